Background: an optimization exercise with open tools, aiming at small area. Do not read the settings as production practice. Where RTL was checked, it was by simulation tests only, not by an equivalence proof against the original. Runs are listed by start time; runs that overlapped did not see each other's results, and the first one shown may already differ from the original design. Some runs may be left out. An edit can pass the tests and still lose a function that they never use. No functional check of the RTL was part of runs 1 and 13. The clock cells of runs 7 to 11, 13 to 19, 21 and 22 come from the design's own scripts or RTL, not from TritonCTS. No driver is modelled on the clock port, so clock power and skew are understated where the tree is cut down; a real chip needs a root buffer or a tree. Power is estimated from default activity; no workload was simulated.

### design/flow/config.mk
export PLATFORM = sky130hd
export DESIGN_NAME = ri_codec
export DESIGN_NICKNAME = ri_codec
export VERILOG_FILES = /design/flow/design.v
export SDC_FILE = /design/flow/constraint.sdc
export NUM_CORES = 4
export LEC_CHECK = 0
export CAP_MARGIN = 20
export CORE_MARGIN = 2
export CORE_UTILIZATION = 40
export SLEW_MARGIN = 20
### design/flow/constraint.sdc
create_clock -name core_clock -period 10.0 [get_ports {clk}]
set_input_delay 2.0000 -clock core_clock [delete_from_list [all_inputs] [get_ports {clk}]]
set_output_delay 2.0000 -clock core_clock [all_outputs]
set_load 0.01 [all_outputs]
### design/flow/design.v
module ri_classifier (
    input  wire        rising,
    input  wire [15:0] elapsed,
    output reg  [1:0]  sym,       
    output reg         valid      
);
    localparam [15:0] HDR_LO  = 16'd250, HDR_HI  = 16'd350;
    localparam [15:0] ONE_LO  = 16'd150, ONE_HI  = 16'd250;
    localparam [15:0] ZERO_LO = 16'd50,  ZERO_HI = 16'd150;
    always @(*) begin
        sym   = 2'b00;
        valid = 1'b0;
        if (rising) begin
            if (elapsed > HDR_LO && elapsed < HDR_HI) begin
                sym   = 2'b10;
                valid = 1'b1;
            end
        end else begin
            if (elapsed > ONE_LO && elapsed < ONE_HI) begin
                sym   = 2'b01;
                valid = 1'b1;
            end else if (elapsed > ZERO_LO && elapsed < ZERO_HI) begin
                sym   = 2'b00;
                valid = 1'b1;
            end
        end
    end
endmodule
module ri_event_queue #(
    parameter N = 4
) (
    input  wire       clk,
    input  wire       rst_n,
    input  wire       put,
    input  wire [1:0] put_ev,
    input  wire       get,
    output wire [1:0] head_ev,    
    output wire       empty
);
    localparam SLOTS = N + 1;
    localparam AW    = $clog2(SLOTS);
    reg [1:0]    slot [0:SLOTS-1];
    reg [AW-1:0] head, tail;
    function [AW-1:0] inc;
        input [AW-1:0] i;
        inc = (i == SLOTS - 1) ? {AW{1'b0}} : i + 1'b1;
    endfunction
    wire [AW-1:0] tail_after_get = get ? inc(tail) : tail;
    wire          full_now       = (inc(head) == tail_after_get);
    assign empty   = (head == tail);
    assign head_ev = slot[tail];
    always @(posedge clk) begin
        if (!rst_n) begin
            head <= {AW{1'b0}};
            tail <= {AW{1'b0}};
        end else begin
            if (put) begin
                slot[head] <= put_ev;
                head       <= inc(head);
                tail       <= full_now ? inc(tail_after_get) : tail_after_get;
            end else begin
                tail <= tail_after_get;
            end
        end
    end
endmodule
module ri_hex_parse (
    input  wire [47:0] data,      
    output reg         ok,
    output reg  [15:0] value
);
    localparam [7:0] TERM = 8'h78;    
    reg        scanning;
    reg        bad;
    reg  [3:0] nib;
    reg        is_hex;
    reg  [7:0] b;
    reg  [2:0] ndig;
    integer    i;
    always @(*) begin
        scanning = 1'b1;
        bad      = 1'b0;
        value    = 16'h0000;
        ndig     = 3'd0;
        nib      = 4'h0;
        is_hex   = 1'b0;
        b        = 8'h00;
        for (i = 5; i >= 0; i = i - 1) begin
            b = data[8*i +: 8];
            if (scanning) begin
                if (b == TERM) begin
                    scanning = 1'b0;
                end else begin
                    is_hex = 1'b1;
                    nib    = 4'h0;
                    if (b >= 8'h30 && b <= 8'h39)      nib = b[3:0];
                    else if (b >= 8'h41 && b <= 8'h46) nib = b[3:0] + 4'd9;
                    else if (b >= 8'h61 && b <= 8'h66) nib = b[3:0] + 4'd9;
                    else                                is_hex = 1'b0;
                    if (!is_hex) bad = 1'b1;
                    case (ndig)
                        3'd0: value[3:0]   = nib;
                        3'd1: value[7:4]   = nib;
                        3'd2: value[11:8]  = nib;
                        3'd3: value[15:12] = nib;
                        default: ;
                    endcase
                    ndig = ndig + 3'd1;
                end
            end
        end
        ok = !bad && (ndig != 3'd0);
        if (!ok) value = 16'h0000;
    end
endmodule
module ri_encoder (
    input  wire        clk,
    input  wire        rst_n,
    input  wire        start,         
    input  wire [15:0] start_cmd,
    input  wire [15:0] count,         
    output reg         active,
    output reg         pin,
    output reg  [15:0] cmd,           
    output wire        phase_start,   
    output wire        done           
);
    localparam [15:0] TX_HDR_HIGH = 16'd300, TX_HDR_LOW  = 16'd100;
    localparam [15:0] TX_BIT_HIGH = 16'd100;
    localparam [15:0] TX_ONE_LOW  = 16'd200, TX_ZERO_LOW = 16'd100;
    localparam [15:0] TX_TRL_HIGH = 16'd100, TX_TRL_LOW  = 16'd100;
    reg  [3:0]  phase;    
    reg         half;     
    reg  [15:0] d1, d2;
    function [31:0] thresholds;
        input [3:0]  k;
        input [15:0] c;
        begin
            if (k == 4'd0)
                thresholds = {TX_HDR_HIGH, TX_HDR_HIGH + TX_HDR_LOW};
            else if (k == 4'd13)
                thresholds = {TX_TRL_HIGH, TX_TRL_HIGH + TX_TRL_LOW};
            else if (c[4'd12 - k])
                thresholds = {TX_BIT_HIGH, TX_BIT_HIGH + TX_ONE_LOW};
            else
                thresholds = {TX_BIT_HIGH, TX_BIT_HIGH + TX_ZERO_LOW};
        end
    endfunction
    wire hit       = active && (half ? (count >= d1) : (count >= d2));
    wire go_low    = hit && half;
    wire phase_end = hit && !half;
    assign phase_start = phase_end && (phase != 4'd13);
    assign done        = phase_end && (phase == 4'd13);
    wire [31:0] first_t = thresholds(4'd0, start_cmd);
    wire [31:0] next_t  = thresholds(phase + 4'd1, cmd);
    always @(posedge clk) begin
        if (!rst_n) begin
            active <= 1'b0;
            pin    <= 1'b0;
            cmd    <= 16'h0000;
            phase  <= 4'd0;
            half   <= 1'b0;
            d1     <= 16'h0000;
            d2     <= 16'h0000;
        end else if (start) begin
            cmd    <= start_cmd;
            phase  <= 4'd0;
            d1     <= first_t[31:16];
            d2     <= first_t[15:0];
            pin    <= 1'b1;
            half   <= 1'b1;
            active <= 1'b1;
        end else if (go_low) begin
            pin  <= 1'b0;
            half <= 1'b0;
        end else if (phase_start) begin
            phase <= phase + 4'd1;
            d1    <= next_t[31:16];
            d2    <= next_t[15:0];
            pin   <= 1'b1;
            half  <= 1'b1;
        end else if (done) begin
            active <= 1'b0;
        end
    end
endmodule
module ri_codec (
    input  wire        clk,
    input  wire        rst_n,
    input  wire        tick,          
    input  wire        edge_valid,    
    input  wire        edge_rising,   
    input  wire        uart_valid,    
    input  wire [7:0]  uart_data,
    output wire        ri_out,        
    output wire        input_en,      
    output wire        frame_active,  
    output reg         rx_valid,      
    output wire [11:0] rx_cmd,
    output reg         tx_valid,      
    output wire [15:0] tx_cmd
);
    localparam [1:0] EV_FRAME   = 2'b10;
    localparam [1:0] EV_UART    = 2'b11;
    localparam [2:0] HB_THRESHOLD = 3'd6;
    reg  [15:0] pt_count;      
    reg  [3:0]  dec_tick;      
    reg  [11:0] dec_buf;       
    reg  [11:0] dec_cmd;       
    reg         dec_fip;       
    reg         ctl_input_en;  
    reg  [47:0] hb_data;       
    reg  [2:0]  hb_len;
    reg         hb_armed;
    wire        tx_active, tx_pin, tx_phase_start, tx_done;
    wire [15:0] tx_cmd_r;
    wire        tx_start;
    wire [15:0] parse_value;
    wire        parse_ok;
    ri_encoder u_enc (
        .clk        (clk),
        .rst_n      (rst_n),
        .start      (tx_start),
        .start_cmd  (parse_value),
        .count      (pt_count),
        .active     (tx_active),
        .pin        (tx_pin),
        .cmd        (tx_cmd_r),
        .phase_start(tx_phase_start),
        .done       (tx_done)
    );
    wire [1:0] q_ev;
    wire       q_empty;
    wire       do_get = !tx_active && !q_empty;
    wire ev_frame = do_get && (q_ev == EV_FRAME);
    wire ev_bit   = do_get && (q_ev[1] == 1'b0);
    wire ev_uart  = do_get && (q_ev == EV_UART);
    ri_hex_parse u_parse (
        .data (hb_data),
        .ok   (parse_ok),
        .value(parse_value)
    );
    assign tx_start       = ev_uart && parse_ok;
    wire   parse_fail     = ev_uart && !parse_ok;
    wire        bit_val      = q_ev[0];
    wire        materialise  = ev_bit && (dec_tick == 4'd12);
    wire [11:0] buf_written  = (dec_tick >= 4'd1 && dec_tick <= 4'd12)
                             ? (dec_buf & ~(12'd1 << (4'd12 - dec_tick)))
                               | ({11'd0, bit_val} << (4'd12 - dec_tick))
                             : dec_buf;
    wire        input_en_mid = tx_done ? 1'b1 : (tx_start ? 1'b0 : ctl_input_en);
    wire        armed_mid    = hb_armed | tx_done | parse_fail;
    wire [2:0]  len_mid      = ev_uart ? 3'd0 : hb_len;
    wire [15:0] count_mid    = (tx_start || tx_phase_start || tx_done) ? 16'd0 : pt_count;
    wire [1:0] sym;
    wire       sym_valid;
    ri_classifier u_cls (
        .rising (edge_rising),
        .elapsed(count_mid),
        .sym    (sym),
        .valid  (sym_valid)
    );
    wire edge_taken = edge_valid && input_en_mid;
    wire edge_put   = edge_taken && sym_valid;
    wire uart_taken = uart_valid && armed_mid;
    wire uart_ready = uart_taken && (len_mid + 3'd1 == HB_THRESHOLD);
    ri_event_queue #(.N(4)) u_q (
        .clk    (clk),
        .rst_n  (rst_n),
        .put    (edge_put || uart_ready),
        .put_ev (edge_put ? sym : EV_UART),
        .get    (do_get),
        .head_ev(q_ev),
        .empty  (q_empty)
    );
    wire [15:0] count_post = edge_taken ? 16'd0 : count_mid;
    always @(posedge clk) begin
        if (!rst_n) begin
            pt_count     <= 16'd0;
            dec_tick     <= 4'd0;
            dec_buf      <= 12'd0;
            dec_cmd      <= 12'd0;
            dec_fip      <= 1'b0;
            ctl_input_en <= 1'b1;
            hb_len       <= 3'd0;
            hb_armed     <= 1'b1;
            rx_valid     <= 1'b0;
            tx_valid     <= 1'b0;
        end else begin
            pt_count     <= tick ? count_post + 16'd1 : count_post;
            ctl_input_en <= input_en_mid;
            rx_valid     <= materialise;
            tx_valid     <= tx_start;
            if (ev_frame) begin
                dec_tick <= 4'd0;
                dec_buf  <= 12'd0;
                dec_fip  <= 1'b1;
            end else if (ev_bit) begin
                dec_buf <= buf_written;
                if (materialise) begin
                    dec_tick <= 4'd0;
                    dec_cmd  <= buf_written;
                    dec_fip  <= 1'b0;
                end else begin
                    dec_tick <= dec_tick + 4'd1;
                end
            end
            if (uart_taken) begin
                hb_data[8*len_mid +: 8] <= uart_data;
                hb_len   <= len_mid + 3'd1;
                hb_armed <= !uart_ready;
            end else begin
                hb_len   <= len_mid;
                hb_armed <= armed_mid;
            end
        end
    end
    assign ri_out       = tx_pin;
    assign input_en     = ctl_input_en;
    assign frame_active = dec_fip;
    assign rx_cmd       = dec_cmd;
    assign tx_cmd       = tx_cmd_r;
endmodule
### design/flow/run.sh
#!/bin/bash
# synth_recipe.tcl (not shown) runs the flow's synth.tcl, then flattens the netlist and writes it again
# the make line also repeats each setting of config.mk as NAME=value (left out here)
make -C /OpenROAD-flow-scripts/flow DESIGN_CONFIG=/design/flow/config.mk WORK_HOME=/design/flow/orfs CLKGATE_MAP_FILE= SYNTH_SCRIPT=/design/flow/synth_recipe.tcl finish
==> reports/metrics.cfg, run 1 <==
[synthesis]
avgSynthCellArea_um2 = 9.09
synth.top_cell.area_share_pct = 18.4
synth_common_cells = 120 x nand2_1, 91 x nor2_1, 87 x dfxtp_1
synth_fp_nets = 1124
synthTopCellsByArea = dfxtp_1 18%, edfxtp_1 18%, ha_1 9.3%
ys.flop_type = dfxtp_1
ys_types = 98
async_flop_share_pct = 0
yosys.area.top_type = dfxtp_1
synthesis.area_um2 = 9460
ys_seq_elements = 145
ys_seq_area_share_pct = 36.8
ys_warn_count = 5
synthCells = 1040
synth_most_common_cell = nand2_1
synth-edff-count = 58

[sta]
setup_tns_ps = 0
rsz0062_at_grt = no
relSlewSlack_pct = 44.9
tightest_slew_ps = 822
hold_violations = 0
post-route-period-util_pct = 61.4
final-setup-viol-count = 0
min_period_ps = 6140
skew_ps = 15.3
report.final.slew_viol_count = 0
max_freq_mhz = 163

[die]
core_area_um2 = 23300
dieArea_um2 = 24900
fp.dieW_um = 158
die_h_um = 158
rows = 56
start_util_pct = 40.5
top_level_ports = 47

[hold_path]
hp-start = u_enc.cmd[11]
hold_depth = 2
hold_end = u_enc.cmd[11]
hp-class = flip-flop to flip-flop

[clock_tree]
cts_resized = 0
hold_buffers = 0
cts_made_buffers = 17
clock_path_buffers = 2
cts.sinks = 145
clk_latency_ps = 440
root_buffer = clkbuf_16
post_cts_buffers = 0
tritoncts = done
htreeDepth = 4
cts.reportedPaths.clkPinSlew_ps = 70

[routing]
post_drt_wl_per_cell_um = 16.9
wl_um = 23500
dr.first_iter.drc_count = 685
firstDrtPassIters = 5
drc = 0
ant_nets = 0
viasPerCell = 5.56
via_count = 7764

[placement]
gp_congestion = 0.859
place_inst = 1364
portBuffers = 46
dp_hpwl_um = 17200
place_area_um2 = 10100

[setup_path]
worstSetupPathType = flip-flop to flip-flop
worst_setup_path_end_kind = flip-flop
r2r-end = pt_count[14]
required_ps = 10310
r2r-start = hb_data[32]
crit_arrival_ps = 6450
slowest_stage = or4b_1
r2r_slack_ps = 3860
cp_max_fo = 19
max_stage_delay_ps = 550
worst-path-buf-inv = 2
cp_top_family = simple AND/OR/NAND/NOR gates
reg2regPathDepth = 27
timing.critical_path.mode_cell = ha_1
cp-start-kind = flip-flop

[power_and_ir_drop]
switching_share_pct = 31.2
power.density_nw_per_um2 = 145
internal_power_mw = 1.07
p_seq_share_pct = 43.6
comb_power_share_pct = 14.6
power_switching_mw = 0.485
power.clock.fraction_pct = 41.8
leakage_nw = 3.98
vdd_drop_max_mv = 0.0724

[grt]
overflow = 0
grt_start_max_net_pins = 49
grt_antenna_before_repair = 0
grt_pass1_wl_um = 38200
grt_usage_pct = 19.5
grt_pass1_vias = 7288

[final_layout]
num_antenna_cells = 0
syn2layout_area_growth_pct = 13.5
final_cell_count_no_fill = 1396
design_area_um2 = 10700
finish.utilization_pct = 46.0
final_nets = 1148
drive_above_1_share_pct = 7.99

[status]
outcome = finished clean

[run]
maxCapViolCount = 0

state kept, by name, indices dropped and copies added (netlist names), 3 cells and up:
| register | count |
|---|---|
| pt_count | 16 |
| dec_cmd | 12 |
| hb_data | 48 |
| u_q.tail | 3 |
| u_enc.d2 | 6 |
| dec_buf | 12 |
| u_enc.phase | 4 |
| hb_len | 3 |
| u_enc.cmd | 16 |
| u_q.head | 3 |
| u_q.slot | 10 |
| dec_tick | 4 |
final cells by class:
class                           count  area, um2
Clock inverter                     15        184
Fill cell                        2254      12600
Inverter                           55        206
Clock buffer                       17        425
Sequential cell                   145       3480
Tap cell                          319        399
Multi-Input combinational cell    796       5550
Timing Repair Buffer               49        483
kinds of logic (layout without fill, tap and decap cells):
family,Yosys count,after routing,synth area share [%]
AO/OA/AOI/OAI,267,267,20.2
XOR/XNOR,34,34,3.15
adder cells (fa/ha/maj),70,70,9.26
buffers and inverters,99,136,4.46
flip-flops,145,145,36.8
multiplexers,26,26,3.84
other,1,1,0.0397
AND/OR/NAND/NOR,398,398,22.2
worst reg2reg max path, cell delays in order, from the launching register on:
cell,delay (ps)
edfxtp_1,500
inv_1,140
ha_1,200
nand2_1,70
or4b_1,550
nand2_1,160
inv_1,110
ha_1,300
nor3_1,180
nor2_1,80
ha_1,180
ha_1,330
nor2_1,110
o21ai_0,80
ha_1,320
o21ai_0,90
a31oi_1,190
a41o_1,310
a21oi_4,90
and3_1,480
nor2_2,270
and3_1,190
ha_1,180
nand4_1,180
nor3_1,400
nand3_1,150
xor2_1,150
nor2_1,50
cell usage in the layout, fill, tap and decap left out, drive strengths merged, types with 5 or more instances in the layout:
cell type | netlist | routed
nor3b | 5 | 5
nand3 | 34 | 34
nor3 | 21 | 21
a21o | 6 | 6
o22a | 7 | 7
ha | 70 | 70
nand2 | 120 | 120
a31oi | 9 | 9
clkbuf | 24 | 17
xnor2 | 15 | 15
nand3b | 6 | 6
or3b | 5 | 5
and3 | 10 | 10
nand2b | 18 | 18
mux4 | 6 | 6
a22o | 17 | 17
or3 | 8 | 8
nor2 | 95 | 95
a22oi | 14 | 14
nor4b | 10 | 10
a21oi | 49 | 49
nand4b | 6 | 6
dfxtp | 87 | 87
clkdlybuf4s50 | 0 | 46
o21ai | 58 | 58
nor4 | 10 | 10
clkinv | 0 | 6
inv | 55 | 64
and2 | 9 | 9
nor2b | 15 | 15
o21bai | 6 | 6
o211ai | 9 | 9
a211oi | 35 | 35
nand4 | 12 | 12
o31ai | 8 | 8
edfxtp | 58 | 58
mux2i | 18 | 18
xor2 | 19 | 19
per-layer routing:
| layer | up-vias | wire, um | part of all wire (%) | GRT usage [%] |
|---|---|---|---|---|
| met1 | 3639 | 11600 | 49 | 27.6 |
| met3 | 28 | 1230 | 5.2 | 3.78 |
| li1 | 3893 | - | - | - |
| met2 | 204 | 10300 | 44 | 29.9 |
| met5 | - | 0 | 0 | 0 |
| met4 | 0 | 376 | 1.6 | 6.36 |
per-stage QoR:
| step | power (mW) | hold WS [ps] | setup WS, ps |
|---|---|---|---|
| 3_5_place_dp | 0.915 | 471 | 3890 |
| 5_1_grt | 1.62 | 511 | 3310 |
| 6_report | 1.55 | 481 | 3860 |
| 4_1_cts | 1.57 | 481 | 3870 |
| 3_3_place_gp | 0.913 | 468 | 3980 |
| 2_1_floorplan | 0.850 | 453 | 4540 |
how the worst max path moves through the flow:
| stage | start | end | slack (ps) | depth (start not counted) |
|---|---|---|---|---|
| after CTS | hb_data[32] | pt_count[14] | 3870 | 27 |
| final | hb_data[32] | pt_count[14] | 3860 | 27 |
| after detailed placement | hb_data[32] | pt_count[14] | 3890 | 27 |
| after global placement | hb_data[32] | pt_count[14] | 3980 | 27 |
| after global routing | hb_data[32] | pt_count[12] | 3310 | 27 |
| after floorplan | hb_data[32] | hb_data[0] | 4540 | 20 |
power by group through the flow:
stage / clock, mW / combinational, mW / sequential, mW
CTS: 0.662 / 0.227 / 0.676
detailed placement: 0 / 0.226 / 0.689
finish: 0.649 / 0.227 / 0.676
floorplan: 0 / 0.175 / 0.675
global placement: 0 / 0.225 / 0.688
global route: 0.683 / 0.258 / 0.681
==> run 2, diff against run 1 <==
==> design/flow/design.v (replaced) <==
module ri_codec (
    input  wire        clk,
    input  wire        rst_n,
    input  wire        tick,          
    input  wire        edge_valid,    
    input  wire        edge_rising,   
    input  wire        uart_valid,    
    input  wire [7:0]  uart_data,
    output wire        ri_out,        
    output wire        input_en,      
    output wire        frame_active,  
    output reg         rx_valid,      
    output wire [11:0] rx_cmd,
    output reg         tx_valid,      
    output wire [15:0] tx_cmd
);
    reg  [15:0] pt;        
    reg  [3:0]  tk;        
    reg  [11:0] bbuf;      
    reg         fip;       
    reg  [2:0]  len;       
    reg         bad;       
    reg         lastx;     
    reg  [15:0] val;       
    reg         act;       
    reg         pin;       
    reg  [3:0]  ph;        
    reg         qv;        
    reg  [1:0]  qt;        
    wire       ph_hdr = (ph == 4'd0);
    wire       ph_trl = (ph == 4'd13);
    wire       bitv   = val[4'd12 - ph];
    wire       c100 = pt[6] & pt[5] & pt[2];
    wire       c200 = pt[7] & pt[6] & pt[3];
    wire       c300 = pt[8] & pt[5] & pt[3] & pt[2];
    wire       c400 = pt[8] & pt[7] & pt[4];
    wire       hit  = act & (pin ? (ph_hdr ? c300 : c100)
                                 : (ph_hdr ? c400 : ((bitv & !ph_trl) ? c300 : c200)));
    wire       go_low      = hit & pin;
    wire       phase_end   = hit & !pin;
    wire       phase_start = phase_end & !ph_trl;
    wire       done        = phase_end & ph_trl;
    wire ev_frame = qv & (qt == 2'b10);
    wire ev_bit   = qv & !qt[1];
    wire ev_uart  = qv & (qt == 2'b11);
    wire tx_start = ev_uart & !bad & !lastx;
    wire materialise = ev_bit & (tk == 4'd12);
    wire act_mid   = tx_start | (act & !done);
    wire armed_mid = act ? done : !tx_start;
    wire zero_pt   = tx_start | phase_start | done;
    wire edge_taken = edge_valid & !act_mid;
    wire hdr  = pt > 16'd250 && pt < 16'd350;
    wire one  = pt > 16'd150 && pt < 16'd250;
    wire zro  = pt > 16'd50  && pt < 16'd150;
    wire edge_put = edge_taken & !zero_pt & (edge_rising ? hdr : (one | zro));
    wire [1:0] edge_ev = {edge_rising, one};
    wire uart_taken = uart_valid & armed_mid;
    wire uart_ready = uart_taken & (len == 3'd5);
    wire       is_x   = (uart_data == 8'h78);
    wire       is_dig = (uart_data[7:4] == 4'h3) & (uart_data[3:0] <= 4'd9);
    wire       is_let = (uart_data[7:5] == 3'b010 || uart_data[7:5] == 3'b011) &
                        (uart_data[4:3] == 2'b00) &
                        (uart_data[2:0] != 3'd0) & (uart_data[2:0] != 3'd7);
    wire [3:0] nib    = uart_data[6] ? {1'b0, uart_data[2:0]} + 4'd9 : uart_data[3:0];
    always @(posedge clk) begin
        if (!rst_n) begin
            pt    <= 16'd0;
            tk    <= 4'd0;
            fip   <= 1'b0;
            len   <= 3'd0;
            act   <= 1'b0;
            pin   <= 1'b0;
            qv    <= 1'b0;
            rx_valid <= 1'b0;
            tx_valid <= 1'b0;
        end else begin
            pt <= ((zero_pt | edge_taken) ? 16'd0 : pt) + {15'd0, tick};
            rx_valid <= materialise;
            tx_valid <= tx_start;
            act <= act_mid;
            if (tx_start) begin
                pin <= 1'b1;
            end else if (go_low) begin
                pin <= 1'b0;
            end else if (phase_start) begin
                pin <= 1'b1;
            end
            if (ev_frame) begin
                tk  <= 4'd0;
                fip <= 1'b1;
            end else if (ev_bit) begin
                if (materialise) begin
                    tk  <= 4'd0;
                    fip <= 1'b0;
                end else begin
                    tk  <= tk + 4'd1;
                end
            end
            qv <= edge_put | uart_ready;
            if (uart_taken)
                len <= (len == 3'd5) ? 3'd0 : len + 3'd1;
        end
    end
    always @(posedge clk) begin
        if (tx_start)
            ph <= 4'd0;
        else if (phase_start)
            ph <= ph + 4'd1;
        if (ev_bit)
            bbuf <= {bbuf[10:0], qt[0]};
        qt <= edge_put ? edge_ev : 2'b11;
        if (uart_taken) begin
            lastx <= is_x;
            bad   <= !is_x & (!(is_dig | is_let) | (bad & (len != 3'd0)));
            val   <= is_x ? 16'd0 : {val[11:0], nib};
        end
    end
    assign ri_out       = pin;
    assign input_en     = !act;
    assign frame_active = fip;
    assign rx_cmd       = bbuf;
    assign tx_cmd       = val;
endmodule
==> run 2 against run 1 <==
Net effect: clock power fell by 63%; worst hold slack got worse by 32 ps; die area fell by 64%; largest power group unchanged; highest routed layer unchanged.
==> reports/metrics.cfg, run 2 <==
[grt]
grt_usage_pct = 16.4  ; was 19.5%
grt_antenna_before_repair = 0  ; unchanged
grt_start_max_net_pins = 23  ; was 49
grt_pass1_vias = 2314  ; was 7288
grt_pass1_wl_um = 11200  ; was 38200 um
overflow = 0  ; unchanged

[power_and_ir_drop]
leakage_nw = 1.43  ; was 3.98 nW
internal_power_mw = 0.443  ; was 1.07 mW
p_seq_share_pct = 50.9  ; was 43.6%
power.clock.fraction_pct = 42.7  ; was 41.8%
comb_power_share_pct = 6.4  ; was 14.6%
switching_share_pct = 21.7  ; was 31.2%
vdd_drop_max_mv = 0.0764  ; was 0.0724 mV
power.density_nw_per_um2 = 141  ; was 145 nW/um2
power_switching_mw = 0.123  ; was 0.485 mW

[sta]
report.final.slew_viol_count = 0  ; unchanged
post-route-period-util_pct = 42.2  ; was 61.4%
max_freq_mhz = 237  ; was 163 MHz
tightest_slew_ps = 822  ; about the same
rsz0062_at_grt = no  ; unchanged
setup_tns_ps = 0  ; unchanged
final-setup-viol-count = 0  ; unchanged
hold_violations = 0  ; unchanged
skew_ps = 7.15  ; was 15.3 ps
min_period_ps = 4220  ; was 6140 ps
relSlewSlack_pct = 44.1  ; was 44.9%
setup_ws_ps = 5780  ; was 3860 ps

[synthesis]
synth_common_cells = 35 x dfxtp_1, 30 x edfxtp_1, 25 x nand2_1, 25 x nor2_1  ; was 120 x nand2_1, 91 x nor2_1, 87 x dfxtp_1
yosys.area.top_type = edfxtp_1  ; was dfxtp_1
ys_warn_count = 1  ; was 5
synthCells = 316  ; was 1040
synthTopCellsByArea = edfxtp_1 28%, dfxtp_1 21%, ha_1 4.2%  ; was dfxtp_1 18%, edfxtp_1 18%, ha_1 9.3%
ys_types = 52  ; was 98
synth_xor_area_share_pct = 5.82  ; was 3.15%
synth_fp_nets = 341  ; was 1124
avgSynthCellArea_um2 = 10.3  ; was 9.09 um2
synth_comb_area_leader = simple AND/OR/NAND/NOR gates  ; unchanged
synthesis.area_um2 = 3270  ; was 9460 um2
ys.flop_type = dfxtp_1  ; unchanged
synth-simple-area-share_pct = 21.9  ; was 22.2%
ys_seq_elements = 65  ; was 145
synth.top_cell.area_share_pct = 27.6  ; was 18.4%
async_flop_share_pct = 0  ; unchanged
synth_compound_area_share_pct = 7.62  ; was 20.2%
synth_most_common_cell = dfxtp_1  ; was nand2_1
synth-edff-count = 30  ; was 58
synth_adder_area_share_pct = 4.21  ; was 9.26%
ys_seq_area_share_pct = 49.0  ; was 36.8%
muxShareOfSynthArea_pct = 6.97  ; was 3.84%

[setup_path]
cp_max_fo = 15  ; was 19
cp-start-kind = input pin  ; was flip-flop
r2r_slack_ps = 6060  ; was 3860 ps
worstSetupPathType = input pin to flip-flop  ; was flip-flop to flip-flop
max_stage_delay_ps = 470  ; was 550 ps
slowest_stage = nor3_1  ; was or4b_1
required_ps = 10240  ; was 10310 ps
worst_setup_path_end_kind = flip-flop  ; unchanged
crit_chain = clkdlybuf4s50_1, nand2_1, nand2_1, nor3_1, ha_1, nand3_1, nor3_1, nand3_1, xor2_1, nor4_1
crit_arrival_ps = 4460  ; was 6450 ps

[final_layout]
syn2layout_area_growth_pct = 22.5  ; was 13.5%
finish.utilization_pct = 51.2  ; was 46.0%
mostFrequentLayoutCell = clkdlybuf4s50_1  ; was nand2_1
final_nets = 381  ; was 1148
num_antenna_cells = 0  ; unchanged
largestRegisters = pt x16, val x16, bbuf x12  ; was hb_data x48, pt_count x16, u_enc.cmd x16
final_cell_mix = 46 x clkdlybuf4s50_1, 35 x dfxtp_1, 30 x edfxtp_1  ; was 120 x nand2_1, 91 x nor2_1, 87 x dfxtp_1
drive_above_1_share_pct = 8.86  ; was 7.99%

[clock_tree]
tritoncts = done  ; unchanged
cts_made_buffers = 9  ; was 17
cts.reportedPaths.clkPinSlew_ps = 70  ; about the same
clk_latency_ps = 340  ; was 440 ps
post_cts_buffers = 0  ; unchanged
htreeDepth = 3  ; was 4
cts.sinks = 65  ; was 145
root_buffer = clkbuf_8  ; was clkbuf_16
clock_path_buffers = 2  ; unchanged
hold_buffers = 0  ; unchanged
cts_resized = 0  ; unchanged

[die]
core_area_um2 = 7810  ; was 23300 um2
start_util_pct = 41.8  ; was 40.5%
die_h_um = 94.4  ; was 158 um
fp.dieW_um = 94.4  ; was 158 um
top_level_ports = 47  ; unchanged
rows = 32  ; was 56
dieArea_um2 = 8910  ; was 24900 um2

[status]
outcome = finished clean  ; unchanged

[run]
maxCapViolCount = 0  ; unchanged

[routing]
dr.first_iter.drc_count = 110  ; was 685
firstDrtPassIters = 5  ; unchanged
post_drt_wl_per_cell_um = 14.5  ; was 16.9 um
via_count = 2443  ; was 7764
viasPerCell = 5.28  ; was 5.56
wl_um = 6690  ; was 23500 um
drc = 0  ; unchanged
ant_nets = 0  ; unchanged

[placement]
portBuffers = 46  ; unchanged
gp_congestion = 0.833  ; was 0.859
pre_cts_ws_ps = 5430  ; was 3890 ps
dp_hpwl_um = 4730  ; was 17200 um

[hold_path]
hp-class = flip-flop to flip-flop  ; unchanged

-- run 2: worst max-delay path: cells and delay by family --
kind,cells,cell delay [ps]
simple gates,7,1670
fa+ha+maj,1,200
xor+xnor,1,170
buf+inv,1,420
-- run 2: layer usage --
layer  part of all wire, %  global-route usage (%)  routed length (um)
met1                    49                    22.7                3270
met2                    45                    24.3                3030
met3                   4.7                    4.55                 312
met4                   1.2                    6.64                  81
met5                     0                       0                   0
-- run 2: cell families after synthesis --
kind of cell    Yosys count
buf+inv                  32
flops                    65
compound gates           37
fa+ha+maj                11
xor+xnor                 20
simple gates            135
mux                      16
-- run 2: per-stage QoR --
stage / instances / power (mW) / hold slack (ps) / area, um2
floorplan: 316 / 0.311 / 458 / 3270
global placement: 447 / 0.330 / 437 / 3780
detailed placement: 447 / 0.331 / 433 / 3780
CTS: 463 / 0.574 / 458 / 4000
global route: 463 / 0.590 / 472 / 4000
finish: 463 / 0.566 / 449 / 4000
-- run 2: final timing paths --
kind / from / end / depth (start not counted)
setup / recovery: edge_valid / pt[15] / 10
hold / removal: bbuf[5] / bbuf[6] / 0
setup reg to reg: ph[0] / pt[8] / 14
hold reg to reg: bbuf[5] / bbuf[6] / 0
-- run 2: layout make-up --
| type | count | area [um2] |
|---|---|---|
| Inverter | 13 | 48.8 |
| Clock inverter | 7 | 95.1 |
| Multi-Input combinational cell | 219 | 1530 |
| Tap cell | 102 | 128 |
| Clock buffer | 9 | 124 |
| Fill cell | 725 | 3810 |
| Sequential cell | 65 | 1600 |
| Timing Repair Buffer | 48 | 475 |
-- run 2: power by group through the flow --
stage | clock network, mW | registers, mW | logic, mW
after floorplan | 0 | 0.295 | 0.0164
after global placement | 0 | 0.294 | 0.0360
after detailed placement | 0 | 0.294 | 0.0363
after CTS | 0.249 | 0.288 | 0.0365
after global routing | 0.261 | 0.289 | 0.0398
final | 0.241 | 0.288 | 0.0362
==> run 3, diff against run 2 <==
--- a/design/flow/design.v
+++ b/design/flow/design.v
@@ -11,5 +11,5 @@
     output wire        frame_active,  
-    output reg         rx_valid,      
+    output wire        rx_valid,      
     output wire [11:0] rx_cmd,
-    output reg         tx_valid,      
+    output wire        tx_valid,      
     output wire [15:0] tx_cmd
@@ -27,4 +27,3 @@
     reg  [3:0]  ph;        
-    reg         qv;        
-    reg  [1:0]  qt;        
+    reg  [1:0]  q;         
     wire       ph_hdr = (ph == 4'd0);
@@ -42,7 +41,8 @@
     wire       done        = phase_end & ph_trl;
-    wire ev_frame = qv & (qt == 2'b10);
-    wire ev_bit   = qv & !qt[1];
-    wire ev_uart  = qv & (qt == 2'b11);
+    wire ev_frame = (q == 2'b01);
+    wire ev_bit   = q[1];
+    wire ev_uart  = len[2] & len[1];
     wire tx_start = ev_uart & !bad & !lastx;
-    wire materialise = ev_bit & (tk == 4'd12);
+    wire tk12     = (tk == 4'd12);
+    wire tk13     = (tk == 4'd13);
     wire act_mid   = tx_start | (act & !done);
@@ -50,2 +50,3 @@
     wire zero_pt   = tx_start | phase_start | done;
+    wire [2:0] len_mid = ev_uart ? 3'd0 : len;
     wire edge_taken = edge_valid & !act_mid;
@@ -55,9 +56,6 @@
     wire edge_put = edge_taken & !zero_pt & (edge_rising ? hdr : (one | zro));
-    wire [1:0] edge_ev = {edge_rising, one};
     wire uart_taken = uart_valid & armed_mid;
-    wire uart_ready = uart_taken & (len == 3'd5);
     wire       is_x   = (uart_data == 8'h78);
     wire       is_dig = (uart_data[7:4] == 4'h3) & (uart_data[3:0] <= 4'd9);
-    wire       is_let = (uart_data[7:5] == 3'b010 || uart_data[7:5] == 3'b011) &
-                        (uart_data[4:3] == 2'b00) &
+    wire       is_let = (uart_data[7:6] == 2'b01) & (uart_data[4:3] == 2'b00) &
                         (uart_data[2:0] != 3'd0) & (uart_data[2:0] != 3'd7);
@@ -72,9 +70,5 @@
             pin   <= 1'b0;
-            qv    <= 1'b0;
-            rx_valid <= 1'b0;
-            tx_valid <= 1'b0;
+            q     <= 2'b00;
         end else begin
             pt <= ((zero_pt | edge_taken) ? 16'd0 : pt) + {15'd0, tick};
-            rx_valid <= materialise;
-            tx_valid <= tx_start;
             act <= act_mid;
@@ -91,4 +85,4 @@
             end else if (ev_bit) begin
-                if (materialise) begin
-                    tk  <= 4'd0;
+                if (tk12) begin
+                    tk  <= 4'd13;
                     fip <= 1'b0;
@@ -97,6 +91,7 @@
                 end
+            end else if (tk13) begin
+                tk <= 4'd0;
             end
-            qv <= edge_put | uart_ready;
-            if (uart_taken)
-                len <= (len == 3'd5) ? 3'd0 : len + 3'd1;
+            q <= edge_put ? (edge_rising ? 2'b01 : {1'b1, one}) : 2'b00;
+            len <= uart_taken ? len_mid + 3'd1 : len_mid;
         end
@@ -105,11 +100,10 @@
         if (tx_start)
-            ph <= 4'd0;
-        else if (phase_start)
+            ph <= 4'd15;
+        else if (phase_start || ph == 4'd15)
             ph <= ph + 4'd1;
         if (ev_bit)
-            bbuf <= {bbuf[10:0], qt[0]};
-        qt <= edge_put ? edge_ev : 2'b11;
+            bbuf <= {bbuf[10:0], q[0]};
         if (uart_taken) begin
             lastx <= is_x;
-            bad   <= !is_x & (!(is_dig | is_let) | (bad & (len != 3'd0)));
+            bad   <= !is_x & (!(is_dig | is_let) | (bad & (len_mid != 3'd0)));
             val   <= is_x ? 16'd0 : {val[11:0], nib};
@@ -120,3 +114,5 @@
     assign frame_active = fip;
+    assign rx_valid     = tk13;
     assign rx_cmd       = bbuf;
+    assign tx_valid     = act & (ph == 4'd15);
     assign tx_cmd       = val;
--- a/design/flow/config.mk
+++ b/design/flow/config.mk
@@ -7,2 +7,3 @@
 export LEC_CHECK = 0
+export ABC_AREA = 1
 export CAP_MARGIN = 20
@@ -10,2 +11,5 @@
 export CORE_UTILIZATION = 40
+export CTS_BUF_LIST = sky130_fd_sc_hd__clkbuf_16
+export CTS_CLUSTER_DIAMETER = 200
+export CTS_CLUSTER_SIZE = 70
 export SLEW_MARGIN = 20
==> run 3 against run 2 <==
Net effect: still clean; count of clock-buffer cells in the layout unchanged; power increased by 8.1%; via count grew 17%; critical endpoint is now tx_valid; highest routed layer unchanged.
==> reports/metrics.cfg, run 3 <==
[clock_tree]
post_cts_buffers = 0  ; unchanged
tritoncts = done  ; unchanged
clock_path_buffers = 2  ; unchanged
cts_resized = 0  ; unchanged
cts_made_buffers = 9  ; unchanged
cts.sinks = 62  ; was 65
root_buffer = clkbuf_16  ; was clkbuf_8
cts.reportedPaths.clkPinSlew_ps = 50  ; was 70 ps
clk_latency_ps = 330  ; was 340 ps
htreeDepth = 3  ; unchanged
hold_buffers = 0  ; unchanged

[grt]
grt_pass1_vias = 2633  ; was 2314
grt_usage_pct = 17.0  ; was 16.4%
overflow = 0  ; unchanged
grt_antenna_before_repair = 0  ; unchanged
grt_start_max_net_pins = 20  ; was 23
grt_pass1_wl_um = 12100  ; was 11200 um

[synthesis]
async_flop_share_pct = 0  ; unchanged
synth_common_cells = 83 x nand2_1, 65 x inv_1, 58 x nor2_1  ; was 35 x dfxtp_1, 30 x edfxtp_1, 25 x nand2_1, 25 x nor2_1
synthTopCellsByArea = edfxtp_1 27%, dfxtp_1 19%, nand2_1 9.3%  ; was edfxtp_1 28%, dfxtp_1 21%, ha_1 4.2%
synth_most_common_cell = nand2_1  ; was dfxtp_1
synth-edff-count = 30  ; unchanged
synth.top_cell.area_share_pct = 26.8  ; was 27.6%
ys_seq_elements = 62  ; was 65
synthesis.area_um2 = 3360  ; was 3270 um2
synth_fp_nets = 453  ; was 341
avgSynthCellArea_um2 = 7.91  ; was 10.3 um2
ys.flop_type = dfxtp_1  ; unchanged
synthCells = 425  ; was 316
ys_types = 42  ; was 52
yosys.area.top_type = edfxtp_1  ; unchanged
ys_warn_count = 1  ; unchanged
ys_seq_area_share_pct = 45.8  ; was 49.0%

[final_layout]
design_area_um2 = 4170  ; was 4000 um2
largestRegisters = pt x16, val x16, bbuf x12  ; unchanged
final_cell_mix = 83 x nand2_1, 65 x inv_1, 58 x nor2_1  ; was 46 x clkdlybuf4s50_1, 35 x dfxtp_1, 30 x edfxtp_1
drive_above_1_share_pct = 7.71  ; was 8.86%
syn2layout_area_growth_pct = 24.0  ; was 22.5%
num_antenna_cells = 0  ; unchanged
finish.utilization_pct = 51.0  ; was 51.2%
final_nets = 503  ; was 381
final_cell_count_no_fill = 585  ; was 463
mostFrequentLayoutCell = nand2_1  ; was clkdlybuf4s50_1

[routing]
dr.first_iter.drc_count = 122  ; was 110
post_drt_wl_per_cell_um = 12.3  ; was 14.5 um
viasPerCell = 4.88  ; was 5.28
via_count = 2852  ; was 2443
ant_nets = 0  ; unchanged
drc = 0  ; unchanged
firstDrtPassIters = 4  ; was 5
wl_um = 7180  ; was 6690 um

[placement]
place_area_um2 = 3900  ; was 3780 um2
portBuffers = 46  ; unchanged
place_inst = 569  ; was 447
dp_hpwl_um = 5330  ; was 4730 um
pre_cts_ws_ps = 5770  ; was 5430 ps
gp_congestion = 0.878  ; was 0.833

[setup_path]
required_ps = 8000  ; was 10240 ps
worst_setup_path_end_kind = primary output  ; was flip-flop
cp-start-kind = flip-flop  ; was input pin
cp_max_fo = 13  ; was 15
max_stage_delay_ps = 650  ; was 470 ps
crit_arrival_ps = 2010  ; was 4460 ps
slowest_stage = dfxtp_1  ; was nor3_1
worstSetupPathType = flip-flop to primary output  ; was input pin to flip-flop
crit_chain = ha_1, nand3_1, nor2_1, clkdlybuf4s50_1  ; was clkdlybuf4s50_1, nand2_1, nand2_1, nor3_1, ha_1, nand3_1, nor3_1, nand3_1, xor2_1, nor4_1

[die]
core_area_um2 = 8180  ; was 7810 um2
rows = 33  ; was 32
top_level_ports = 47  ; unchanged
start_util_pct = 41.1  ; was 41.8%
fp.dieW_um = 95.7  ; was 94.4 um
dieArea_um2 = 9160  ; was 8910 um2
die_h_um = 95.7  ; was 94.4 um

[sta]
skew_ps = 7.31  ; was 7.15 ps
rsz0062_at_grt = no  ; unchanged
report.final.slew_viol_count = 0  ; unchanged
max_freq_mhz = 249  ; was 237 MHz
post-route-period-util_pct = 40.1  ; was 42.2%
relSlewSlack_pct = 52.8  ; was 44.1%
final-setup-viol-count = 0  ; unchanged
setup_tns_ps = 0  ; unchanged
min_period_ps = 4010  ; was 4220 ps
setup_ws_ps = 5990  ; was 5780 ps
hold_violations = 0  ; unchanged
tightest_slew_ps = 708  ; was 822 ps
whs_ps = 450  ; was 449 ps

[power_and_ir_drop]
leakage_nw = 1.67  ; was 1.43 nW
fin_total_pwr_mw = 0.612  ; was 0.566 mW
vdd_drop_max_mv = 0.0935  ; was 0.0764 mV
power.density_nw_per_um2 = 147  ; was 141 nW/um2

[run]
maxCapViolCount = 0  ; unchanged

[hold_path]
hp-class = flip-flop to flip-flop  ; unchanged

[status]
outcome = finished clean  ; unchanged

## run 3: layout make-up
cell class	count	area [um2]
Tap cell	105	131
Clock buffer	9	225
Multi-Input combinational cell	285	1490
Timing Repair Buffer	47	468
Clock inverter	7	41.3
Fill cell	773	4010
Sequential cell	62	1540
Inverter	70	270
## run 3: final timing paths
| path | cells after the start | slack, ps | startpoint | end |
|---|---|---|---|---|
| worst max-delay path | 4 | 5990 | ph[0] | tx_valid |
| worst max register to register | 26 | 6030 | ph[0] | pt[12] |
| worst min-delay path | 0 | 450 | bbuf[5] | bbuf[6] |
| worst min register to register | 0 | 450 | bbuf[5] | bbuf[6] |
## run 3: critical path, delay by kind of cell, from the launching register on
family	cells	cell delay (ps)
adder cells (fa/ha/maj)	1	280
buffers and inverters	1	540
flip-flops	1	650
AND/OR/NAND/NOR	2	220
## run 3: power by group
| part | switching, mW | internal, mW | leakage [nW] |
|---|---|---|---|
| clock | 0.111 | 0.165 | 0.125 |
| sequential | 0.00662 | 0.274 | 0.537 |
| combinational | 0.0300 | 0.0254 | 1.01 |
| total | 0.147 | 0.465 | 1.67 |
## run 3: layer usage
metal | vias to the layer above | share of wire [%] | GRT usage [%]
li1 | 1502 | - | -
met2 | 59 | 45 | 26.0
met4 | 0 | 1.7 | 7.86
met5 | - | 0 | 0
met3 | 10 | 4.9 | 4.31
met1 | 1281 | 48 | 22.5
## run 3: cells by family (layout without fill, tap and decap cells)
family	after synthesis	in the layout	synth area share, %
buffers and inverters	78	133	9.78
adder cells (fa/ha/maj)	14	14	5.21
XOR/XNOR	1	1	0.260
AO/OA/AOI/OAI	61	61	10.1
flip-flops	62	62	45.8
AND/OR/NAND/NOR	209	209	28.8
==> run 4, diff against run 3 <==
==> design/flow/flow/run.sh (new file) <==
#!/bin/bash
# The standard layout, with two changes: the port buffers are the smallest
# buffer (buf_1) instead of the default choice, and the clock tree uses one
# level of large clock buffers without dummy loads.
set -euo pipefail
export BUFFER_PORTS_ARGS="-buffer_cell sky130_fd_sc_hd__buf_1"
export CTS_ARGS="-sink_clustering_enable -repair_clock_nets -dont_use_dummy_load -buf_list sky130_fd_sc_hd__clkbuf_16 -sink_clustering_size 70 -sink_clustering_max_diameter 200"
bash standard.sh > standard.log 2>&1
==> design/flow/standard.sh (new file) <==
#!/bin/bash
# synth_recipe.tcl (not shown) runs the flow's synth.tcl, then flattens the netlist and writes it again
# the make line also repeats each setting of config.mk as NAME=value (left out here)
make -C /OpenROAD-flow-scripts/flow DESIGN_CONFIG=/design/flow/config.mk WORK_HOME=/design/flow/orfs CLKGATE_MAP_FILE= SYNTH_SCRIPT=/design/flow/synth_recipe.tcl "${@:-finish}"
--- a/design/flow/config.mk
+++ b/design/flow/config.mk
@@ -11,5 +11,2 @@
 export CORE_UTILIZATION = 40
-export CTS_BUF_LIST = sky130_fd_sc_hd__clkbuf_16
-export CTS_CLUSTER_DIAMETER = 200
-export CTS_CLUSTER_SIZE = 70
 export SLEW_MARGIN = 20
removed: design/flow/run.sh
==> run 4 against run 3 <==
Net effect: still clean on timing, DRC and antenna; utilization is 4.0 points lower; routed wire length fell by 0.64%; sequential cell count unchanged; clock power shrank 8.3%; worst hold slack got worse by 12 ps; sequential share of layout area increased by 3.2 points; maximum frequency is 8.8% higher; design area decreased by 7.9%; first-iteration DRC count rose by 9.8%; global-route usage is essentially flat; synthesized cell count unchanged; largest cell class unchanged.
==> reports/metrics.cfg, run 4 <==
[status]
outcome = finished clean  ; unchanged

[setup_path]
worstSetupPathType = flip-flop to flip-flop  ; was flip-flop to primary output
crit_arrival_ps = 3900  ; was 2010 ps
worst_setup_path_end_kind = flip-flop  ; was primary output
required_ps = 10210  ; was 8000 ps
cp-start-kind = flip-flop  ; unchanged
cp_max_fo = 13  ; unchanged
reg2regPathDepth = 26  ; unchanged

[synthesis]
async_flop_share_pct = 0  ; unchanged
ys.flop_type = dfxtp_1  ; unchanged
synth.top_cell.area_share_pct = 26.8  ; unchanged
avgSynthCellArea_um2 = 7.91  ; unchanged
yosys.area.top_type = edfxtp_1  ; unchanged
synthCells = 425  ; unchanged
ys_seq_elements = 62  ; unchanged
synth-edff-count = 30  ; unchanged
synth_most_common_cell = nand2_1  ; unchanged
synthesis.area_um2 = 3360  ; unchanged
ys_seq_area_share_pct = 45.8  ; unchanged
ys_warn_count = 1  ; unchanged
synth_common_cells = 83 x nand2_1, 65 x inv_1, 58 x nor2_1  ; unchanged
ys_types = 42  ; unchanged
synthTopCellsByArea = edfxtp_1 27%, dfxtp_1 19%, nand2_1 9.3%  ; unchanged
synth_fp_nets = 453  ; unchanged

[grt]
grt_antenna_before_repair = 0  ; unchanged
grt_usage_pct = 17.0  ; about the same
grt_pass1_vias = 2695  ; was 2633
grt_pass1_wl_um = 12000  ; was 12100 um
overflow = 0  ; unchanged
grt_start_max_net_pins = 20  ; unchanged

[sta]
rsz0062_at_grt = no  ; unchanged
min_period_ps = 3690  ; was 4010 ps
report.final.slew_viol_count = 0  ; unchanged
final-setup-viol-count = 0  ; unchanged
skew_ps = 18.1  ; was 7.31 ps
relSlewSlack_pct = 45.4  ; was 52.8%
hold_violations = 0  ; unchanged
max_freq_mhz = 271  ; was 249 MHz
setup_tns_ps = 0  ; unchanged
tightest_slew_ps = 818  ; was 708 ps
post-route-period-util_pct = 36.9  ; was 40.1%

[clock_tree]
clock_path_buffers = 2  ; unchanged
tritoncts = done  ; unchanged
hold_buffers = 0  ; unchanged
cts.reportedPaths.clkPinSlew_ps = 60  ; was 50 ps
cts_resized = 0  ; unchanged
clk_latency_ps = 330  ; about the same
cts_made_buffers = 9  ; unchanged
cts.sinks = 62  ; unchanged
post_cts_buffers = 0  ; unchanged
htreeDepth = 3  ; unchanged
root_buffer = clkbuf_16  ; unchanged

[routing]
drc = 0  ; unchanged
viasPerCell = 4.93  ; was 4.88
wl_um = 7130  ; was 7180 um
firstDrtPassIters = 5  ; was 4
via_count = 2850  ; was 2852
post_drt_wl_per_cell_um = 12.3  ; about the same
dr.first_iter.drc_count = 134  ; was 122
ant_nets = 0  ; unchanged

[run]
maxCapViolCount = 0  ; unchanged

[placement]
place_inst = 569  ; unchanged
portBuffers = 46  ; unchanged
gp_congestion = 0.931  ; was 0.878
dp_hpwl_um = 5350  ; was 5330 um

[power_and_ir_drop]
power.density_nw_per_um2 = 151  ; was 147 nW/um2
vdd_drop_max_mv = 0.0872  ; was 0.0935 mV
leakage_nw = 1.53  ; was 1.67 nW

[final_layout]
drive_above_1_share_pct = 6.55  ; was 7.71%
syn2layout_area_growth_pct = 14.2  ; was 24.0%
largestRegisters = pt x16, val x16, bbuf x12  ; unchanged
final_cell_count_no_fill = 578  ; was 585
num_antenna_cells = 0  ; unchanged
mostFrequentLayoutCell = nand2_1  ; unchanged
final_cell_mix = 83 x nand2_1, 65 x inv_1, 58 x nor2_1  ; unchanged
final_nets = 503  ; unchanged

[die]
rows = 33  ; unchanged
fp.dieW_um = 95.7  ; unchanged
start_util_pct = 41.1  ; unchanged
core_area_um2 = 8180  ; unchanged
dieArea_um2 = 9160  ; unchanged
top_level_ports = 47  ; unchanged
die_h_um = 95.7  ; unchanged

[hold_path]
hp-class = flip-flop to flip-flop  ; unchanged
hold_depth = 0  ; unchanged

run 4: cell count changes in the layout (fill, tap and decap cells not counted):
cell	delta
clkinvlp_4	-3
clkinv_2	-3
buf_1	+46
clkinv_1	-1
clkdlybuf4s50_1	-46
run 4: area by class of cell:
| class | count | area (um2) |
|---|---|---|
| clock buffers | 9 | 225 |
| fillers | 816 | 4330 |
| inverters | 70 | 270 |
| multi-input cells | 285 | 1490 |
| flip-flops and latches | 62 | 1540 |
| well taps | 105 | 131 |
| repair buffers | 47 | 180 |
run 4: worst paths after layout:
kind	slack, ps	end	from
worst max-delay path	6310	pt[12]	ph[0]
worst min-delay path	440	bbuf[5]	bbuf[4]
worst max register to register	6310	pt[12]	ph[0]
worst min register to register	440	bbuf[5]	bbuf[4]
run 4: cells by family (layout without fill, tap and decap cells):
kind of cell	count (synthesis)	in the layout	synth area share [%]
xor gates and xnor gates	1	1	0.260
and+or+nand+nor	209	209	28.8
buffers and inverters	78	126	9.78
adders and majority gates	14	14	5.21
DFF	62	62	45.8
AOI/OAI and AO/OA	61	61	10.1
run 4: power breakdown:
part	switching [mW]	internal, mW	total, mW
Sequential	0.00692	0.275	0.282
Clock	0.0960	0.157	0.253
Combinational	0.0296	0.0164	0.0460
run 4: worst max-delay path, cell delays in order (launching register included):
cell      delay (ps)
dfxtp_1          580
inv_2            180
ha_1             410
inv_1            110
nand3_1          100
nand3_1           70
nand3b_1         100
nand3_1           80
nand2_1           70
nand3_2           70
and2_4           150
nand2_2           50
nand2_2           70
clkinv_4         100
nand2_8           70
nor2_1           100
ha_1             180
ha_1             150
inv_1             60
nor2_1           100
inv_1             70
nor2_1           220
nand3_2          150
nor2_1           160
nand2_1           70
nand2_1           60
nor2_1            60
run 4: per-stage QoR:
step           util, %  worst slack, ps  power [mW]  area [um2]  hold WS [ps]
3_5_place_dp      44.2             6150       0.333        3620           439
5_1_grt           47.0             5770       0.603        3840           451
6_report          47.0             6310       0.580        3840           438
4_1_cts           47.0             6300       0.588        3840           445
2_1_floorplan        -             6530       0.319        3360           431
3_3_place_gp      44.2             6260       0.331        3620           430
run 4: per-layer routing:
| metal | routed length (um) | share of wire (%) | track usage, % |
|---|---|---|---|
| met5 | 0 | 0 | 0 |
| met4 | 135 | 1.9 | 7.98 |
| met3 | 366 | 5.1 | 4.46 |
| met2 | 3210 | 45 | 25.8 |
| met1 | 3420 | 48 | 22.6 |
==> run 5, diff against run 4 <==
--- a/design/flow/config.mk
+++ b/design/flow/config.mk
@@ -7,6 +7,6 @@
 export LEC_CHECK = 0
-export ABC_AREA = 1
 export CAP_MARGIN = 20
 export CORE_MARGIN = 2
-export CORE_UTILIZATION = 40
+export CORE_UTILIZATION = 70
+export PLACE_DENSITY = 0.8
 export SLEW_MARGIN = 20
==> run 5 against run 4 <==
Net effect: still clean; first-iteration DRC count is 54% higher; routed wire length is 14% lower; maximum frequency is 6.5% lower; die area is 43% lower; clock skew is 2.3 ps lower; register-to-register slack worse by 260 ps; combinational power is 36% lower; critical path type unchanged; critical endpoint is now pt[14]; largest power group unchanged; highest routed layer unchanged.
==> reports/metrics.cfg, run 5 <==
[clock_tree]
htreeDepth = 3  ; unchanged
root_buffer = clkbuf_16  ; unchanged
tritoncts = done  ; unchanged
hold_buffers = 0  ; unchanged
cts.reportedPaths.clkPinSlew_ps = 50  ; was 60 ps
clk_latency_ps = 330  ; about the same
cts_resized = 0  ; unchanged
cts_made_buffers = 9  ; unchanged
post_cts_buffers = 0  ; unchanged
clock_path_buffers = 2  ; unchanged
cts.sinks = 62  ; unchanged

[sta]
setup_tns_ps = 0  ; unchanged
relSlewSlack_pct = 54.0  ; was 45.4%
report.final.slew_viol_count = 0  ; unchanged
whs_ps = 433  ; was 438 ps
max_freq_mhz = 253  ; was 271 MHz
rsz0062_at_grt = no  ; unchanged
hold_violations = 0  ; unchanged
final-setup-viol-count = 0  ; unchanged
min_period_ps = 3950  ; was 3690 ps
tightest_slew_ps = 688  ; was 818 ps
setup_ws_ps = 6050  ; was 6310 ps
skew_ps = 15.8  ; was 18.1 ps
post-route-period-util_pct = 39.5  ; was 36.9%

[synthesis]
ys_types = 53  ; was 42
synthTopCellsByArea = edfxtp_1 28%, dfxtp_1 20%, ha_1 5.4%  ; was edfxtp_1 27%, dfxtp_1 19%, nand2_1 9.3%
synth_common_cells = 33 x nor2_1, 32 x dfxtp_1, 30 x edfxtp_1  ; was 83 x nand2_1, 65 x inv_1, 58 x nor2_1
ys_warn_count = 1  ; unchanged
synth_most_common_cell = nor2_1  ; was nand2_1
synthesis.area_um2 = 3270  ; was 3360 um2
ys_seq_area_share_pct = 47.1  ; was 45.8%
synth.top_cell.area_share_pct = 27.5  ; was 26.8%
ys_seq_elements = 62  ; unchanged
yosys.area.top_type = edfxtp_1  ; unchanged
async_flop_share_pct = 0  ; unchanged
synth_fp_nets = 367  ; was 453
synthCells = 339  ; was 425
avgSynthCellArea_um2 = 9.65  ; was 7.91 um2
ys.flop_type = dfxtp_1  ; unchanged
synth-edff-count = 30  ; unchanged

[placement]
pre_cts_ws_ps = 6100  ; was 6150 ps
place_area_um2 = 3430  ; was 3620 um2
gp_congestion = 0.895  ; was 0.931
portBuffers = 46  ; unchanged
dp_hpwl_um = 4320  ; was 5350 um

[final_layout]
final_nets = 408  ; was 503
largestRegisters = pt x16, val x16, bbuf x12  ; unchanged
mostFrequentLayoutCell = buf_1  ; was nand2_1
drive_above_1_share_pct = 5.03  ; was 6.55%
design_area_um2 = 3660  ; was 3840 um2
num_antenna_cells = 0  ; unchanged
final_cell_mix = 46 x buf_1, 33 x nor2_1, 32 x dfxtp_1  ; was 83 x nand2_1, 65 x inv_1, 58 x nor2_1
syn2layout_area_growth_pct = 11.9  ; was 14.2%
finish.utilization_pct = 82.9  ; was 47.0%
n_fill_cell = 276  ; was 816

[routing]
via_count = 2566  ; was 2850
drc = 0  ; unchanged
viasPerCell = 5.97  ; was 4.93
firstDrtPassIters = 4  ; was 5
post_drt_wl_per_cell_um = 14.2  ; was 12.3 um
dr.first_iter.drc_count = 207  ; was 134
wl_um = 6120  ; was 7130 um
ant_nets = 0  ; unchanged

[hold_path]
hold_depth = 0  ; unchanged
hp-class = flip-flop to flip-flop  ; unchanged

[die]
rows = 24  ; was 33
core_area_um2 = 4410  ; was 8180 um2
die_h_um = 72.4  ; was 95.7 um
top_level_ports = 47  ; unchanged
dieArea_um2 = 5240  ; was 9160 um2
start_util_pct = 74.1  ; was 41.1%
fp.dieW_um = 72.4  ; was 95.7 um

[power_and_ir_drop]
power_switching_mw = 0.112  ; was 0.133 mW
leakage_nw = 1.42  ; was 1.53 nW
power.density_nw_per_um2 = 151  ; about the same
comb_power_share_pct = 5.4  ; was 7.9%
switching_share_pct = 20.2  ; was 22.8%
power.clock.fraction_pct = 44.4  ; was 43.5%
p_seq_share_pct = 50.3  ; was 48.5%
internal_power_mw = 0.441  ; was 0.448 mW
vdd_drop_max_mv = 0.122  ; was 0.0872 mV

[setup_path]
cp.depth = 16  ; was 26
cp_max_fo = 12  ; was 13
crit_chain = inv_1, ha_1, mux2i_1, nand3_1, and4_1, a22o_1, a21o_1, or3_1, nor2_1, ha_1, ha_1, nand2_1, nor2_1, nand2_1, xor2_1, nor2_1
crit_arrival_ps = 4150  ; was 3900 ps
required_ps = 10210  ; about the same
cp_top_family = simple AND/OR/NAND/NOR gates  ; unchanged
max_stage_delay_ps = 580  ; about the same
cp-start-kind = flip-flop  ; unchanged
slowest_stage = ha_1  ; was dfxtp_1
worst-path-buf-inv = 1  ; was 5
worstSetupPathType = flip-flop to flip-flop  ; unchanged
worst_setup_path_end_kind = flip-flop  ; unchanged
reg2regPathDepth = 16  ; was 26

[grt]
grt_pass1_wl_um = 10100  ; was 12000 um
overflow = 0  ; unchanged
grt_antenna_before_repair = 0  ; unchanged
grt_pass1_vias = 2298  ; was 2695
grt_usage_pct = 25.0  ; was 17.0%
grt_start_max_net_pins = 20  ; unchanged

[status]
outcome = finished clean  ; unchanged

[run]
maxCapViolCount = 0  ; unchanged

## run 5: changes by cell type after synthesis, moves of 8 or more
cell	previous run	this run
nor2b_1	0	14
o21ai_0	20	11
inv_1	65	16
clkbuf_1	2	10
mux2i_1	0	14
a21oi_1	24	13
xor2_1	1	11
nor2_1	58	33
nand2_1	83	27
## run 5: kinds of logic after synthesis
kind of cell	count (synthesis)	share of synthesized area, %
mux	15	4.63
compound gates	52	10.4
fa+ha+maj	14	5.35
simple gates	145	23.1
xor+xnor	18	4.82
flops	62	47.1
buf+inv	33	4.55
## run 5: worst register-to-register path, delay by kind of cell (launching register included)
kind / cells / cell delay [ps]
flip-flops: 1 / 520
adder cells (fa/ha/maj): 3 / 1050
AND/OR/NAND/NOR: 8 / 1220
XOR/XNOR: 1 / 150
multiplexers: 1 / 270
buffers and inverters: 1 / 160
AO/OA/AOI/OAI: 2 / 480
## run 5: routing by layer
metal / share of wire (%) / GRT usage, %
met4: 2.3 / 13.0
met1: 47 / 33.1
met3: 5.3 / 5.14
met2: 45 / 38.7
met5: 0 / 0
## run 5: final timing paths
check         from  endpoint  slack (ps)
min           q[0]   bbuf[0]         430
min reg2reg   q[0]   bbuf[0]         430
max          ph[0]    pt[14]        6050
max reg2reg  ph[0]    pt[14]        6050
## run 5: power by group through the flow
stage	combinational, mW	clock, mW	sequential (mW)
2_1_floorplan	0.0186	0	0.283
3_3_place_gp	0.0284	0	0.282
3_5_place_dp	0.0296	0	0.282
4_1_cts	0.0298	0.249	0.278
5_1_grt	0.0336	0.258	0.278
6_report	0.0296	0.245	0.278
## run 5: stage by stage
step	power, mW	std cells
final	0.553	430
after detailed placement	0.312	421
after floorplan	0.302	339
after global routing	0.570	430
after CTS	0.557	430
after global placement	0.311	421
## run 5: final cells by class
class                           count  area [um2]  area share (%)
Inverter                           16        60.1            1.64
Sequential cell                    62        1540            42.1
Tap cell                           52        65.1            1.78
Timing Repair Buffer               47         180            4.92
Clock buffer                        9         225            6.15
Multi-Input combinational cell    244        1590            43.4
==> run 6, diff against run 5 <==
--- a/design/flow/config.mk
+++ b/design/flow/config.mk
@@ -9,4 +9,3 @@
 export CORE_MARGIN = 2
-export CORE_UTILIZATION = 70
-export PLACE_DENSITY = 0.8
+export CORE_UTILIZATION = 40
 export SLEW_MARGIN = 20
==> run 6 against run 5 <==
Net effect: critical path depth did not move; worst setup slack improved by 23 ps; sequential power barely moved; still clean; worst hold slack improved by 5.2 ps; largest cell class unchanged; register-to-register slack improved by 20 ps; highest routed layer unchanged; critical endpoint unchanged.
==> reports/metrics.cfg, run 6 <==
[status]
outcome = finished clean  ; unchanged

[routing]
dr.first_iter.drc_count = 111  ; was 207
via_count = 2499  ; was 2566
ant_nets = 0  ; unchanged
wl_um = 6270  ; was 6120 um
wl_met2_um = 2790  ; was 2780 um
drc = 0  ; unchanged
top_layer = met4  ; unchanged
dr_wl_met3_um = 206  ; was 327 um
viasPerCell = 5.20  ; was 5.97
post_drt_wl_per_cell_um = 13.0  ; was 14.2 um
wl_met1_um = 3150  ; was 2870 um
firstDrtPassIters = 4  ; unchanged

[setup_path]
crit_start = ph[0]  ; unchanged
r2r-end = pt[14]  ; unchanged
r2r-start = ph[0]  ; unchanged
cp_max_fo = 12  ; unchanged
cp-start-kind = flip-flop  ; unchanged
worstSetupPathType = flip-flop to flip-flop  ; unchanged
reg2regPathDepth = 16  ; unchanged
required_ps = 10200  ; was 10210 ps
r2r_slack_ps = 6080  ; was 6050 ps
crit_arrival_ps = 4130  ; was 4150 ps
worst_setup_path_end_kind = flip-flop  ; unchanged

[grt]
grt_pass1_vias = 2289  ; was 2298
grt_pass1_wl_um = 10500  ; was 10100 um
grt_start_max_net_pins = 20  ; unchanged
grt_antenna_before_repair = 0  ; unchanged
overflow = 0  ; unchanged
grt_usage_pct = 15.2  ; was 25.0%

[clock_tree]
cts.sinks = 62  ; unchanged
htreeDepth = 3  ; unchanged
clk_latency_ps = 330  ; about the same
cts_made_buffers = 9  ; unchanged
cts.reportedPaths.clkPinSlew_ps = 50  ; about the same
root_buffer = clkbuf_16  ; unchanged
cts_resized = 0  ; unchanged
post_cts_buffers = 0  ; unchanged
hold_buffers = 0  ; unchanged
clock_path_buffers = 2  ; unchanged
tritoncts = done  ; unchanged

[synthesis]
synth.top_cell.area_share_pct = 27.5  ; unchanged
yosys.area.top_type = edfxtp_1  ; unchanged
ys_seq_elements = 62  ; unchanged
synth-edff-count = 30  ; unchanged
synthesis.area_um2 = 3270  ; unchanged
synthTopCellsByArea = edfxtp_1 28%, dfxtp_1 20%, ha_1 5.4%  ; unchanged
avgSynthCellArea_um2 = 9.65  ; unchanged
ys_seq_area_share_pct = 47.1  ; unchanged
synthCells = 339  ; unchanged
ys.flop_type = dfxtp_1  ; unchanged
synth_common_cells = 33 x nor2_1, 32 x dfxtp_1, 30 x edfxtp_1  ; unchanged
async_flop_share_pct = 0  ; unchanged
ys_types = 53  ; unchanged
ys_warn_count = 1  ; unchanged
synth_fp_nets = 367  ; unchanged
synth_most_common_cell = nor2_1  ; unchanged

[final_layout]
mostFrequentLayoutCell = buf_1  ; unchanged
final_nets = 409  ; was 408
n_fill_cell = 751  ; was 276
drive_above_1_share_pct = 5.28  ; was 5.03%
final_cell_mix = 46 x buf_1, 33 x nor2_1, 32 x dfxtp_1  ; unchanged
largestRegisters = pt x16, val x16, bbuf x12  ; unchanged
seqCellArea_um2 = 1540  ; unchanged
multi_input_area_um2 = 1590  ; unchanged
syn2layout_area_growth_pct = 14.0  ; was 11.9%
num_antenna_cells = 0  ; unchanged

[placement]
gp_congestion = 0.813  ; was 0.895
portBuffers = 46  ; unchanged
dp_hpwl_um = 4580  ; was 4320 um

[hold_path]
hold_depth = 0  ; unchanged
hp-class = flip-flop to flip-flop  ; unchanged
hold_end = bbuf[0]  ; unchanged
hp-start = q[0]  ; unchanged

[sta]
report.final.slew_viol_count = 0  ; unchanged
post-route-period-util_pct = 39.2  ; was 39.5%
skew_ps = 19.4  ; was 15.8 ps
tightest_slew_ps = 745  ; was 688 ps
setup_tns_ps = 0  ; unchanged
relSlewSlack_pct = 50.2  ; was 54.0%
min_period_ps = 3920  ; was 3950 ps
hold_violations = 0  ; unchanged
final-setup-viol-count = 0  ; unchanged
rsz0062_at_grt = no  ; unchanged
max_freq_mhz = 255  ; was 253 MHz

[die]
top_level_ports = 47  ; unchanged
start_util_pct = 41.9  ; was 74.1%
fp.dieW_um = 94.4  ; was 72.4 um
dieArea_um2 = 8920  ; was 5240 um2
core_area_um2 = 7810  ; was 4410 um2
die_h_um = 94.4  ; was 72.4 um
rows = 32  ; was 24

[power_and_ir_drop]
power.density_nw_per_um2 = 149  ; was 151 nW/um2
vdd_drop_max_mv = 0.0958  ; was 0.122 mV
fin_total_pwr_mw = 0.556  ; was 0.553 mW
leakage_nw = 1.43  ; was 1.42 nW

[run]
maxCapViolCount = 0  ; unchanged

run 6: cell counts after synthesis:
Identical to the previous run, type by type.
run 6: kinds of logic after synthesis:
group,share of synthesized area (%)
AND/OR/NAND/NOR,23.1
flip-flops,47.1
AO/OA/AOI/OAI,10.4
buffers and inverters,4.55
XOR/XNOR,4.82
multiplexers,4.63
adder cells (fa/ha/maj),5.35
run 6: worst max path at each step:
stage,slack [ps],endpoint,cells past startpoint
floorplan,6320,bad,5
finish,6080,pt[14],16
detailed placement,6050,pt[14],11
global placement,6160,pt[14],11
global route,5700,pt[12],16
CTS,6070,pt[14],16
run 6: area by class of cell:
cell class | instances | share of cell area, %
Tap cell | 102 | 3.42
Timing Repair Buffer | 48 | 5.03
Clock buffer | 9 | 6.04
Sequential cell | 62 | 41.3
Inverter | 16 | 1.61
Multi-Input combinational cell | 244 | 42.6
run 6: per-stage QoR:
stage	hold WS (ps)	instances	utilization, %	area, um2	setup WS, ps
2_1_floorplan	409	339	-	3270	6320
3_3_place_gp	428	472	44.9	3500	6160
3_5_place_dp	432	472	44.9	3500	6050
4_1_cts	442	481	47.8	3730	6070
5_1_grt	446	481	47.8	3730	5700
6_report	438	481	47.8	3730	6080
run 6: where the power goes:
part | total (mW) | switching (mW) | internal [mW]
clock | 0.248 | 0.0920 | 0.156
combinational | 0.0297 | 0.0174 | 0.0123
sequential | 0.278 | 0.00459 | 0.273
run 6: routing by layer:
| layer | global-route usage [%] | vias to the layer above |
|---|---|---|
| met5 | 0 | - |
| met2 | 22.8 | 38 |
| met1 | 20.6 | 1162 |
| li1 | - | 1289 |
| met3 | 3.91 | 10 |
| met4 | 6.76 | 0 |
run 6: critical path, cell delays in order (launching register included):
cell and delay (ps):
dfxtp_1 520, inv_1 170, ha_1 580, mux2i_1 250, nand3_1 80, and4_1 240
a22o_1 280, a21o_1 200, or3_1 340, nor2_1 110, ha_1 220, ha_1 250
nand2_1 100, nor2_1 190, nand2_1 90, xor2_1 130, nor2_1 60
==> run 7, diff against run 6 <==
==> design/flow/flow/run.sh (replaced) <==
#!/bin/bash
# The standard layout (standard.sh, standard synthesis included) with
# two changes:
#  - the port buffers are the smallest buffer, buf_1, instead of the default;
#  - the clock tree is built by flow/manual_cts.tcl (a PRE_CTS_TCL hook): the
#    clock port drives 4 clkbuf_8, each driving one cluster of registers.
# All tool output goes to standard.log here and to ORFS's logs under orfs/.
set -euo pipefail
here=$(pwd)
export BUFFER_PORTS_ARGS="-buffer_cell sky130_fd_sc_hd__buf_1"
export PRE_CTS_TCL="$here/flow/manual_cts.tcl"
export MANUAL_CTS_CELL=sky130_fd_sc_hd__clkbuf_8
export MANUAL_CTS_COUNT=4
bash standard.sh > standard.log 2>&1
==> design/flow/flow/manual_cts.tcl (new file) <==
proc manual_clock_tree { cell k } {
  set block [ord::get_db_block]
  set master [[ord::get_db] findMaster $cell]
  set clknet [$block findNet clk]
  set sinks {}
  foreach iterm [$clknet getITerms] {
    set bb [[$iterm getInst] getBBox]
    lappend sinks [list $iterm [expr ([$bb xMin] + [$bb xMax]) / 2.0] [expr ([$bb yMin] + [$bb yMax]) / 2.0]]
  }
  set n [llength $sinks]
  set sorted [lsort -real -index 1 $sinks]
  set cx {}
  set cy {}
  for {set c 0} {$c < $k} {incr c} {
    set s [lindex $sorted [expr int(($c + 0.5) * $n / $k)]]
    lappend cx [lindex $s 1]
    lappend cy [lindex $s 2]
  }
  for {set it 0} {$it < 50} {incr it} {
    set sx [lrepeat $k 0.0]
    set sy [lrepeat $k 0.0]
    set cnt [lrepeat $k 0]
    set assign {}
    foreach s $sinks {
      set best 0
      set bd 1e30
      for {set c 0} {$c < $k} {incr c} {
        set d [expr abs([lindex $s 1] - [lindex $cx $c]) + abs([lindex $s 2] - [lindex $cy $c])]
        if {$d < $bd} {
          set bd $d
          set best $c
        }
      }
      lappend assign $best
      lset sx $best [expr [lindex $sx $best] + [lindex $s 1]]
      lset sy $best [expr [lindex $sy $best] + [lindex $s 2]]
      lset cnt $best [expr [lindex $cnt $best] + 1]
    }
    for {set c 0} {$c < $k} {incr c} {
      if {[lindex $cnt $c] > 0} {
        lset cx $c [expr [lindex $sx $c] / [lindex $cnt $c]]
        lset cy $c [expr [lindex $sy $c] / [lindex $cnt $c]]
      }
    }
  }
  set nets {}
  for {set c 0} {$c < $k} {incr c} {
    set inst [odb::dbInst_create $block $master clkbuf_leaf_$c]
    set net [odb::dbNet_create $block clknet_leaf_$c]
    $net setSigType CLOCK
    [$inst findITerm A] connect $clknet
    [$inst findITerm X] connect $net
    $inst setLocation [expr int([lindex $cx $c])] [expr int([lindex $cy $c])]
    $inst setPlacementStatus PLACED
    lappend nets $net
  }
  foreach s $sinks a $assign {
    set iterm [lindex $s 0]
    $iterm disconnect
    $iterm connect [lindex $nets $a]
  }
  puts "manual clock tree: $k x $cell for $n sinks, cluster sizes $cnt"
}

manual_clock_tree $::env(MANUAL_CTS_CELL) $::env(MANUAL_CTS_COUNT)
set_propagated_clock [all_clocks]

# The tree is built: make the flow's clock_tree_synthesis call a no-op.
rename clock_tree_synthesis ""
proc clock_tree_synthesis { args } {
  puts "clock_tree_synthesis skipped: clock tree built by manual_cts.tcl"
}
--- a/design/flow/config.mk
+++ b/design/flow/config.mk
@@ -9,3 +9,4 @@
 export CORE_MARGIN = 2
-export CORE_UTILIZATION = 40
+export CORE_UTILIZATION = 70
+export PLACE_DENSITY = 0.8
 export SLEW_MARGIN = 20
==> run 7 against run 6 <==
Net effect: global-route usage grew 6.6 points; worst hold slack gained 2.1 ps; power shrank 28%; cell count shrank 12%; sequential cell count is the same; combinational power is essentially flat; design area shrank 6.4%; largest cell class unchanged.
==> reports/metrics.cfg, run 7 <==
[status]
outcome = finished clean  ; unchanged

[synthesis]
synthesis.area_um2 = 3270  ; unchanged
ys_seq_elements = 62  ; unchanged
synth_fp_nets = 367  ; unchanged
ys.flop_type = dfxtp_1  ; unchanged
avgSynthCellArea_um2 = 9.65  ; unchanged
synth-edff-count = 30  ; unchanged
yosys.area.top_type = edfxtp_1  ; unchanged
synthCells = 339  ; unchanged
ys_types = 53  ; unchanged
ys_warn_count = 1  ; unchanged
synth.top_cell.area_share_pct = 27.5  ; unchanged
synth_common_cells = 33 x nor2_1, 32 x dfxtp_1, 30 x edfxtp_1  ; unchanged
async_flop_share_pct = 0  ; unchanged
synth_most_common_cell = nor2_1  ; unchanged
ys_seq_area_share_pct = 47.1  ; unchanged
synthTopCellsByArea = edfxtp_1 28%, dfxtp_1 20%, ha_1 5.4%  ; unchanged

[grt]
grt_pass1_vias = 2196  ; was 2289
gr-usage-met3_pct = 1.39  ; was 3.91%
busiest_layer = met2  ; unchanged
met2_usage_pct = 36.9  ; was 22.8%
overflow = 0  ; unchanged
met1_usage_pct = 31.1  ; was 20.6%
grt_start_max_net_pins = 20  ; unchanged
grt_usage_pct = 21.8  ; was 15.2%
grt_pass1_wl_um = 9580  ; was 10500 um
grt_antenna_before_repair = 0  ; unchanged

[final_layout]
multi_input_area_um2 = 1590  ; unchanged
final_cell_mix = 46 x buf_1, 33 x nor2_1, 32 x dfxtp_1  ; unchanged
final_nets = 403  ; was 409
n_fill_cell = 291  ; was 751
largestRegisters = pt x16, val x16, bbuf x12  ; unchanged
drive_above_1_share_pct = 3.75  ; was 5.28%
seqCellArea_um2 = 1540  ; unchanged
syn2layout_area_growth_pct = 6.65  ; was 14.0%
mostFrequentLayoutCell = buf_1  ; unchanged
num_antenna_cells = 0  ; unchanged

[routing]
viasPerCell = 5.82  ; was 5.20
firstDrtPassIters = 5  ; was 4
dr.first_iter.drc_count = 175  ; was 111
drc = 0  ; unchanged
wl_um = 5740  ; was 6270 um
post_drt_wl_per_cell_um = 13.5  ; was 13.0 um
ant_nets = 0  ; unchanged
via_count = 2472  ; was 2499

[die]
top_level_ports = 47  ; unchanged
start_util_pct = 74.1  ; was 41.9%
fp.dieW_um = 72.4  ; was 94.4 um
die_h_um = 72.4  ; was 94.4 um
rows = 24  ; was 32
dieArea_um2 = 5240  ; was 8920 um2
core_area_um2 = 4410  ; was 7810 um2

[power_and_ir_drop]
leakage_nw = 1.34  ; was 1.43 nW
vdd_drop_max_mv = 0.111  ; was 0.0958 mV
power.density_nw_per_um2 = 114  ; was 149 nW/um2

[setup_path]
crit_start = ph[0]  ; unchanged
crit_arrival_ps = 4000  ; was 4130 ps
reg2regPathDepth = 16  ; unchanged
cp_max_fo = 12  ; unchanged
cp-start-kind = flip-flop  ; unchanged
r2r-end = pt[14]  ; unchanged
critical_path.endpoint = pt[14]  ; unchanged
worst_setup_path_end_kind = flip-flop  ; unchanged
r2r-start = ph[0]  ; unchanged
r2r_slack_ps = 6050  ; was 6080 ps
required_ps = 10050  ; was 10200 ps
worstSetupPathType = flip-flop to flip-flop  ; unchanged

[placement]
dp_hpwl_um = 4320  ; was 4580 um
portBuffers = 46  ; unchanged
pre_cts_ws_ps = 6100  ; was 6050 ps
gp_congestion = 0.895  ; was 0.813

[sta]
setup_ws_ps = 6050  ; was 6080 ps
final-setup-viol-count = 0  ; unchanged
setup_tns_ps = 0  ; unchanged
relSlewSlack_pct = 54.2  ; was 50.2%
skew_ps = 28.0  ; was 19.4 ps
whs_ps = 440  ; was 438 ps
tightest_slew_ps = 686  ; was 745 ps
post-route-period-util_pct = 39.5  ; was 39.2%
min_period_ps = 3950  ; was 3920 ps
max_freq_mhz = 253  ; was 255 MHz
hold_violations = 0  ; unchanged
report.final.slew_viol_count = 0  ; unchanged
rsz0062_at_grt = no  ; unchanged

[run]
maxCapViolCount = 0  ; unchanged

[clock_tree]
hold_buffers = 0  ; unchanged
post_cts_buffers = 0  ; unchanged
cts_resized = 0  ; unchanged
clk_latency_ps = 160  ; was 330 ps
cts.reportedPaths.clkPinSlew_ps = 100  ; was 50 ps

[hold_path]
hp-start = q[0]  ; unchanged
hp-class = flip-flop to flip-flop  ; unchanged

==> run 7: power by group <==
group          switching (mW)  internal, mW  leakage [nW]
registers             0.00437         0.272         0.542
logic                  0.0175        0.0119         0.768
clock network          0.0560        0.0369        0.0288
total                  0.0779         0.321          1.34
==> run 7: routing by layer <==
layer / part of all wire, % / up-vias
met1: 47 / 1118
li1: - / 1269
met3: 6.0 / 10
met4: 1.9 / 0
met2: 46 / 75
met5: 0 / -
==> run 7: critical path, cell delays in order (launching register included) <==
cell and delay (ps):
dfxtp_1 540, inv_1 160, ha_1 580, mux2i_1 260
nand3_1 90, and4_1 230, a22o_1 280, a21o_1 200
or3_1 340, nor2_1 110, ha_1 220, ha_1 240
nand2_1 100, nor2_1 190, nand2_1 90, xor2_1 150
nor2_1 60
==> run 7: cell type report <==
| class | count | share of cell area, % |
|---|---|---|
| Inverter | 16 | 1.72 |
| Sequential cell | 62 | 44.2 |
| Buffer | 4 | 1.58 |
| Timing Repair Buffer | 47 | 5.16 |
| Multi-Input combinational cell | 244 | 45.5 |
| Tap cell | 52 | 1.86 |
==> run 7: how the worst min path moves through the flow <==
stage | end | slack [ps] | cells past startpoint
after detailed placement | bbuf[0] | 420 | 0
after global routing | bbuf[0] | 460 | 0
after CTS | bbuf[0] | 440 | 0
after global placement | bbuf[0] | 420 | 0
after floorplan | bbuf[0] | 410 | 0
final | bbuf[0] | 440 | 0
==> run 7: kinds of logic (layout without fill, tap and decap cells) <==
family | count (synthesis) | after routing | share of synthesized area, %
xor+xnor | 18 | 18 | 4.82
simple gates | 145 | 145 | 23.1
flops | 62 | 62 | 47.1
buf+inv | 33 | 67 | 4.55
fa+ha+maj | 14 | 14 | 5.35
compound gates | 52 | 52 | 10.4
mux | 15 | 15 | 4.63
==> run 7: per-stage QoR <==
stage	utilization (%)	instance area [um2]	power, mW	std cells
finish	79.1	3490	0.399	425
global placement	77.8	3430	0.311	421
global route	79.1	3490	0.414	425
CTS	79.1	3490	0.402	425
floorplan	-	3270	0.302	339
detailed placement	77.8	3430	0.312	421
==> run 8, diff against run 7 <==
--- a/design/flow/config.mk
+++ b/design/flow/config.mk
@@ -7,2 +7,3 @@
 export LEC_CHECK = 0
+export ABC_CLOCK_PERIOD_IN_PS = 100000
 export CAP_MARGIN = 20
==> run 8 against run 7 <==
Net effect: worst setup slack is the same; clock skew is the same; die area unchanged; sequential cell count did not move; register-to-register slack hardly changed; first-iteration DRC count is the same; power stayed put; clock power barely moved; critical path depth unchanged; design area unchanged; largest cell class unchanged; routed wire length stayed put; via count is the same; critical path type unchanged.
==> reports/metrics.cfg, run 8 <==
[status]
outcome = finished clean  ; unchanged

[power_and_ir_drop]
leakage_nw = 1.34  ; unchanged
power.density_nw_per_um2 = 114  ; unchanged
vdd_drop_max_mv = 0.111  ; unchanged
fin_total_pwr_mw = 0.399  ; unchanged

[die]
fp.dieW_um = 72.4  ; unchanged
rows = 24  ; unchanged
die_h_um = 72.4  ; unchanged
start_util_pct = 74.1  ; unchanged
core_area_um2 = 4410  ; unchanged
dieArea_um2 = 5240  ; unchanged
top_level_ports = 47  ; unchanged

[synthesis]
ys.flop_type = dfxtp_1  ; unchanged
ys_seq_area_share_pct = 47.1  ; unchanged
synth_common_cells = 33 x nor2_1, 32 x dfxtp_1, 30 x edfxtp_1  ; unchanged
synthTopCellsByArea = edfxtp_1 28%, dfxtp_1 20%, ha_1 5.4%  ; unchanged
synth_fp_nets = 367  ; unchanged
ys_warn_count = 1  ; unchanged
ys_seq_elements = 62  ; unchanged
synthesis.area_um2 = 3270  ; unchanged
synth_most_common_cell = nor2_1  ; unchanged
synth-edff-count = 30  ; unchanged
ys_types = 53  ; unchanged
avgSynthCellArea_um2 = 9.65  ; unchanged
synth.top_cell.area_share_pct = 27.5  ; unchanged
async_flop_share_pct = 0  ; unchanged
yosys.area.top_type = edfxtp_1  ; unchanged
synthCells = 339  ; unchanged

[setup_path]
r2r-end = pt[14]  ; unchanged
reg2regPathDepth = 16  ; unchanged
crit_arrival_ps = 4000  ; about the same
r2r-start = ph[0]  ; unchanged
cp_max_fo = 12  ; unchanged
crit_start = ph[0]  ; unchanged
worstSetupPathType = flip-flop to flip-flop  ; unchanged
required_ps = 10050  ; about the same
r2r_slack_ps = 6050  ; about the same
worst_setup_path_end_kind = flip-flop  ; unchanged
critical_path.endpoint = pt[14]  ; unchanged
cp-start-kind = flip-flop  ; unchanged

[sta]
rsz0062_at_grt = no  ; unchanged
tightest_slew_ps = 686  ; unchanged
setup_ws_ps = 6050  ; unchanged
min_period_ps = 3950  ; unchanged
max_freq_mhz = 253  ; unchanged
report.final.slew_viol_count = 0  ; unchanged
skew_ps = 28.0  ; unchanged
setup_tns_ps = 0  ; unchanged
hold_violations = 0  ; unchanged
post-route-period-util_pct = 39.5  ; unchanged
relSlewSlack_pct = 54.2  ; unchanged
final-setup-viol-count = 0  ; unchanged

[grt]
overflow = 0  ; unchanged
grt_antenna_before_repair = 0  ; unchanged
grt_start_max_net_pins = 20  ; unchanged
grt_pass1_vias = 2196  ; unchanged
grt_pass1_wl_um = 9580  ; unchanged
grt_usage_pct = 21.8  ; unchanged

[final_layout]
drive_above_1_share_pct = 3.75  ; unchanged
final_cell_mix = 46 x buf_1, 33 x nor2_1, 32 x dfxtp_1  ; unchanged
finish.utilization_pct = 79.1  ; unchanged
num_antenna_cells = 0  ; unchanged
final_nets = 403  ; unchanged
mostFrequentLayoutCell = buf_1  ; unchanged
syn2layout_area_growth_pct = 6.65  ; unchanged
largestRegisters = pt x16, val x16, bbuf x12  ; unchanged

[placement]
dp_hpwl_um = 4320  ; unchanged
portBuffers = 46  ; unchanged
pre_cts_ws_ps = 6100  ; unchanged
gp_congestion = 0.895  ; unchanged

[routing]
via_count = 2472  ; unchanged
firstDrtPassIters = 5  ; unchanged
dr.first_iter.drc_count = 175  ; unchanged
wl_met2_um = 2610  ; unchanged
ant_nets = 0  ; unchanged
post_drt_wl_per_cell_um = 13.5  ; unchanged
viasPerCell = 5.82  ; unchanged
top_layer = met4  ; unchanged
dr_wl_met3_um = 342  ; unchanged
wl_um = 5740  ; unchanged
drc = 0  ; unchanged
wl_met1_um = 2670  ; unchanged

[clock_tree]
cts_resized = 0  ; unchanged
hold_buffers = 0  ; unchanged
clk_latency_ps = 160  ; about the same
post_cts_buffers = 0  ; unchanged
cts.reportedPaths.clkPinSlew_ps = 100  ; about the same

[hold_path]
hp-class = flip-flop to flip-flop  ; unchanged

[run]
maxCapViolCount = 0  ; unchanged

==> run 8: cell counts after synthesis <==
Identical to the previous run, type by type.
==> run 8: logic make-up (layout without fill, tap and decap cells) <==
logic type               after synthesis  count (layout)  share of synthesized area (%)
AO/OA/AOI/OAI                         52              52                           10.4
XOR/XNOR                              18              18                           4.82
adder cells (fa/ha/maj)               14              14                           5.35
buffers and inverters                 33              67                           4.55
flip-flops                            62              62                           47.1
multiplexers                          15              15                           4.63
AND/OR/NAND/NOR                      145             145                           23.1
==> run 8: per-stage QoR <==
step	area, um2	hold WS (ps)	instances
6_report	3490	440	425
4_1_cts	3490	445	425
5_1_grt	3490	463	425
3_5_place_dp	3430	419	421
3_3_place_gp	3430	422	421
2_1_floorplan	3270	409	339
==> run 8: power breakdown <==
group	switching, mW	internal (mW)	leakage (nW)	total [mW]
clock network	0.0560	0.0369	0.0288	0.0929
logic	0.0175	0.0119	0.768	0.0294
registers	0.00437	0.272	0.542	0.276
==> run 8: critical path: stages (launching register included) <==
cell and delay, ps:
dfxtp_1 540, inv_1 160, ha_1 580, mux2i_1 260, nand3_1 90, and4_1 230, a22o_1 280, a21o_1 200
or3_1 340, nor2_1 110, ha_1 220, ha_1 240, nand2_1 100, nor2_1 190, nand2_1 90, xor2_1 150
nor2_1 60
==> run 8: worst min-delay path by stage <==
stage               cells past startpoint  slack [ps]  endpoint  startpoint
floorplan                               0         410   bbuf[0]        q[0]
global placement                        0         420   bbuf[0]        q[0]
detailed placement                      0         420   bbuf[0]        q[0]
CTS                                     0         440   bbuf[0]        q[0]
global route                            0         460   bbuf[0]        q[0]
finish                                  0         440   bbuf[0]        q[0]
==> run 8: layer usage <==
metal	vias to the layer above	track usage (%)
met3	10	1.39
li1	1269	-
met1	1118	31.1
met4	0	4.61
met2	75	36.9
met5	-	0
==> run 8: area by class of cell <==
| type | count | area (um2) |
|---|---|---|
| Buffer | 4 | 55.1 |
| Fill cell | 291 | 925 |
| Inverter | 16 | 60.1 |
| Multi-Input combinational cell | 244 | 1590 |
| Sequential cell | 62 | 1540 |
| Tap cell | 52 | 65.1 |
| Timing Repair Buffer | 47 | 180 |
==> run 9, diff against run 8 <==
--- a/design/flow/design.v
+++ b/design/flow/design.v
@@ -30,3 +30,4 @@
     wire       ph_trl = (ph == 4'd13);
-    wire       bitv   = val[4'd12 - ph];
+    wire       bitv   = ph[1] ? (ph[0] ? val[13] : val[14])
+                              : (ph[0] ? val[15] : val[12]);
     wire       c100 = pt[6] & pt[5] & pt[2];
@@ -62,2 +63,3 @@
     wire [3:0] nib    = uart_data[6] ? {1'b0, uart_data[2:0]} + 4'd9 : uart_data[3:0];
+    wire       rot    = phase_start & (ph[1:0] == 2'b00);
     always @(posedge clk) begin
@@ -108,4 +110,7 @@
             bad   <= !is_x & (!(is_dig | is_let) | (bad & (len_mid != 3'd0)));
-            val   <= is_x ? 16'd0 : {val[11:0], nib};
         end
+        if (rot)
+            val <= {val[11:0], val[15:12]};
+        else if (uart_taken)
+            val <= is_x ? 16'd0 : {val[11:0], nib};
     end
--- a/design/flow/config.mk
+++ b/design/flow/config.mk
@@ -7,3 +7,2 @@
 export LEC_CHECK = 0
-export ABC_CLOCK_PERIOD_IN_PS = 100000
 export CAP_MARGIN = 20
==> run 9 against run 8 <==
Net effect: first-iteration DRC count is 29% lower; clock skew decreased by 12 ps; die area shrank 6.1%; power grew 0.50%; clock power is 4.2% higher; critical path depth down 8; still clean; synthesized cell count down 10%; global-route usage grew 1.2 points; via count decreased by 5.3%.
==> reports/metrics.cfg, run 9 <==
[final_layout]
final_nets = 374  ; was 403
largestRegisters = pt x16, val x16, bbuf x12  ; unchanged
mostFrequentLayoutCell = buf_1  ; unchanged
final_cell_count_no_fill = 396  ; was 425
drive_above_1_share_pct = 4.07  ; was 3.75%
n_fill_cell = 312  ; was 291
num_antenna_cells = 0  ; unchanged
syn2layout_area_growth_pct = 7.89  ; was 6.65%
final_cell_mix = 46 x buf_1, 32 x dfxtp_1, 30 x nor2_1, 30 x edfxtp_1, 21 x nand2_1  ; was 46 x buf_1, 33 x nor2_1, 32 x dfxtp_1

[run]
maxCapViolCount = 0  ; unchanged

[synthesis]
yosys.area.top_type = edfxtp_1  ; unchanged
synth_compound_area_share_pct = 11.8  ; was 10.4%
synth_fp_nets = 333  ; was 367
synth_comb_area_leader = simple AND/OR/NAND/NOR gates  ; unchanged
synth_xor_area_share_pct = 4.29  ; was 4.82%
synthesis.area_um2 = 3060  ; was 3270 um2
synth-simple-area-share_pct = 23.0  ; was 23.1%
synth-edff-count = 30  ; unchanged
synth_most_common_cell = dfxtp_1  ; was nor2_1
synthTopCellsByArea = edfxtp_1 29%, dfxtp_1 21%, ha_1 5.7%  ; was edfxtp_1 28%, dfxtp_1 20%, ha_1 5.4%
synth_common_cells = 32 x dfxtp_1, 30 x edfxtp_1, 30 x nor2_1  ; was 33 x nor2_1, 32 x dfxtp_1, 30 x edfxtp_1
synth_adder_area_share_pct = 5.72  ; was 5.35%
synthCells = 305  ; was 339
synth.top_cell.area_share_pct = 29.4  ; was 27.5%
ys_warn_count = 1  ; unchanged
ys.flop_type = dfxtp_1  ; unchanged
muxShareOfSynthArea_pct = 1.06  ; was 4.63%
ys_seq_area_share_pct = 50.3  ; was 47.1%
ys_seq_elements = 62  ; unchanged
async_flop_share_pct = 0  ; unchanged
avgSynthCellArea_um2 = 10.0  ; was 9.65 um2
ys_types = 52  ; was 53

[clock_tree]
hold_buffers = 0  ; unchanged
cts_resized = 0  ; unchanged
cts.reportedPaths.clkPinSlew_ps = 80  ; was 100 ps
post_cts_buffers = 0  ; unchanged
clk_latency_ps = 160  ; about the same

[setup_path]
crit_arrival_ps = 3900  ; was 4000 ps
worstSetupPathType = input pin to flip-flop  ; was flip-flop to flip-flop
worst_setup_path_end_kind = flip-flop  ; unchanged
cp_max_fo = 12  ; unchanged
required_ps = 9890  ; was 10050 ps
cp-start-kind = input pin  ; was flip-flop
reg2regPathDepth = 14  ; was 16

[sta]
setup_ws_ps = 5980  ; was 6050 ps
final-setup-viol-count = 0  ; unchanged
hold_violations = 0  ; unchanged
tightest_slew_ps = 808  ; was 686 ps
relSlewSlack_pct = 46.1  ; was 54.2%
min_period_ps = 4020  ; was 3950 ps
setup_tns_ps = 0  ; unchanged
report.final.slew_viol_count = 0  ; unchanged
post-route-period-util_pct = 40.2  ; was 39.5%
rsz0062_at_grt = no  ; unchanged
max_freq_mhz = 249  ; was 253 MHz
skew_ps = 16.5  ; was 28.0 ps

[routing]
dr.first_iter.drc_count = 124  ; was 175
ant_nets = 0  ; unchanged
viasPerCell = 5.91  ; was 5.82
post_drt_wl_per_cell_um = 14.9  ; was 13.5 um
firstDrtPassIters = 4  ; was 5
top_layer = met4  ; unchanged
wl_met1_um = 2540  ; was 2670 um
drc = 0  ; unchanged
via_count = 2340  ; was 2472
wl_met2_um = 3080  ; was 2610 um
wl_um = 5880  ; was 5740 um
dr_wl_met3_um = 218  ; was 342 um

[die]
start_util_pct = 71.3  ; was 74.1%
die_h_um = 70.1  ; was 72.4 um
core_area_um2 = 4290  ; was 4410 um2
rows = 24  ; unchanged
top_level_ports = 47  ; unchanged
fp.dieW_um = 70.1  ; was 72.4 um
dieArea_um2 = 4920  ; was 5240 um2

[grt]
grt_start_max_net_pins = 20  ; unchanged
grt_pass1_wl_um = 9440  ; was 9580 um
grt_antenna_before_repair = 0  ; unchanged
grt_usage_pct = 23.0  ; was 21.8%
overflow = 0  ; unchanged
grt_pass1_vias = 2135  ; was 2196

[placement]
place_inst = 392  ; was 421
dp_hpwl_um = 4360  ; was 4320 um
gp_congestion = 0.816  ; was 0.895
pre_cts_ws_ps = 5780  ; was 6100 ps
portBuffers = 46  ; unchanged

[power_and_ir_drop]
power.density_nw_per_um2 = 121  ; was 114 nW/um2
fin_total_pwr_mw = 0.401  ; was 0.399 mW
leakage_nw = 1.17  ; was 1.34 nW
vdd_drop_max_mv = 0.0919  ; was 0.111 mV

[status]
outcome = finished clean  ; unchanged

[hold_path]
hp-class = flip-flop to flip-flop  ; unchanged
hold_depth = 0  ; unchanged

-- run 9: cell types whose count changed in the layout (fill, tap and decap cells not counted), sizes merged, moves of 4 or more --
| cell | delta |
|---|---|
| nand2 | -6 |
| and2 | +4 |
| o21ai | -5 |
| a21boi | -4 |
| nand3 | -9 |
| xor2 | -5 |
| mux2i | -13 |
-- run 9: area by class of cell --
| type | count | area [um2] | area share (%) |
|---|---|---|---|
| well taps | 52 | 65.1 | 1.97 |
| inverters | 17 | 63.8 | 1.93 |
| plain buffers | 4 | 55.1 | 1.67 |
| multi-input cells | 215 | 1410 | 42.5 |
| repair buffers | 46 | 173 | 5.23 |
| flip-flops and latches | 62 | 1540 | 46.7 |
-- run 9: cells by family after synthesis --
logic type	Yosys count
simple gates	132
flops	62
compound gates	52
buf+inv	28
xor+xnor	15
fa+ha+maj	14
mux	2
-- run 9: worst paths after layout --
check        endpoint          from  slack [ps]
max            val[5]  uart_data[0]        5980
min           bbuf[9]       bbuf[8]         460
max reg2reg    pt[10]         ph[0]        6680
min reg2reg   bbuf[9]       bbuf[8]         460
-- run 9: critical path, stage by stage --
cell	delay, ps
buf_1	140
inv_1	80
ha_1	160
nand2b_1	80
nor4b_1	660
and2_1	270
nor2b_2	410
nor2b_1	100
-- run 9: power by group --
group          switching (mW)  leakage [nW]  total, mW  internal (mW)
Sequential            0.00377         0.501      0.276          0.272
Clock                  0.0598        0.0288     0.0968         0.0370
Combinational          0.0170         0.637     0.0281         0.0111
-- run 9: stage by stage --
step           instance area [um2]  util, %  hold slack (ps)
2_1_floorplan                 3060        -              409
4_1_cts                       3300     76.9              461
6_report                      3300     76.9              463
3_3_place_gp                  3250     75.6              427
5_1_grt                       3300     76.9              474
3_5_place_dp                  3250     75.6              426
-- run 9: metal layers --
layer  GRT usage, %  vias up
met5              0        -
li1               -     1168
met1           30.5     1117
met2           42.9       52
met4           2.56        0
met3           1.73        3
==> run 10, diff against run 9 <==
--- a/design/flow/design.v
+++ b/design/flow/design.v
@@ -52,7 +52,9 @@
     wire [2:0] len_mid = ev_uart ? 3'd0 : len;
+    wire       pt_lo = ~|pt[15:9];
+    wire [8:0] x     = pt[8:0];
+    wire       hdr   = pt_lo & (x >= 9'd251) & (x <= 9'd349);
+    wire       bitw  = pt_lo & (x >= 9'd51) & (x <= 9'd249) & (x != 9'd150);
+    wire       one   = x[7] & (x[6:0] >= 7'd23);
     wire edge_taken = edge_valid & !act_mid;
-    wire hdr  = pt > 16'd250 && pt < 16'd350;
-    wire one  = pt > 16'd150 && pt < 16'd250;
-    wire zro  = pt > 16'd50  && pt < 16'd150;
-    wire edge_put = edge_taken & !zero_pt & (edge_rising ? hdr : (one | zro));
+    wire edge_put   = edge_valid & !act & !tx_start & (edge_rising ? hdr : bitw);
     wire uart_taken = uart_valid & armed_mid;
@@ -64,5 +66,16 @@
     wire       rot    = phase_start & (ph[1:0] == 2'b00);
+    wire        pt_clr = !rst_n | zero_pt | edge_taken;
+    wire [15:0] pt_g   = pt & {16{!pt_clr}};
+    wire [16:0] pt_c;
+    assign pt_c[0] = tick & rst_n;
+    genvar gi;
+    generate
+        for (gi = 0; gi < 16; gi = gi + 1) begin : g_pt
+            assign pt_c[gi + 1] = pt_g[gi] & pt_c[gi];
+        end
+    endgenerate
+    always @(posedge clk)
+        pt <= pt_g ^ pt_c[15:0];
     always @(posedge clk) begin
         if (!rst_n) begin
-            pt    <= 16'd0;
             tk    <= 4'd0;
@@ -74,3 +87,2 @@
         end else begin
-            pt <= ((zero_pt | edge_taken) ? 16'd0 : pt) + {15'd0, tick};
             act <= act_mid;
==> design/flow/flow/run.sh (replaced) <==
#!/bin/bash
# The standard layout (standard.sh) with these changes:
#  - synthesis uses flow/synth.tcl: the standard synthesis script with an
#    area-oriented ABC script (flow/area.abc) for the logic mapping;
#  - the port buffers are the smallest buffer, buf_1, instead of the default;
#  - the clock tree is built by flow/manual_cts.tcl (a PRE_CTS_TCL hook): the
#    clock port drives 4 clkbuf_8, each driving one cluster of registers.
# Tool output goes to synth.log and standard.log here and to ORFS's logs.
set -euo pipefail
here=$(pwd)
export BUFFER_PORTS_ARGS="-buffer_cell sky130_fd_sc_hd__buf_1"
export PRE_CTS_TCL="$here/flow/manual_cts.tcl"
export MANUAL_CTS_CELL=sky130_fd_sc_hd__clkbuf_8
export MANUAL_CTS_COUNT=4
export MY_ABC_SCRIPT="$here/flow/area.abc"
sed "s#SYNTH_SCRIPT=[^ ]*#SYNTH_SCRIPT=$here/flow/synth.tcl#" standard.sh > own_synth.sh
grep -q "SYNTH_SCRIPT=$here/flow/synth.tcl" own_synth.sh
bash own_synth.sh synth > synth.log 2>&1
bash standard.sh > standard.log 2>&1
==> design/flow/flow/area.abc (new file) <==
&get -n
&st
&dc2
&synch2
&dc2
&dch -f
&nf -R 1000
&put
topo
==> design/flow/flow/synth.tcl (new file) <==
# The standard synthesis (synth_recipe.tcl, ORFS's synth.tcl) with one change:
# ORFS's abc call maps the logic with flow/area.abc, an area-oriented ABC
# script, instead of abc_speed.script. Registers are mapped before abc by
# dfflibmap as in the standard synthesis, so they are unchanged.
proc synth {args} { yosys synth -nofsm -noshare {*}$args }
proc abc {args} {
  set i [lsearch -exact $args -script]
  lset args [expr {$i + 1}] $::env(MY_ABC_SCRIPT)
  yosys abc {*}$args
}
source $::env(SCRIPTS_DIR)/synth.tcl
# left out here: clear keep_hierarchy, flatten, clean up, hide names made inside functions, write 1_2_yosys.v
==> run 10 against run 9 <==
Net effect: clock skew increased by 10 ps; still clean; sequential cell count unchanged; combinational power increased by 21%; area after synthesis decreased by 7.2%; synthesized cell count decreased by 14%; sequential power increased by 1%; routed wire length decreased by 9.7%; largest power group unchanged; register-to-register slack got worse by 2000 ps; clock power decreased by 1%.
==> reports/metrics.cfg, run 10 <==
[sta]
rsz0062_at_grt = no  ; unchanged
min_period_ps = 5520  ; was 4020 ps
final-setup-viol-count = 0  ; unchanged
setup_tns_ps = 0  ; unchanged
report.final.slew_viol_count = 0  ; unchanged
whs_ps = 457  ; was 463 ps
max_freq_mhz = 181  ; was 249 MHz
skew_ps = 26.6  ; was 16.5 ps
post-route-period-util_pct = 55.2  ; was 40.2%
relSlewSlack_pct = 45.1  ; was 46.1%
hold_violations = 0  ; unchanged
tightest_slew_ps = 823  ; was 808 ps

[die]
core_area_um2 = 3940  ; was 4290 um2
fp.dieW_um = 67.7  ; was 70.1 um
dieArea_um2 = 4580  ; was 4920 um2
die_h_um = 67.7  ; was 70.1 um
rows = 23  ; was 24
top_level_ports = 47  ; unchanged
start_util_pct = 72.1  ; was 71.3%

[setup_path]
cp_top_family = adder cells  ; was simple AND/OR/NAND/NOR gates
critical_path.endpoint = pt[15]  ; was val[5]
worst-path-buf-inv = 1  ; was 2
crit_start = rst_n  ; was uart_data[0]
reg2regPathDepth = 24  ; was 14
r2r_slack_ps = 4650  ; was 6680 ps
cp_max_fo = 16  ; was 12
max_stage_delay_ps = 270  ; was 660 ps
timing.critical_path.mode_cell = ha_1
required_ps = 10060  ; was 9890 ps
r2r-start = ph[0]  ; unchanged
crit_chain = buf_1, nand3_1, a21oi_1, and2_0, ha_1, ha_1, ha_1, ha_1, ha_1, ha_1, ha_1, ha_1, ha_1, ha_1, ha_1, ha_1, ha_1, ha_1, ha_1, xnor2_1  ; was buf_1, inv_1, ha_1, nand2b_1, nor4b_1, and2_1, nor2b_2, nor2b_1
slowest_stage = and2_0  ; was nor4b_1
cp.depth = 20  ; was 8
worstSetupPathType = input pin to flip-flop  ; unchanged
cp-start-kind = input pin  ; unchanged
r2r-end = pt[15]  ; was pt[10]
crit_arrival_ps = 5570  ; was 3900 ps
worst_setup_path_end_kind = flip-flop  ; unchanged

[clock_tree]
clk_latency_ps = 160  ; about the same
cts_resized = 0  ; unchanged
hold_buffers = 0  ; unchanged
cts.reportedPaths.clkPinSlew_ps = 100  ; was 80 ps
post_cts_buffers = 0  ; unchanged

[grt]
overflow = 0  ; unchanged
grt_pass1_wl_um = 8340  ; was 9440 um
grt_pass1_vias = 1812  ; was 2135
grt_usage_pct = 23.5  ; was 23.0%
grt_antenna_before_repair = 0  ; unchanged
grt_start_max_net_pins = 21  ; was 20

[synthesis]
synthCells = 261  ; was 305
synth-edff-count = 30  ; unchanged
yosys.area.top_type = edfxtp_1  ; unchanged
synth_most_common_cell = dfxtp_1  ; unchanged
ys_types = 34  ; was 52
synth_common_cells = 32 x dfxtp_1, 30 x edfxtp_1, 27 x ha_1  ; was 32 x dfxtp_1, 30 x edfxtp_1, 30 x nor2_1
ys_seq_area_share_pct = 54.2  ; was 50.3%
ys_seq_elements = 62  ; unchanged
async_flop_share_pct = 0  ; unchanged
ys.flop_type = dfxtp_1  ; unchanged
synth_fp_nets = 302  ; was 333
ys_warn_count = 1  ; unchanged
synthesis.area_um2 = 2840  ; was 3060 um2
synthTopCellsByArea = edfxtp_1 32%, dfxtp_1 23%, ha_1 12%  ; was edfxtp_1 29%, dfxtp_1 21%, ha_1 5.7%
avgSynthCellArea_um2 = 10.9  ; was 10.0 um2
synth.top_cell.area_share_pct = 31.7  ; was 29.4%

[placement]
portBuffers = 46  ; unchanged
gp_congestion = 0.785  ; was 0.816
dp_hpwl_um = 4050  ; was 4360 um

[run]
maxCapViolCount = 0  ; unchanged

[final_layout]
final_cell_mix = 46 x buf_1, 32 x dfxtp_1, 30 x edfxtp_1  ; was 46 x buf_1, 32 x dfxtp_1, 30 x nor2_1, 30 x edfxtp_1, 21 x nand2_1
drive_above_1_share_pct = 1.92  ; was 4.07%
largestRegisters = pt x16, val x16, bbuf x12  ; unchanged
n_fill_cell = 265  ; was 312
mostFrequentLayoutCell = buf_1  ; unchanged
syn2layout_area_growth_pct = 10.5  ; was 7.89%
multi_input_area_um2 = 1250  ; was 1410 um2
final_nets = 355  ; was 374
seqCellArea_um2 = 1540  ; unchanged
num_antenna_cells = 0  ; unchanged

[power_and_ir_drop]
leakage_nw = 1.19  ; was 1.17 nW
vdd_drop_max_mv = 0.104  ; was 0.0919 mV
power.density_nw_per_um2 = 131  ; was 121 nW/um2

[routing]
dr.first_iter.drc_count = 151  ; was 124
post_drt_wl_per_cell_um = 14.7  ; was 14.9 um
ant_nets = 0  ; unchanged
via_count = 2121  ; was 2340
wl_um = 5310  ; was 5880 um
firstDrtPassIters = 4  ; unchanged
viasPerCell = 5.86  ; was 5.91
drc = 0  ; unchanged

[hold_path]
hp-class = flip-flop to flip-flop  ; unchanged

[status]
outcome = finished clean  ; unchanged

==> run 10: cell types whose count changed in the layout (fill, tap and decap cells not counted), moves of 9 or more <==
cell	change
inv_1	-17
and2_0	+17
clkinv_1	+14
o21ai_0	+10
nand3_1	-12
nor2_1	-16
and2_1	-9
ha_1	+13
==> run 10: layout make-up <==
class | count | share of cell area (%)
sequential | 62 | 49.1
multi-input combinational | 185 | 39.7
timing repair buffer | 47 | 5.74
tap | 50 | 1.99
buffer | 4 | 1.75
inverter | 14 | 1.67
==> run 10: how the worst min path moves through the flow <==
stage | startpoint | to | cells after the start
after global routing | bbuf[8] | bbuf[9] | 0
after CTS | bbuf[8] | bbuf[9] | 0
after detailed placement | bbuf[3] | bbuf[4] | 0
final | bbuf[6] | bbuf[7] | 0
after global placement | bbuf[4] | bbuf[5] | 0
after floorplan | q[0] | bbuf[0] | 0
==> run 10: stage by stage <==
stage / power (mW) / utilization, % / instances / instance area [um2] / setup slack (ps)
final: 0.410 / 79.6 / 362 / 3140 / 4480
after global routing: 0.426 / 79.6 / 362 / 3140 / 4100
after detailed placement: 0.320 / 78.2 / 358 / 3080 / 4270
after global placement: 0.319 / 78.2 / 358 / 3080 / 4380
after CTS: 0.412 / 79.6 / 362 / 3140 / 4440
after floorplan: 0.307 / - / 261 / 2840 / 4780
==> run 10: kinds of logic (layout without fill, tap and decap cells) <==
kind of cell | Yosys count | count (layout) | share of synthesized area (%)
compound gates | 55 | 55 | 11.7
xor+xnor | 3 | 3 | 0.925
fa+ha+maj | 27 | 27 | 11.9
buf+inv | 14 | 65 | 1.85
flops | 62 | 62 | 54.2
mux | 2 | 2 | 1.14
simple gates | 98 | 98 | 18.2
==> run 10: layer usage <==
| layer | GRT usage (%) | up-vias | wire [um] |
|---|---|---|---|
| met4 | 3.06 | 0 | 58 |
| li1 | - | 1049 | - |
| met5 | 0 | - | 0 |
| met3 | 3.33 | 7 | 309 |
| met2 | 40.0 | 62 | 2570 |
| met1 | 32.7 | 1003 | 2370 |
==> run 10: power by group <==
group          switching (mW)  total, mW  internal, mW
Clock                  0.0588     0.0957        0.0370
Sequential            0.00621      0.280         0.274
Combinational          0.0199     0.0341        0.0142
==> run 11, diff against run 10 <==
==> design/flow/flow/area.abc (replaced) <==
&get -n
&st
&dc2
&dc2
&dc2
&dch -f
&nf -R 1000
&put
topo
==> design/flow/flow/synth.tcl (replaced) <==
# The standard synthesis (synth_recipe.tcl, ORFS's synth.tcl) with two changes:
# - no adder extraction (ADDER_MAP_FILE emptied), so abc maps the adders and
#   counters as plain logic;
# - ORFS's abc call maps the logic with flow/area.abc, an area-oriented ABC
#   script, instead of abc_speed.script.
# Registers are mapped before abc by dfflibmap as in the standard synthesis,
# so they are unchanged.
set ::env(ADDER_MAP_FILE) ""
proc synth {args} { yosys synth -nofsm -noshare {*}$args }
proc abc {args} {
  set i [lsearch -exact $args -script]
  lset args [expr {$i + 1}] $::env(MY_ABC_SCRIPT)
  yosys abc {*}$args
}
source $::env(SCRIPTS_DIR)/synth.tcl
# left out here: clear keep_hierarchy, flatten, clean up, hide names made inside functions, write 1_2_yosys.v
==> run 11 against run 10 <==
Net effect: worst setup slack better by 220 ps; routed wire length down 2.0%; global-route usage up 2.9 points; via count down 1.7%; synthesized cell count down 5.4%; worst hold slack worse by 25 ps; sequential power about the same; clock power about the same; power down 3.0%; critical path depth down 1; cell count down 4.4%; maximum frequency up 4.2%.
==> reports/metrics.cfg, run 11 <==
[status]
outcome = finished clean  ; unchanged

[final_layout]
num_antenna_cells = 0  ; unchanged
multi_input_area_um2 = 1010  ; was 1250 um2
drive_above_1_share_pct = 2.01  ; was 1.92%
n_fill_cell = 255  ; was 265
seqCellArea_um2 = 1540  ; unchanged
mostFrequentLayoutCell = buf_1  ; unchanged
design_area_um2 = 2870  ; was 3140 um2
largestRegisters = pt x16, val x16, bbuf x12  ; unchanged
final_nets = 314  ; was 355
syn2layout_area_growth_pct = 11.5  ; was 10.5%
final_cell_mix = 46 x buf_1, 32 x dfxtp_1, 31 x a21oi_1  ; was 46 x buf_1, 32 x dfxtp_1, 30 x edfxtp_1

[synthesis]
ys_warn_count = 1  ; unchanged
synthCells = 247  ; was 261
synthTopCellsByArea = edfxtp_1 35%, dfxtp_1 25%, a21oi_1 6.0%  ; was edfxtp_1 32%, dfxtp_1 23%, ha_1 12%
synthesis.area_um2 = 2570  ; was 2840 um2
async_flop_share_pct = 0  ; unchanged
ys.flop_type = dfxtp_1  ; unchanged
synth-edff-count = 30  ; unchanged
ys_seq_elements = 62  ; unchanged
synth_common_cells = 32 x dfxtp_1, 31 x a21oi_1, 30 x edfxtp_1, 30 x nand2_1, 21 x nor2_1  ; was 32 x dfxtp_1, 30 x edfxtp_1, 27 x ha_1
muxShareOfSynthArea_pct = 0.875  ; was 1.14%
avgSynthCellArea_um2 = 10.4  ; was 10.9 um2
synth_comb_area_leader = simple AND/OR/NAND/NOR gates  ; unchanged
synth-simple-area-share_pct = 20.0  ; was 18.2%
synth_compound_area_share_pct = 16.2  ; was 11.7%
synth_xor_area_share_pct = 2.38  ; was 0.925%
yosys.area.top_type = edfxtp_1  ; unchanged
synth.top_cell.area_share_pct = 35.0  ; was 31.7%
ys_types = 40  ; was 34
ys_seq_area_share_pct = 59.9  ; was 54.2%
synth_fp_nets = 261  ; was 302
synth_adder_area_share_pct = 0  ; was 11.9%
synth_most_common_cell = dfxtp_1  ; unchanged

[clock_tree]
post_cts_buffers = 0  ; unchanged
cts.reportedPaths.clkPinSlew_ps = 100  ; about the same
cts_resized = 0  ; unchanged
clk_latency_ps = 160  ; about the same
hold_buffers = 0  ; unchanged

[sta]
tightest_slew_ps = 880  ; was 823 ps
report.final.slew_viol_count = 0  ; unchanged
skew_ps = 17.6  ; was 26.6 ps
relSlewSlack_pct = 41.2  ; was 45.1%
max_freq_mhz = 189  ; was 181 MHz
setup_tns_ps = 0  ; unchanged
post-route-period-util_pct = 53.0  ; was 55.2%
hold_violations = 0  ; unchanged
final-setup-viol-count = 0  ; unchanged
min_period_ps = 5300  ; was 5520 ps
rsz0062_at_grt = no  ; unchanged

[routing]
drc = 0  ; unchanged
firstDrtPassIters = 4  ; unchanged
viasPerCell = 6.03  ; was 5.86
via_count = 2086  ; was 2121
post_drt_wl_per_cell_um = 15.0  ; was 14.7 um
dr.first_iter.drc_count = 231  ; was 151
ant_nets = 0  ; unchanged
wl_um = 5210  ; was 5310 um

[die]
top_level_ports = 47  ; unchanged
dieArea_um2 = 4180  ; was 4580 um2
die_h_um = 64.7  ; was 67.7 um
start_util_pct = 71.4  ; was 72.1%
rows = 22  ; was 23
core_area_um2 = 3610  ; was 3940 um2
fp.dieW_um = 64.7  ; was 67.7 um

[power_and_ir_drop]
switching_share_pct = 19.8  ; was 20.7%
leakage_nw = 0.961  ; was 1.19 nW
vdd_drop_max_mv = 0.123  ; was 0.104 mV
power.clock.fraction_pct = 24.1  ; was 23.3%
power.density_nw_per_um2 = 139  ; was 131 nW/um2
p_seq_share_pct = 69.7  ; was 68.4%
comb_power_share_pct = 6.2  ; was 8.3%
internal_power_mw = 0.319  ; was 0.325 mW
power_switching_mw = 0.0787  ; was 0.0849 mW

[grt]
grt_pass1_vias = 1984  ; was 1812
overflow = 0  ; unchanged
gr-usage-met3_pct = 2.43  ; was 3.33%
grt_start_max_net_pins = 20  ; was 21
grt_usage_pct = 26.3  ; was 23.5%
met2_usage_pct = 47.1  ; was 40.0%
busiest_layer = met2  ; unchanged
met1_usage_pct = 36.5  ; was 32.7%
grt_pass1_wl_um = 8880  ; was 8340 um
grt_antenna_before_repair = 0  ; unchanged

[setup_path]
crit_start = rst_n  ; unchanged
r2r_slack_ps = 5400  ; was 4650 ps
critical_path.endpoint = pt[15]  ; unchanged
max_stage_delay_ps = 320  ; was 270 ps
required_ps = 10100  ; was 10060 ps
r2r-start = ph[0]  ; unchanged
worstSetupPathType = input pin to flip-flop  ; unchanged
r2r-end = pt[15]  ; unchanged
slowest_stage = buf_1  ; was and2_0
worst_setup_path_end_kind = flip-flop  ; unchanged
cp-start-kind = input pin  ; unchanged
timing.critical_path.mode_cell = nand2_1  ; was ha_1
crit_chain = buf_1, nand2_1, a211oi_1, and4_1, nand2_1, nor3_1, and3_1, nand2_1, nor2_1, nand2_1, nor2_1, and2_0, and3_1, nand2_1, nor2_1, nand2_1, nor2_1, a21oi_1, a21oi_1  ; was buf_1, nand3_1, a21oi_1, and2_0, ha_1, ha_1, ha_1, ha_1, ha_1, ha_1, ha_1, ha_1, ha_1, ha_1, ha_1, ha_1, ha_1, ha_1, ha_1, xnor2_1
reg2regPathDepth = 22  ; was 24
cp_max_fo = 10  ; was 16
crit_arrival_ps = 5400  ; was 5570 ps

[hold_path]
hold_depth = 0  ; unchanged
hp-class = flip-flop to flip-flop  ; unchanged

[run]
maxCapViolCount = 0  ; unchanged

[placement]
dp_hpwl_um = 3870  ; was 4050 um
gp_congestion = 0.882  ; was 0.785
place_area_um2 = 2820  ; was 3080 um2
portBuffers = 46  ; unchanged

## run 11: cell count changes after synthesis, sizes merged, moves of 6 or more
| cell | change |
|---|---|
| ha | -27 |
| nand2 | +8 |
| nand4 | -6 |
| nor2b | -11 |
| a21oi | +16 |
| clkinv | -9 |
| nor2 | +7 |
## run 11: through the flow
stage	total power, mW	cells	hold WS, ps	utilization, %	setup WS [ps]
global route	0.412	346	437	79.6	4250
floorplan	0.297	247	401	-	4340
global placement	0.307	342	416	78.1	4800
detailed placement	0.308	342	413	78.1	4560
CTS	0.399	346	428	79.6	4710
finish	0.398	346	433	79.6	4700
## run 11: layer usage
| metal | routed length, um | vias up |
|---|---|---|
| met5 | 0 | - |
| met4 | 63 | 0 |
| met3 | 293 | 9 |
| met2 | 2600 | 62 |
| met1 | 2250 | 993 |
| li1 | - | 1022 |
## run 11: worst min-delay path by stage
stage / start / endpoint / slack, ps
detailed placement: q[0] / bbuf[0] / 410
global placement: q[0] / bbuf[0] / 420
global route: q[0] / bbuf[0] / 440
finish: q[0] / bbuf[0] / 430
floorplan: q[0] / bbuf[0] / 400
CTS: q[0] / bbuf[0] / 430
## run 11: cell type report
type,count,area share [%]
Sequential cell,62,53.7
Multi-Input combinational cell,180,35.4
Timing Repair Buffer,47,6.28
Tap cell,48,2.09
Buffer,4,1.92
Inverter,5,0.654
## run 11: power by group through the flow
stage | registers [mW] | logic (mW) | clock network [mW]
finish | 0.278 | 0.0245 | 0.0959
global route | 0.278 | 0.0278 | 0.106
CTS | 0.278 | 0.0246 | 0.0967
detailed placement | 0.284 | 0.0245 | 0
global placement | 0.283 | 0.0234 | 0
floorplan | 0.284 | 0.0121 | 0
## run 11: cells by family after synthesis
group                     Yosys count
muxes                               1
AOI/OAI and AO/OA                  69
DFF                                62
xor gates and xnor gates            7
buffers and inverters               5
and+or+nand+nor                   103
## run 11: worst max-delay path: cells and delay by family
family | cells | cell delay (ps)
and+or+nand+nor | 15 | 2670
AOI/OAI and AO/OA | 3 | 410
buffers and inverters | 1 | 320
==> run 12, diff against run 11 <==
--- a/design/flow/design.v
+++ b/design/flow/design.v
@@ -22,3 +22,2 @@
     reg         bad;       
-    reg         lastx;     
     reg  [15:0] val;       
@@ -45,3 +44,3 @@
     wire ev_uart  = len[2] & len[1];
-    wire tx_start = ev_uart & !bad & !lastx;
+    wire tx_start = ev_uart & !bad;
     wire tk12     = (tk == 4'd12);
@@ -120,4 +119,4 @@
         if (uart_taken) begin
-            lastx <= is_x;
-            bad   <= !is_x & (!(is_dig | is_let) | (bad & (len_mid != 3'd0)));
+            bad   <= (len_mid == 3'd5) ? is_x | !(is_dig | is_let) | bad
+                                       : !is_x & (!(is_dig | is_let) | (bad & (len_mid != 3'd0)));
         end
--- a/design/flow/flow/run.sh
+++ b/design/flow/flow/run.sh
@@ -13,3 +13,3 @@
 export MANUAL_CTS_CELL=sky130_fd_sc_hd__clkbuf_8
-export MANUAL_CTS_COUNT=4
+export MANUAL_CTS_COUNT=3
 export MY_ABC_SCRIPT="$here/flow/area.abc"
--- a/design/flow/config.mk
+++ b/design/flow/config.mk
@@ -9,4 +9,4 @@
 export CORE_MARGIN = 2
-export CORE_UTILIZATION = 70
-export PLACE_DENSITY = 0.8
+export CORE_UTILIZATION = 85
+export PLACE_DENSITY = 0.9
 export SLEW_MARGIN = 20
==> run 12 against run 11 <==
Net effect: area after synthesis fell by 0.44%; the flow now stops in global placement without I/O (3_1_place_gp_skip_io); synthesized cell count rose by 0.81%.
==> reports/metrics.cfg, run 12 <==
[status]
outcome = aborted with a tool error  ; was finished clean
stop_stage = global placement without I/O (3_1_place_gp_skip_io)
toolErrorMsg = [ERROR GPL-0301] Utilization 101.502 % exceeds 100%.

[synthesis]
ys.flop_type = dfxtp_1  ; unchanged
synth_common_cells = 32 x a21oi_1, 32 x dfxtp_1, 29 x edfxtp_1  ; was 32 x dfxtp_1, 31 x a21oi_1, 30 x edfxtp_1, 30 x nand2_1, 21 x nor2_1
synth_fp_nets = 263  ; was 261
synthesis.area_um2 = 2560  ; was 2570 um2
synthTopCellsByArea = edfxtp_1 34%, dfxtp_1 25%, a21oi_1 6.2%  ; was edfxtp_1 35%, dfxtp_1 25%, a21oi_1 6.0%
synthCells = 249  ; was 247
ys_seq_elements = 61  ; was 62
yosys.area.top_type = edfxtp_1  ; unchanged
synth.top_cell.area_share_pct = 34.0  ; was 35.0%
ys_types = 37  ; was 40
ys_warn_count = 1  ; unchanged
avgSynthCellArea_um2 = 10.3  ; was 10.4 um2
async_flop_share_pct = 0  ; unchanged
synth-edff-count = 29  ; was 30
ys_seq_area_share_pct = 59.0  ; was 59.9%

[die]
start_util_pct = 91.4  ; was 71.4%
fp.dieW_um = 58.9  ; was 64.7 um
rows = 19  ; was 22
die_h_um = 58.9  ; was 64.7 um

-- run 12: changes by cell type after synthesis, moves of 2 or more --
cell / change
o31ai_1: -2
a21boi_0: -2
nand2_1: -4
clkinv_1: +3
and2_0: +2
nor2_1: +2
and3_1: -2
nand3_1: +2
nor3_1: -4
and4_1: +2
-- run 12: cells by family after synthesis --
| logic type | share of synthesized area [%] |
|---|---|
| flip-flops | 59.0 |
| multiplexers | 0.878 |
| XOR/XNOR | 2.73 |
| buffers and inverters | 1.17 |
| AO/OA/AOI/OAI | 15.2 |
| AND/OR/NAND/NOR | 21.0 |
==> run 13, diff against run 12 <==
--- a/design/flow/design.v
+++ b/design/flow/design.v
@@ -26,3 +26,2 @@
     reg  [3:0]  ph;        
-    reg  [1:0]  q;         
     wire       ph_hdr = (ph == 4'd0);
@@ -41,4 +40,2 @@
     wire       done        = phase_end & ph_trl;
-    wire ev_frame = (q == 2'b01);
-    wire ev_bit   = q[1];
     wire ev_uart  = len[2] & len[1];
@@ -47,2 +44,4 @@
     wire tk13     = (tk == 4'd13);
+    wire tk14     = (tk == 4'd14);
+    wire tk15     = (tk == 4'd15);
     wire act_mid   = tx_start | (act & !done);
@@ -58,2 +57,4 @@
     wire edge_put   = edge_valid & !act & !tx_start & (edge_rising ? hdr : bitw);
+    wire put_bit    = edge_put & !edge_rising;
+    wire put_frame  = edge_put & edge_rising;
     wire uart_taken = uart_valid & armed_mid;
@@ -84,3 +85,2 @@
             pin   <= 1'b0;
-            q     <= 2'b00;
         end else begin
@@ -94,16 +94,15 @@
             end
-            if (ev_frame) begin
+            if (put_frame) begin
+                tk  <= 4'd15;
+            end else if (put_bit) begin
+                tk  <= tk12 ? 4'd14 : tk + 4'd1;
+            end else if (tk15) begin
                 tk  <= 4'd0;
                 fip <= 1'b1;
-            end else if (ev_bit) begin
-                if (tk12) begin
-                    tk  <= 4'd13;
-                    fip <= 1'b0;
-                end else begin
-                    tk  <= tk + 4'd1;
-                end
+            end else if (tk14) begin
+                tk  <= 4'd13;
+                fip <= 1'b0;
             end else if (tk13) begin
-                tk <= 4'd0;
+                tk  <= 4'd0;
             end
-            q <= edge_put ? (edge_rising ? 2'b01 : {1'b1, one}) : 2'b00;
             len <= uart_taken ? len_mid + 3'd1 : len_mid;
@@ -116,4 +115,4 @@
             ph <= ph + 4'd1;
-        if (ev_bit)
-            bbuf <= {bbuf[10:0], q[0]};
+        if (put_bit)
+            bbuf <= {bbuf[10:0], one};
         if (uart_taken) begin
--- a/design/flow/flow/run.sh
+++ b/design/flow/flow/run.sh
@@ -13,3 +13,3 @@
 export MANUAL_CTS_CELL=sky130_fd_sc_hd__clkbuf_8
-export MANUAL_CTS_COUNT=3
+export MANUAL_CTS_COUNT=4
 export MY_ABC_SCRIPT="$here/flow/area.abc"
--- a/design/flow/config.mk
+++ b/design/flow/config.mk
@@ -9,4 +9,4 @@
 export CORE_MARGIN = 2
-export CORE_UTILIZATION = 85
-export PLACE_DENSITY = 0.9
+export CORE_UTILIZATION = 70
+export PLACE_DENSITY = 0.8
 export SLEW_MARGIN = 20
==> run 13 against run 12 <==
Net effect: now clean on timing, DRC and antenna; area after synthesis up 0.15%; synthesized cell count is 3.6% higher.
==> reports/metrics.cfg, run 13 <==
[final_layout]
syn2layout_area_growth_pct = 11.6
num_antenna_cells = 0
drive_above_1_share_pct = 2.27
largestRegisters = pt x16, val x16, bbuf x12
final_cell_mix = 46 x buf_1, 30 x nand2_1, 30 x a21oi_1, 30 x dfxtp_1, 29 x edfxtp_1
mostFrequentLayoutCell = buf_1
final_nets = 325

[die]
start_util_pct = 71.2  ; was 91.4%
core_area_um2 = 3610
top_level_ports = 47
dieArea_um2 = 4170
die_h_um = 64.6  ; was 58.9 um
fp.dieW_um = 64.6  ; was 58.9 um
rows = 22  ; was 19

[synthesis]
avgSynthCellArea_um2 = 9.95  ; was 10.3 um2
synth-edff-count = 29  ; unchanged
synthCells = 258  ; was 249
ys.flop_type = dfxtp_1  ; unchanged
ys_seq_area_share_pct = 57.3  ; was 59.0%
ys_warn_count = 1  ; unchanged
synthesis.area_um2 = 2570  ; was 2560 um2
synthTopCellsByArea = edfxtp_1 34%, dfxtp_1 23%, a21oi_1 5.8%  ; was edfxtp_1 34%, dfxtp_1 25%, a21oi_1 6.2%
synth_common_cells = 30 x a21oi_1, 30 x dfxtp_1, 30 x nand2_1  ; was 32 x a21oi_1, 32 x dfxtp_1, 29 x edfxtp_1
synth_fp_nets = 272  ; was 263
ys_types = 35  ; was 37
async_flop_share_pct = 0  ; unchanged
ys_seq_elements = 59  ; was 61
yosys.area.top_type = edfxtp_1  ; unchanged
synth.top_cell.area_share_pct = 33.9  ; was 34.0%

[setup_path]
cp-start-kind = input pin
required_ps = 10080
crit_start = rst_n
cp_max_fo = 19
slowest_stage = buf_1
crit_chain = buf_1, nand2_1, a211oi_1, buf_4, and4_1, nand2_1, nor3_1, and3_1, nand2_1, nor2_1, nand2_1, nor2_1, and2_0, and3_1, nand2_1, nor2_1, nand2_1, nor2_1, a21oi_1, a21oi_1
crit_arrival_ps = 5570
r2r-end = pt[15]
r2r-start = ph[0]
worst-path-buf-inv = 2
timing.critical_path.mode_cell = nand2_1
reg2regPathDepth = 24
cp_top_family = simple AND/OR/NAND/NOR gates
max_stage_delay_ps = 400
worstSetupPathType = input pin to flip-flop
r2r_slack_ps = 4960
worst_setup_path_end_kind = flip-flop

[sta]
skew_ps = 26.0
min_period_ps = 5490
report.final.slew_viol_count = 0
final-setup-viol-count = 0
setup_tns_ps = 0
max_freq_mhz = 182
post-route-period-util_pct = 54.9
hold_violations = 0
tightest_slew_ps = 693
relSlewSlack_pct = 53.7
rsz0062_at_grt = no
setup_ws_ps = 4510

[routing]
via_count = 2063
firstDrtPassIters = 4
drc = 0
dr.first_iter.drc_count = 157
wl_um = 4860
post_drt_wl_per_cell_um = 13.6
viasPerCell = 5.78
ant_nets = 0

[power_and_ir_drop]
vdd_drop_max_mv = 0.116
leakage_nw = 0.971
power.density_nw_per_um2 = 134

[grt]
grt_start_max_net_pins = 20
met2_usage_pct = 41.9
grt_usage_pct = 23.2
overflow = 0
grt_antenna_before_repair = 0
grt_pass1_vias = 1752
met1_usage_pct = 32.4
grt_pass1_wl_um = 7930
gr-usage-met3_pct = 1.22
busiest_layer = met2

[placement]
gp_congestion = 0.844
dp_hpwl_um = 3630
portBuffers = 46
pre_cts_ws_ps = 4370

[clock_tree]
post_cts_buffers = 0
cts_resized = 0
hold_buffers = 0
cts.reportedPaths.clkPinSlew_ps = 100
clk_latency_ps = 160

[status]
outcome = finished clean  ; was aborted with a tool error

[hold_path]
hp-class = flip-flop to flip-flop
hp-start = bbuf[1]
hold_end = bbuf[2]
hold_depth = 0

[run]
maxCapViolCount = 0

run 13: cell types whose count changed after synthesis, moves of 3 or more:
cell / delta
a31oi_1: +5
nand2_1: +4
o21ai_0: +4
a21boi_0: +3
clkinv_1: -3
nand2b_1: -3
nand4_1: +3
nor2_1: +3
run 13: worst max path at each step:
| stage | cells past startpoint | endpoint | slack, ps |
|---|---|---|---|
| after global routing | 20 | pt[15] | 3990 |
| final | 20 | pt[15] | 4510 |
| after floorplan | 17 | pt[15] | 4350 |
| after global placement | 20 | pt[15] | 4550 |
| after CTS | 20 | pt[15] | 4510 |
| after detailed placement | 20 | pt[15] | 4370 |
run 13: per-layer routing:
layer  wire (um)  share of wire, %
met5           0                 0
met4          44              0.90
met3         181               3.7
met2        2380                49
met1        2260                46
run 13: area by class of cell:
class | count | area [um2]
Buffer | 4 | 55.1
Fill cell | 257 | 741
Inverter | 5 | 18.8
Multi-Input combinational cell | 194 | 1080
Sequential cell | 59 | 1470
Tap cell | 48 | 60.1
Timing Repair Buffer | 47 | 180
run 13: metrics by stage:
step           hold slack [ps]  cell area (um2)  util, %  power, mW  std cells
3_3_place_gp               426             2810     77.9      0.295        353
6_report                   448             2870     79.5      0.384        357
3_5_place_dp               435             2810     77.9      0.297        353
5_1_grt                    456             2870     79.5      0.398        357
2_1_floorplan              431             2570        -      0.286        258
4_1_cts                    456             2860     79.4      0.384        357
run 13: cells by family after synthesis:
group                     share of synthesized area, %
DFF                                               57.3
AOI/OAI and AO/OA                                 17.3
xor gates and xnor gates                          2.73
and+or+nand+nor                                   21.1
muxes                                            0.877
buffers and inverters                            0.731
run 13: where the power goes:
part           internal, mW  switching [mW]  leakage [nW]
Clock                0.0369          0.0557        0.0288
Sequential            0.260         0.00572         0.545
Combinational        0.0106          0.0156         0.397
==> run 14, diff against run 13 <==
--- a/design/flow/design.v
+++ b/design/flow/design.v
@@ -26,2 +26,3 @@
     reg  [3:0]  ph;        
+    reg  [1:0]  q;         
     wire       ph_hdr = (ph == 4'd0);
@@ -40,2 +41,4 @@
     wire       done        = phase_end & ph_trl;
+    wire ev_frame = (q == 2'b01);
+    wire ev_bit   = q[1];
     wire ev_uart  = len[2] & len[1];
@@ -44,4 +47,2 @@
     wire tk13     = (tk == 4'd13);
-    wire tk14     = (tk == 4'd14);
-    wire tk15     = (tk == 4'd15);
     wire act_mid   = tx_start | (act & !done);
@@ -57,4 +58,2 @@
     wire edge_put   = edge_valid & !act & !tx_start & (edge_rising ? hdr : bitw);
-    wire put_bit    = edge_put & !edge_rising;
-    wire put_frame  = edge_put & edge_rising;
     wire uart_taken = uart_valid & armed_mid;
@@ -85,2 +84,3 @@
             pin   <= 1'b0;
+            q     <= 2'b00;
         end else begin
@@ -94,15 +94,16 @@
             end
-            if (put_frame) begin
-                tk  <= 4'd15;
-            end else if (put_bit) begin
-                tk  <= tk12 ? 4'd14 : tk + 4'd1;
-            end else if (tk15) begin
+            if (ev_frame) begin
                 tk  <= 4'd0;
                 fip <= 1'b1;
-            end else if (tk14) begin
-                tk  <= 4'd13;
-                fip <= 1'b0;
+            end else if (ev_bit) begin
+                if (tk12) begin
+                    tk  <= 4'd13;
+                    fip <= 1'b0;
+                end else begin
+                    tk  <= tk + 4'd1;
+                end
             end else if (tk13) begin
-                tk  <= 4'd0;
+                tk <= 4'd0;
             end
+            q <= edge_put ? (edge_rising ? 2'b01 : {1'b1, one}) : 2'b00;
             len <= uart_taken ? len_mid + 3'd1 : len_mid;
@@ -115,4 +116,4 @@
             ph <= ph + 4'd1;
-        if (put_bit)
-            bbuf <= {bbuf[10:0], one};
+        if (ev_bit)
+            bbuf <= {bbuf[10:0], q[0]};
         if (uart_taken) begin
==> run 14 against run 13 <==
Net effect: still clean on timing, DRC and antenna; area after synthesis decreased by 0.15%; worst setup slack improved by 240 ps; sequential cell count increased by 2; cell count decreased by 3.1%; utilization increased by 4.2 points; die area decreased by 0.12%; global-route usage increased by 2.3 points; clock skew decreased by 16 ps; register-to-register slack improved by 310 ps; via count increased by 1.6%; critical endpoint unchanged.
==> reports/metrics.cfg, run 14 <==
[final_layout]
seqCellArea_um2 = 1510  ; was 1470 um2
finish.utilization_pct = 83.6  ; was 79.5%
final_nets = 316  ; was 325
design_area_um2 = 2860  ; was 2870 um2
final_cell_mix = 46 x buf_1, 32 x a21oi_1, 32 x dfxtp_1  ; was 46 x buf_1, 30 x nand2_1, 30 x a21oi_1, 30 x dfxtp_1, 29 x edfxtp_1
syn2layout_area_growth_pct = 11.4  ; was 11.6%
multi_input_area_um2 = 1020  ; was 1080 um2
largestRegisters = pt x16, val x16, bbuf x12  ; unchanged
drive_above_1_share_pct = 2.00  ; was 2.27%
n_fill_cell = 209  ; was 257
mostFrequentLayoutCell = buf_1  ; unchanged
num_antenna_cells = 0  ; unchanged

[synthesis]
synthesis.area_um2 = 2560  ; was 2570 um2
synth.top_cell.area_share_pct = 34.0  ; was 33.9%
synth_fp_nets = 263  ; was 272
avgSynthCellArea_um2 = 10.3  ; was 9.95 um2
synth_common_cells = 32 x a21oi_1, 32 x dfxtp_1, 29 x edfxtp_1  ; was 30 x a21oi_1, 30 x dfxtp_1, 30 x nand2_1
synthTopCellsByArea = edfxtp_1 34%, dfxtp_1 25%, a21oi_1 6.2%  ; was edfxtp_1 34%, dfxtp_1 23%, a21oi_1 5.8%
ys.flop_type = dfxtp_1  ; unchanged
ys_types = 37  ; was 35
yosys.area.top_type = edfxtp_1  ; unchanged
ys_seq_area_share_pct = 59.0  ; was 57.3%
synthCells = 249  ; was 258
async_flop_share_pct = 0  ; unchanged
ys_seq_elements = 61  ; was 59
ys_warn_count = 1  ; unchanged
synth-edff-count = 29  ; unchanged

[power_and_ir_drop]
power.density_nw_per_um2 = 138  ; was 134 nW/um2
switching_share_pct = 19.8  ; was 20.0%
leakage_nw = 0.980  ; was 0.971 nW
comb_power_share_pct = 6.8  ; about the same
p_seq_share_pct = 69.5  ; was 69.1%
vdd_drop_max_mv = 0.0964  ; was 0.116 mV
internal_power_mw = 0.316  ; was 0.307 mW
power_switching_mw = 0.0779  ; was 0.0770 mW
power.clock.fraction_pct = 23.7  ; was 24.1%

[die]
fp.dieW_um = 64.5  ; was 64.6 um
rows = 21  ; was 22
top_level_ports = 47  ; unchanged
core_area_um2 = 3420  ; was 3610 um2
start_util_pct = 75.1  ; was 71.2%
die_h_um = 64.5  ; was 64.6 um
dieArea_um2 = 4160  ; was 4170 um2

[hold_path]
hp-start = q[0]  ; was bbuf[1]
hp-class = flip-flop to flip-flop  ; unchanged

[routing]
drc = 0  ; unchanged
viasPerCell = 6.05  ; was 5.78
via_count = 2095  ; was 2063
firstDrtPassIters = 6  ; was 4
wl_um = 5250  ; was 4860 um
dr.first_iter.drc_count = 197  ; was 157
post_drt_wl_per_cell_um = 15.2  ; was 13.6 um
ant_nets = 0  ; unchanged

[clock_tree]
post_cts_buffers = 0  ; unchanged
cts.reportedPaths.clkPinSlew_ps = 90  ; was 100 ps
clk_latency_ps = 150  ; was 160 ps
hold_buffers = 0  ; unchanged
cts_resized = 0  ; unchanged

[sta]
skew_ps = 10.3  ; was 26.0 ps
final-setup-viol-count = 0  ; unchanged
max_freq_mhz = 190  ; was 182 MHz
min_period_ps = 5250  ; was 5490 ps
setup_tns_ps = 0  ; unchanged
post-route-period-util_pct = 52.5  ; was 54.9%
report.final.slew_viol_count = 0  ; unchanged
rsz0062_at_grt = no  ; unchanged
tightest_slew_ps = 710  ; was 693 ps
hold_violations = 0  ; unchanged
relSlewSlack_pct = 52.6  ; was 53.7%

[setup_path]
slowest_stage = and4_1  ; was buf_1
required_ps = 10080  ; about the same
crit_chain = buf_1, nand3_1, a21oi_1, buf_4, and4_1, nand2_1, nor2_1, and2_0, and3_1, nand2_1, nor2_1, nand2_1, nor2_1, and2_0, and3_1, nand2_1, nor2_1, nand2_1, nor2_1, a21oi_1, a21oi_1  ; was buf_1, nand2_1, a211oi_1, buf_4, and4_1, nand2_1, nor3_1, and3_1, nand2_1, nor2_1, nand2_1, nor2_1, and2_0, and3_1, nand2_1, nor2_1, nand2_1, nor2_1, a21oi_1, a21oi_1
worstSetupPathType = input pin to flip-flop  ; unchanged
worst_setup_path_end_kind = flip-flop  ; unchanged
max_stage_delay_ps = 280  ; was 400 ps
crit_arrival_ps = 5330  ; was 5570 ps
cp-start-kind = input pin  ; unchanged
cp_max_fo = 19  ; unchanged
crit_start = rst_n  ; unchanged
r2r-start = ph[0]  ; unchanged

[placement]
portBuffers = 46  ; unchanged
place_area_um2 = 2800  ; was 2810 um2
gp_congestion = 0.831  ; was 0.844
dp_hpwl_um = 3910  ; was 3630 um

[grt]
grt_pass1_wl_um = 8490  ; was 7930 um
grt_pass1_vias = 1861  ; was 1752
overflow = 0  ; unchanged
grt_antenna_before_repair = 0  ; unchanged
grt_start_max_net_pins = 20  ; unchanged
grt_usage_pct = 25.5  ; was 23.2%

[run]
maxCapViolCount = 0  ; unchanged

[status]
outcome = finished clean  ; unchanged

## run 14: cell type report
| type | instances | share of cell area [%] |
|---|---|---|
| Sequential cell | 61 | 52.9 |
| Multi-Input combinational cell | 180 | 35.8 |
| Timing Repair Buffer | 47 | 6.31 |
| Tap cell | 46 | 2.01 |
| Buffer | 4 | 1.93 |
| Inverter | 8 | 1.05 |
## run 14: metrics by stage
stage	total power [mW]	instances	setup WS, ps	hold slack (ps)
6_report	0.394	346	4750	453
5_1_grt	0.407	346	4220	462
4_1_cts	0.395	346	4760	453
3_5_place_dp	0.306	342	4630	421
3_3_place_gp	0.304	342	4770	422
2_1_floorplan	0.294	249	4730	401
## run 14: power groups by stage
stage	clock network, mW	logic [mW]	registers [mW]
floorplan	0	0.0139	0.280
global placement	0	0.0254	0.279
detailed placement	0	0.0266	0.279
CTS	0.0949	0.0267	0.273
global route	0.102	0.0295	0.275
finish	0.0934	0.0267	0.274
## run 14: cell families after synthesis
logic type                after synthesis  synth area share, %
and+or+nand+nor                       105                 21.0
AOI/OAI and AO/OA                      66                 15.2
DFF                                    61                 59.0
xor gates and xnor gates                8                 2.73
buffers and inverters                   8                 1.17
muxes                                   1                0.878
## run 14: final timing paths
path	endpoint	slack [ps]	cells past startpoint
worst max register to register	pt[15]	5270	24
worst min register to register	bbuf[0]	450	0
worst min-delay path	bbuf[0]	450	0
worst max-delay path	pt[15]	4750	21
## run 14: per-layer routing
metal  up-vias  routed length [um]  GRT usage (%)
met3         8                 315           1.39
met1       977                2200           34.4
met5         -                   0              0
met2        95                2680           46.9
met4         0                  63           3.99
li1       1015                   -              -
## run 14: critical path, delay by kind of cell
family / cells / cell delay (ps)
AOI/OAI and AO/OA: 3 / 280
buffers and inverters: 2 / 470
and+or+nand+nor: 16 / 2580
==> run 15, diff against run 14 <==
--- a/design/flow/design.v
+++ b/design/flow/design.v
@@ -25,8 +25,9 @@
     reg         pin;       
-    reg  [3:0]  ph;        
+    reg         txv;       
     reg  [1:0]  q;         
+    wire [3:0] ph     = val[15:12];    
     wire       ph_hdr = (ph == 4'd0);
     wire       ph_trl = (ph == 4'd13);
-    wire       bitv   = ph[1] ? (ph[0] ? val[13] : val[14])
-                              : (ph[0] ? val[15] : val[12]);
+    wire       bitv   = ph[1] ? (ph[0] ? val[9] : val[10])
+                              : (ph[0] ? val[11] : val[8]);
     wire       c100 = pt[6] & pt[5] & pt[2];
@@ -64,3 +65,4 @@
     wire [3:0] nib    = uart_data[6] ? {1'b0, uart_data[2:0]} + 4'd9 : uart_data[3:0];
-    wire       rot    = phase_start & (ph[1:0] == 2'b00);
+    wire       rot    = phase_start & (ph[1:0] == 2'b00) & (ph[3] | ph[2]);
+    wire       clr_x  = uart_taken & is_x;
     wire        pt_clr = !rst_n | zero_pt | edge_taken;
@@ -84,2 +86,3 @@
             pin   <= 1'b0;
+            txv   <= 1'b0;
             q     <= 2'b00;
@@ -87,2 +90,3 @@
             act <= act_mid;
+            txv <= tx_start;
             if (tx_start) begin
@@ -112,6 +116,2 @@
     always @(posedge clk) begin
-        if (tx_start)
-            ph <= 4'd15;
-        else if (phase_start || ph == 4'd15)
-            ph <= ph + 4'd1;
         if (ev_bit)
@@ -122,6 +122,14 @@
         end
+        if (txv)
+            val[15:12] <= 4'd0;
+        else if (phase_start)
+            val[15:12] <= ph + 4'd1;
+        else if (uart_taken)
+            val[15:12] <= clr_x ? 4'd0 : val[11:8];
+        if (rot || uart_taken)
+            val[11:4] <= clr_x ? 8'd0 : val[7:0];
         if (rot)
-            val <= {val[11:0], val[15:12]};
+            val[3:0] <= val[11:8];
         else if (uart_taken)
-            val <= is_x ? 16'd0 : {val[11:0], nib};
+            val[3:0] <= clr_x ? 4'd0 : nib;
     end
@@ -132,3 +140,3 @@
     assign rx_cmd       = bbuf;
-    assign tx_valid     = act & (ph == 4'd15);
+    assign tx_valid     = txv;
     assign tx_cmd       = val;
==> run 15 against run 14 <==
Net effect: area after synthesis fell by 4.0%; sequential power fell by 4%; clock skew rose by 9.5 ps; utilization fell by 1.6 points; routed wire length fell by 7.1%; sequential cell count fell by 3; synthesized cell count fell by 1.2%.
==> reports/metrics.cfg, run 15 <==
[status]
outcome = finished clean  ; unchanged

[synthesis]
avgSynthCellArea_um2 = 10.0  ; was 10.3 um2
synthTopCellsByArea = edfxtp_1 31%, dfxtp_1 27%, a21oi_1 5.1%  ; was edfxtp_1 34%, dfxtp_1 25%, a21oi_1 6.2%
ys_types = 37  ; unchanged
ys_warn_count = 1  ; unchanged
synth_most_common_cell = dfxtp_1
synthCells = 246  ; was 249
ys.flop_type = dfxtp_1  ; unchanged
async_flop_share_pct = 0  ; unchanged
synth-edff-count = 25  ; was 29
yosys.area.top_type = edfxtp_1  ; unchanged
synthesis.area_um2 = 2460  ; was 2560 um2
ys_seq_elements = 58  ; was 61
ys_seq_area_share_pct = 57.3  ; was 59.0%
synth.top_cell.area_share_pct = 30.5  ; was 34.0%
synth_common_cells = 33 x dfxtp_1, 29 x nand2_1, 25 x a21oi_1, 25 x edfxtp_1, 25 x nor2_1  ; was 32 x a21oi_1, 32 x dfxtp_1, 29 x edfxtp_1
synth_fp_nets = 260  ; was 263

[grt]
overflow = 0  ; unchanged
grt_pass1_vias = 1851  ; was 1861
grt_usage_pct = 24.7  ; was 25.5%
grt_antenna_before_repair = 0  ; unchanged
grt_start_max_net_pins = 20  ; unchanged
grt_pass1_wl_um = 8170  ; was 8490 um

[power_and_ir_drop]
leakage_nw = 0.907  ; was 0.980 nW
power.clock.fraction_pct = 24.1  ; was 23.7%
internal_power_mw = 0.304  ; was 0.316 mW
fin_total_pwr_mw = 0.387  ; was 0.394 mW
power.density_nw_per_um2 = 140  ; was 138 nW/um2
switching_share_pct = 21.4  ; was 19.8%
vdd_drop_max_mv = 0.123  ; was 0.0964 mV
p_seq_share_pct = 67.8  ; was 69.5%
power_switching_mw = 0.0828  ; was 0.0779 mW
comb_power_share_pct = 8.2  ; was 6.8%

[setup_path]
worst_setup_path_end_kind = flip-flop  ; unchanged
required_ps = 10090  ; was 10080 ps
crit_arrival_ps = 5610  ; was 5330 ps
cp_top_family = simple AND/OR/NAND/NOR gates  ; unchanged
cp_max_fo = 19  ; unchanged
crit_chain = buf_1, nand2_1, a211oi_1, buf_4, and4_1, nand2_1, nor2_1, and2_0, and3_1, nand2_1, nor2_1, nand2_1, nor2_1, and2_0, and3_1, nand2_1, nor2_1, nand2_1, nor2_1, a21oi_1, a21oi_1  ; was buf_1, nand3_1, a21oi_1, buf_4, and4_1, nand2_1, nor2_1, and2_0, and3_1, nand2_1, nor2_1, nand2_1, nor2_1, and2_0, and3_1, nand2_1, nor2_1, nand2_1, nor2_1, a21oi_1, a21oi_1
worst-path-buf-inv = 2  ; unchanged
cp-start-kind = input pin  ; unchanged
worstSetupPathType = input pin to flip-flop  ; unchanged
max_stage_delay_ps = 280  ; about the same
timing.critical_path.mode_cell = nand2_1
slowest_stage = buf_1  ; was and4_1

[routing]
viasPerCell = 5.88  ; was 6.05
firstDrtPassIters = 5  ; was 6
drc = 0  ; unchanged
ant_nets = 0  ; unchanged
dr.first_iter.drc_count = 209  ; was 197
post_drt_wl_per_cell_um = 14.2  ; was 15.2 um
via_count = 2017  ; was 2095
wl_um = 4880  ; was 5250 um

[die]
die_h_um = 63.3  ; was 64.5 um
fp.dieW_um = 63.3  ; was 64.5 um
core_area_um2 = 3360  ; was 3420 um2
rows = 21  ; unchanged
dieArea_um2 = 4010  ; was 4160 um2
top_level_ports = 47  ; unchanged
start_util_pct = 73.2  ; was 75.1%

[hold_path]
hp-class = flip-flop to flip-flop  ; unchanged

[sta]
max_freq_mhz = 181  ; was 190 MHz
rsz0062_at_grt = no  ; unchanged
min_period_ps = 5520  ; was 5250 ps
hold_violations = 0  ; unchanged
skew_ps = 19.9  ; was 10.3 ps
post-route-period-util_pct = 55.2  ; was 52.5%
report.final.slew_viol_count = 0  ; unchanged
relSlewSlack_pct = 42.9  ; was 52.6%
final-setup-viol-count = 0  ; unchanged
tightest_slew_ps = 857  ; was 710 ps
setup_ws_ps = 4480  ; was 4750 ps
setup_tns_ps = 0  ; unchanged

[clock_tree]
clk_latency_ps = 150  ; about the same
cts.reportedPaths.clkPinSlew_ps = 90  ; about the same
post_cts_buffers = 0  ; unchanged
hold_buffers = 0  ; unchanged
cts_resized = 0  ; unchanged

[final_layout]
mostFrequentLayoutCell = buf_1  ; unchanged
final_cell_count_no_fill = 343  ; was 346
syn2layout_area_growth_pct = 12.2  ; was 11.4%
final_nets = 313  ; was 316
drive_above_1_share_pct = 2.36  ; was 2.00%
largestRegisters = pt x16, val x16, bbuf x12  ; unchanged
num_antenna_cells = 0  ; unchanged
finish.utilization_pct = 82.1  ; was 83.6%
final_cell_mix = 46 x buf_1, 33 x dfxtp_1, 29 x nand2_1  ; was 46 x buf_1, 32 x a21oi_1, 32 x dfxtp_1

[placement]
pre_cts_ws_ps = 4380  ; was 4630 ps
place_inst = 339  ; was 342
portBuffers = 46  ; unchanged
dp_hpwl_um = 3640  ; was 3910 um
gp_congestion = 0.829  ; was 0.831

[run]
maxCapViolCount = 0  ; unchanged

==> run 15: changes by cell type in the layout (fill, tap and decap cells not counted), sizes merged, moves of 3 or more <==
cell    previous run  this run
a31oi              4        10
and2              16        11
nor3               4         9
edfxtp            29        25
a21oi             32        25
nand2             26        29
==> run 15: cell families after synthesis <==
| group | after synthesis | share of synthesized area [%] |
|---|---|---|
| buffers and inverters | 7 | 1.07 |
| AND/OR/NAND/NOR | 103 | 20.4 |
| flip-flops | 58 | 57.3 |
| XOR/XNOR | 9 | 3.20 |
| AO/OA/AOI/OAI | 68 | 17.0 |
| multiplexers | 1 | 0.915 |
==> run 15: final timing paths <==
path | from | to | slack (ps) | cells after the start
setup / recovery | rst_n | pt[15] | 4480 | 21
hold / removal | q[0] | bbuf[0] | 430 | 0
setup reg to reg | val[12] | pt[15] | 5050 | 24
hold reg to reg | q[0] | bbuf[0] | 430 | 0
==> run 15: per-stage QoR <==
step           cell area [um2]  hold WS (ps)
2_1_floorplan             2460           401
4_1_cts                   2750           430
3_5_place_dp              2700           407
5_1_grt                   2760           449
6_report                  2760           428
3_3_place_gp              2700           407
==> run 15: final cells by class <==
| class | count | area [um2] |
|---|---|---|
| Tap cell | 46 | 57.6 |
| Timing Repair Buffer | 47 | 180 |
| Sequential cell | 58 | 1410 |
| Buffer | 4 | 55.1 |
| Inverter | 7 | 26.3 |
| Fill cell | 239 | 603 |
| Multi-Input combinational cell | 181 | 1030 |
==> run 15: power groups by stage <==
stage	clock [mW]	combinational, mW	sequential, mW
after floorplan	0	0.0179	0.268
after global placement	0	0.0304	0.267
after detailed placement	0	0.0318	0.267
after CTS	0.0919	0.0319	0.262
after global routing	0.102	0.0355	0.263
final	0.0931	0.0316	0.262
==> run 15: layer usage <==
layer  vias up  part of all wire, %  track usage (%)
met2        68                   50             45.1
met4         0                  1.8             4.89
met1       916                   43             32.3
met5         -                    0                0
li1       1024                    -                -
met3         9                  5.5             2.14
==> run 16, diff against run 15 <==
--- a/design/flow/design.v
+++ b/design/flow/design.v
@@ -25,3 +25,2 @@
     reg         pin;       
-    reg         txv;       
     reg  [1:0]  q;         
@@ -44,3 +43,4 @@
     wire ev_bit   = q[1];
-    wire ev_uart  = len[2] & len[1];
+    wire ev_uart  = len[2] & len[1] & !len[0];
+    wire txv      = len[2] & len[1] & len[0];
     wire tx_start = ev_uart & !bad;
@@ -51,3 +51,3 @@
     wire zero_pt   = tx_start | phase_start | done;
-    wire [2:0] len_mid = ev_uart ? 3'd0 : len;
+    wire [2:0] len_mid = (len[2] & len[1]) ? 3'd0 : len;
     wire       pt_lo = ~|pt[15:9];
@@ -86,3 +86,2 @@
             pin   <= 1'b0;
-            txv   <= 1'b0;
             q     <= 2'b00;
@@ -90,3 +89,2 @@
             act <= act_mid;
-            txv <= tx_start;
             if (tx_start) begin
@@ -112,3 +110,3 @@
             q <= edge_put ? (edge_rising ? 2'b01 : {1'b1, one}) : 2'b00;
-            len <= uart_taken ? len_mid + 3'd1 : len_mid;
+            len <= tx_start ? 3'd7 : uart_taken ? len_mid + 3'd1 : len_mid;
         end
==> design/flow/flow/area.abc (replaced) <==
&get -n
&st
&deepsyn -J 20
&dch -f
&nf -R 1000
&put
topo
==> run 16 against run 15 <==
Net effect: cell count decreased by 1.2%; die area down 1.7%; design area is 1.5% lower; global-route usage increased by 0.32 points; highest routed layer unchanged; area after synthesis is 1.8% lower; via count is 0.15% lower; still clean.
==> reports/metrics.cfg, run 16 <==
[status]
outcome = finished clean  ; unchanged

[sta]
final-setup-viol-count = 0  ; unchanged
whs_ps = 445  ; was 428 ps
rsz0062_at_grt = no  ; unchanged
report.final.slew_viol_count = 0  ; unchanged
min_period_ps = 4230  ; was 5520 ps
skew_ps = 24.2  ; was 19.9 ps
setup_tns_ps = 0  ; unchanged
max_freq_mhz = 236  ; was 181 MHz
hold_violations = 0  ; unchanged
post-route-period-util_pct = 42.3  ; was 55.2%
relSlewSlack_pct = 47.1  ; was 42.9%
setup_ws_ps = 5770  ; was 4480 ps
tightest_slew_ps = 794  ; was 857 ps

[die]
die_h_um = 62.8  ; was 63.3 um
fp.dieW_um = 62.8  ; was 63.3 um
core_area_um2 = 3340  ; was 3360 um2
dieArea_um2 = 3940  ; was 4010 um2
rows = 21  ; unchanged
top_level_ports = 47  ; unchanged
start_util_pct = 72.4  ; was 73.2%

[hold_path]
hp-start = q[0]  ; unchanged
hold_depth = 0  ; unchanged
hold_end = bbuf[0]  ; unchanged
hp-class = flip-flop to flip-flop  ; unchanged

[final_layout]
finish.utilization_pct = 81.4  ; was 82.1%
final_nets = 309  ; was 313
drive_above_1_share_pct = 2.05  ; was 2.36%
n_fill_cell = 223  ; was 239
syn2layout_area_growth_pct = 12.4  ; was 12.2%
seqCellArea_um2 = 1390  ; was 1410 um2
largestRegisters = pt x16, val x16, bbuf x12  ; unchanged
final_cell_count_no_fill = 339  ; was 343
multi_input_area_um2 = 1000  ; was 1030 um2
mostFrequentLayoutCell = buf_1  ; unchanged
num_antenna_cells = 0  ; unchanged
final_cell_mix = 46 x buf_1, 32 x dfxtp_1, 25 x edfxtp_1  ; was 46 x buf_1, 33 x dfxtp_1, 29 x nand2_1
design_area_um2 = 2720  ; was 2760 um2

[synthesis]
synth.top_cell.area_share_pct = 31.1  ; was 30.5%
yosys.area.top_type = edfxtp_1  ; unchanged
synth_most_common_cell = dfxtp_1  ; unchanged
ys_types = 36  ; was 37
synthTopCellsByArea = edfxtp_1 31%, dfxtp_1 27%, nor3_1 3.7%  ; was edfxtp_1 31%, dfxtp_1 27%, a21oi_1 5.1%
ys_seq_elements = 57  ; was 58
synthCells = 241  ; was 246
ys.flop_type = dfxtp_1  ; unchanged
synth_fp_nets = 255  ; was 260
async_flop_share_pct = 0  ; unchanged
synth_common_cells = 32 x dfxtp_1, 25 x edfxtp_1, 24 x nor2_1  ; was 33 x dfxtp_1, 29 x nand2_1, 25 x a21oi_1, 25 x edfxtp_1, 25 x nor2_1
synth-edff-count = 25  ; unchanged
avgSynthCellArea_um2 = 10.0  ; about the same
synthesis.area_um2 = 2420  ; was 2460 um2
ys_warn_count = 1  ; unchanged
ys_seq_area_share_pct = 57.6  ; was 57.3%

[routing]
viasPerCell = 5.94  ; was 5.88
firstDrtPassIters = 5  ; unchanged
post_drt_wl_per_cell_um = 14.3  ; was 14.2 um
ant_nets = 0  ; unchanged
drc = 0  ; unchanged
wl_um = 4860  ; was 4880 um
via_count = 2014  ; was 2017
dr.first_iter.drc_count = 186  ; was 209

[run]
maxCapViolCount = 0  ; unchanged

[setup_path]
timing.critical_path.mode_cell = and3_1  ; was nand2_1
worstSetupPathType = input pin to flip-flop  ; unchanged
cp_max_fo = 5  ; was 19
r2r_slack_ps = 6370  ; was 5050 ps
slowest_stage = and3_1  ; was buf_1
r2r-end = val[0]  ; was pt[15]
cp_top_family = simple AND/OR/NAND/NOR gates  ; unchanged
crit_chain = buf_1, and3_1, and2_0, and3_1, and3_1, and2_0, and3_1, and3_1, and3_1, and3_1, nor3_1  ; was buf_1, nand2_1, a211oi_1, buf_4, and4_1, nand2_1, nor2_1, and2_0, and3_1, nand2_1, nor2_1, nand2_1, nor2_1, and2_0, and3_1, nand2_1, nor2_1, nand2_1, nor2_1, a21oi_1, a21oi_1
r2r-start = val[10]  ; was val[12]
worst_setup_path_end_kind = flip-flop  ; unchanged
worst-path-buf-inv = 1  ; was 2
required_ps = 10020  ; was 10090 ps
max_stage_delay_ps = 260  ; was 280 ps
cp-start-kind = input pin  ; unchanged
reg2regPathDepth = 12  ; was 24
crit_arrival_ps = 4250  ; was 5610 ps

[clock_tree]
cts.reportedPaths.clkPinSlew_ps = 100  ; was 90 ps
cts_resized = 0  ; unchanged
hold_buffers = 0  ; unchanged
clk_latency_ps = 150  ; about the same
post_cts_buffers = 0  ; unchanged

[placement]
place_area_um2 = 2660  ; was 2700 um2
portBuffers = 46  ; unchanged
dp_hpwl_um = 3610  ; was 3640 um
place_inst = 335  ; was 339
gp_congestion = 0.969  ; was 0.829
pre_cts_ws_ps = 5590  ; was 4380 ps

[power_and_ir_drop]
power.density_nw_per_um2 = 139  ; was 140 nW/um2
vdd_drop_max_mv = 0.106  ; was 0.123 mV
leakage_nw = 0.930  ; was 0.907 nW
fin_total_pwr_mw = 0.379  ; was 0.387 mW

[grt]
grt_pass1_vias = 1840  ; was 1851
grt_usage_pct = 25.0  ; was 24.7%
grt_start_max_net_pins = 20  ; unchanged
grt_pass1_wl_um = 8200  ; was 8170 um
grt_antenna_before_repair = 0  ; unchanged
overflow = 0  ; unchanged

run 16: cells by family after synthesis:
family | Yosys count | share of synthesized area (%)
and+or+nand+nor | 115 | 24.0
AOI/OAI and AO/OA | 56 | 15.0
xor gates and xnor gates | 7 | 2.54
buffers and inverters | 6 | 0.932
DFF | 57 | 57.6
run 16: worst max path at each step:
stage | end | depth (start not counted) | startpoint
after floorplan | pt[15] | 10 | tick
after global placement | pt[15] | 11 | tick
after detailed placement | pt[15] | 11 | tick
after CTS | pt[15] | 11 | tick
after global routing | pt[15] | 11 | tick
final | pt[15] | 11 | tick
run 16: layer usage:
| metal | wire [um] | part of all wire (%) | track usage, % |
|---|---|---|---|
| met1 | 2160 | 44 | 35.1 |
| met2 | 2400 | 49 | 44.2 |
| met3 | 244 | 5.0 | 1.80 |
| met4 | 64 | 1.3 | 3.06 |
| met5 | 0 | 0 | 0 |
run 16: area by class of cell:
cell class / instances / share of cell area (%)
repair buffers: 48 / 6.91
well taps: 46 / 2.12
plain buffers: 4 / 2.03
inverters: 6 / 0.829
multi-input cells: 178 / 36.9
flip-flops and latches: 57 / 51.2
run 16: where the power goes:
| part | switching (mW) | internal (mW) | total (mW) |
|---|---|---|---|
| registers | 0.00855 | 0.251 | 0.259 |
| logic | 0.0178 | 0.0122 | 0.0300 |
| clock network | 0.0529 | 0.0368 | 0.0897 |
run 16: worst register-to-register path: cells and delay by family (launching register included):
kind            cells  cell delay (ps)
simple gates        6             1380
compound gates      3             1050
buf+inv             3              410
flops               1              400
==> run 17, diff against run 16 <==
--- a/design/flow/design.v
+++ b/design/flow/design.v
@@ -25,3 +25,2 @@
     reg         pin;       
-    reg  [1:0]  q;         
     wire [3:0] ph     = val[15:12];    
@@ -41,4 +40,2 @@
     wire       done        = phase_end & ph_trl;
-    wire ev_frame = (q == 2'b01);
-    wire ev_bit   = q[1];
     wire ev_uart  = len[2] & len[1] & !len[0];
@@ -48,2 +45,4 @@
     wire tk13     = (tk == 4'd13);
+    wire tk14     = (tk == 4'd14);
+    wire tk15     = (tk == 4'd15);
     wire act_mid   = tx_start | (act & !done);
@@ -59,2 +58,4 @@
     wire edge_put   = edge_valid & !act & !tx_start & (edge_rising ? hdr : bitw);
+    wire put_bit    = edge_put & !edge_rising;
+    wire put_frame  = edge_put & edge_rising;
     wire uart_taken = uart_valid & armed_mid;
@@ -86,3 +87,2 @@
             pin   <= 1'b0;
-            q     <= 2'b00;
         end else begin
@@ -96,16 +96,15 @@
             end
-            if (ev_frame) begin
+            if (put_frame) begin
+                tk  <= 4'd15;
+            end else if (put_bit) begin
+                tk  <= tk12 ? 4'd14 : tk + 4'd1;
+            end else if (tk15) begin
                 tk  <= 4'd0;
                 fip <= 1'b1;
-            end else if (ev_bit) begin
-                if (tk12) begin
-                    tk  <= 4'd13;
-                    fip <= 1'b0;
-                end else begin
-                    tk  <= tk + 4'd1;
-                end
+            end else if (tk14) begin
+                tk  <= 4'd13;
+                fip <= 1'b0;
             end else if (tk13) begin
-                tk <= 4'd0;
+                tk  <= 4'd0;
             end
-            q <= edge_put ? (edge_rising ? 2'b01 : {1'b1, one}) : 2'b00;
             len <= tx_start ? 3'd7 : uart_taken ? len_mid + 3'd1 : len_mid;
@@ -114,4 +113,4 @@
     always @(posedge clk) begin
-        if (ev_bit)
-            bbuf <= {bbuf[10:0], q[0]};
+        if (put_bit)
+            bbuf <= {bbuf[10:0], one};
         if (uart_taken) begin
==> run 17 against run 16 <==
Net effect: clock skew rose by 27 ps; register-to-register slack improved by 170 ps; critical path depth is 1 higher; design area fell by 0.55%; synthesized cell count up 0.41%; critical path type unchanged.
==> reports/metrics.cfg, run 17 <==
[die]
dieArea_um2 = 3920  ; was 3940 um2
rows = 21  ; unchanged
fp.dieW_um = 62.6  ; was 62.8 um
die_h_um = 62.6  ; was 62.8 um
start_util_pct = 72.6  ; was 72.4%
top_level_ports = 47  ; unchanged
core_area_um2 = 3310  ; was 3340 um2

[sta]
max_freq_mhz = 226  ; was 236 MHz
post-route-period-util_pct = 44.3  ; was 42.3%
skew_ps = 50.7  ; was 24.2 ps
setup_ws_ps = 5570  ; was 5770 ps
rsz0062_at_grt = no  ; unchanged
relSlewSlack_pct = 44.4  ; was 47.1%
report.final.slew_viol_count = 0  ; unchanged
tightest_slew_ps = 833  ; was 794 ps
final-setup-viol-count = 0  ; unchanged
hold_violations = 0  ; unchanged
min_period_ps = 4430  ; was 4230 ps
setup_tns_ps = 0  ; unchanged

[setup_path]
cp_max_fo = 4  ; was 5
cp-start-kind = input pin  ; unchanged
crit_start = tick  ; unchanged
worstSetupPathType = input pin to flip-flop  ; unchanged
worst_setup_path_end_kind = flip-flop  ; unchanged
r2r-start = val[12]  ; was val[10]
reg2regPathDepth = 11  ; was 12
required_ps = 10010  ; was 10020 ps
crit_arrival_ps = 4450  ; was 4250 ps

[synthesis]
synthCells = 242  ; was 241
ys.flop_type = dfxtp_1  ; unchanged
ys_types = 40  ; was 36
avgSynthCellArea_um2 = 9.93  ; was 10.0 um2
synth_common_cells = 30 x dfxtp_1, 25 x edfxtp_1, 22 x a21oi_1, 22 x nor2_1, 21 x nand2_1  ; was 32 x dfxtp_1, 25 x edfxtp_1, 24 x nor2_1
ys_seq_area_share_pct = 56.2  ; was 57.6%
yosys.area.top_type = edfxtp_1  ; unchanged
synth_fp_nets = 256  ; was 255
synth.top_cell.area_share_pct = 31.2  ; was 31.1%
async_flop_share_pct = 0  ; unchanged
ys_warn_count = 1  ; unchanged
synthTopCellsByArea = edfxtp_1 31%, dfxtp_1 25%, a21oi_1 4.6%  ; was edfxtp_1 31%, dfxtp_1 27%, nor3_1 3.7%
synthesis.area_um2 = 2400  ; was 2420 um2
synth-edff-count = 25  ; unchanged
synth_most_common_cell = dfxtp_1  ; unchanged
ys_seq_elements = 55  ; was 57

[run]
maxCapViolCount = 0  ; unchanged

[final_layout]
mostFrequentLayoutCell = buf_1  ; unchanged
seqCellArea_um2 = 1350  ; was 1390 um2
multi_input_area_um2 = 1020  ; was 1000 um2
final_cell_count_no_fill = 339  ; unchanged
largestRegisters = pt x16, val x16, bbuf x12  ; unchanged
final_nets = 309  ; unchanged
drive_above_1_share_pct = 2.39  ; was 2.05%
n_fill_cell = 240  ; was 223
num_antenna_cells = 0  ; unchanged
syn2layout_area_growth_pct = 12.4  ; about the same
final_cell_mix = 46 x buf_1, 30 x dfxtp_1, 25 x edfxtp_1  ; was 46 x buf_1, 32 x dfxtp_1, 25 x edfxtp_1

[clock_tree]
clk_latency_ps = 170  ; was 150 ps
cts_resized = 0  ; unchanged
cts.reportedPaths.clkPinSlew_ps = 120  ; was 100 ps
post_cts_buffers = 0  ; unchanged
hold_buffers = 0  ; unchanged

[grt]
grt_start_max_net_pins = 24  ; was 20
grt_usage_pct = 23.6  ; was 25.0%
overflow = 0  ; unchanged
grt_pass1_vias = 1711  ; was 1840
grt_pass1_wl_um = 7780  ; was 8200 um
grt_antenna_before_repair = 0  ; unchanged

[hold_path]
hold_depth = 0  ; unchanged
hp-start = bbuf[3]  ; was q[0]
hp-class = flip-flop to flip-flop  ; unchanged

[routing]
via_count = 2035  ; was 2014
post_drt_wl_per_cell_um = 14.1  ; was 14.3 um
dr.first_iter.drc_count = 208  ; was 186
ant_nets = 0  ; unchanged
drc = 0  ; unchanged
wl_um = 4780  ; was 4860 um
viasPerCell = 6.00  ; was 5.94
firstDrtPassIters = 4  ; was 5

[power_and_ir_drop]
leakage_nw = 0.920  ; was 0.930 nW
power.density_nw_per_um2 = 136  ; was 139 nW/um2
switching_share_pct = 20.9  ; about the same
internal_power_mw = 0.290  ; was 0.300 mW
vdd_drop_max_mv = 0.127  ; was 0.106 mV
power_switching_mw = 0.0765  ; was 0.0793 mW
power.clock.fraction_pct = 24.1  ; was 23.7%
p_seq_share_pct = 67.9  ; was 68.4%
comb_power_share_pct = 8.1  ; was 7.9%

[placement]
gp_congestion = 0.881  ; was 0.969
portBuffers = 46  ; unchanged
pre_cts_ws_ps = 5490  ; was 5590 ps
dp_hpwl_um = 3460  ; was 3610 um
place_inst = 335  ; unchanged

[status]
outcome = finished clean  ; unchanged

## run 17: power by group through the flow
stage / combinational (mW) / clock [mW] / sequential, mW
6_report: 0.0296 / 0.0881 / 0.249
5_1_grt: 0.0327 / 0.0974 / 0.250
4_1_cts: 0.0294 / 0.0891 / 0.248
3_5_place_dp: 0.0293 / 0 / 0.253
3_3_place_gp: 0.0283 / 0 / 0.253
2_1_floorplan: 0.0159 / 0 / 0.254
## run 17: cell families after synthesis
group | count (synthesis) | synth area share, %
simple gates | 111 | 23.7
flops | 55 | 56.2
compound gates | 57 | 14.7
xor+xnor | 8 | 2.92
mux | 1 | 0.937
buf+inv | 10 | 1.56
## run 17: worst max-delay path, cell delays in order
cell     delay, ps
buf_1          160
and3_1         220
and2_0         240
and3_1         260
and3_1         260
and3_1         220
and2_0         250
and3_1         240
and2_0         250
nand3_1        140
xor2_1         160
nor2_1          50
## run 17: per-layer routing
layer | track usage, % | wire [um]
met2 | 39.8 | 2290
met3 | 1.80 | 223
met4 | 2.22 | 34
met1 | 35.3 | 2230
met5 | 0 | 0
## run 17: cell type report
type                    count  share of cell area (%)
inverters                  10                    1.39
multi-input cells         177                    37.8
well taps                  46                    2.13
flip-flops and latches     55                    50.0
repair buffers             47                    6.67
plain buffers               4                    2.04
## run 17: final timing paths
kind / to / slack, ps
worst max register to register: val[0] / 6540
worst min-delay path: bbuf[4] / 430
worst min register to register: bbuf[4] / 430
worst max-delay path: pt[15] / 5570
## run 17: through the flow
| stage | util (%) | area (um2) | total power, mW | hold slack, ps |
|---|---|---|---|---|
| 2_1_floorplan | - | 2400 | 0.270 | 462 |
| 3_3_place_gp | 79.8 | 2640 | 0.281 | 429 |
| 3_5_place_dp | 79.8 | 2640 | 0.283 | 434 |
| 4_1_cts | 81.4 | 2700 | 0.367 | 441 |
| 5_1_grt | 81.6 | 2700 | 0.380 | 453 |
| 6_report | 81.6 | 2700 | 0.366 | 429 |
==> run 18, diff against run 17 <==
--- a/design/flow/flow/run.sh
+++ b/design/flow/flow/run.sh
@@ -13,3 +13,3 @@
 export MANUAL_CTS_CELL=sky130_fd_sc_hd__clkbuf_8
-export MANUAL_CTS_COUNT=4
+export MANUAL_CTS_COUNT=3
 export MY_ABC_SCRIPT="$here/flow/area.abc"
==> run 18 against run 17 <==
Net effect: worst setup slack better by 87 ps; sequential share of layout area up 0.26 points; design area down 0.51%; via count down 0.84%; combinational power about the same.
==> reports/metrics.cfg, run 18 <==
[status]
outcome = finished clean  ; unchanged

[setup_path]
crit_arrival_ps = 4410  ; was 4450 ps
timing.critical_path.mode_cell = and3_1  ; unchanged
reg2regPathDepth = 11  ; unchanged
worstSetupPathType = input pin to flip-flop  ; unchanged
cp-start-kind = input pin  ; unchanged
slowest_stage = and3_1  ; unchanged
cp_top_family = simple AND/OR/NAND/NOR gates  ; unchanged
max_stage_delay_ps = 260  ; about the same
worst_setup_path_end_kind = flip-flop  ; unchanged
r2r-end = val[0]  ; unchanged
worst-path-buf-inv = 1  ; unchanged
required_ps = 10060  ; was 10010 ps
r2r_slack_ps = 6620  ; was 6540 ps
cp_max_fo = 4  ; unchanged
r2r-start = val[12]  ; unchanged
crit_chain = buf_1, and3_1, and2_0, and3_1, and3_1, and3_1, and2_0, and3_1, and2_0, nand3_1, xor2_1, nor2_1  ; unchanged

[power_and_ir_drop]
power.clock.fraction_pct = 22.3  ; was 24.1%
switching_share_pct = 21.5  ; was 20.9%
power_switching_mw = 0.0769  ; was 0.0765 mW
leakage_nw = 0.913  ; was 0.920 nW
internal_power_mw = 0.281  ; was 0.290 mW
power.density_nw_per_um2 = 133  ; was 136 nW/um2
comb_power_share_pct = 8.2  ; was 8.1%
vdd_drop_max_mv = 0.0859  ; was 0.127 mV
p_seq_share_pct = 69.5  ; was 67.9%
fin_total_pwr_mw = 0.358  ; was 0.366 mW

[placement]
place_inst = 335  ; unchanged
dp_hpwl_um = 3460  ; unchanged
portBuffers = 46  ; unchanged
gp_congestion = 0.881  ; unchanged

[sta]
final-setup-viol-count = 0  ; unchanged
rsz0062_at_grt = no  ; unchanged
report.final.slew_viol_count = 0  ; unchanged
relSlewSlack_pct = 45.1  ; was 44.4%
min_period_ps = 4350  ; was 4430 ps
hold_violations = 0  ; unchanged
setup_tns_ps = 0  ; unchanged
skew_ps = 8.80  ; was 50.7 ps
post-route-period-util_pct = 43.5  ; was 44.3%
max_freq_mhz = 230  ; was 226 MHz
tightest_slew_ps = 824  ; was 833 ps

[routing]
wl_um = 4670  ; was 4780 um
viasPerCell = 5.97  ; was 6.00
dr.first_iter.drc_count = 182  ; was 208
firstDrtPassIters = 4  ; unchanged
ant_nets = 0  ; unchanged
post_drt_wl_per_cell_um = 13.8  ; was 14.1 um
via_count = 2018  ; was 2035
drc = 0  ; unchanged

[grt]
grt_usage_pct = 23.2  ; was 23.6%
overflow = 0  ; unchanged
grt_start_max_net_pins = 22  ; was 24
grt_antenna_before_repair = 0  ; unchanged
grt_pass1_vias = 1665  ; was 1711
grt_pass1_wl_um = 7650  ; was 7780 um

[clock_tree]
post_cts_buffers = 0  ; unchanged
hold_buffers = 0  ; unchanged
clk_latency_ps = 160  ; was 170 ps
cts.reportedPaths.clkPinSlew_ps = 110  ; was 120 ps
cts_resized = 0  ; unchanged

[die]
core_area_um2 = 3310  ; unchanged
top_level_ports = 47  ; unchanged
die_h_um = 62.6  ; unchanged
dieArea_um2 = 3920  ; unchanged
start_util_pct = 72.6  ; unchanged
rows = 21  ; unchanged
fp.dieW_um = 62.6  ; unchanged

[synthesis]
ys.flop_type = dfxtp_1  ; unchanged
synthCells = 242  ; unchanged
ys_seq_area_share_pct = 56.2  ; unchanged
async_flop_share_pct = 0  ; unchanged
ys_types = 40  ; unchanged
synthesis.area_um2 = 2400  ; unchanged
ys_seq_elements = 55  ; unchanged
synth.top_cell.area_share_pct = 31.2  ; unchanged
synth_common_cells = 30 x dfxtp_1, 25 x edfxtp_1, 22 x a21oi_1, 22 x nor2_1, 21 x nand2_1  ; unchanged
avgSynthCellArea_um2 = 9.93  ; unchanged
synthTopCellsByArea = edfxtp_1 31%, dfxtp_1 25%, a21oi_1 4.6%  ; unchanged
synth_most_common_cell = dfxtp_1  ; unchanged
ys_warn_count = 1  ; unchanged
synth-edff-count = 25  ; unchanged
synth_fp_nets = 256  ; unchanged
yosys.area.top_type = edfxtp_1  ; unchanged

[hold_path]
hold_end = bbuf[9]  ; was bbuf[4]
hp-start = bbuf[8]  ; was bbuf[3]
hold_depth = 0  ; unchanged
hp-class = flip-flop to flip-flop  ; unchanged

[final_layout]
seqCellArea_um2 = 1350  ; unchanged
largestRegisters = pt x16, val x16, bbuf x12  ; unchanged
final_cell_count_no_fill = 338  ; was 339
drive_above_1_share_pct = 2.05  ; was 2.39%
num_antenna_cells = 0  ; unchanged
syn2layout_area_growth_pct = 11.9  ; was 12.4%
n_fill_cell = 240  ; unchanged
final_nets = 308  ; was 309
multi_input_area_um2 = 1020  ; unchanged
mostFrequentLayoutCell = buf_1  ; unchanged
final_cell_mix = 46 x buf_1, 30 x dfxtp_1, 25 x edfxtp_1  ; unchanged

[run]
maxCapViolCount = 0  ; unchanged

[run 18: routing by layer]
metal	part of all wire [%]	GRT usage, %	vias up
met2	48	38.3	54
met3	4.6	1.62	5
met5	0	0	-
met4	0.98	2.22	0
met1	47	35.5	954
li1	-	-	1005
[run 18: worst max-delay path by stage]
stage,start,end,slack [ps],cells past startpoint
after floorplan,tick,pt[15],5890,11
after global placement,tick,pt[15],5630,12
after detailed placement,tick,pt[15],5490,12
after CTS,tick,pt[15],5650,12
after global routing,tick,pt[15],5430,12
final,tick,pt[15],5650,12
[run 18: cells by family (layout without fill, tap and decap cells)]
family,after synthesis,count (layout),synth area share [%]
compound gates,57,57,14.7
simple gates,111,111,23.7
xor+xnor,8,8,2.92
mux,1,1,0.937
buf+inv,10,60,1.56
flops,55,55,56.2
[run 18: cell type report]
cell class | count | share of cell area, %
flip-flops and latches | 55 | 50.3
multi-input cells | 177 | 38.0
repair buffers | 47 | 6.70
well taps | 46 | 2.14
plain buffers | 3 | 1.54
inverters | 10 | 1.40
[run 18: power by group through the flow]
stage          clock, mW  combinational (mW)  sequential, mW
6_report          0.0799              0.0293           0.249
4_1_cts           0.0802              0.0293           0.248
5_1_grt           0.0877              0.0325           0.250
3_5_place_dp           0              0.0293           0.253
2_1_floorplan          0              0.0159           0.254
3_3_place_gp           0              0.0283           0.253
[run 18: worst register-to-register path, cell delays in order (launching register included)]
cell and delay (ps):
dfxtp_1 510, mux4_2 560, a21oi_1 140, or3_1 130
nand4b_1 180, o21ai_0 280, nand2_1 130, or2_0 280
clkinv_1 130, and2_0 420, nor2_1 120, a32o_1 270
[run 18: metrics by stage]
step	utilization [%]	hold WS, ps	worst slack (ps)	area, um2
final	81.2	453	5650	2690
after CTS	81.0	447	5650	2680
after global routing	81.2	452	5430	2690
after detailed placement	79.8	434	5490	2640
after global placement	79.8	429	5630	2640
after floorplan	-	462	5890	2400
==> run 19, diff against run 18 <==
--- a/design/flow/flow/run.sh
+++ b/design/flow/flow/run.sh
@@ -6,3 +6,5 @@
 #  - the clock tree is built by flow/manual_cts.tcl (a PRE_CTS_TCL hook): the
-#    clock port drives 4 clkbuf_8, each driving one cluster of registers.
+#    clock port drives 2 to 4 clock buffers, each driving one cluster of
+#    registers; the smallest tree whose estimated clock-pin slew is under
+#    110 ps is kept.
 # Tool output goes to synth.log and standard.log here and to ORFS's logs.
@@ -12,4 +14,3 @@
 export PRE_CTS_TCL="$here/flow/manual_cts.tcl"
-export MANUAL_CTS_CELL=sky130_fd_sc_hd__clkbuf_8
-export MANUAL_CTS_COUNT=3
+export MANUAL_CTS_SLEW_NS=0.110
 export MY_ABC_SCRIPT="$here/flow/area.abc"
==> design/flow/flow/manual_cts.tcl (replaced) <==

proc mct_kmeans { sinks k order } {
  set n [llength $sinks]
  set keyed {}
  foreach s $sinks {
    set x [lindex $s 1]
    set y [lindex $s 2]
    switch $order {
      x { set key $x }
      y { set key $y }
      s { set key [expr {$x + $y}] }
      d { set key [expr {$x - $y}] }
    }
    lappend keyed [list $key $x $y]
  }
  set sorted [lsort -real -index 0 $keyed]
  set cx {}
  set cy {}
  for {set c 0} {$c < $k} {incr c} {
    set s [lindex $sorted [expr {int(($c + 0.5) * $n / $k)}]]
    lappend cx [lindex $s 1]
    lappend cy [lindex $s 2]
  }
  for {set it 0} {$it < 50} {incr it} {
    set sx [lrepeat $k 0.0]
    set sy [lrepeat $k 0.0]
    set cnt [lrepeat $k 0]
    set assign {}
    foreach s $sinks {
      set best 0
      set bd 1e30
      for {set c 0} {$c < $k} {incr c} {
        set d [expr {abs([lindex $s 1] - [lindex $cx $c]) + abs([lindex $s 2] - [lindex $cy $c])}]
        if {$d < $bd} {
          set bd $d
          set best $c
        }
      }
      lappend assign $best
      lset sx $best [expr {[lindex $sx $best] + [lindex $s 1]}]
      lset sy $best [expr {[lindex $sy $best] + [lindex $s 2]}]
      lset cnt $best [expr {[lindex $cnt $best] + 1}]
    }
    for {set c 0} {$c < $k} {incr c} {
      if {[lindex $cnt $c] > 0} {
        lset cx $c [expr {[lindex $sx $c] / [lindex $cnt $c]}]
        lset cy $c [expr {[lindex $sy $c] / [lindex $cnt $c]}]
      }
    }
  }
  set cost [lrepeat $k 0.0]
  foreach s $sinks a $assign {
    lset cost $a [expr {[lindex $cost $a] + abs([lindex $s 1] - [lindex $cx $a]) + abs([lindex $s 2] - [lindex $cy $a])}]
  }
  set worst 0.0
  foreach c $cost { if {$c > $worst} { set worst $c } }
  return [list $worst $cx $cy $assign]
}

proc mct_build { cell k } {
  set block [ord::get_db_block]
  set master [[ord::get_db] findMaster $cell]
  set clknet [$block findNet clk]
  set sinks {}
  foreach iterm [$clknet getITerms] {
    set bb [[$iterm getInst] getBBox]
    lappend sinks [list $iterm [expr {([$bb xMin] + [$bb xMax]) / 2.0}] [expr {([$bb yMin] + [$bb yMax]) / 2.0}]]
  }
  set best {}
  foreach order {x y s d} {
    set r [mct_kmeans $sinks $k $order]
    if {$best eq {} || [lindex $r 0] < [lindex $best 0]} { set best $r }
  }
  lassign $best worst cx cy assign
  set insts {}
  set nets {}
  for {set c 0} {$c < $k} {incr c} {
    set inst [odb::dbInst_create $block $master clkbuf_leaf_$c]
    set net [odb::dbNet_create $block clknet_leaf_$c]
    $net setSigType CLOCK
    [$inst findITerm A] connect $clknet
    [$inst findITerm X] connect $net
    $inst setLocation [expr {int([lindex $cx $c])}] [expr {int([lindex $cy $c])}]
    $inst setPlacementStatus PLACED
    lappend insts $inst
    lappend nets $net
  }
  foreach s $sinks a $assign {
    set iterm [lindex $s 0]
    $iterm disconnect
    $iterm connect [lindex $nets $a]
  }
  return [list $insts $nets $sinks]
}

proc mct_undo { built } {
  lassign $built insts nets sinks
  set block [ord::get_db_block]
  set clknet [$block findNet clk]
  foreach s $sinks {
    set iterm [lindex $s 0]
    $iterm disconnect
    $iterm connect $clknet
  }
  foreach inst $insts { odb::dbInst_destroy $inst }
  foreach net $nets { odb::dbNet_destroy $net }
}

proc mct_worst_slew { } {
  estimate_parasitics -placement
  set worst 0.0
  foreach net [get_nets clknet_leaf_*] {
    foreach pin [get_pins -of_objects $net] {
      if {[get_property $pin direction] eq "input"} {
        set s [get_property $pin slew_max]
        if {$s > $worst} { set worst $s }
      }
    }
  }
  return $worst
}

proc manual_clock_tree { candidates limit } {
  set_propagated_clock [all_clocks]
  foreach cand $candidates {
    lassign $cand cell k
    set built [mct_build $cell $k]
    set slew [mct_worst_slew]
    puts "manual clock tree: $k x $cell, estimated worst clock-pin slew $slew ns"
    if {$slew < $limit} {
      puts "manual clock tree: kept $k x $cell"
      return
    }
    mct_undo $built
  }
  error "manual clock tree: no candidate meets the slew limit"
}

manual_clock_tree {
  {sky130_fd_sc_hd__clkbuf_8 2} {sky130_fd_sc_hd__clkbuf_8 3}
  {sky130_fd_sc_hd__clkbuf_16 2} {sky130_fd_sc_hd__clkbuf_8 4}
  {sky130_fd_sc_hd__clkbuf_16 3} {sky130_fd_sc_hd__clkbuf_16 4}
} $::env(MANUAL_CTS_SLEW_NS)

# The tree is built: make the flow's clock_tree_synthesis call a no-op.
rename clock_tree_synthesis ""
proc clock_tree_synthesis { args } {
  puts "clock_tree_synthesis skipped: clock tree built by manual_cts.tcl"
}
==> run 19 against run 18 <==
Net effect: still clean; combinational power hardly changed; area after synthesis unchanged; routed wire length shrank 0.71%; sequential power about the same; cell count shrank 0.30%; design area up 0.33%; critical path type unchanged.
==> reports/metrics.cfg, run 19 <==
[clock_tree]
clk_latency_ps = 160  ; about the same
cts_resized = 0  ; unchanged
hold_buffers = 0  ; unchanged
cts.reportedPaths.clkPinSlew_ps = 100  ; was 110 ps
post_cts_buffers = 0  ; unchanged

[grt]
grt_pass1_vias = 1670  ; was 1665
grt_usage_pct = 23.4  ; was 23.2%
overflow = 0  ; unchanged
grt_antenna_before_repair = 0  ; unchanged
grt_start_max_net_pins = 32  ; was 22
grt_pass1_wl_um = 7720  ; was 7650 um

[synthesis]
synth_comb_area_leader = simple AND/OR/NAND/NOR gates  ; unchanged
yosys.area.top_type = edfxtp_1  ; unchanged
muxShareOfSynthArea_pct = 0.937  ; unchanged
ys.flop_type = dfxtp_1  ; unchanged
synth_xor_area_share_pct = 2.92  ; unchanged
synth_common_cells = 30 x dfxtp_1, 25 x edfxtp_1, 22 x a21oi_1, 22 x nor2_1, 21 x nand2_1  ; unchanged
synthTopCellsByArea = edfxtp_1 31%, dfxtp_1 25%, a21oi_1 4.6%  ; unchanged
synthCells = 242  ; unchanged
synth_fp_nets = 256  ; unchanged
ys_warn_count = 1  ; unchanged
ys_types = 40  ; unchanged
synth-edff-count = 25  ; unchanged
synth_compound_area_share_pct = 14.7  ; unchanged
synthesis.area_um2 = 2400  ; unchanged
synth_most_common_cell = dfxtp_1  ; unchanged
async_flop_share_pct = 0  ; unchanged
synth.top_cell.area_share_pct = 31.2  ; unchanged
ys_seq_elements = 55  ; unchanged
synth_adder_area_share_pct = 0  ; unchanged
ys_seq_area_share_pct = 56.2  ; unchanged
avgSynthCellArea_um2 = 9.93  ; unchanged
synth-simple-area-share_pct = 23.7  ; unchanged

[setup_path]
worst_setup_path_end_kind = flip-flop  ; unchanged
required_ps = 10050  ; was 10060 ps
worstSetupPathType = input pin to flip-flop  ; unchanged
crit_chain = buf_1, and3_1, and2_0, and3_1, and3_1, and3_1, and2_0, and3_1, and2_0, nand3_1, xor2_1, nor2_1  ; unchanged
worst-path-buf-inv = 1  ; unchanged
cp_top_family = simple AND/OR/NAND/NOR gates  ; unchanged
timing.critical_path.mode_cell = and3_1  ; unchanged
cp-start-kind = input pin  ; unchanged
max_stage_delay_ps = 270  ; was 260 ps
crit_arrival_ps = 4400  ; was 4410 ps
slowest_stage = and3_1  ; unchanged
cp_max_fo = 4  ; unchanged

[die]
top_level_ports = 47  ; unchanged
start_util_pct = 72.6  ; unchanged
core_area_um2 = 3310  ; unchanged
die_h_um = 62.6  ; unchanged
dieArea_um2 = 3920  ; unchanged
rows = 21  ; unchanged
fp.dieW_um = 62.6  ; unchanged

[sta]
post-route-period-util_pct = 43.5  ; about the same
min_period_ps = 4350  ; about the same
report.final.slew_viol_count = 0  ; unchanged
tightest_slew_ps = 827  ; was 824 ps
rsz0062_at_grt = no  ; unchanged
setup_ws_ps = 5650  ; about the same
max_freq_mhz = 230  ; about the same
setup_tns_ps = 0  ; unchanged
whs_ps = 459  ; was 453 ps
skew_ps = 13.2  ; was 8.80 ps
final-setup-viol-count = 0  ; unchanged
hold_violations = 0  ; unchanged
relSlewSlack_pct = 44.9  ; was 45.1%

[power_and_ir_drop]
power_switching_mw = 0.0757  ; was 0.0769 mW
power.density_nw_per_um2 = 136  ; was 133 nW/um2
internal_power_mw = 0.290  ; was 0.281 mW
leakage_nw = 0.916  ; was 0.913 nW
power.clock.fraction_pct = 24.0  ; was 22.3%
comb_power_share_pct = 8.0  ; was 8.2%
p_seq_share_pct = 68.0  ; was 69.5%
switching_share_pct = 20.7  ; was 21.5%
vdd_drop_max_mv = 0.102  ; was 0.0859 mV

[final_layout]
drive_above_1_share_pct = 1.72  ; was 2.05%
num_antenna_cells = 0  ; unchanged
syn2layout_area_growth_pct = 12.2  ; was 11.9%
mostFrequentLayoutCell = buf_1  ; unchanged
largestRegisters = pt x16, val x16, bbuf x12  ; unchanged
final_cell_mix = 46 x buf_1, 30 x dfxtp_1, 25 x edfxtp_1  ; unchanged
finish.utilization_pct = 81.5  ; was 81.2%
final_nets = 307  ; was 308

[placement]
pre_cts_ws_ps = 5490  ; unchanged
portBuffers = 46  ; unchanged
dp_hpwl_um = 3460  ; unchanged
gp_congestion = 0.881  ; unchanged

[routing]
ant_nets = 0  ; unchanged
viasPerCell = 5.95  ; was 5.97
firstDrtPassIters = 4  ; unchanged
drc = 0  ; unchanged
post_drt_wl_per_cell_um = 13.8  ; about the same
dr.first_iter.drc_count = 174  ; was 182
wl_um = 4640  ; was 4670 um
via_count = 2004  ; was 2018

[status]
outcome = finished clean  ; unchanged

[run]
maxCapViolCount = 0  ; unchanged

[hold_path]
hp-class = flip-flop to flip-flop  ; unchanged

[run 19: per-layer routing]
| metal | track usage (%) | vias to the layer above | share of wire, % |
|---|---|---|---|
| met5 | 0 | - | 0 |
| met4 | 2.22 | 0 | 0.73 |
| met3 | 1.44 | 4 | 4.8 |
| met2 | 38.3 | 50 | 48 |
| met1 | 36.2 | 953 | 46 |
| li1 | - | 997 | - |
[run 19: metrics by stage]
| stage | power, mW | std cells | area, um2 |
|---|---|---|---|
| final | 0.366 | 337 | 2700 |
| after global routing | 0.380 | 337 | 2700 |
| after CTS | 0.367 | 337 | 2690 |
| after detailed placement | 0.283 | 335 | 2640 |
| after global placement | 0.281 | 335 | 2640 |
| after floorplan | 0.270 | 242 | 2400 |
[run 19: cells by family (layout without fill, tap and decap cells)]
group / count (synthesis) / in the layout
simple gates: 111 / 111
compound gates: 57 / 57
buf+inv: 10 / 59
xor+xnor: 8 / 8
flops: 55 / 55
mux: 1 / 1
[run 19: cell type report]
cell class | instances | area (um2)
fillers | 237 | 613
plain buffers | 2 | 50.0
repair buffers | 47 | 180
well taps | 46 | 57.6
inverters | 10 | 37.5
flip-flops and latches | 55 | 1350
multi-input cells | 177 | 1020
[run 19: worst register-to-register path: stages, from the launching register on]
cell and delay [ps]:
dfxtp_1 500, mux4_2 550, a21oi_1 140, or3_1 130, nand4b_1 180, o21ai_0 280
nand2_1 130, or2_0 280, clkinv_1 130, and2_0 440, nor2_1 120, a32o_1 270
[run 19: worst paths after layout]
kind	cells after the start	to	from	slack (ps)
min reg2reg	0	bbuf[1]	bbuf[0]	460
min	0	bbuf[1]	bbuf[0]	460
max reg2reg	11	val[0]	val[12]	6610
max	12	pt[15]	tick	5650
[run 19: power by group through the flow]
stage               Combinational, mW  Sequential [mW]  Clock (mW)
detailed placement             0.0293            0.253           0
finish                         0.0293            0.248      0.0878
CTS                            0.0294            0.248      0.0899
floorplan                      0.0159            0.254           0
global route                   0.0326            0.250      0.0982
global placement               0.0283            0.253           0
==> run 20, diff against run 19 <==
--- a/design/flow/config.mk
+++ b/design/flow/config.mk
@@ -7,6 +7,6 @@
 export LEC_CHECK = 0
-export CAP_MARGIN = 20
+export CAP_MARGIN = 0
 export CORE_MARGIN = 2
-export CORE_UTILIZATION = 70
-export PLACE_DENSITY = 0.8
-export SLEW_MARGIN = 20
+export CORE_UTILIZATION = 80
+export PLACE_DENSITY = 0.9
+export SLEW_MARGIN = 0
==> run 20 against run 19 <==
Net effect: the flow now stops in global placement (3_3_place_gp); area after synthesis is the same; synthesized cell count is the same.
==> reports/metrics.cfg, run 20 <==
[status]
outcome = aborted with a tool error  ; was finished clean
toolErrorMsg = [ERROR GPL-0301] Utilization 101.971 % exceeds 100%.
stop_stage = global placement (3_3_place_gp)

[synthesis]
ys.flop_type = dfxtp_1  ; unchanged
synth_common_cells = 30 x dfxtp_1, 25 x edfxtp_1, 22 x a21oi_1, 22 x nor2_1, 21 x nand2_1  ; unchanged
synth_fp_nets = 256  ; unchanged
synthTopCellsByArea = edfxtp_1 31%, dfxtp_1 25%, a21oi_1 4.6%  ; unchanged
synthesis.area_um2 = 2400  ; unchanged
yosys.area.top_type = edfxtp_1  ; unchanged
ys_warn_count = 1  ; unchanged
synth-edff-count = 25  ; unchanged
synth_most_common_cell = dfxtp_1  ; unchanged
ys_seq_area_share_pct = 56.2  ; unchanged
ys_types = 40  ; unchanged
async_flop_share_pct = 0  ; unchanged
synth.top_cell.area_share_pct = 31.2  ; unchanged
synthCells = 242  ; unchanged
avgSynthCellArea_um2 = 9.93  ; unchanged
ys_seq_elements = 55  ; unchanged

[placement]
portBuffers = 46  ; unchanged

[die]
rows = 19  ; was 21
top_level_ports = 47  ; unchanged
fp.dieW_um = 58.8  ; was 62.6 um
die_h_um = 58.8  ; was 62.6 um
start_util_pct = 85.7  ; was 72.6%

run 20: cell counts after synthesis:
No cell type changed its count.
run 20: kinds of logic after synthesis:
family          synth area share [%]
simple gates                    23.7
flops                           56.2
compound gates                  14.7
xor+xnor                        2.92
mux                            0.937
buf+inv                         1.56
==> run 21, diff against run 20 <==
--- a/design/flow/config.mk
+++ b/design/flow/config.mk
@@ -9,3 +9,3 @@
 export CORE_MARGIN = 2
-export CORE_UTILIZATION = 80
+export CORE_UTILIZATION = 75
 export PLACE_DENSITY = 0.9
==> run 21 against run 20 <==
Net effect: area after synthesis unchanged; synthesized cell count is the same; the run now finishes clean.
==> reports/metrics.cfg, run 21 <==
[status]
outcome = finished clean  ; was aborted with a tool error

[setup_path]
worstSetupPathType = input pin to flip-flop
reg2regPathDepth = 6
worst_setup_path_end_kind = flip-flop
crit_arrival_ps = 4420
required_ps = 10060
cp-start-kind = input pin
cp_max_fo = 4

[die]
die_h_um = 60.6  ; was 58.8 um
core_area_um2 = 3050
fp.dieW_um = 60.6  ; was 58.8 um
dieArea_um2 = 3670
rows = 20  ; was 19
start_util_pct = 78.7  ; was 85.7%
top_level_ports = 47  ; unchanged

[synthesis]
ys_warn_count = 1  ; unchanged
async_flop_share_pct = 0  ; unchanged
synth_most_common_cell = dfxtp_1  ; unchanged
ys_types = 40  ; unchanged
avgSynthCellArea_um2 = 9.93  ; unchanged
synthCells = 242  ; unchanged
synthTopCellsByArea = edfxtp_1 31%, dfxtp_1 25%, a21oi_1 4.6%  ; unchanged
yosys.area.top_type = edfxtp_1  ; unchanged
ys_seq_elements = 55  ; unchanged
synth-edff-count = 25  ; unchanged
synth_fp_nets = 256  ; unchanged
synth.top_cell.area_share_pct = 31.2  ; unchanged
synthesis.area_um2 = 2400  ; unchanged
ys.flop_type = dfxtp_1  ; unchanged
synth_common_cells = 30 x dfxtp_1, 25 x edfxtp_1, 22 x a21oi_1, 22 x nor2_1, 21 x nand2_1  ; unchanged
ys_seq_area_share_pct = 56.2  ; unchanged

[power_and_ir_drop]
leakage_nw = 0.916
fin_total_pwr_mw = 0.369
power.density_nw_per_um2 = 137
vdd_drop_max_mv = 0.109

[sta]
rsz0062_at_grt = no
relSlewSlack_pct = 28.5
hold_violations = 0
max_freq_mhz = 229
final-setup-viol-count = 0
report.final.slew_viol_count = 0
min_period_ps = 4360
post-route-period-util_pct = 43.6
tightest_slew_ps = 1060
setup_ws_ps = 5640
skew_ps = 14.0
setup_tns_ps = 0

[clock_tree]
clk_latency_ps = 170
post_cts_buffers = 0
hold_buffers = 0
cts.reportedPaths.clkPinSlew_ps = 110
cts_resized = 0

[final_layout]
n_fill_cell = 162
mostFrequentLayoutCell = buf_1
largestRegisters = pt x16, val x16, bbuf x12
final_cell_mix = 46 x buf_1, 30 x dfxtp_1, 25 x edfxtp_1
final_nets = 307
design_area_um2 = 2690
final_cell_count_no_fill = 335
drive_above_1_share_pct = 1.37
syn2layout_area_growth_pct = 11.9
num_antenna_cells = 0

[placement]
gp_congestion = 0.893
place_area_um2 = 2640
dp_hpwl_um = 3640
pre_cts_ws_ps = 5480
portBuffers = 46  ; unchanged
place_inst = 333

[run]
maxCapViolCount = 0

[routing]
viasPerCell = 6.09
dr.first_iter.drc_count = 167
ant_nets = 0
drc = 0
wl_um = 5070
post_drt_wl_per_cell_um = 15.1
firstDrtPassIters = 5
via_count = 2040

[grt]
overflow = 0
grt_antenna_before_repair = 0
grt_usage_pct = 28.2
grt_pass1_wl_um = 8110
grt_start_max_net_pins = 32
grt_pass1_vias = 1844

[hold_path]
hp-class = flip-flop to flip-flop
hold_depth = 0

[run 21: worst max-delay path: stages]
cell,delay [ps]
buf_1,140
and3_1,210
and2_0,250
and3_1,260
and3_1,260
and3_1,220
and2_0,250
and3_1,230
and2_0,250
nand3_1,140
xor2_1,150
nor2_1,50
[run 21: layer usage]
layer  up-vias  GRT usage (%)  routed length, um
li1       1002              -                  -
met1       950           38.6               2200
met2        76           48.7               2490
met3        12           2.56                275
met4         0           7.14                112
met5         -              0                  0
[run 21: cells by family (layout without fill, tap and decap cells)]
group,Yosys count,in the layout,share of synthesized area (%)
xor gates and xnor gates,8,8,2.92
buffers and inverters,10,59,1.56
muxes,1,1,0.937
and+or+nand+nor,111,111,23.7
AOI/OAI and AO/OA,57,57,14.7
DFF,55,55,56.2
[run 21: cell type report]
| type | instances | area (um2) | share of cell area, % |
|---|---|---|---|
| timing repair buffer | 47 | 180 | 6.70 |
| sequential | 55 | 1350 | 50.3 |
| multi-input combinational | 177 | 1010 | 37.7 |
| inverter | 10 | 37.5 | 1.40 |
| buffer | 2 | 50.0 | 1.86 |
| tap | 44 | 55.1 | 2.05 |
[run 21: path summary, 6_finish.rpt]
kind	slack (ps)	from	to
max	5640	tick	pt[15]
min reg2reg	460	bbuf[5]	bbuf[6]
min	460	bbuf[5]	bbuf[6]
max reg2reg	6480	val[12]	val[9]
[run 21: metrics by stage]
step | hold slack, ps | util [%]
floorplan | 462 | -
global placement | 433 | 86.4
detailed placement | 438 | 86.4
CTS | 464 | 88.1
global route | 472 | 88.1
finish | 464 | 88.1
[run 21: power breakdown]
| part | switching (mW) | internal [mW] |
|---|---|---|
| logic | 0.0179 | 0.0121 |
| clock network | 0.0535 | 0.0370 |
| registers | 0.00742 | 0.241 |
==> run 22, diff against run 21 <==
--- a/design/flow/config.mk
+++ b/design/flow/config.mk
@@ -9,4 +9,4 @@
 export CORE_MARGIN = 2
-export CORE_UTILIZATION = 75
-export PLACE_DENSITY = 0.9
+export CORE_UTILIZATION = 70
+export PLACE_DENSITY = 0.8
 export SLEW_MARGIN = 0
==> run 22 against run 21 <==
Net effect: sequential share of layout area about the same; area after synthesis unchanged; combinational power down 2%; critical path depth unchanged; cell count up 0.60%.
==> reports/metrics.cfg, run 22 <==
[status]
outcome = finished clean  ; unchanged

[final_layout]
syn2layout_area_growth_pct = 12.0  ; was 11.9%
final_nets = 307  ; unchanged
final_cell_mix = 46 x buf_1, 30 x dfxtp_1, 25 x edfxtp_1  ; unchanged
drive_above_1_share_pct = 1.37  ; unchanged
n_fill_cell = 238  ; was 162
num_antenna_cells = 0  ; unchanged
final_cell_count_no_fill = 337  ; was 335
mostFrequentLayoutCell = buf_1  ; unchanged
largestRegisters = pt x16, val x16, bbuf x12  ; unchanged

[setup_path]
r2r-end = val[7]  ; was val[9]
worstSetupPathType = input pin to flip-flop  ; unchanged
cp.depth = 12  ; unchanged
critical_path.endpoint = pt[15]  ; unchanged
cp_max_fo = 4  ; unchanged
timing.critical_path.mode_cell = and3_1  ; unchanged
worst-path-buf-inv = 1  ; unchanged
max_stage_delay_ps = 270  ; was 260 ps
reg2regPathDepth = 6  ; unchanged
cp_top_family = simple AND/OR/NAND/NOR gates  ; unchanged
slowest_stage = and3_1  ; unchanged
required_ps = 10050  ; was 10060 ps
r2r_slack_ps = 6500  ; was 6480 ps
worst_setup_path_end_kind = flip-flop  ; unchanged
cp-start-kind = input pin  ; unchanged
crit_start = tick  ; unchanged
crit_arrival_ps = 4410  ; was 4420 ps
crit_chain = buf_1, and3_1, and2_0, and3_1, and3_1, and3_1, and2_0, and3_1, and2_0, nand3_1, xor2_1, nor2_1  ; unchanged
r2r-start = val[12]  ; unchanged

[placement]
dp_hpwl_um = 3460  ; was 3640 um
gp_congestion = 0.881  ; was 0.893
place_inst = 335  ; was 333
portBuffers = 46  ; unchanged

[grt]
grt_pass1_vias = 1670  ; was 1844
grt_pass1_wl_um = 7720  ; was 8110 um
grt_start_max_net_pins = 32  ; unchanged
met2_usage_pct = 38.3  ; was 48.7%
gr-usage-met3_pct = 1.44  ; was 2.56%
grt_antenna_before_repair = 0  ; unchanged
overflow = 0  ; unchanged
grt_usage_pct = 23.4  ; was 28.2%
busiest_layer = met2  ; unchanged
met1_usage_pct = 36.2  ; was 38.6%

[synthesis]
synthCells = 242  ; unchanged
avgSynthCellArea_um2 = 9.93  ; unchanged
ys_seq_area_share_pct = 56.2  ; unchanged
synth-edff-count = 25  ; unchanged
synth_most_common_cell = dfxtp_1  ; unchanged
async_flop_share_pct = 0  ; unchanged
ys_types = 40  ; unchanged
ys.flop_type = dfxtp_1  ; unchanged
ys_seq_elements = 55  ; unchanged
synthTopCellsByArea = edfxtp_1 31%, dfxtp_1 25%, a21oi_1 4.6%  ; unchanged
synth_common_cells = 30 x dfxtp_1, 25 x edfxtp_1, 22 x a21oi_1, 22 x nor2_1, 21 x nand2_1  ; unchanged
synth_fp_nets = 256  ; unchanged
synth.top_cell.area_share_pct = 31.2  ; unchanged
synthesis.area_um2 = 2400  ; unchanged
ys_warn_count = 1  ; unchanged
yosys.area.top_type = edfxtp_1  ; unchanged

[sta]
relSlewSlack_pct = 21.4  ; was 28.5%
setup_tns_ps = 0  ; unchanged
min_period_ps = 4350  ; was 4360 ps
hold_violations = 0  ; unchanged
post-route-period-util_pct = 43.5  ; was 43.6%
whs_ps = 458  ; was 464 ps
report.final.slew_viol_count = 0  ; unchanged
tightest_slew_ps = 1170  ; was 1060 ps
skew_ps = 13.2  ; was 14.0 ps
rsz0062_at_grt = no  ; unchanged
max_freq_mhz = 230  ; was 229 MHz
final-setup-viol-count = 0  ; unchanged

[hold_path]
hp-class = flip-flop to flip-flop  ; unchanged

[clock_tree]
cts.reportedPaths.clkPinSlew_ps = 100  ; was 110 ps
cts_resized = 0  ; unchanged
clk_latency_ps = 160  ; was 170 ps
post_cts_buffers = 0  ; unchanged
hold_buffers = 0  ; unchanged

[routing]
wl_um = 4660  ; was 5070 um
drc = 0  ; unchanged
firstDrtPassIters = 4  ; was 5
ant_nets = 0  ; unchanged
viasPerCell = 6.01  ; was 6.09
dr.first_iter.drc_count = 162  ; was 167
post_drt_wl_per_cell_um = 13.8  ; was 15.1 um
via_count = 2026  ; was 2040

[run]
maxCapViolCount = 0  ; unchanged

[die]
top_level_ports = 47  ; unchanged
dieArea_um2 = 3920  ; was 3670 um2
rows = 21  ; was 20
core_area_um2 = 3310  ; was 3050 um2
die_h_um = 62.6  ; was 60.6 um
start_util_pct = 72.6  ; was 78.7%
fp.dieW_um = 62.6  ; was 60.6 um

[power_and_ir_drop]
leakage_nw = 0.916  ; unchanged
vdd_drop_max_mv = 0.103  ; was 0.109 mV
power.density_nw_per_um2 = 136  ; was 137 nW/um2

## run 22: cell counts after synthesis
Identical to the previous run, type by type.
## run 22: layout make-up
cell class              count  area [um2]  area share (%)
multi-input cells         177        1010            37.7
flip-flops and latches     55        1350            50.2
repair buffers             47         180            6.69
inverters                  10        37.5            1.39
well taps                  46        57.6            2.14
plain buffers               2        50.0            1.86
## run 22: worst register-to-register path, stage by stage (launching register included)
cell	delay, ps
dfxtp_1	480
mux4_2	550
a21oi_1	140
or3_1	130
nand4b_1	160
nor4_1	920
or2_0	750
## run 22: how the worst min path moves through the flow
stage / depth (start not counted) / start / to / slack (ps)
after floorplan: 2 / tk[3] / tk[3] / 460
after global placement: 0 / bbuf[9] / bbuf[10] / 430
after detailed placement: 0 / bbuf[4] / bbuf[5] / 430
after CTS: 0 / bbuf[8] / bbuf[9] / 460
after global routing: 0 / bbuf[0] / bbuf[1] / 460
final: 0 / bbuf[0] / bbuf[1] / 460
## run 22: cell families after synthesis
group           after synthesis  share of synthesized area, %
flops                        55                          56.2
mux                           1                         0.937
xor+xnor                      8                          2.92
simple gates                111                          23.7
compound gates               57                          14.7
buf+inv                      10                          1.56
## run 22: routing by layer
layer  vias up  routed length [um]
met3         6                 212
li1       1000                   -
met1       958                2210
met4         0                  48
met5         -                   0
met2        62                2190
## run 22: stage by stage
stage	worst slack (ps)	total power [mW]	util (%)	area [um2]
after CTS	5650	0.367	81.3	2690
after detailed placement	5490	0.283	79.8	2640
after floorplan	5890	0.270	-	2400
final	5650	0.367	81.3	2690
after global routing	5410	0.380	81.3	2690
after global placement	5630	0.281	79.8	2640
## run 22: power by group
group	leakage, nW	switching (mW)	total [mW]	internal (mW)
clock network	0.0246	0.0519	0.0888	0.0369
registers	0.507	0.00739	0.248	0.241
logic	0.384	0.0173	0.0293	0.0120

separate check: timing with driven ports:
How much do the figures lean on ideal ports? The routed layouts below were timed once more, with nothing changed but the port constraints. Step 1 sets driving cells, clkbuf_16 on the clock port and buf_2 on the other inputs (assumed; they add their load-dependent delay and slew). Step 2 adds t to the input delays and takes it off the output delays; t is the mean of the earliest and latest rising clock arrival at the registers after step 1. Input paths then give back, and output paths get back, about the clock's delay inside the block. Slacks: ideal / step 1 / step 2; pairs: ideal / step 1.
run	t, ns	slack for setup (ns)	worst setup path after step 2	cell pins on the clock port's net
run 1	0.479	3.860 / 3.860 / 3.860	register to register	1
run 2	0.362	5.777 / 5.786 / 5.423	input to register	1
run 3	0.362	5.986 / 5.947 / 5.741	input to register	1
run 4	0.361	6.311 / 6.311 / 6.152	input to register	1
run 5	0.350	6.053 / 6.054 / 6.045	input to register	1
run 6	0.353	6.076 / 6.076 / 6.043	input to register	1
run 7	0.201	6.052 / 6.052 / 6.052	register to register	4
run 8	0.201	6.052 / 6.052 / 6.052	register to register	4
run 9	0.207	5.985 / 6.022 / 5.815	input to register	4
run 10	0.209	4.484 / 4.522 / 4.314	input to register	4
run 11	0.210	4.704 / 4.738 / 4.528	input to register	4
run 13	0.207	4.507 / 4.542 / 4.335	input to register	4
run 14	0.203	4.750 / 4.785 / 4.582	input to register	4
run 15	0.200	4.484 / 4.519 / 4.319	input to register	4
run 16	0.198	5.767 / 5.797 / 5.599	input to register	4
run 17	0.199	5.568 / 5.595 / 5.396	input to register	4
run 18	0.202	5.655 / 5.673 / 5.471	input to register	3
run 19	0.205	5.648 / 5.671 / 5.467	input to register	2
run 21	0.204	5.636 / 5.657 / 5.453	input to register	2
run 22	0.206	5.646 / 5.669 / 5.463	input to register	2
After both steps every run listed still meets setup and hold. For run 2, which loses most, drivers alone change the setup slack by +0.009 ns; drivers and shift together by -0.354 ns.
